Source: an optimization exercise on an open RTL-to-GDS flow (aim: small area, a short achievable clock period and few clock cycles per item). Production flows keep margins and buffers that such runs may drop. Function was checked by simulation only, so behaviour that the tests miss may differ from the original. The runs stand in the order in which they began. Some may have run side by side, so a run need not build on the results above it, and the first need not be the original design. Not every run is shown, and edits may drop behaviour that the tests do not exercise. Power and IR drop assume default switching activity. The flow treats the clock pin as an ideal source, which a real chip does not have.

--- flow/design.v ---
module fp32_mul (
    input  wire [31:0] a,
    input  wire [31:0] b,
    output reg  [31:0] y
);
    wire        sa = a[31];
    wire        sb = b[31];
    wire [7:0]  ea = a[30:23];
    wire [7:0]  eb = b[30:23];
    wire [22:0] fa = a[22:0];
    wire [22:0] fb = b[22:0];
    wire        sy = sa ^ sb;
    wire a_zero = (ea == 8'd0) && (fa == 23'd0);
    wire b_zero = (eb == 8'd0) && (fb == 23'd0);
    wire a_inf  = (ea == 8'hFF) && (fa == 23'd0);
    wire b_inf  = (eb == 8'hFF) && (fb == 23'd0);
    wire a_nan  = (ea == 8'hFF) && (fa != 23'd0);
    wire b_nan  = (eb == 8'hFF) && (fb != 23'd0);
    wire [23:0] ma = {(ea != 8'd0), fa};
    wire [23:0] mb = {(eb != 8'd0), fb};
    wire [9:0]  ea_eff = (ea == 8'd0) ? 10'd1 : {2'b00, ea};
    wire [9:0]  eb_eff = (eb == 8'd0) ? 10'd1 : {2'b00, eb};
    wire [47:0] prod = ma * mb;
    reg [5:0] lead;
    integer i;
    always @* begin
        lead = 6'd0;
        for (i = 0; i < 48; i = i + 1)
            if (prod[i]) lead = i[5:0];
    end
    wire signed [11:0] e_norm = $signed({6'd0, lead}) + $signed({2'b00, ea_eff})
                              + $signed({2'b00, eb_eff}) - 12'sd173;
    wire [95:0] left  = {prod, 48'd0} << (6'd47 - lead);
    wire [11:0] rsh_full = 12'sd1 - e_norm;
    wire [6:0]  rsh   = (e_norm >= 12'sd1) ? 7'd0 :
                        (rsh_full > 12'd72) ? 7'd72 : rsh_full[6:0];
    wire [95:0] shifted = left >> rsh;
    wire [7:0]  e_field = (e_norm >= 12'sd1) ? e_norm[7:0] : 8'd0;
    wire [22:0] mant    = shifted[94:72];    
    wire        guard   = shifted[71];
    wire        sticky  = |shifted[70:0];
    wire        rnd_up  = guard & (sticky | mant[0]);
    wire [30:0] rounded = {e_field, mant} + {30'd0, rnd_up};
    always @* begin
        if (a_nan || b_nan || (a_inf && b_zero) || (a_zero && b_inf))
            y = 32'h7FC00000;
        else if (a_inf || b_inf)
            y = {sy, 8'hFF, 23'd0};
        else if (a_zero || b_zero)
            y = {sy, 31'd0};
        else if (e_norm >= 12'sd255)
            y = {sy, 8'hFF, 23'd0};
        else if (rounded[30:23] == 8'hFF)
            y = {sy, 8'hFF, 23'd0};
        else
            y = {sy, rounded};
    end
endmodule
module oqpsk_mod (
    input  wire        clk,
    input  wire        rst,
    input  wire        cmd_valid,
    output wire        cmd_ready,
    input  wire [1:0]  cmd_op,
    input  wire [7:0]  cmd_arg,
    input  wire [31:0] cmd_data,
    output reg         out_valid,
    input  wire        out_ready,
    output reg  [31:0] out_i,
    output reg  [31:0] out_q
);
    localparam [31:0] AMP_POS = 32'h3F3504F3;
    localparam [31:0] AMP_NEG = 32'hBF3504F3;
    localparam        NTAPS   = 24;
    localparam [1:0] OP_CONFIG = 2'd0;
    localparam [1:0] OP_TAP    = 2'd1;
    localparam [1:0] OP_BYTE   = 2'd2;
    reg [31:0] taps [0:NTAPS-1];
    reg [3:0]  s_m1;         
    reg [7:0]  cur_byte;
    reg [1:0]  pair;         
    reg [3:0]  k;            
    reg        busy;
    assign cmd_ready = !busy;
    wire cmd_fire = cmd_valid && cmd_ready;
    wire [4:0] s_val  = {1'b0, s_m1} + 5'd1;
    wire [3:0] h      = s_val[4:1];
    wire [4:0] q_idx  = {1'b0, k} + {1'b0, h};
    reg [1:0] v;
    always @* begin
        case (pair)
            2'd0: v = cur_byte[7:6];
            2'd1: v = cur_byte[5:4];
            2'd2: v = cur_byte[3:2];
            default: v = cur_byte[1:0];
        endcase
    end
    wire ineg = v[1] ^ v[0];
    wire qneg = v[1];
    wire [31:0] amp_i = ineg ? AMP_NEG : AMP_POS;
    wire [31:0] amp_q = qneg ? AMP_NEG : AMP_POS;
    wire [31:0] tap_i = taps[{1'b0, k}];
    wire [31:0] tap_q = taps[q_idx];
    wire [31:0] prod_i;
    wire [31:0] prod_q;
    fp32_mul u_mul_i (.a(amp_i), .b(tap_i), .y(prod_i));
    fp32_mul u_mul_q (.a(amp_q), .b(tap_q), .y(prod_q));
    wire advance = !out_valid || out_ready;
    wire produce = busy && advance;
    wire last_k  = (k == s_m1);
    always @(posedge clk) begin
        if (cmd_fire && cmd_op == OP_TAP && cmd_arg < NTAPS)
            taps[cmd_arg[4:0]] <= cmd_data;
    end
    always @(posedge clk) begin
        if (rst) begin
            s_m1      <= 4'd0;
            cur_byte  <= 8'd0;
            pair      <= 2'd0;
            k         <= 4'd0;
            busy      <= 1'b0;
            out_valid <= 1'b0;
            out_i     <= 32'd0;
            out_q     <= 32'd0;
        end else begin
            if (cmd_fire) begin
                case (cmd_op)
                    OP_CONFIG: s_m1 <= cmd_arg[3:0];
                    OP_BYTE: begin
                        cur_byte <= cmd_arg;
                        pair     <= 2'd0;
                        k        <= 4'd0;
                        busy     <= 1'b1;
                    end
                    default: ;
                endcase
            end
            if (produce) begin
                out_valid <= 1'b1;
                out_i     <= prod_i;
                out_q     <= prod_q;
                if (last_k) begin
                    k <= 4'd0;
                    if (pair == 2'd3)
                        busy <= 1'b0;
                    else
                        pair <= pair + 2'd1;
                end else begin
                    k <= k + 4'd1;
                end
            end else if (out_valid && out_ready) begin
                out_valid <= 1'b0;
            end
        end
    end
endmodule
--- flow/run.sh ---
#!/bin/bash
# synth_recipe.tcl (not shown) runs the flow's synth.tcl, then flattens the netlist and writes it again
# the make line also repeats each setting of config.mk as NAME=value (left out here)
make -C /OpenROAD-flow-scripts/flow DESIGN_CONFIG=/design/flow/config.mk WORK_HOME=/design/flow/orfs CLKGATE_MAP_FILE= SYNTH_SCRIPT=/design/flow/synth_recipe.tcl finish
--- flow/config.mk ---
export PLATFORM = sky130hd
export DESIGN_NAME = oqpsk_mod
export DESIGN_NICKNAME = oqpsk_mod
export VERILOG_FILES = /design/flow/design.v
export SDC_FILE = /design/flow/constraint.sdc
export NUM_CORES = 4
export LEC_CHECK = 0
export CAP_MARGIN = 20
export CORE_MARGIN = 2
export CORE_UTILIZATION = 40
export SLEW_MARGIN = 20
--- flow/constraint.sdc ---
create_clock -name core_clock -period 22.0 [get_ports {clk}]
set_input_delay 4.4000 -clock core_clock [delete_from_list [all_inputs] [get_ports {clk}]]
set_output_delay 4.4000 -clock core_clock [all_outputs]
set_load 0.01 [all_outputs]
==> out/summary.md, run 1 <==
The die covers 202000 sq um. After synthesis, the cell types taking the most area are sky130_fd_sc_hd__edfxtp_1, sky130_fd_sc_hd__mux4_2, sky130_fd_sc_hd__ha_1. Counting the buffers created by CTS gives 92. The fraction of synthesized cell area taken by the top area cell type was 29.0%. Weighted congestion reported at the end of routability-driven placement: 0.991. Final clock period utilization by the worst path: 93.6%. The tools report the residual DRC count as 0. After floorplanning, the core was sized to cover 197000 sq um. The tool flagged a number of max-cap violations equal to 0. The flow ran to the end and the layout has no timing, DRC or antenna violations. Sorting the synthesized cells by how often they occur yields sky130_fd_sc_hd__edfxtp_1, sky130_fd_sc_hd__inv_1, sky130_fd_sc_hd__ha_1. Headroom to the max-slew limit came out at 13.8%.

The via count normalized by instance count works out to 6.48. The synthesized netlist occupies a cell area of 79400 sq um. For this run, the post-layout net count is 8675. During synthesis, Yosys emitted a total of 2 warnings. Counting the fill cells in the layout gives 18434. The mean area per synthesized cell came out at 10.5 sq um. The register area share after synthesis is 31.3%, and the number of cells traversed by the worst register-to-register path is 51. The tools report the total of hold buffers inserted after clock tree synthesis as 0. The max-slew violation count was 0; the chip width was 450 um.

In this run, synthesis produced a sequential element count of 856. The first routing iteration left 7899 violations. The clock arrives with 0.124 ns of skew. 112 I/O pins were placed. The H-tree depth was 3. Required time of the worst setup path: 22.54 ns. The tools report the number of global-route vias before repair as 66212. The tools report the post-CTS setup buffer count as 0.

Along the worst path, the maximum fanout reaches 41. The run gives 30.0% as the total routing usage reported by global routing. The quantity of I/O buffers inserted on ports works out to 111.

The root buffer selected by CTS was sky130_fd_sc_hd__clkbuf_16. Synthesis produced a netlist whose cell count is 7570. The netlist uses 124 different library cells.

Among all stages on the critical path, the largest delay is contributed by sky130_fd_sc_hd__dfxtp_4. For this run, the leading register cell type out of synthesis is sky130_fd_sc_hd__edfxtp_1. The worst path needs 20.60 ns of the cycle, external delays included. The detailed router placed 67181 vias in this run. Count of endpoints failing hold in the final timing report: 0. The final routed wirelength across all metal layers was 310000 um; the fraction of final layout cells with drive strength greater than 1 was 13.5%. The remaining global-route overflow is 0, and the maximum buffer depth of the clock tree is 3. In the final timing run, aggregate negative setup slack is 0 ns.

Data arrives at the worst endpoint at 21.14 ns. Category of the critical setup timing path: reg2reg. TritonCTS built the clock tree. The first global-routing pass estimated 457000 um of wire. The number of flops mapped to enable cells by yosys was 768; the initial standard-cell utilization of the core was 40.3%.

The die boundary height was 450 um; the slew of the pin with the lowest slew margin was 1.28 ns. The initial antenna violation count was 4; the number of failing setup endpoints in the final timing report was 0. After legalization and detailed placement, the total HPWL measured 235000 um. The post-cts gate resize count came out at 0.

The start point of the worst min-delay path is out_i[14]$_SDFFE_PP0P_. Leading cell type by number of instances after synthesis: sky130_fd_sc_hd__edfxtp_1. STA classifies the critical path startpoint as a register.

The largest incremental delay on the critical path came out at 0.89 ns. The latest clock arrival within the worst-skew pair is 0.77 ns, and the detailed-routing iteration count for the pre-antenna-repair pass is 9. After floorplanning, the core was divided into 163 placement rows. The average detailed-routed wire length per instance was 29.9 um.

Cell seen most often among critical-path stages: sky130_fd_sc_hd__fa_1. Clock-pin slew was measured on the worst setup and hold paths at 0.06 ns. Setup repair after global routing left no endpoint under its margin. From synthesis to final layout, the design area changed by 10.7%. Along the worst hold path, the cell count comes to 2.

The net count after synthesis is 8600. Entering global routing, the biggest net connects 100 pins. Cell type with the highest aggregate area in the netlist: sky130_fd_sc_hd__edfxtp_1. The clock drives 856 sinks. The proportion of synthesized flip-flops having asynchronous set or reset was 0%.

STA classifies the critical path endpoint as a register. The worst min-delay path class is reg2reg. In this run the remaining antenna-violating nets after routing total 0. The fmax was 48.5 MHz.
[stage by stage]
stage          worst slack [ns]  hold slack, ns  area (sq um)  std cells  utilization, %
6_report                   1.40           0.451         87900      10367            44.6
2_1_floorplan              1.28           0.433         79400       7570               -
3_5_place_dp               1.62           0.443         84700      10190            42.9
4_1_cts                    1.51           0.454         87800      10362            44.5
3_3_place_gp               1.85           0.441         84700      10190            42.9
5_1_grt                   0.456           0.475         87900      10363            44.5
[critical path, delay by kind of cell, from the launching register on]
kind            cells  cell delay (ns)
mux                 3             1.51
flops               1             0.89
buf+inv             7             1.23
compound gates     14             4.81
xor+xnor            3             1.47
fa+ha+maj          10             4.50
simple gates       14             5.91
[flip-flops by register name (all words and copies together) (netlist names), named ones only]
signal     cells
k              4
s_m1           4
out_i         32
cur_byte       8
pair           2
out_valid      1
taps         768
out_q         32
busy           1
[kinds of logic after synthesis]
group / Yosys count / share of synthesized area [%]
AOI/OAI and AO/OA: 1982 / 18.1
xor gates and xnor gates: 172 / 1.90
adders and majority gates: 984 / 19.0
buffers and inverters: 1134 / 5.52
DFF: 856 / 31.3
muxes: 510 / 12.5
and+or+nand+nor: 1932 / 11.7
[layout by cell type (no fill, tap or decap), drive strengths merged, types with 87 or more instances in the layout]
cell	Yosys	final
inv	730	730
xnor2	114	114
nand3	218	218
clkbuf	269	113
buf	131	276
o211ai	119	119
a31oi	87	87
dfxtp	88	88
ha	612	612
mux2i	103	103
edfxtp	768	768
nand2	526	526
clkdlybuf4s50	0	105
a21oi	328	328
a211oi	119	119
nor2	497	497
fa	372	372
o21ai	345	345
nor3	201	201
mux4	384	384
[final timing paths]
kind	end	slack [ns]
setup / recovery	out_i[21]$_SDFFE_PP0P_	1.40
hold / removal	out_i[14]$_SDFFE_PP0P_	0.45
setup reg to reg	out_i[21]$_SDFFE_PP0P_	1.40
hold reg to reg	out_i[14]$_SDFFE_PP0P_	0.45
[area by class of cell]
| type | count | area, sq um | area share, % |
|---|---|---|---|
| Multi-Input combinational cell | 5580 | 50600 | 57.6 |
| Sequential cell | 856 | 24800 | 28.3 |
| Tap cell | 2640 | 3300 | 3.76 |
| Timing Repair Buffer | 381 | 3200 | 3.65 |
| Inverter | 734 | 2760 | 3.14 |
| Clock buffer | 113 | 2400 | 2.73 |
| Clock inverter | 59 | 741 | 0.843 |
| Antenna cell | 4 | 10.0 | 0.0114 |
[metal layers]
metal | vias up | wire length (um) | GRT usage [%]
li1 | 29167 | - | -
met1 | 33789 | 132000 | 42.0
met2 | 3534 | 136000 | 45.6
met3 | 691 | 26500 | 5.56
met4 | 0 | 15700 | 12.9
met5 | - | 0 | 0
Testbench counts, summed over its fixed seeds: cycles 90,657, items 86,016.
Power of run 1 is not shown: default switching activity piles up to over one toggle a cycle in this logic, so the estimate is an artifact.
==> run 2: changes to the inputs <==
==> flow/design.v (replaced) <==
module amp_mul_s1 (
    input  wire [31:0] t,
    output wire [25:0] p_hi,     
    output wire        p_st      
);
    wire [23:0] m = {(t[30:23] != 8'd0), t[22:0]};
    wire [47:0] p = m * 24'hB504F3;
    assign p_hi = p[47:22];
    assign p_st = |p[21:0];
endmodule
module amp_mul_s2 (
    input  wire [7:0]  et,       
    input  wire [25:0] p_hi,     
    input  wire        p_st,     
    output wire [30:0] y         
);
    wire        top   = p_hi[25];                    
    wire        big   = (et[7:1] != 7'd0);           
    wire        shl   = !top && big;                 
    wire [22:0] mant  = shl ? p_hi[23:1] : p_hi[24:2];
    wire        guard = shl ? p_hi[0]    : p_hi[1];
    wire        stk   = p_st | (!shl && p_hi[0]);
    wire [7:0]  e     = top ? et : (big ? et - 8'd1 : 8'd0);
    wire        rnd   = guard & (stk | mant[0]);
    assign y = {e, mant} + {30'd0, rnd};
endmodule
module oqpsk_mod (
    input  wire        clk,
    input  wire        rst,
    input  wire        cmd_valid,
    output wire        cmd_ready,
    input  wire [1:0]  cmd_op,
    input  wire [7:0]  cmd_arg,
    input  wire [31:0] cmd_data,
    output reg         out_valid,
    input  wire        out_ready,
    output reg  [31:0] out_i,
    output reg  [31:0] out_q
);
    localparam        NTAPS   = 24;
    localparam [1:0] OP_CONFIG = 2'd0;
    localparam [1:0] OP_TAP    = 2'd1;
    localparam [1:0] OP_BYTE   = 2'd2;
    reg        r_v;
    reg [1:0]  r_op;
    reg [7:0]  r_arg;
    reg [31:0] r_data;
    reg        rdy;
    assign cmd_ready = rdy;
    wire acc = cmd_valid && rdy;
    reg [3:0]  s_m1;         
    reg [3:0]  h;            
    reg        busy;
    reg [7:0]  sym;          
    reg [1:0]  pair;
    reg [3:0]  k;            
    reg [4:0]  kq;           
    reg [3:0]  e_sm1;        
    reg [3:0]  e_h;          
    reg [31:0] prod [0:NTAPS-1];
    wire adv       = !out_valid || out_ready;
    wire produce   = busy && adv;
    wire last_k    = (k == e_sm1);
    wire last_pair = (pair == 2'd3);
    wire finishing = produce && last_k && last_pair;
    wire r_byte  = (r_op == OP_BYTE);
    wire r_tap   = (r_op == OP_TAP);
    wire r_tapw  = r_tap && (r_arg < NTAPS);
    wire [4:0] e_top = {1'b0, e_sm1} + {1'b0, e_h};
    wire tap_safe = !busy || (last_pair && ({1'b0, k} > r_arg[4:0]))
                          || (r_arg[4:0] > e_top);
    wire start   = r_v && r_byte && (!busy || finishing);
    wire r_cons  = r_byte ? start : (!r_tapw || tap_safe);
    wire r_take  = r_v && r_cons;
    wire       n_v    = acc || (r_v && !r_cons);
    wire [1:0] n_op   = acc ? cmd_op : r_op;
    wire [7:0] n_arg  = acc ? cmd_arg : r_arg;
    wire n_simple = (n_op == OP_CONFIG) || (n_op == 2'd3) ||
                    (n_op == OP_TAP && !(n_arg < NTAPS));
    wire idle_pred = !busy && !(r_v && r_byte);
    wire rdy_d = !n_v || n_simple || idle_pred;
    wire [25:0] m_phi;
    wire        m_pst;
    amp_mul_s1 u_s1 (.t(r_data), .p_hi(m_phi), .p_st(m_pst));
    reg        s1_v;
    reg [4:0]  s1_idx;
    reg        s1_sgn;
    reg [7:0]  s1_e;
    reg [25:0] s1_phi;
    reg        s1_pst;
    wire [30:0] m_y;
    amp_mul_s2 u_s2 (.et(s1_e), .p_hi(s1_phi), .p_st(s1_pst), .y(m_y));
    always @(posedge clk) begin
        s1_idx <= r_arg[4:0];
        s1_sgn <= r_data[31];
        s1_e   <= r_data[30:23];
        s1_phi <= m_phi;
        s1_pst <= m_pst;
        if (s1_v)
            prod[s1_idx] <= {s1_sgn, m_y};
    end
    wire ineg = sym[7] ^ sym[6];
    wire qneg = sym[7];
    wire [31:0] pi = prod[k];
    wire [31:0] pq = prod[kq];
    always @(posedge clk) begin
        if (rdy) begin
            r_op   <= cmd_op;
            r_arg  <= cmd_arg;
            r_data <= cmd_data;
        end
        if (r_v && r_op == OP_CONFIG) begin
            s_m1 <= r_arg[3:0];
            h    <= ({1'b0, r_arg[3:0]} + 5'd1) >> 1;
        end
        if (start) begin
            e_sm1 <= s_m1;
            e_h   <= h;
        end
        if (produce) begin
            out_i <= {pi[31] ^ ineg, pi[30:0]};
            out_q <= {pq[31] ^ qneg, pq[30:0]};
        end
        if (start) begin
            sym  <= r_arg;
            pair <= 2'd0;
            k    <= 4'd0;
            kq   <= {1'b0, h};
        end else if (produce) begin
            if (last_k) begin
                k    <= 4'd0;
                kq   <= {1'b0, e_h};
                pair <= pair + 2'd1;
                sym  <= {sym[5:0], 2'b00};
            end else begin
                k    <= k + 4'd1;
                kq   <= kq + 5'd1;
            end
        end
    end
    always @(posedge clk) begin
        if (rst) begin
            r_v       <= 1'b0;
            rdy       <= 1'b1;
            busy      <= 1'b0;
            out_valid <= 1'b0;
            s1_v      <= 1'b0;
        end else begin
            r_v  <= n_v;
            rdy  <= rdy_d;
            s1_v <= r_take && r_tapw;
            if (start)
                busy <= 1'b1;
            else if (finishing)
                busy <= 1'b0;
            if (produce)
                out_valid <= 1'b1;
            else if (out_ready)
                out_valid <= 1'b0;
        end
    end
endmodule
==> out/summary.md, run 2 <==
The internal power consumption was 5.12 mW; the via count normalized by instance count was 5.44. The number of warnings issued by yosys was 1. In this run, the combinational gates consume 50.2% of the power. Setup repair after global routing left no endpoint under its margin. In this run, the clock network consumes 20.6% of the power. The first global-routing pass estimated 181000 um of wire. In the routed design, unresolved DRC markers number 0.

The site row count was 130; the number of standard cells after synthesis was 3007. The tools report the latest clock arrival within the worst-skew pair as 0.71 ns. Count of maximum capacitance violations: 0. The net switching fraction of the power is 39.1%, and the switching power summed over all nets is 3.30 mW.

Setup violations remaining at the end of the flow were counted as 0. The die boundary height came out at 360 um. For the I/O pin count, the log shows 112.

Of the total power, registers draw 29.2%. Buffers inserted during clock tree synthesis total 102. Timing would allow up to 146 MHz. Wires add up to 120000 um. The critical path goes through clkdlybuf4s50_1 > nand2b_1 > nand2_1 > clkinv_2 > and2_0 > nand2_1 > nand2_1 > nand3_1 > inv_2 > or2_2. Dividing the detail-routed wire length by the instance count gives 24.4 um.

Before antenna repair, the detailed router went through 7 iterations. When the netlist entered floorplanning its net count stood at 3522. The fraction of synthesized cell area taken by the top area cell type works out to 53.5%. Startpoint class of the critical path: a primary input.

The number of buffers and inverters on the critical path is 3. The root buffer cell chosen for the clock tree is sky130_fd_sc_hd__clkbuf_16. Slowest cell on the critical path: sky130_fd_sc_hd__clkinv_2. Once placement completed, the tool counted placed cells totaling 4718. In the synthesized netlist, the cells that appear most often are sky130_fd_sc_hd__edfxtp_1, sky130_fd_sc_hd__mux4_2, sky130_fd_sc_hd__inv_1. The clock passes through at most 3 buffers.

The tools report the weighted congestion reported at the end of routability-driven placement as 0.806. After routing the design area is 57600 sq um. The max-slew violation count came out at 0. Of all nets on the critical path, the largest fanout is 28. Measured against its own limit, the worst slew margin works out to 29.5%. TritonCTS built the clock tree.

The tools report the initial antenna violation count as 3. The mean area per synthesized cell was 16.9 sq um. Counting I/O delays and the setup requirement, the final critical path takes 6.87 ns. The most numerous cell type found on the critical path is sky130_fd_sc_hd__nand2_1. The count of buffers added on input and output ports is 111. Relative to the synthesized area, the layout overhead comes to 13.6%. By startpoint and endpoint, the worst setup path is classified as in2reg. The largest total area in the synthesized netlist belongs to sky130_fd_sc_hd__edfxtp_1. Yosys mapped a number of flops with a built-in enable equal to 902. At the worst endpoint, the required time is 22.43 ns. The post-route netlist has 21.1% of its cells at a drive strength greater than 1. The logs give 14.33 ns for the pre-CTS setup slack and 45.8% for the core occupancy in the finished layout. The run gives 142 uV as the maximum resistive drop on vdd. STA classifies the critical path endpoint as a register. The number of register bits inferred by synthesis is 959. For the pin with the worst max-slew slack, the measured transition is 1.06 ns. Detailed placement finished with a half-perimeter wire length of 74500 um. The tools report the largest net degree at the start of global routing as 110. The count of endpoints failing hold in the final timing report was 0; the power density over cell area was 146 nW/um^2. The reported leakage power is 20.6 nW, and the number of global-route vias before repair is 28323.

The worst min-delay path class was reg2reg. 0 antenna diodes ended up in the layout. For the mapped cell area, the log shows 50700 sq um. The H-tree was split into 3 levels. Largest incremental delay on the critical path: 0.61 ns.

In the post-synthesis netlist, the biggest area contributors are sky130_fd_sc_hd__edfxtp_1, sky130_fd_sc_hd__mux4_2, sky130_fd_sc_hd__fa_1. The floorplan step defined a die boundary enclosing 130000 sq um. After clock tree synthesis, the repair step resized 0 gates. For this run, asynchronously set or reset flops after synthesis account for 0%.

The flow ran to the end and the layout has no timing, DRC or antenna violations. The run gives 0 ns as the setup TNS. Yosys instantiated no cell more often than sky130_fd_sc_hd__edfxtp_1. The top cell types in the final layout, fill and taps aside, are sky130_fd_sc_hd__edfxtp_1, sky130_fd_sc_hd__mux4_2, sky130_fd_sc_hd__inv_1. The die is 360 um wide. Of the synthesized area, sequential elements account for 55.7%. Broken down by cell family, the worst path's largest delay share belongs to simple AND/OR/NAND/NOR gates.

The tools report the count of clock tree sinks as 959. The final antenna-violating net count is 0, and the arrival time of data at the critical path endpoint is 7.30 ns. For the remaining global-route overflow, the log shows 0. Final hold analysis gives a worst-case slack of 0.336 ns.

The design draws 8.42 mW. The flip-flop count of the largest register after layout came out at 768. Clock-pin transition on the worst setup and hold timing paths: 0.05 ns. Among all flip-flop cells after synthesis, the most frequent one is sky130_fd_sc_hd__edfxtp_1.

Once routing completed, OpenROAD measured the worst setup slack at 15.13 ns. The commonest non-fill, non-tap cell in the layout is sky130_fd_sc_hd__edfxtp_1. Dividing the final minimum period by the clock period gives 31.2%. Across every metal layer, demand over resource in global routing totals 18.7%.

The total area inside the core boundary comes to 126000 sq um. Summing all placed instances gives a cell area of 54200 sq um. The worst clock skew was 0.0458 ns; the total number of nets in the final design was 3688. The finished layout holds 4910 standard cells, fillers aside.

Total of hold buffers inserted after clock tree synthesis: 0. In this run the post-CTS setup repair buffer count came out at 0. For this block, the initial DRC count from the detailed router was 2214. Number of different library cells in the post-synthesis netlist: 82. The initial standard-cell utilization of the core was 40.3%; the detailed-route via count was 26722.
==> run 2: cell types whose count changed after synthesis, moves of 107 or more <==
cell and delta:
sky130_fd_sc_hd__edfxtp_1 +134, sky130_fd_sc_hd__clkbuf_1 -196, sky130_fd_sc_hd__inv_1 -388, sky130_fd_sc_hd__nand3_1 -180
sky130_fd_sc_hd__a211oi_1 -107, sky130_fd_sc_hd__o211ai_1 -114, sky130_fd_sc_hd__nor3_1 -191, sky130_fd_sc_hd__fa_1 -178
sky130_fd_sc_hd__nand2_1 -438, sky130_fd_sc_hd__a21oi_1 -225, sky130_fd_sc_hd__ha_1 -337, sky130_fd_sc_hd__o21ai_0 -269
sky130_fd_sc_hd__nor2_1 -393
==> run 2: cell families (layout without fill, tap and decap cells) <==
group	count (synthesis)	after routing	synth area share, %
compound gates	245	245	3.11
xor+xnor	101	101	1.75
fa+ha+maj	469	469	14.5
buf+inv	458	711	3.45
flops	959	959	55.7
mux	439	439	18.2
simple gates	336	336	3.35
==> run 2: final cells by class <==
class,instances,area [sq um]
multi-input cells,1590,20900
well taps,1650,2060
flip-flops and latches,959,28200
inverters,340,1280
repair buffers,180,1660
fillers,10812,68200
clock inverters,67,704
clock buffers,124,2680
==> run 2: power groups by stage <==
stage          logic (mW)  clock network (mW)  registers (mW)
6_report             4.23                1.73            2.46
5_1_grt              4.80                1.84            2.47
4_1_cts              4.26                1.77            2.46
3_5_place_dp         4.23                   0            2.50
3_3_place_gp         4.24                   0            2.50
2_1_floorplan        3.20                   0            2.45
==> run 2: path summary, 6_finish.rpt <==
| kind | cells after the start | from | endpoint | slack, ns |
|---|---|---|---|---|
| worst min-delay path | 0 | r_data[31]$_DFFE_PP_ | s1_sgn$_DFF_P_ | 0.34 |
| worst max register to register | 22 | r_data[28]$_DFFE_PP_ | s1_phi[20]$_DFF_P_ | 15.17 |
| worst max-delay path | 10 | out_ready | sym[2]$_DFFE_PP_ | 15.13 |
| worst min register to register | 0 | r_data[31]$_DFFE_PP_ | s1_sgn$_DFF_P_ | 0.34 |
==> run 2: routing by layer <==
layer / wire (um) / part of all wire (%) / track usage [%]
met5: 8 / 0.0067 / 0
met1: 50100 / 42 / 24.4
met4: 2830 / 2.4 / 4.75
met3: 6150 / 5.1 / 2.88
met2: 60700 / 51 / 32.7
Testbench counts for the RTL of run 2, summed over its fixed seeds: cycles 87,860, items 86,016.
==> run 3: changes to the inputs <==
==> flow/design.v (replaced) <==
module amp_mul_s1 (
    input  wire [31:0] t,
    output wire [31:0] q         
);
    wire [23:0] m = {(t[30:23] != 8'd0), t[22:0]};
    assign q = {8'd0, m} + {6'd0, m, 2'd0} + {4'd0, m, 4'd0}
             + {3'd0, m, 5'd0} + {1'd0, m, 7'd0};
endmodule
module amp_mul_s2 (
    input  wire [7:0]  et,       
    input  wire [31:0] q,        
    output wire [30:0] y         
);
    wire [47:0] p = {q, 16'd0} + {13'd0, q, 3'd0} - {16'd0, q};
    wire        top   = p[47];
    wire        big   = (et[7:1] != 7'd0);           
    wire        shl   = !top && big;                 
    wire [22:0] mant  = shl ? p[45:23] : p[46:24];
    wire        guard = shl ? p[22]    : p[23];
    wire        stk   = (|p[21:0]) | (!shl && p[22]);
    wire [7:0]  e     = top ? et : (big ? et - 8'd1 : 8'd0);
    wire        rnd   = guard & (stk | mant[0]);
    assign y = {e, mant} + {30'd0, rnd};
endmodule
module oqpsk_mod (
    input  wire        clk,
    input  wire        rst,
    input  wire        cmd_valid,
    output wire        cmd_ready,
    input  wire [1:0]  cmd_op,
    input  wire [7:0]  cmd_arg,
    input  wire [31:0] cmd_data,
    output reg         out_valid,
    input  wire        out_ready,
    output reg  [31:0] out_i,
    output reg  [31:0] out_q
);
    localparam        NTAPS   = 24;
    localparam [1:0] OP_CONFIG = 2'd0;
    localparam [1:0] OP_TAP    = 2'd1;
    localparam [1:0] OP_BYTE   = 2'd2;
    reg        r_v;
    reg [1:0]  r_op;
    reg [7:0]  r_arg;
    reg [31:0] r_data;
    reg        rdy;
    assign cmd_ready = rdy;
    wire acc = cmd_valid && rdy;
    reg [3:0]  s_m1;         
    reg [3:0]  h;            
    reg [4:0]  rot_a;        
    reg [4:0]  rot_b;        
    reg [4:0]  zp_m1;        
    reg        busy;
    reg [7:0]  sym;          
    reg [1:0]  pair;
    reg [3:0]  k;            
    reg [3:0]  e_sm1;        
    reg [3:0]  e_h;          
    reg [4:0]  p_i;          
    reg [4:0]  p_q;          
    reg [31:0] ring [0:NTAPS-1];
    function [4:0] inc24(input [4:0] x);
        inc24 = (x == 5'd23) ? 5'd0 : x + 5'd1;
    endfunction
    function [4:0] dec24(input [4:0] x);
        dec24 = (x == 5'd0) ? 5'd23 : x - 5'd1;
    endfunction
    function [4:0] add24(input [4:0] x, input [3:0] y);
        reg [5:0] s;
        begin
            s = {1'b0, x} + {2'b00, y};
            add24 = (s >= 6'd24) ? s[4:0] - 5'd24 : s[4:0];
        end
    endfunction
    wire adv       = !out_valid || out_ready;
    wire last_k    = (k == e_sm1);
    wire last_pair = (pair == 2'd3);
    wire ends      = busy && last_k && last_pair;    
    wire r_byte  = (r_op == OP_BYTE);
    wire r_tap   = (r_op == OP_TAP);
    wire r_tapw  = r_tap && (r_arg < NTAPS);
    wire [4:0] e_top = {1'b0, e_sm1} + {1'b0, e_h};
    wire tap_safe = !busy || (last_pair && ({1'b0, k} > r_arg[4:0]))
                          || (r_arg[4:0] > e_top);
    wire tap_go   = tap_safe && (rot_a == r_arg[4:0]);
    wire start_c = r_v && r_byte && (!busy || last_k && last_pair);
    wire en_e    = !busy || adv;                     
    wire start   = start_c && en_e;
    wire r_cons  = r_byte ? start : (!r_tapw || tap_go);
    wire       r_cons_c = r_byte ? (r_v && !busy) : (!r_tapw || tap_go);
    wire       n_v    = acc || (r_v && !r_cons_c);
    wire [1:0] n_op   = acc ? cmd_op : r_op;
    wire [7:0] n_arg  = acc ? cmd_arg : r_arg;
    wire n_simple = (n_op == OP_CONFIG) || (n_op == 2'd3) ||
                    (n_op == OP_TAP && !(n_arg < NTAPS));
    wire no_start  = !(r_v && r_byte);
    wire idle_pred = !busy && no_start;
    wire safe_pred = no_start && (!busy || (last_pair && ({1'b0, k} > n_arg[4:0]))
                                        || (n_arg[4:0] > e_top));
    wire tap_pred  = (n_op == OP_TAP) && safe_pred && (rot_b == n_arg[4:0]);
    wire rdy_d = !n_v || n_simple || tap_pred || ((n_op == OP_BYTE) && idle_pred);
    wire [31:0] m_q;
    amp_mul_s1 u_s1 (.t(r_data), .q(m_q));
    reg        s1_v;
    reg        s1_sgn;
    reg [7:0]  s1_e;
    reg [31:0] s1_q;
    wire [30:0] m_y;
    amp_mul_s2 u_s2 (.et(s1_e), .q(s1_q), .y(m_y));
    integer p;
    always @(posedge clk) begin
        s1_sgn <= r_data[31];
        s1_e   <= r_data[30:23];
        s1_q   <= m_q;
        for (p = 0; p < NTAPS - 1; p = p + 1)
            ring[p] <= ring[p + 1];
        ring[NTAPS - 1] <= s1_v ? {s1_sgn, m_y} : ring[0];
    end
    wire ineg = sym[7] ^ sym[6];
    wire qneg = sym[7];
    wire [NTAPS-1:0] sel_i = {{(NTAPS-1){1'b0}}, 1'b1} << p_i;
    wire [NTAPS-1:0] sel_q = {{(NTAPS-1){1'b0}}, 1'b1} << p_q;
    reg  [31:0] pi, pq;
    always @* begin
        pi = 32'd0;
        pq = 32'd0;
        for (p = 0; p < NTAPS; p = p + 1) begin
            pi = pi | ({32{sel_i[p]}} & ring[p]);
            pq = pq | ({32{sel_q[p]}} & ring[p]);
        end
    end
    always @(posedge clk) begin
        if (rdy) begin
            r_op   <= cmd_op;
            r_arg  <= cmd_arg;
            r_data <= cmd_data;
        end
        if (r_v && r_op == OP_CONFIG) begin
            s_m1 <= r_arg[3:0];
            h    <= ({1'b0, r_arg[3:0]} + 5'd1) >> 1;
        end
        if (busy && adv) begin
            out_i <= {pi[31] ^ ineg, pi[30:0]};
            out_q <= {pq[31] ^ qneg, pq[30:0]};
        end
        if (en_e) begin
            if (start_c) begin
                e_sm1 <= s_m1;
                e_h   <= h;
                sym   <= r_arg;
                pair  <= 2'd0;
                k     <= 4'd0;
            end else if (busy) begin
                if (last_k) begin
                    k    <= 4'd0;
                    pair <= pair + 2'd1;
                    sym  <= {sym[5:0], 2'b00};
                end else begin
                    k    <= k + 4'd1;
                end
            end
        end
        if (en_e && start_c) begin
            p_i <= zp_m1;
            p_q <= add24(zp_m1, h);
        end else if (busy && adv && last_k) begin
            p_i <= zp_m1;
            p_q <= add24(zp_m1, e_h);
        end else if (!(busy && adv)) begin
            p_i <= dec24(p_i);
            p_q <= dec24(p_q);
        end
    end
    always @(posedge clk) begin
        if (rst) begin
            r_v       <= 1'b0;
            rdy       <= 1'b1;
            busy      <= 1'b0;
            out_valid <= 1'b0;
            s1_v      <= 1'b0;
            rot_a     <= 5'd1;
            rot_b     <= 5'd2;
            zp_m1     <= 5'd23;
        end else begin
            r_v   <= acc || (r_v && !r_cons);
            rdy   <= rdy_d;
            s1_v  <= r_v && r_tapw && tap_go;
            rot_a <= inc24(rot_a);
            rot_b <= inc24(rot_b);
            zp_m1 <= dec24(zp_m1);
            if (en_e)
                busy <= start_c || (busy && !(last_k && last_pair));
            out_valid <= busy || (out_valid && !out_ready);
        end
    end
endmodule
==> out/summary.md, run 3 <==
The internal power consumption is 4.17 mW, and the number of register bits inferred by synthesis is 975. Data on the critical path is required at its endpoint by 22.61 ns. Among all cell types in the netlist, the one instantiated most often is sky130_fd_sc_hd__dfxtp_1. Counting the fill cells in the layout gives 9231.

The quantity of I/O buffers inserted on ports is 111. The run finished with no timing, DRC or antenna violations. Entering global routing, the biggest net connects 67 pins.

The logs give 116 for the site row count and 40500 sq um for the mapped cell area. The final antenna-violating net count was 0; the setup TNS was 0 ns. The routed design could run at a clock period as short as 6.85 ns. TritonCTS built the clock tree. TritonCTS created 99 clock buffers. Cell class contributing the biggest share of worst-path delay: simple AND/OR/NAND/NOR gates. In the global route stage, met2 resource usage came out at 37.6%. STA classifies the critical path endpoint as a register. Derived from the worst setup path, the maximum achievable clock frequency is 146 MHz.

From synthesis to final layout, the design area changed by 15.3%. The largest single stage delay on the critical path is 0.64 ns. In this run, distinct cell masters in the synthesized netlist total 96. The run gives 15.15 ns as the flop-to-flop setup slack.

In the routed design, unresolved DRC markers number 0. The number of warnings issued by yosys is 2. After layout, the worst setup slack is 15.15 ns.

The count of endpoints failing hold in the final timing report was 0; the total number of nets in the final design was 4041. Walking the worst path, the cells encountered are inv_1 > fa_1 > inv_1 > ha_1 > a21oi_1 > o21ai_0 > a211oi_1 > nor2_1 > o21ai_0 > nand3_4 > a31o_2 > nand2_1 > buf_4 > nand2_1 > a21oi_1 > ha_1 > inv_1 > nor3b_1 > nand4_2 > a2111o_1 > nor4_4 > nand4b_1 > or4_1 > a31oi_1. Gates resized during post-CTS repair numbered 0. Global routing consumed, on the met1 layer, 34.8% of the routing resources. Setup repair after global routing left no endpoint under its margin.

Sorting the synthesized cells by how often they occur yields sky130_fd_sc_hd__dfxtp_1, sky130_fd_sc_hd__a221oi_1, sky130_fd_sc_hd__a22o_1. For the reported leakage power, the log shows 18.0 nW. In this run, the number of DRC markers left after iteration 0 of detailed routing was 4649. The core occupancy in the finished layout was 46.6%; the flip-flop count of the largest register after layout was 768.

The met3 routing resource usage after global routing was 7.11%; the initial antenna violation count was 4. The repair_antennas step left the layout with diodes totalling 0. Yosys mapped a number of flops with a built-in enable equal to 146. 112 I/O pins were placed.

The die is 322 um tall. Via count normalized by instance count: 6.19. The min-delay analysis places its worst path in the category reg2reg.

The worst clock skew is 0.0612 ns. The floorplan step set the die width to 322 um. The number of standard cells after synthesis was 3701.

Post-CTS timing repair inserted 0 buffers for setup. met2 is the most crowded layer. The congestion estimate from routability-driven global placement came to 0.872. Max-cap violations in this run came to 0. The area of the core is 100000 sq um.

The first global-routing pass estimated 201000 um of wire. The half-perimeter wire length after detailed placement is 82800 um. The average detailed-routed wire length per instance is 26.3 um, and the max-slew violation count is 0.

The arrival time of data at the critical path endpoint is 7.46 ns, and the pre-CTS setup slack is 14.48 ns. The maximum resistive drop on vdd came out at 151 uV. Summed over all layers, the routed wires come to 137000 um. Ranked by total cell area, the synthesized netlist is headed by sky130_fd_sc_hd__dfxtp_1, sky130_fd_sc_hd__edfxtp_1, sky130_fd_sc_hd__a221oi_1. The number of hold buffers added after CTS was 0. The worst setup path is launched from a register. For this run, the total global-route usage over all layers was measured as 25.7%. Of the synthesized area, sequential elements account for 51.8%. Of all nets on the critical path, the largest fanout is 33.

In the synthesized netlist the async set-or-reset flop fraction comes to 0%. The clock net in this run drives a total of 975 sinks. The synthesized design spends more area on one cell type than any other, namely sky130_fd_sc_hd__dfxtp_1. In this run switching power makes up 44.2% of total power.

Setup violations remaining at the end of the flow were counted as 0. The cell seen most often among critical-path stages was sky130_fd_sc_hd__inv_1. The detailed-routing iteration count for the pre-antenna-repair pass is 10, and the clock network fraction of design power is 23.5%. In this run, the combinational gates consume 50.4% of the power.

After layout, the worst path uses 31.1% of the clock period. The detailed-route via count was 32257. Once the floorplan was initialized, standard cells occupied 40.4% of the core. When the netlist entered floorplanning its net count stood at 3974. Summed over all layers, the global routing overflow is 0. The library cells used most frequently in the layout, excluding fill and tap cells, are sky130_fd_sc_hd__dfxtp_1, sky130_fd_sc_hd__a221oi_1, sky130_fd_sc_hd__a22o_1. Dividing total power by cell area gives a power density of 160 nW/um^2.

Slowest cell on the critical path: sky130_fd_sc_hd__nor4_4. Of the cells placed in the final design, the portion with a size suffix greater than 1 is 8.77%. The slew of the pin with the lowest slew margin was 1.09 ns. For the number of global-route vias before repair, the log shows 31092.

The fraction of synthesized cell area taken by the top area cell type works out to 41.0%. Leaving out fill and tap cells, the most frequent cell in the layout is sky130_fd_sc_hd__dfxtp_1. Switching power summed over all nets: 3.31 mW.

The H-tree generated during clock tree synthesis spans 3 levels. After clock tree synthesis, the clock-pin slew on the worst setup and hold paths is 0.06 ns. The number of buffers and inverters on the critical path is 4. Measured against its own limit, the worst slew margin works out to 26.6%. In the synthesized netlist the dominant register cell turns out to be sky130_fd_sc_hd__dfxtp_1. The die covers 104000 sq um.

The root buffer selected by CTS was sky130_fd_sc_hd__clkbuf_16. Of the total power, registers draw 26.1%. Clock latency on the worst-skew pair, taken at its later pin, is 0.71 ns. The mean area per synthesized cell is 10.9 sq um. The clock passes through at most 3 buffers. The worst setup path is of the reg2reg kind.
==> run 3: logic make-up (layout without fill, tap and decap cells) <==
family	after synthesis	count (layout)	share of synthesized area, %
buffers and inverters	419	572	3.95
xor gates and xnor gates	132	132	2.87
DFF	975	975	51.8
and+or+nand+nor	737	737	9.50
adders and majority gates	227	227	8.19
AOI/OAI and AO/OA	1173	1173	22.7
muxes	38	38	1.00
==> run 3: worst paths after layout <==
path / startpoint / depth (start not counted) / end
worst max-delay path: s1_q[19]$_DFF_P_ / 24 / ring[23][30]$_DFF_P_
worst min-delay path: ring[5][4]$_DFF_P_ / 0 / ring[4][4]$_DFF_P_
worst max register to register: s1_q[19]$_DFF_P_ / 24 / ring[23][30]$_DFF_P_
worst min register to register: ring[5][4]$_DFF_P_ / 0 / ring[4][4]$_DFF_P_
==> run 3: worst reg2reg max path, delay by kind of cell (launching register included) <==
kind | cells | cell delay, ns
buf+inv | 4 | 0.51
simple gates | 9 | 2.65
flops | 1 | 0.40
fa+ha+maj | 3 | 1.09
compound gates | 8 | 2.15
==> run 3: stage by stage <==
stage                     instance area, sq um  cells  power [mW]  hold slack (ns)
after global routing                     46700   5211        7.92            0.341
after CTS                                46700   5211        7.44            0.330
after global placement                   43300   5024        5.67            0.354
final                                    46700   5211        7.48            0.329
after detailed placement                 43300   5024        5.69            0.358
after floorplan                          40500   3701        4.54            0.323
==> run 3: area by class of cell <==
cell class                 count  area, sq um  share of cell area, %
multi-input combinational   2307        18200                   39.0
timing repair buffer         165         1520                   3.25
clock buffer                 143         2940                   6.29
clock inverter                44          515                   1.10
sequential                   975        21000                   44.9
tap                         1357         1700                   3.63
inverter                     220          826                   1.77
==> run 3: power by group through the flow <==
stage          logic, mW  registers, mW  clock network (mW)
2_1_floorplan       2.58           1.96                   0
3_3_place_gp        3.68           1.99                   0
3_5_place_dp        3.69           1.99                   0
4_1_cts             3.72           1.95                1.77
5_1_grt             4.11           1.96                1.85
6_report            3.77           1.95                1.75
==> run 3: metal layers <==
metal	vias up	share of wire, %
li1	14269	-
met1	15418	41
met5	-	0.028
met4	6	5.4
met3	461	12
met2	2103	42
Testbench counts for the RTL of run 3, summed over its fixed seeds: cycles 89,141, items 86,016.
==> run 4: changes to the inputs <==
==> flow/design.v (replaced) <==
module amp_mul_s1 (
    input  wire [31:0] t,
    output wire [31:0] q,        
    output wire        shl,      
    output wire [7:0]  ebase     
);
    wire [7:0]  et  = t[30:23];
    wire [23:0] m   = {(et != 8'd0), t[22:0]};
    wire        top = (m > 24'hB504F3);
    wire        big = (et[7:1] != 7'd0);             
    assign shl   = !top && big;
    assign ebase = top ? et - 8'd1 : (big ? et - 8'd2 : 8'd0);
    assign q = {8'd0, m} + {6'd0, m, 2'd0} + {4'd0, m, 4'd0}
             + {3'd0, m, 5'd0} + {1'd0, m, 7'd0};
endmodule
module amp_mul_s2 (
    input  wire [31:0] q,
    input  wire        shl,
    input  wire [7:0]  ebase,
    output wire [30:0] y         
);
    wire [47:0] p = {q, 16'd0} + {13'd0, q, 3'd0} - {16'd0, q}
                  + (shl ? 48'h40_0000 : 48'h80_0000);
    wire [24:0] x = shl ? p[47:23] : {1'b0, p[47:24]};
    assign y = {ebase + {6'd0, x[24:23]}, x[22:0]};
endmodule
module oqpsk_mod (
    input  wire        clk,
    input  wire        rst,
    input  wire        cmd_valid,
    output wire        cmd_ready,
    input  wire [1:0]  cmd_op,
    input  wire [7:0]  cmd_arg,
    input  wire [31:0] cmd_data,
    output reg         out_valid,
    input  wire        out_ready,
    output reg  [31:0] out_i,
    output reg  [31:0] out_q
);
    localparam        NTAPS   = 24;
    localparam [1:0] OP_CONFIG = 2'd0;
    localparam [1:0] OP_TAP    = 2'd1;
    localparam [1:0] OP_BYTE   = 2'd2;
    reg        r_v;
    reg [1:0]  r_op;
    reg [7:0]  r_arg;
    reg [31:0] r_data;
    reg        rdy;
    assign cmd_ready = rdy;
    wire acc = cmd_valid && rdy;
    reg [3:0]  s_m1;         
    reg [3:0]  h;            
    reg [3:0]  rot;
    reg [3:0]  rot_a;        
    reg [3:0]  rot_b;        
    reg        busy;
    reg [7:0]  sym;          
    reg [1:0]  pair;
    reg [3:0]  k;            
    reg [4:0]  kq;           
    reg [3:0]  e_sm1;        
    reg [3:0]  e_h;          
    reg [31:0] ring_a [0:15];
    reg [31:0] ring_b [0:7];
    wire adv       = !out_valid || out_ready;
    wire last_k    = (k == e_sm1);
    wire last_pair = (pair == 2'd3);
    wire r_byte  = (r_op == OP_BYTE);
    wire r_tap   = (r_op == OP_TAP);
    wire r_tapw  = r_tap && (r_arg < NTAPS);
    reg        s1_v;
    wire [4:0] e_top = {1'b0, e_sm1} + {1'b0, e_h};
    wire tap_safe = !busy || (last_pair && ({1'b0, k} > r_arg[4:0]))
                          || (r_arg[4:0] > e_top);
    function aligned(input [3:0] r, input [4:0] j);
        aligned = (r[2:0] == j[2:0]) && (j[4] || r[3] == j[3]);
    endfunction
    wire tap_go   = tap_safe && aligned(rot_a, r_arg[4:0]);
    wire start_c = r_v && r_byte && (!busy || last_k && last_pair);
    wire en_e    = !busy || adv;                     
    wire start   = start_c && en_e;
    wire r_cons  = r_byte ? start : (!r_tapw || tap_go);
    wire       r_cons_c = r_byte ? (r_v && !busy) : (!r_tapw || tap_go);
    wire       n_v    = acc || (r_v && !r_cons_c);
    wire [1:0] n_op   = acc ? cmd_op : r_op;
    wire [7:0] n_arg  = acc ? cmd_arg : r_arg;
    wire n_simple = (n_op == OP_CONFIG) || (n_op == 2'd3) ||
                    (n_op == OP_TAP && !(n_arg < NTAPS));
    wire no_start  = !(r_v && r_byte);
    wire idle_pred = !busy && no_start;
    wire safe_pred = no_start && (!busy || (last_pair && ({1'b0, k} > n_arg[4:0]))
                                        || (n_arg[4:0] > e_top));
    wire tap_pred  = (n_op == OP_TAP) && safe_pred && aligned(rot_b, n_arg[4:0]);
    wire rdy_d = !n_v || n_simple || tap_pred || ((n_op == OP_BYTE) && idle_pred);
    wire [31:0] m_q;
    wire        m_shl;
    wire [7:0]  m_eb;
    amp_mul_s1 u_s1 (.t(r_data), .q(m_q), .shl(m_shl), .ebase(m_eb));
    reg        s1_b;             
    reg        s1_sgn;
    reg        s1_shl;
    reg [7:0]  s1_eb;
    reg [31:0] s1_q;
    wire [30:0] m_y;
    amp_mul_s2 u_s2 (.q(s1_q), .shl(s1_shl), .ebase(s1_eb), .y(m_y));
    wire [31:0] w_word = {s1_sgn, m_y};
    integer p;
    always @(posedge clk) begin
        s1_b   <= r_arg[4];
        s1_sgn <= r_data[31];
        s1_shl <= m_shl;
        s1_eb  <= m_eb;
        s1_q   <= m_q;
        for (p = 0; p < 15; p = p + 1)
            ring_a[p] <= ring_a[p + 1];
        ring_a[15] <= (s1_v && !s1_b) ? w_word : ring_a[0];
        for (p = 0; p < 7; p = p + 1)
            ring_b[p] <= ring_b[p + 1];
        ring_b[7] <= (s1_v && s1_b) ? w_word : ring_b[0];
    end
    wire ineg = sym[7] ^ sym[6];
    wire qneg = sym[7];
    wire [3:0] pos_i = k - rot;
    wire [3:0] pos_q = kq[3:0] - rot;
    wire [15:0] sel_i  = 16'd1 << pos_i;
    wire [15:0] sel_qa = kq[4] ? 16'd0 : (16'd1 << pos_q);
    wire [7:0]  sel_qb = kq[4] ? (8'd1 << pos_q[2:0]) : 8'd0;
    reg  [31:0] pi, pq;
    always @* begin
        pi = 32'd0;
        pq = 32'd0;
        for (p = 0; p < 16; p = p + 1) begin
            pi = pi | ({32{sel_i[p]}}  & ring_a[p]);
            pq = pq | ({32{sel_qa[p]}} & ring_a[p]);
        end
        for (p = 0; p < 8; p = p + 1)
            pq = pq | ({32{sel_qb[p]}} & ring_b[p]);
    end
    always @(posedge clk) begin
        if (rdy) begin
            r_op   <= cmd_op;
            r_arg  <= cmd_arg;
            r_data <= cmd_data;
        end
        if (r_v && r_op == OP_CONFIG) begin
            s_m1 <= r_arg[3:0];
            h    <= ({1'b0, r_arg[3:0]} + 5'd1) >> 1;
        end
        if (busy && adv) begin
            out_i <= {pi[31] ^ ineg, pi[30:0]};
            out_q <= {pq[31] ^ qneg, pq[30:0]};
        end
        if (en_e) begin
            if (start_c) begin
                e_sm1 <= s_m1;
                e_h   <= h;
                sym   <= r_arg;
                pair  <= 2'd0;
                k     <= 4'd0;
                kq    <= {1'b0, h};
            end else if (busy) begin
                if (last_k) begin
                    k    <= 4'd0;
                    kq   <= {1'b0, e_h};
                    pair <= pair + 2'd1;
                    sym  <= {sym[5:0], 2'b00};
                end else begin
                    k    <= k + 4'd1;
                    kq   <= kq + 5'd1;
                end
            end
        end
    end
    always @(posedge clk) begin
        if (rst) begin
            r_v       <= 1'b0;
            rdy       <= 1'b1;
            busy      <= 1'b0;
            out_valid <= 1'b0;
            s1_v      <= 1'b0;
            rot       <= 4'd0;
            rot_a     <= 4'd1;
            rot_b     <= 4'd2;
        end else begin
            r_v   <= acc || (r_v && !r_cons);
            rdy   <= rdy_d;
            s1_v  <= r_v && r_tapw && tap_go;
            rot   <= rot + 4'd1;
            rot_a <= rot_a + 4'd1;
            rot_b <= rot_b + 4'd1;
            if (en_e)
                busy <= start_c || (busy && !(last_k && last_pair));
            out_valid <= busy || (out_valid && !out_ready);
        end
    end
endmodule
==> out/summary.md, run 4 <==
TritonCTS built the clock tree. Of all flip-flops after synthesis, the portion carrying an async set or reset was 0%. Largest incremental delay on the critical path: 0.65 ns. In this run the number of H-tree levels came out at 3. Between clock sinks in the finished design, the worst skew comes to 0.0215 ns. The initial antenna violation count is 2. The I/O pin count is 112. Die area: 96500 sq um. The half-perimeter wire length after detailed placement was 68300 um; the number of instances in the placed design was 4564. Summed over all nets, the switching power comes to 2.44 mW.

After floorplanning, the core was sized to cover 93200 sq um. The number of cells on the worst reg-to-reg path is 25. In this run, flip-flops and latches consume 30.5% of the power. For the total power draw, the log shows 6.29 mW. Setup repair after global routing left no endpoint under its margin. For this block, the routed nets add up to 114000 um of wire. By count the netlist is led by sky130_fd_sc_hd__dfxtp_1, sky130_fd_sc_hd__a22oi_1, sky130_fd_sc_hd__ha_1.

Routability-driven placement finished with a final weighted congestion of 0.868. Counting distinct cell types in the post-synthesis netlist gives 71. The first global-routing pass estimated 171000 um of wire.

Worst min-delay path class: reg2reg. The fraction of synthesized cell area taken by the top area cell type came out at 44.1%. Summing over every cut layer, the via total after detailed routing is 27795. The max-slew violation count came out at 0. The critical path in this run is classified as reg2out. The smallest clock period supported by the final layout is computed as 6.47 ns.

On the critical path the largest part of the delay comes from buffers and inverters. Dividing the detail-routed wire length by the instance count gives 24.0 um. Cells fill 46.9% of the core in the end. After the last flow step, the layout net total stands at 3714.

Summing all multi-input logic gate instances after layout gives 15700 sq um. At the worst endpoint, the required time is 17.60 ns. The post-CTS setup buffer count was 0; the number of global-route vias before repair was 27663. Setup violations remaining at the end of the flow were counted as 0.

The die is 311 um wide. Registers take 20800 sq um. Setup total negative slack on the finished layout was measured at 0 ns.

After synthesis the cells add up to 37600 sq um. Synthesis handed over a netlist of 3305 instances. The later pin in the worst-skew pair is clocked with a latency of 0.67 ns.

During synthesis, Yosys emitted a total of 3 warnings. Depth of the critical timing path with buffers and inverters included: 2. After clock tree synthesis, the clock-pin slew on the worst setup and hold paths is 0.06 ns. The post-cts gate resize count was 0; the flip-flop count of the largest register after layout was 512. The logs give 2.07 ns for the arrival time of data at the critical path endpoint and 95 for the clock buffer count from CTS. The largest individual stage delay along the critical path comes from the cell sky130_fd_sc_hd__clkdlybuf4s50_1. The logs give 0 for the remaining global-route overflow and 0 for the count of maximum capacitance violations.

The worst setup path is captured at an output pin. The detailed-routing iteration count for the pre-antenna-repair pass is 10, and the count of routing violations after the opening detailed-route iteration is 3559. The tools report the count of endpoints failing hold in the final timing report as 0.

The top cell types in the final layout, fill and taps aside, are sky130_fd_sc_hd__dfxtp_1, sky130_fd_sc_hd__a22oi_1, sky130_fd_sc_hd__ha_1. The commonest non-fill, non-tap cell in the layout was sky130_fd_sc_hd__dfxtp_1. Cell type with the highest aggregate area in the netlist: sky130_fd_sc_hd__dfxtp_1. The filler cell count is 8461, and the net count after synthesis is 3612.

Final hold analysis gives a worst-case slack of 0.340 ns. The layout overhead on the synthesized area is 16.2%, and the slew of the pin with the lowest slew margin is 0.959 ns. For the part of the total power dissipated in combinational logic, the log shows 42.4%. For this run, design rule violations remaining after detail routing come to 0.

The relative slew slack came out at 35.4%. For the site row count, the log shows 112. The worst hold path begins at ring_b[1][4]$_DFF_P_.

The tree built by TritonCTS fans out to 969 sinks. For this design the static power due to leakage is 17.3 nW. The root buffer selected by CTS was sky130_fd_sc_hd__clkbuf_16. The fmax is 155 MHz.

The number of buffers and inverters on the critical path is 2. The internal power consumption is 3.85 mW. The startpoint identified for the worst register-to-register timing path is r_data[3]$_DFFE_PP_. Dividing the final minimum period by the clock period gives 29.4%.

The clock passes through at most 3 buffers. The final antenna-violating net count was 0. The flow ran to the end and the layout has no timing, DRC or antenna violations.

The clock network fraction of design power was 27.1%; the quantity of I/O buffers inserted on ports was 111. In this run switching power makes up 38.8% of total power. Traced cell by cell, the critical path runs through buf_4 > clkdlybuf4s50_1. In this run the worst setup path begins at rdy$_SDFF_PP1_. The largest fanout of any net on the critical path is 44.

Counting flops with a built-in enable in the synthesized netlist gives 141. Commonest register cell after synthesis: sky130_fd_sc_hd__dfxtp_1. From bottom edge to top edge, the die measures 311 um.

The via count normalized by instance count works out to 5.86. By area the synthesized netlist is led by sky130_fd_sc_hd__dfxtp_1, sky130_fd_sc_hd__edfxtp_1, sky130_fd_sc_hd__ha_1. Among all cell types in the netlist, the one instantiated most often is sky130_fd_sc_hd__dfxtp_1. For the register area share after synthesis, the log shows 55.4%. Across the VDD grid, the largest voltage drop is 143 uV.

For this run, the number of standard cells in the final layout without fillers is 4741. The fraction of final layout cells with drive strength greater than 1 works out to 8.41%. The startpoint class of the critical path was a register. The total routing usage reported by global routing is 22.9%. In this run the mean area of a mapped cell was 11.4 sq um. The number of register bits inferred by synthesis was 969; the largest net degree at the start of global routing was 61. The worst hold path was traced through 0 stages.

Total of hold buffers inserted after clock tree synthesis: 0. The power density over cell area was 144 nW/um^2; the initial standard-cell utilization of the core was 40.3%.
run 4: metal layers:
metal	global-route usage, %	vias to the layer above	share of wire (%)
met5	0	-	0
met4	9.57	0	4.0
met3	5.87	293	11
met2	35.3	1545	44
met1	30.6	13318	42
li1	-	12639	-
run 4: final timing paths:
kind | to | slack, ns
max | cmd_ready | 15.53
min | ring_b[0][4]$_DFF_P_ | 0.34
max reg2reg | s1_q[31]$_DFF_P_ | 15.98
min reg2reg | ring_b[0][4]$_DFF_P_ | 0.34
run 4: power by group through the flow:
stage                     Clock, mW  Combinational (mW)  Sequential, mW
after floorplan                   0                1.83            1.93
after global placement            0                2.62            1.96
after detailed placement          0                2.64            1.96
after CTS                      1.73                2.66            1.92
after global routing           1.80                2.96            1.92
final                          1.71                2.66            1.92
run 4: worst register-to-register path: stages, from the launching register on:
cell and delay (ns):
sky130_fd_sc_hd__edfxtp_1 0.50, sky130_fd_sc_hd__ha_1 0.38, sky130_fd_sc_hd__o21ai_0 0.33, sky130_fd_sc_hd__a21oi_1 0.12, sky130_fd_sc_hd__o221ai_1 0.24, sky130_fd_sc_hd__a21oi_1 0.14
sky130_fd_sc_hd__nor4b_1 0.40, sky130_fd_sc_hd__o21bai_1 0.18, sky130_fd_sc_hd__o41ai_2 0.39, sky130_fd_sc_hd__o21bai_1 0.10, sky130_fd_sc_hd__a21oi_1 0.19, sky130_fd_sc_hd__xor2_1 0.22
sky130_fd_sc_hd__fa_1 0.43, sky130_fd_sc_hd__inv_1 0.08, sky130_fd_sc_hd__fa_1 0.41, sky130_fd_sc_hd__ha_1 0.32, sky130_fd_sc_hd__o21ai_0 0.10, sky130_fd_sc_hd__nand2b_1 0.10
sky130_fd_sc_hd__nand3_1 0.11, sky130_fd_sc_hd__nor2_1 0.05, sky130_fd_sc_hd__a21oi_1 0.12, sky130_fd_sc_hd__o31ai_1 0.13, sky130_fd_sc_hd__a221o_1 0.35, sky130_fd_sc_hd__a21o_1 0.18
sky130_fd_sc_hd__a21oi_1 0.21, sky130_fd_sc_hd__o21ai_0 0.12
run 4: final cells by class:
cell class | instances | area share, %
sequential | 969 | 47.6
multi-input combinational | 1992 | 36.0
clock buffer | 144 | 6.72
tap | 1254 | 3.59
timing repair buffer | 160 | 3.39
inverter | 189 | 1.62
clock inverter | 31 | 0.982
antenna | 2 | 0.0115
run 4: logic make-up (layout without fill, tap and decap cells):
group | Yosys count | after routing | share of synthesized area (%)
AOI/OAI and AO/OA | 988 | 988 | 19.9
DFF | 969 | 969 | 55.4
and+or+nand+nor | 611 | 611 | 8.09
buffers and inverters | 344 | 524 | 3.43
adders and majority gates | 261 | 261 | 10.0
xor gates and xnor gates | 108 | 108 | 2.52
muxes | 24 | 24 | 0.666
other | 0 | 2 | 0
run 4: per-stage QoR:
stage	area, sq um	worst slack (ns)
CTS	43700	15.46
detailed placement	40300	14.87
floorplan	37600	14.18
finish	43700	15.53
global placement	40300	14.88
global route	43700	15.32
Testbench counts for the RTL of run 4, summed over its fixed seeds: cycles 88,541, items 86,016.
==> run 5: changes to the inputs <==
--- a/flow/design.v
+++ b/flow/design.v
@@ -1,6 +1,8 @@
 module amp_mul_s1 (
     input  wire [31:0] t,
-    output wire [31:0] q,        
+    output wire [25:0] ra,       
+    output wire [25:0] rb,
+    output wire        cin,      
     output wire        shl,      
     output wire [7:0]  ebase     
 );
@@ -10,20 +12,431 @@
     wire        big = (et[7:1] != 7'd0);             
     assign shl   = !top && big;
     assign ebase = top ? et - 8'd1 : (big ? et - 8'd2 : 8'd0);
-    assign q = {8'd0, m} + {6'd0, m, 2'd0} + {4'd0, m, 4'd0}
-             + {3'd0, m, 5'd0} + {1'd0, m, 7'd0};
+    wire [47:0] a, b;
+    amp_csa u_csa (.m(m), .nshl(!shl), .ra(a), .rb(b));
+    wire [22:0] lo = {1'b0, a[21:0]} + {1'b0, b[21:0]};
+    assign cin = lo[22];
+    assign ra  = a[47:22];
+    assign rb  = b[47:22];
 endmodule
 module amp_mul_s2 (
-    input  wire [31:0] q,
+    input  wire [25:0] ra,
+    input  wire [25:0] rb,
+    input  wire        cin,
     input  wire        shl,
     input  wire [7:0]  ebase,
     output wire [30:0] y         
 );
-    wire [47:0] p = {q, 16'd0} + {13'd0, q, 3'd0} - {16'd0, q}
-                  + (shl ? 48'h40_0000 : 48'h80_0000);
-    wire [24:0] x = shl ? p[47:23] : {1'b0, p[47:24]};
+    wire [25:0] p = ra + rb + {25'd0, cin};          
+    wire [24:0] x = shl ? p[25:1] : {1'b0, p[25:2]};
     assign y = {ebase + {6'd0, x[24:23]}, x[22:0]};
 endmodule
+module amp_csa (
+    input  wire [23:0] m,
+    input  wire        nshl,
+    output wire [47:0] ra,
+    output wire [47:0] rb
+);
+    wire [23:0] mn = ~m;
+    wire hs0 = mn[0] ^ mn[2];
+    wire hc0 = mn[0] & mn[2];
+    wire fs1 = mn[1] ^ mn[3] ^ m[5];
+    wire fc1 = (mn[1] & mn[3]) | (mn[1] & m[5]) | (mn[3] & m[5]);
+    wire fs2 = m[0] ^ mn[2] ^ mn[4];
+    wire fc2 = (m[0] & mn[2]) | (m[0] & mn[4]) | (mn[2] & mn[4]);
+    wire fs3 = m[1] ^ mn[3] ^ mn[5];
+    wire fc3 = (m[1] & mn[3]) | (m[1] & mn[5]) | (mn[3] & mn[5]);
+    wire hs4 = m[2] ^ mn[4];
+    wire hc4 = m[2] & mn[4];
+    wire hs5 = m[3] ^ mn[5];
+    wire hc5 = m[3] & mn[5];
+    wire hs6 = m[0] ^ m[2];
+    wire hc6 = m[0] & m[2];
+    wire fs7 = m[1] ^ m[3] ^ m[9];
+    wire fc7 = (m[1] & m[3]) | (m[1] & m[9]) | (m[3] & m[9]);
+    wire fs8 = mn[0] ^ m[2] ^ m[4];
+    wire fc8 = (mn[0] & m[2]) | (mn[0] & m[4]) | (m[2] & m[4]);
+    wire fs9 = m[10] ^ m[12] ^ mn[16];
+    wire fc9 = (m[10] & m[12]) | (m[10] & mn[16]) | (m[12] & mn[16]);
+    wire fs10 = mn[1] ^ m[3] ^ m[5];
+    wire fc10 = (mn[1] & m[3]) | (mn[1] & m[5]) | (m[3] & m[5]);
+    wire fs11 = m[11] ^ m[13] ^ mn[17];
+    wire fc11 = (m[11] & m[13]) | (m[11] & mn[17]) | (m[13] & mn[17]);
+    wire fs12 = m[4] ^ m[6] ^ m[12];
+    wire fc12 = (m[4] & m[6]) | (m[4] & m[12]) | (m[6] & m[12]);
+    wire fs13 = m[14] ^ mn[18] ^ m[20];
+    wire fc13 = (m[14] & mn[18]) | (m[14] & m[20]) | (mn[18] & m[20]);
+    wire hs14 = mn[22] ^ hs0;
+    wire hc14 = mn[22] & hs0;
+    wire fs15 = m[7] ^ m[13] ^ m[15];
+    wire fc15 = (m[7] & m[13]) | (m[7] & m[15]) | (m[13] & m[15]);
+    wire fs16 = mn[19] ^ m[21] ^ 1'b1;
+    wire fc16 = (mn[19] & m[21]) | (mn[19] & 1'b1) | (m[21] & 1'b1);
+    wire fs17 = hc0 ^ fs1 ^ mn[23];
+    wire fc17 = (hc0 & fs1) | (hc0 & mn[23]) | (fs1 & mn[23]);
+    wire fs18 = m[6] ^ m[8] ^ m[14];
+    wire fc18 = (m[6] & m[8]) | (m[6] & m[14]) | (m[8] & m[14]);
+    wire fs19 = m[16] ^ mn[20] ^ m[22];
+    wire fc19 = (m[16] & mn[20]) | (m[16] & m[22]) | (mn[20] & m[22]);
+    wire fs20 = 1'b1 ^ fc1 ^ fs2;
+    wire fc20 = (1'b1 & fc1) | (1'b1 & fs2) | (fc1 & fs2);
+    wire fs21 = m[7] ^ m[9] ^ m[15];
+    wire fc21 = (m[7] & m[9]) | (m[7] & m[15]) | (m[9] & m[15]);
+    wire fs22 = m[17] ^ mn[21] ^ 1'b1;
+    wire fc22 = (m[17] & mn[21]) | (m[17] & 1'b1) | (mn[21] & 1'b1);
+    wire fs23 = fc2 ^ fs3 ^ m[23];
+    wire fc23 = (fc2 & fs3) | (fc2 & m[23]) | (fs3 & m[23]);
+    wire fs24 = mn[6] ^ m[8] ^ m[10];
+    wire fc24 = (mn[6] & m[8]) | (mn[6] & m[10]) | (m[8] & m[10]);
+    wire fs25 = m[16] ^ m[18] ^ mn[22];
+    wire fc25 = (m[16] & m[18]) | (m[16] & mn[22]) | (m[18] & mn[22]);
+    wire fs26 = 1'b1 ^ fc3 ^ hs4;
+    wire fc26 = (1'b1 & fc3) | (1'b1 & hs4) | (fc3 & hs4);
+    wire fs27 = mn[7] ^ m[9] ^ m[11];
+    wire fc27 = (mn[7] & m[9]) | (mn[7] & m[11]) | (m[9] & m[11]);
+    wire fs28 = m[17] ^ m[19] ^ 1'b1;
+    wire fc28 = (m[17] & m[19]) | (m[17] & 1'b1) | (m[19] & 1'b1);
+    wire fs29 = hc4 ^ hs5 ^ mn[23];
+    wire fc29 = (hc4 & hs5) | (hc4 & mn[23]) | (hs5 & mn[23]);
+    wire fs30 = m[4] ^ mn[6] ^ mn[8];
+    wire fc30 = (m[4] & mn[6]) | (m[4] & mn[8]) | (mn[6] & mn[8]);
+    wire fs31 = m[10] ^ m[12] ^ m[18];
+    wire fc31 = (m[10] & m[12]) | (m[10] & m[18]) | (m[12] & m[18]);
+    wire hs32 = m[20] ^ hc5;
+    wire hc32 = m[20] & hc5;
+    wire fs33 = m[5] ^ mn[7] ^ mn[9];
+    wire fc33 = (m[5] & mn[7]) | (m[5] & mn[9]) | (mn[7] & mn[9]);
+    wire fs34 = m[11] ^ m[13] ^ m[19];
+    wire fc34 = (m[11] & m[13]) | (m[11] & m[19]) | (m[13] & m[19]);
+    wire hs35 = m[21] ^ 1'b1;
+    wire hc35 = m[21] & 1'b1;
+    wire fs36 = m[6] ^ mn[8] ^ mn[10];
+    wire fc36 = (m[6] & mn[8]) | (m[6] & mn[10]) | (mn[8] & mn[10]);
+    wire fs37 = m[12] ^ m[14] ^ m[20];
+    wire fc37 = (m[12] & m[14]) | (m[12] & m[20]) | (m[14] & m[20]);
+    wire hs38 = m[22] ^ 1'b1;
+    wire hc38 = m[22] & 1'b1;
+    wire fs39 = m[7] ^ mn[9] ^ mn[11];
+    wire fc39 = (m[7] & mn[9]) | (m[7] & mn[11]) | (mn[9] & mn[11]);
+    wire fs40 = m[13] ^ m[15] ^ m[21];
+    wire fc40 = (m[13] & m[15]) | (m[13] & m[21]) | (m[15] & m[21]);
+    wire hs41 = 1'b1 ^ m[23];
+    wire hc41 = 1'b1 & m[23];
+    wire fs42 = m[8] ^ mn[10] ^ mn[12];
+    wire fc42 = (m[8] & mn[10]) | (m[8] & mn[12]) | (mn[10] & mn[12]);
+    wire fs43 = m[14] ^ m[16] ^ m[22];
+    wire fc43 = (m[14] & m[16]) | (m[14] & m[22]) | (m[16] & m[22]);
+    wire fs44 = m[9] ^ mn[11] ^ mn[13];
+    wire fc44 = (m[9] & mn[11]) | (m[9] & mn[13]) | (mn[11] & mn[13]);
+    wire hs45 = m[15] ^ m[17];
+    wire hc45 = m[15] & m[17];
+    wire fs46 = m[10] ^ mn[12] ^ mn[14];
+    wire fc46 = (m[10] & mn[12]) | (m[10] & mn[14]) | (mn[12] & mn[14]);
+    wire hs47 = m[11] ^ mn[13];
+    wire hc47 = m[11] & mn[13];
+    wire hs48 = m[12] ^ mn[14];
+    wire hc48 = m[12] & mn[14];
+    wire hs49 = m[13] ^ mn[15];
+    wire hc49 = m[13] & mn[15];
+    wire hs50 = m[14] ^ mn[16];
+    wire hc50 = m[14] & mn[16];
+    wire hs51 = m[15] ^ mn[17];
+    wire hc51 = m[15] & mn[17];
+    wire hs52 = m[0] ^ m[2];
+    wire hc52 = m[0] & m[2];
+    wire fs53 = m[1] ^ m[3] ^ mn[7];
+    wire fc53 = (m[1] & m[3]) | (m[1] & mn[7]) | (m[3] & mn[7]);
+    wire fs54 = m[2] ^ m[4] ^ mn[8];
+    wire fc54 = (m[2] & m[4]) | (m[2] & mn[8]) | (m[4] & mn[8]);
+    wire fs55 = m[3] ^ m[5] ^ mn[9];
+    wire fc55 = (m[3] & m[5]) | (m[3] & mn[9]) | (m[5] & mn[9]);
+    wire fs56 = m[4] ^ m[6] ^ mn[10];
+    wire fc56 = (m[4] & m[6]) | (m[4] & mn[10]) | (m[6] & mn[10]);
+    wire fs57 = m[5] ^ m[7] ^ mn[11];
+    wire fc57 = (m[5] & m[7]) | (m[5] & mn[11]) | (m[7] & mn[11]);
+    wire fs58 = m[0] ^ m[6] ^ m[8];
+    wire fc58 = (m[0] & m[6]) | (m[0] & m[8]) | (m[6] & m[8]);
+    wire hs59 = mn[12] ^ m[14];
+    wire hc59 = mn[12] & m[14];
+    wire fs60 = m[1] ^ m[7] ^ m[9];
+    wire fc60 = (m[1] & m[7]) | (m[1] & m[9]) | (m[7] & m[9]);
+    wire fs61 = mn[13] ^ m[15] ^ mn[17];
+    wire fc61 = (mn[13] & m[15]) | (mn[13] & mn[17]) | (m[15] & mn[17]);
+    wire fs62 = m[8] ^ m[10] ^ mn[14];
+    wire fc62 = (m[8] & m[10]) | (m[8] & mn[14]) | (m[10] & mn[14]);
+    wire fs63 = m[16] ^ mn[18] ^ hs6;
+    wire fc63 = (m[16] & mn[18]) | (m[16] & hs6) | (mn[18] & hs6);
+    wire fs64 = m[11] ^ mn[15] ^ m[17];
+    wire fc64 = (m[11] & mn[15]) | (m[11] & m[17]) | (mn[15] & m[17]);
+    wire fs65 = mn[19] ^ hc6 ^ fs7;
+    wire fc65 = (mn[19] & hc6) | (mn[19] & fs7) | (hc6 & fs7);
+    wire fs66 = m[18] ^ mn[20] ^ 1'b1;
+    wire fc66 = (m[18] & mn[20]) | (m[18] & 1'b1) | (mn[20] & 1'b1);
+    wire fs67 = fc7 ^ fs8 ^ fs9;
+    wire fc67 = (fc7 & fs8) | (fc7 & fs9) | (fs8 & fs9);
+    wire fs68 = m[19] ^ mn[21] ^ fc8;
+    wire fc68 = (m[19] & mn[21]) | (m[19] & fc8) | (mn[21] & fc8);
+    wire fs69 = fc9 ^ fs10 ^ fs11;
+    wire fc69 = (fc9 & fs10) | (fc9 & fs11) | (fs10 & fs11);
+    wire fs70 = fc10 ^ fc11 ^ fs12;
+    wire fc70 = (fc10 & fc11) | (fc10 & fs12) | (fc11 & fs12);
+    wire fs71 = fs13 ^ hs14 ^ nshl;
+    wire fc71 = (fs13 & hs14) | (fs13 & nshl) | (hs14 & nshl);
+    wire fs72 = fc12 ^ fc13 ^ hc14;
+    wire fc72 = (fc12 & fc13) | (fc12 & hc14) | (fc13 & hc14);
+    wire fs73 = fs15 ^ fs16 ^ fs17;
+    wire fc73 = (fs15 & fs16) | (fs15 & fs17) | (fs16 & fs17);
+    wire fs74 = fc15 ^ fc16 ^ fc17;
+    wire fc74 = (fc15 & fc16) | (fc15 & fc17) | (fc16 & fc17);
+    wire fs75 = fs18 ^ fs19 ^ fs20;
+    wire fc75 = (fs18 & fs19) | (fs18 & fs20) | (fs19 & fs20);
+    wire fs76 = fc18 ^ fc19 ^ fc20;
+    wire fc76 = (fc18 & fc19) | (fc18 & fc20) | (fc19 & fc20);
+    wire fs77 = fs21 ^ fs22 ^ fs23;
+    wire fc77 = (fs21 & fs22) | (fs21 & fs23) | (fs22 & fs23);
+    wire fs78 = fc21 ^ fc22 ^ fc23;
+    wire fc78 = (fc21 & fc22) | (fc21 & fc23) | (fc22 & fc23);
+    wire fs79 = fs24 ^ fs25 ^ fs26;
+    wire fc79 = (fs24 & fs25) | (fs24 & fs26) | (fs25 & fs26);
+    wire fs80 = fc24 ^ fc25 ^ fc26;
+    wire fc80 = (fc24 & fc25) | (fc24 & fc26) | (fc25 & fc26);
+    wire fs81 = fs27 ^ fs28 ^ fs29;
+    wire fc81 = (fs27 & fs28) | (fs27 & fs29) | (fs28 & fs29);
+    wire fs82 = fc27 ^ fc28 ^ fc29;
+    wire fc82 = (fc27 & fc28) | (fc27 & fc29) | (fc28 & fc29);
+    wire fs83 = fs30 ^ fs31 ^ hs32;
+    wire fc83 = (fs30 & fs31) | (fs30 & hs32) | (fs31 & hs32);
+    wire fs84 = fc30 ^ fc31 ^ hc32;
+    wire fc84 = (fc30 & fc31) | (fc30 & hc32) | (fc31 & hc32);
+    wire fs85 = fs33 ^ fs34 ^ hs35;
+    wire fc85 = (fs33 & fs34) | (fs33 & hs35) | (fs34 & hs35);
+    wire fs86 = fc33 ^ fc34 ^ hc35;
+    wire fc86 = (fc33 & fc34) | (fc33 & hc35) | (fc34 & hc35);
+    wire fs87 = fs36 ^ fs37 ^ hs38;
+    wire fc87 = (fs36 & fs37) | (fs36 & hs38) | (fs37 & hs38);
+    wire fs88 = fc36 ^ fc37 ^ hc38;
+    wire fc88 = (fc36 & fc37) | (fc36 & hc38) | (fc37 & hc38);
+    wire fs89 = fs39 ^ fs40 ^ hs41;
+    wire fc89 = (fs39 & fs40) | (fs39 & hs41) | (fs40 & hs41);
+    wire fs90 = 1'b1 ^ fc39 ^ fc40;
+    wire fc90 = (1'b1 & fc39) | (1'b1 & fc40) | (fc39 & fc40);
+    wire fs91 = hc41 ^ fs42 ^ fs43;
+    wire fc91 = (hc41 & fs42) | (hc41 & fs43) | (fs42 & fs43);
+    wire fs92 = 1'b1 ^ fc42 ^ fc43;
+    wire fc92 = (1'b1 & fc42) | (1'b1 & fc43) | (fc42 & fc43);
+    wire fs93 = fs44 ^ hs45 ^ m[23];
+    wire fc93 = (fs44 & hs45) | (fs44 & m[23]) | (hs45 & m[23]);
+    wire fs94 = m[16] ^ m[18] ^ 1'b1;
+    wire fc94 = (m[16] & m[18]) | (m[16] & 1'b1) | (m[18] & 1'b1);
+    wire fs95 = fc44 ^ hc45 ^ fs46;
+    wire fc95 = (fc44 & hc45) | (fc44 & fs46) | (hc45 & fs46);
+    wire fs96 = mn[15] ^ m[17] ^ m[19];
+    wire fc96 = (mn[15] & m[17]) | (mn[15] & m[19]) | (m[17] & m[19]);
+    wire fs97 = 1'b1 ^ fc46 ^ hs47;
+    wire fc97 = (1'b1 & fc46) | (1'b1 & hs47) | (fc46 & hs47);
+    wire fs98 = mn[16] ^ m[18] ^ m[20];
+    wire fc98 = (mn[16] & m[18]) | (mn[16] & m[20]) | (m[18] & m[20]);
+    wire fs99 = 1'b1 ^ hc47 ^ hs48;
+    wire fc99 = (1'b1 & hc47) | (1'b1 & hs48) | (hc47 & hs48);
+    wire fs100 = mn[17] ^ m[19] ^ m[21];
+    wire fc100 = (mn[17] & m[19]) | (mn[17] & m[21]) | (m[19] & m[21]);
+    wire fs101 = 1'b1 ^ hc48 ^ hs49;
+    wire fc101 = (1'b1 & hc48) | (1'b1 & hs49) | (hc48 & hs49);
+    wire fs102 = mn[18] ^ m[20] ^ m[22];
+    wire fc102 = (mn[18] & m[20]) | (mn[18] & m[22]) | (m[20] & m[22]);
+    wire fs103 = 1'b1 ^ hc49 ^ hs50;
+    wire fc103 = (1'b1 & hc49) | (1'b1 & hs50) | (hc49 & hs50);
+    wire fs104 = mn[19] ^ m[21] ^ 1'b1;
+    wire fc104 = (mn[19] & m[21]) | (mn[19] & 1'b1) | (m[21] & 1'b1);
+    wire fs105 = hc50 ^ hs51 ^ m[23];
+    wire fc105 = (hc50 & hs51) | (hc50 & m[23]) | (hs51 & m[23]);
+    wire fs106 = m[16] ^ mn[18] ^ mn[20];
+    wire fc106 = (m[16] & mn[18]) | (m[16] & mn[20]) | (mn[18] & mn[20]);
+    wire fs107 = m[22] ^ 1'b1 ^ hc51;
+    wire fc107 = (m[22] & 1'b1) | (m[22] & hc51) | (1'b1 & hc51);
+    wire fs108 = m[17] ^ mn[19] ^ mn[21];
+    wire fc108 = (m[17] & mn[19]) | (m[17] & mn[21]) | (mn[19] & mn[21]);
+    wire hs109 = 1'b1 ^ m[23];
+    wire hc109 = 1'b1 & m[23];
+    wire fs110 = m[18] ^ mn[20] ^ mn[22];
+    wire fc110 = (m[18] & mn[20]) | (m[18] & mn[22]) | (mn[20] & mn[22]);
+    wire hs111 = m[19] ^ mn[21];
+    wire hc111 = m[19] & mn[21];
+    wire hs112 = mn[0] ^ m[2];
+    wire hc112 = mn[0] & m[2];
+    wire hs113 = mn[1] ^ m[3];
+    wire hc113 = mn[1] & m[3];
+    wire hs114 = mn[2] ^ m[4];
+    wire hc114 = mn[2] & m[4];
+    wire hs115 = mn[3] ^ m[5];
+    wire hc115 = mn[3] & m[5];
+    wire fs116 = m[0] ^ mn[4] ^ m[6];
+    wire fc116 = (m[0] & mn[4]) | (m[0] & m[6]) | (mn[4] & m[6]);
+    wire fs117 = m[1] ^ mn[5] ^ m[7];
+    wire fc117 = (m[1] & mn[5]) | (m[1] & m[7]) | (mn[5] & m[7]);
+    wire fs118 = mn[6] ^ m[8] ^ mn[10];
+    wire fc118 = (mn[6] & m[8]) | (mn[6] & mn[10]) | (m[8] & mn[10]);
+    wire fs119 = m[9] ^ mn[11] ^ hc52;
+    wire fc119 = (m[9] & mn[11]) | (m[9] & hc52) | (mn[11] & hc52);
+    wire fs120 = m[10] ^ mn[12] ^ fc53;
+    wire fc120 = (m[10] & mn[12]) | (m[10] & fc53) | (mn[12] & fc53);
+    wire fs121 = m[11] ^ mn[13] ^ fc54;
+    wire fc121 = (m[11] & mn[13]) | (m[11] & fc54) | (mn[13] & fc54);
+    wire fs122 = m[12] ^ mn[14] ^ fc55;
+    wire fc122 = (m[12] & mn[14]) | (m[12] & fc55) | (mn[14] & fc55);
+    wire fs123 = m[13] ^ mn[15] ^ fc56;
+    wire fc123 = (m[13] & mn[15]) | (m[13] & fc56) | (mn[15] & fc56);
+    wire fs124 = mn[16] ^ fc57 ^ fs58;
+    wire fc124 = (mn[16] & fc57) | (mn[16] & fs58) | (fc57 & fs58);
+    wire fs125 = fc58 ^ hc59 ^ fs60;
+    wire fc125 = (fc58 & hc59) | (fc58 & fs60) | (hc59 & fs60);
+    wire fs126 = fc60 ^ fc61 ^ fs62;
+    wire fc126 = (fc60 & fc61) | (fc60 & fs62) | (fc61 & fs62);
+    wire fs127 = fc62 ^ fc63 ^ fs64;
+    wire fc127 = (fc62 & fc63) | (fc62 & fs64) | (fc63 & fs64);
+    wire fs128 = fc64 ^ fc65 ^ fs66;
+    wire fc128 = (fc64 & fc65) | (fc64 & fs66) | (fc65 & fs66);
+    wire fs129 = fc66 ^ fc67 ^ fs68;
+    wire fc129 = (fc66 & fc67) | (fc66 & fs68) | (fc67 & fs68);
+    wire fs130 = fc68 ^ fc69 ^ fs70;
+    wire fc130 = (fc68 & fc69) | (fc68 & fs70) | (fc69 & fs70);
+    wire fs131 = fc70 ^ fc71 ^ fs72;
+    wire fc131 = (fc70 & fc71) | (fc70 & fs72) | (fc71 & fs72);
+    wire fs132 = fc72 ^ fc73 ^ fs74;
+    wire fc132 = (fc72 & fc73) | (fc72 & fs74) | (fc73 & fs74);
+    wire fs133 = fc74 ^ fc75 ^ fs76;
+    wire fc133 = (fc74 & fc75) | (fc74 & fs76) | (fc75 & fs76);
+    wire fs134 = fc76 ^ fc77 ^ fs78;
+    wire fc134 = (fc76 & fc77) | (fc76 & fs78) | (fc77 & fs78);
+    wire fs135 = fc78 ^ fc79 ^ fs80;
+    wire fc135 = (fc78 & fc79) | (fc78 & fs80) | (fc79 & fs80);
+    wire fs136 = fc80 ^ fc81 ^ fs82;
+    wire fc136 = (fc80 & fc81) | (fc80 & fs82) | (fc81 & fs82);
+    wire fs137 = fc82 ^ fc83 ^ fs84;
+    wire fc137 = (fc82 & fc83) | (fc82 & fs84) | (fc83 & fs84);
+    wire fs138 = fc84 ^ fc85 ^ fs86;
+    wire fc138 = (fc84 & fc85) | (fc84 & fs86) | (fc85 & fs86);
+    wire fs139 = fc86 ^ fc87 ^ fs88;
+    wire fc139 = (fc86 & fc87) | (fc86 & fs88) | (fc87 & fs88);
+    wire fs140 = fc88 ^ fc89 ^ fs90;
+    wire fc140 = (fc88 & fc89) | (fc88 & fs90) | (fc89 & fs90);
+    wire fs141 = fc90 ^ fc91 ^ fs92;
+    wire fc141 = (fc90 & fc91) | (fc90 & fs92) | (fc91 & fs92);
+    wire fs142 = fc92 ^ fc93 ^ fs94;
+    wire fc142 = (fc92 & fc93) | (fc92 & fs94) | (fc93 & fs94);
+    wire fs143 = fc94 ^ fc95 ^ fs96;
+    wire fc143 = (fc94 & fc95) | (fc94 & fs96) | (fc95 & fs96);
+    wire fs144 = fc96 ^ fc97 ^ fs98;
+    wire fc144 = (fc96 & fc97) | (fc96 & fs98) | (fc97 & fs98);
+    wire fs145 = fc98 ^ fc99 ^ fs100;
+    wire fc145 = (fc98 & fc99) | (fc98 & fs100) | (fc99 & fs100);
+    wire fs146 = fc100 ^ fc101 ^ fs102;
+    wire fc146 = (fc100 & fc101) | (fc100 & fs102) | (fc101 & fs102);
+    wire fs147 = fc102 ^ fc103 ^ fs104;
+    wire fc147 = (fc102 & fc103) | (fc102 & fs104) | (fc103 & fs104);
+    wire fs148 = fc104 ^ fc105 ^ fs106;
+    wire fc148 = (fc104 & fc105) | (fc104 & fs106) | (fc105 & fs106);
+    wire fs149 = fc106 ^ fc107 ^ fs108;
+    wire fc149 = (fc106 & fc107) | (fc106 & fs108) | (fc107 & fs108);
+    wire fs150 = 1'b1 ^ fc108 ^ hc109;
+    wire fc150 = (1'b1 & fc108) | (1'b1 & hc109) | (fc108 & hc109);
+    wire fs151 = 1'b1 ^ fc110 ^ hs111;
+    wire fc151 = (1'b1 & fc110) | (1'b1 & hs111) | (fc110 & hs111);
+    wire hs152 = m[20] ^ mn[22];
+    wire hc152 = m[20] & mn[22];
+    wire hs153 = m[21] ^ 1'b1;
+    wire hc153 = m[21] & 1'b1;
+    wire hs154 = mn[4] ^ 1'b1;
+    wire hc154 = mn[4] & 1'b1;
+    wire fs155 = mn[5] ^ hc112 ^ hs113;
+    wire fc155 = (mn[5] & hc112) | (mn[5] & hs113) | (hc112 & hs113);
+    wire fs156 = mn[6] ^ hc113 ^ hs114;
+    wire fc156 = (mn[6] & hc113) | (mn[6] & hs114) | (hc113 & hs114);
+    wire fs157 = mn[7] ^ hc114 ^ hs115;
+    wire fc157 = (mn[7] & hc114) | (mn[7] & hs115) | (hc114 & hs115);
+    wire fs158 = mn[8] ^ hc115 ^ fs116;
+    wire fc158 = (mn[8] & hc115) | (mn[8] & fs116) | (hc115 & fs116);
+    wire fs159 = mn[9] ^ fc116 ^ fs117;
+    wire fc159 = (mn[9] & fc116) | (mn[9] & fs117) | (fc116 & fs117);
+    wire fs160 = hs52 ^ fc117 ^ fs118;
+    wire fc160 = (hs52 & fc117) | (hs52 & fs118) | (fc117 & fs118);
+    wire fs161 = fs53 ^ fc118 ^ fs119;
+    wire fc161 = (fs53 & fc118) | (fs53 & fs119) | (fc118 & fs119);
+    wire fs162 = fs54 ^ fc119 ^ fs120;
+    wire fc162 = (fs54 & fc119) | (fs54 & fs120) | (fc119 & fs120);
+    wire fs163 = fs55 ^ fc120 ^ fs121;
+    wire fc163 = (fs55 & fc120) | (fs55 & fs121) | (fc120 & fs121);
+    wire fs164 = fs56 ^ fc121 ^ fs122;
+    wire fc164 = (fs56 & fc121) | (fs56 & fs122) | (fc121 & fs122);
+    wire fs165 = fs57 ^ fc122 ^ fs123;
+    wire fc165 = (fs57 & fc122) | (fs57 & fs123) | (fc122 & fs123);
+    wire fs166 = hs59 ^ fc123 ^ fs124;
+    wire fc166 = (hs59 & fc123) | (hs59 & fs124) | (fc123 & fs124);
+    wire fs167 = fs61 ^ fc124 ^ fs125;
+    wire fc167 = (fs61 & fc124) | (fs61 & fs125) | (fc124 & fs125);
+    wire fs168 = fs63 ^ fc125 ^ fs126;
+    wire fc168 = (fs63 & fc125) | (fs63 & fs126) | (fc125 & fs126);
+    wire fs169 = fs65 ^ fc126 ^ fs127;
+    wire fc169 = (fs65 & fc126) | (fs65 & fs127) | (fc126 & fs127);
+    wire fs170 = fs67 ^ fc127 ^ fs128;
+    wire fc170 = (fs67 & fc127) | (fs67 & fs128) | (fc127 & fs128);
+    wire fs171 = fs69 ^ fc128 ^ fs129;
+    wire fc171 = (fs69 & fc128) | (fs69 & fs129) | (fc128 & fs129);
+    wire fs172 = fs71 ^ fc129 ^ fs130;
+    wire fc172 = (fs71 & fc129) | (fs71 & fs130) | (fc129 & fs130);
+    wire fs173 = fs73 ^ fc130 ^ fs131;
+    wire fc173 = (fs73 & fc130) | (fs73 & fs131) | (fc130 & fs131);
+    wire fs174 = fs75 ^ fc131 ^ fs132;
+    wire fc174 = (fs75 & fc131) | (fs75 & fs132) | (fc131 & fs132);
+    wire fs175 = fs77 ^ fc132 ^ fs133;
+    wire fc175 = (fs77 & fc132) | (fs77 & fs133) | (fc132 & fs133);
+    wire fs176 = fs79 ^ fc133 ^ fs134;
+    wire fc176 = (fs79 & fc133) | (fs79 & fs134) | (fc133 & fs134);
+    wire fs177 = fs81 ^ fc134 ^ fs135;
+    wire fc177 = (fs81 & fc134) | (fs81 & fs135) | (fc134 & fs135);
+    wire fs178 = fs83 ^ fc135 ^ fs136;
+    wire fc178 = (fs83 & fc135) | (fs83 & fs136) | (fc135 & fs136);
+    wire fs179 = fs85 ^ fc136 ^ fs137;
+    wire fc179 = (fs85 & fc136) | (fs85 & fs137) | (fc136 & fs137);
+    wire fs180 = fs87 ^ fc137 ^ fs138;
+    wire fc180 = (fs87 & fc137) | (fs87 & fs138) | (fc137 & fs138);
+    wire fs181 = fs89 ^ fc138 ^ fs139;
+    wire fc181 = (fs89 & fc138) | (fs89 & fs139) | (fc138 & fs139);
+    wire fs182 = fs91 ^ fc139 ^ fs140;
+    wire fc182 = (fs91 & fc139) | (fs91 & fs140) | (fc139 & fs140);
+    wire fs183 = fs93 ^ fc140 ^ fs141;
+    wire fc183 = (fs93 & fc140) | (fs93 & fs141) | (fc140 & fs141);
+    wire fs184 = fs95 ^ fc141 ^ fs142;
+    wire fc184 = (fs95 & fc141) | (fs95 & fs142) | (fc141 & fs142);
+    wire fs185 = fs97 ^ fc142 ^ fs143;
+    wire fc185 = (fs97 & fc142) | (fs97 & fs143) | (fc142 & fs143);
+    wire fs186 = fs99 ^ fc143 ^ fs144;
+    wire fc186 = (fs99 & fc143) | (fs99 & fs144) | (fc143 & fs144);
+    wire fs187 = fs101 ^ fc144 ^ fs145;
+    wire fc187 = (fs101 & fc144) | (fs101 & fs145) | (fc144 & fs145);
+    wire fs188 = fs103 ^ fc145 ^ fs146;
+    wire fc188 = (fs103 & fc145) | (fs103 & fs146) | (fc145 & fs146);
+    wire fs189 = fs105 ^ fc146 ^ fs147;
+    wire fc189 = (fs105 & fc146) | (fs105 & fs147) | (fc146 & fs147);
+    wire fs190 = fs107 ^ fc147 ^ fs148;
+    wire fc190 = (fs107 & fc147) | (fs107 & fs148) | (fc147 & fs148);
+    wire fs191 = hs109 ^ fc148 ^ fs149;
+    wire fc191 = (hs109 & fc148) | (hs109 & fs149) | (fc148 & fs149);
+    wire fs192 = fs110 ^ fc149 ^ fs150;
+    wire fc192 = (fs110 & fc149) | (fs110 & fs150) | (fc149 & fs150);
+    wire fs193 = fc150 ^ fs151 ^ mn[23];
+    wire fc193 = (fc150 & fs151) | (fc150 & mn[23]) | (fs151 & mn[23]);
+    wire fs194 = hc111 ^ fc151 ^ hs152;
+    wire fc194 = (hc111 & fc151) | (hc111 & hs152) | (fc151 & hs152);
+    wire fs195 = hc152 ^ hs153 ^ mn[23];
+    wire fc195 = (hc152 & hs153) | (hc152 & mn[23]) | (hs153 & mn[23]);
+    wire hs196 = m[22] ^ hc153;
+    wire hc196 = m[22] & hc153;
+    wire hs197 = 1'b1 ^ m[23];
+    wire hc197 = 1'b1 & m[23];
+    assign ra = {hc196, fc195, fc194, fc193, fc192, fc191, fc190, fc189, fc188, fc187, fc186, fc185, fc184, fc183, fc182, fc181, fc180, fc179, fc178, fc177, fc176, fc175, fc174, fc173, fc172, fc171, fc170, fc169, fc168, fc167, fc166, fc165, fc164, fc163, fc162, fc161, fc160, fc159, fc158, fc157, fc156, fc155, hc154, hs112, m[1], m[0], mn[1], mn[0]};
+    assign rb = {hs197, hs196, fs195, fs194, fs193, fs192, fs191, fs190, fs189, fs188, fs187, fs186, fs185, fs184, fs183, fs182, fs181, fs180, fs179, fs178, fs177, fs176, fs175, fs174, fs173, fs172, fs171, fs170, fs169, fs168, fs167, fs166, fs165, fs164, fs163, fs162, fs161, fs160, fs159, fs158, fs157, fs156, fs155, hs154, mn[3], mn[2], 1'b0, 1'b1};
+endmodule
 module oqpsk_mod (
     input  wire        clk,
     input  wire        rst,
@@ -81,28 +494,33 @@
     wire start   = start_c && en_e;
     wire r_cons  = r_byte ? start : (!r_tapw || tap_go);
     wire       r_cons_c = r_byte ? (r_v && !busy) : (!r_tapw || tap_go);
-    wire       n_v    = acc || (r_v && !r_cons_c);
-    wire [1:0] n_op   = acc ? cmd_op : r_op;
-    wire [7:0] n_arg  = acc ? cmd_arg : r_arg;
-    wire n_simple = (n_op == OP_CONFIG) || (n_op == 2'd3) ||
-                    (n_op == OP_TAP && !(n_arg < NTAPS));
     wire no_start  = !(r_v && r_byte);
     wire idle_pred = !busy && no_start;
-    wire safe_pred = no_start && (!busy || (last_pair && ({1'b0, k} > n_arg[4:0]))
-                                        || (n_arg[4:0] > e_top));
-    wire tap_pred  = (n_op == OP_TAP) && safe_pred && aligned(rot_b, n_arg[4:0]);
-    wire rdy_d = !n_v || n_simple || tap_pred || ((n_op == OP_BYTE) && idle_pred);
-    wire [31:0] m_q;
+    function sure(input [1:0] op, input [7:0] arg);
+        sure = (op == OP_CONFIG) || (op == 2'd3) ||
+               (op == OP_TAP && !(arg < NTAPS)) ||
+               (op == OP_BYTE && idle_pred) ||
+               (op == OP_TAP && no_start && aligned(rot_b, arg[4:0]) &&
+                (!busy || (last_pair && ({1'b0, k} > arg[4:0])) || (arg[4:0] > e_top)));
+    endfunction
+    wire sure_cmd = sure(cmd_op, cmd_arg);
+    wire sure_r   = !(r_v && !r_cons_c) || sure(r_op, r_arg);
+    wire rdy_d = acc ? sure_cmd : sure_r;
+    wire [25:0] m_ra, m_rb;
+    wire        m_cin;
     wire        m_shl;
     wire [7:0]  m_eb;
-    amp_mul_s1 u_s1 (.t(r_data), .q(m_q), .shl(m_shl), .ebase(m_eb));
+    amp_mul_s1 u_s1 (.t(r_data), .ra(m_ra), .rb(m_rb), .cin(m_cin),
+                     .shl(m_shl), .ebase(m_eb));
     reg        s1_b;             
     reg        s1_sgn;
     reg        s1_shl;
     reg [7:0]  s1_eb;
-    reg [31:0] s1_q;
+    reg [25:0] s1_ra, s1_rb;
+    reg        s1_cin;
     wire [30:0] m_y;
-    amp_mul_s2 u_s2 (.q(s1_q), .shl(s1_shl), .ebase(s1_eb), .y(m_y));
+    amp_mul_s2 u_s2 (.ra(s1_ra), .rb(s1_rb), .cin(s1_cin), .shl(s1_shl),
+                     .ebase(s1_eb), .y(m_y));
     wire [31:0] w_word = {s1_sgn, m_y};
     integer p;
     always @(posedge clk) begin
@@ -110,7 +528,9 @@
         s1_sgn <= r_data[31];
         s1_shl <= m_shl;
         s1_eb  <= m_eb;
-        s1_q   <= m_q;
+        s1_ra  <= m_ra;
+        s1_rb  <= m_rb;
+        s1_cin <= m_cin;
         for (p = 0; p < 15; p = p + 1)
             ring_a[p] <= ring_a[p + 1];
         ring_a[15] <= (s1_v && !s1_b) ? w_word : ring_a[0];
==> out/summary.md, run 5 <==
For this run, design rule violations remaining after detail routing come to 0. Traced cell by cell, the critical path runs through buf_4 > clkdlybuf4s50_1. Category of the critical setup timing path: reg2out. The number of diodes was 0. At the worst endpoint, the required time is 17.60 ns. The run finished with no timing, DRC or antenna violations. The maximum buffer depth of the clock tree is 3, and the largest incremental delay on the critical path is 0.65 ns. The setup TNS was 0 ns. The tools report the category of the worst setup path capture point as an output pin. The cell class contributing the biggest share of worst-path delay was buffers and inverters. Across all layers, the routed design uses 27879 vias. For the remaining global-route overflow, the log shows 0.

After synthesis, the most frequently instantiated cells are sky130_fd_sc_hd__dfxtp_1, sky130_fd_sc_hd__a22oi_1, sky130_fd_sc_hd__inv_1. In the synthesized netlist the dominant register cell turns out to be sky130_fd_sc_hd__dfxtp_1. The count of endpoints failing hold in the final timing report is 0. Clock-pin slew was measured on the worst setup and hold paths at 0.07 ns. The run gives 4769 as the non-filler instance count after layout. For the final database, setup skew stands at 0.0630 ns. The number of hold buffers added after CTS was 0. The number of instances in the placed design is 4585. The count of clock tree sinks is 990. The largest net degree at the start of global routing was 61. The logs give 120000 um for the final routed wirelength across all metal layers and 98700 sq um for the die area. The latest clock arrival within the worst-skew pair is 0.69 ns.

The total routing usage reported by global routing is 23.9%, and the chip width is 314 um. Based on the critical path, the design can be clocked at up to 154 MHz. The site row count is 113, and the final critical-path required period is 6.51 ns. In this run the worst path has a maximum fanout of 44. Counting every instance in the synthesized netlist gives 3322. Power spread over the standard cell area amounts to 109 nW/um^2. After synthesis, the netlist uses 76 different library cells. The layout overhead on the synthesized area came out at 15.8%.

Summed over all nets, the half-perimeter wirelength after detailed placement is 76100 um. Setup repair after global routing left no endpoint under its margin. For the number of failing setup endpoints in the final timing report, the log shows 0.

sky130_fd_sc_hd__dfxtp_1 takes more of the synthesized area than any other cell. The initial antenna violation count is 8. The run gives 112 as the I/O pin count. The H-tree depth is 3, and the via count normalized by instance count is 5.85. The library cell used most frequently in the layout, excluding fill and tap cells, is sky130_fd_sc_hd__dfxtp_1. The worst setup path is launched from a register.

The arrival time of data at the critical path endpoint is 2.11 ns, and the die boundary height is 314 um. The area of the core is 95200 sq um, and the number of buffers and inverters on the critical path is 2. The quantity of I/O buffers inserted on ports was 111; the max-slew violation count was 0. The slowest stage of the critical path belongs to the cell sky130_fd_sc_hd__clkdlybuf4s50_1. Before antenna repair, the detailed router went through 9 iterations. Dividing the detail-routed wire length by the instance count gives 25.1 um. The count of maximum capacitance violations is 0. The run gives 27409 as the number of global-route vias before repair.

The root buffer selected by CTS was sky130_fd_sc_hd__clkbuf_16. The weighted congestion reported at the end of routability-driven placement came out at 0.896. The run gives 66.7 uV as the maximum resistive drop on vdd. After synthesis, the largest area contributor takes up 44.1% of total cell area. Once the floorplan was initialized, standard cells occupied 40.5% of the core.

The fraction of final layout cells with drive strength greater than 1 is 8.42%. The run gives 0 as the post-cts gate resize count. The detail route stage leaves a number of antenna-violating nets equal to 0. The count of routing violations after the opening detailed-route iteration is 3365, and the relative slew slack is 21.9%. Leaving out fill and tap cells, the most frequent cells in the layout are sky130_fd_sc_hd__dfxtp_1, sky130_fd_sc_hd__a22oi_1, sky130_fd_sc_hd__inv_1. In this run the cell area of the synthesized design comes to 38500 sq um. The layout has 8673 filler cells. The proportion of synthesized flip-flops having asynchronous set or reset is 0%. The Yosys step of the flow raised 3 warnings. Synthesis inferred 990 register bits. The analysis attributes to cell leakage a power of 17.5 nW. The number of flops mapped to enable cells by yosys is 141, and the slew of the pin with the lowest slew margin is 1.17 ns. Sequential cells were found to cover 55.1% of the synthesized design area. TritonCTS built the clock tree. After clock tree synthesis, the setup repair step added 0 buffers. The first global-routing pass estimated 177000 um of wire. In the post-synthesis netlist, the biggest area contributors are sky130_fd_sc_hd__dfxtp_1, sky130_fd_sc_hd__edfxtp_1, sky130_fd_sc_hd__fa_1.

The final clock period utilization by the worst path was 29.6%. The worst hold path belongs to the class reg2reg. The number of nets handed over by synthesis was 3655. In the final design database the tool counted 3754 nets. The clock buffer count from CTS is 99. The mean area per synthesized cell came out at 11.6 sq um. Among all cell types in the netlist, the one instantiated most often is sky130_fd_sc_hd__dfxtp_1.

The register with the most flip-flops in the layout has 512 of them.
==> run 5: cell count changes in the layout (fill, tap and decap cells not counted), moves of 57 or more <==
cell	change
sky130_fd_sc_hd__fa_1	+83
sky130_fd_sc_hd__nand2_1	+77
sky130_fd_sc_hd__a221oi_1	-92
sky130_fd_sc_hd__a22o_1	-79
sky130_fd_sc_hd__a22oi_1	+88
sky130_fd_sc_hd__ha_1	-57
==> run 5: stage by stage <==
stage	hold slack [ns]	power [mW]	worst slack, ns	utilization [%]	cell area [sq um]
6_report	0.322	4.87	15.49	46.9	44600
5_1_grt	0.323	5.11	15.35	46.9	44600
4_1_cts	0.328	4.89	15.40	46.9	44600
3_5_place_dp	0.333	3.20	15.28	43.3	41200
3_3_place_gp	0.332	3.18	15.30	43.3	41200
2_1_floorplan	0.322	2.72	13.81	-	38500
==> run 5: cell families (layout without fill, tap and decap cells) <==
family	after synthesis	after routing	share of synthesized area [%]
DFF	990	990	55.1
AOI/OAI and AO/OA	913	913	17.9
and+or+nand+nor	603	603	7.72
buffers and inverters	411	593	4.10
adders and majority gates	287	287	12.3
xor gates and xnor gates	68	68	1.59
muxes	50	50	1.35
==> run 5: final cells by class <==
cell class / instances / area [sq um] / area share [%]
Timing Repair Buffer: 170 / 1550 / 3.49
Clock inverter: 42 / 418 / 0.937
Multi-Input combinational cell: 1921 / 16000 / 35.9
Clock buffer: 142 / 2920 / 6.54
Sequential cell: 990 / 21200 / 47.6
Tap cell: 1265 / 1580 / 3.55
Inverter: 239 / 897 / 2.01
==> run 5: worst paths after layout <==
check	depth (start not counted)	slack [ns]	start	to
worst max-delay path	2	15.49	rdy$_SDFF_PP1_	cmd_ready
worst min-delay path	0	0.32	ring_b[7][20]$_DFF_P_	ring_b[6][20]$_DFF_P_
worst min register to register	0	0.32	ring_b[7][20]$_DFF_P_	ring_b[6][20]$_DFF_P_
worst max register to register	17	17.13	s1_ra[0]$_DFF_P_	ring_a[15][27]$_DFF_P_
==> run 5: power breakdown <==
group | internal [mW] | leakage [nW] | switching [mW]
sequential | 1.90 | 8.23 | 0.0419
clock | 0.968 | 1.66 | 0.735
combinational | 0.390 | 7.57 | 0.834
==> run 5: metal layers <==
layer	GRT usage, %	wire length [um]	vias up
met3	5.78	11400	336
met5	0	12	-
met1	32.4	50700	13585
met2	36.6	52300	1535
met4	9.66	5200	2
li1	-	-	12421
Testbench counts for the RTL of run 5, summed over its fixed seeds: cycles 88,541, items 86,016.
==> run 6: changes to the inputs <==
==> flow/flow/run.sh (new file) <==
#!/bin/bash
# The standard layout, with two changes:
#  - ports are buffered with buf_2 cells (the default picks a slow delay cell);
#  - clock tree synthesis does not add dummy loads.
set -euo pipefail
export BUFFER_PORTS_ARGS="-buffer_cell sky130_fd_sc_hd__buf_2"
export CTS_ARGS="-sink_clustering_enable -repair_clock_nets -dont_use_dummy_load"
bash standard.sh > standard.log 2>&1
==> flow/standard.sh (new file) <==
#!/bin/bash
# synth_recipe.tcl (not shown) runs the flow's synth.tcl, then flattens the netlist and writes it again
# the make line also repeats each setting of config.mk as NAME=value (left out here)
make -C /OpenROAD-flow-scripts/flow DESIGN_CONFIG=/design/flow/config.mk WORK_HOME=/design/flow/orfs CLKGATE_MAP_FILE= SYNTH_SCRIPT=/design/flow/synth_recipe.tcl "${@:-finish}"
removed: flow/run.sh
==> out/summary.md, run 6 <==
The flow ran to the end and the layout has no timing, DRC or antenna violations. Largest fanout of any net on the critical path: 44. After synthesis, the netlist uses 76 different library cells. Cells with a size suffix above 1 make up 10.0% of the layout. Relative to the synthesized area, the layout overhead comes to 12.2%.

The logs give 0.896 for the weighted congestion reported at the end of routability-driven placement and 55.1% for the register area share after synthesis. The logs give 21200 sq um for the combined flip-flop and latch cell area and 100 for the clock buffer count from CTS. Across all layers, the routed design uses 27780 vias. After clock tree synthesis, the flow added hold-fix buffers numbering 0.

After floorplanning, the core was divided into 113 placement rows. Yosys mapped a number of flops with a built-in enable equal to 141. 0 antenna diodes ended up in the layout. The logs give 0.0923 ns for the worst clock skew and 16000 sq um for the multi-input combinational cell area. After the last flow step, the layout net total stands at 3756.

Before CTS, the worst setup slack after placement is 15.75 ns. Clock-pin slew was measured on the worst setup and hold paths at 0.06 ns. The library cells used most frequently in the layout, excluding fill and tap cells, are sky130_fd_sc_hd__dfxtp_1, sky130_fd_sc_hd__a22oi_1, sky130_fd_sc_hd__inv_1. After detailed routing, the average wire length per cell comes to 25.4 um. The worst setup path is captured at an output pin. The tools report the startpoint class of the critical path as a register.

The run gives 0 as the remaining global-route overflow. Dividing the final minimum period by the clock period gives 27.5%. The number of register bits inferred by synthesis was 990; the non-filler instance count after layout was 4686. The H-tree was split into 3 levels.

For this block, the routed nets add up to 119000 um of wire. The number of standard cells after synthesis came out at 3322. At the later pin of the worst-skew pair, clock insertion delay measures 0.69 ns. Based on the critical path, the design can be clocked at up to 165 MHz. The detail route stage leaves a number of antenna-violating nets equal to 0. After synthesis, the most frequently instantiated cells are sky130_fd_sc_hd__dfxtp_1, sky130_fd_sc_hd__a22oi_1, sky130_fd_sc_hd__inv_1.

Max-cap violations in this run came to 0. The die is 314 um tall. The synthesized design spends more area on one cell type than any other, namely sky130_fd_sc_hd__dfxtp_1.

Sorting the synthesized cells by area gives the leading types as sky130_fd_sc_hd__dfxtp_1, sky130_fd_sc_hd__edfxtp_1, sky130_fd_sc_hd__fa_1. The power density over cell area came out at 107 nW/um^2. The logs give 15.95 ns for the post-layout worst setup margin and 0 for the post-cts gate resize count. The first-pass GRT wire length is 176000 um.

CTS placed an instance of sky130_fd_sc_hd__clkbuf_16 at the clock tree root. Commonest non-fill, non-tap cell in the layout: sky130_fd_sc_hd__dfxtp_1. The first detailed-routing pass took 7 iterations. Post-CTS setup buffer count: 0.

For the relative slew slack, the log shows 18.9%. Counting I/O delays and the setup requirement, the final critical path takes 6.05 ns. After the first detailed-routing iteration, the DRC count stood at 3532.

The synthesized netlist occupies a cell area of 38500 sq um. The quantity of I/O buffers inserted on ports is 111, and the number of instances in the placed design is 4586. For the max-slew violation count, the log shows 0. The via count normalized by instance count is 5.93, and the total routing usage reported by global routing is 23.6%.

The commonest register cell after synthesis is sky130_fd_sc_hd__dfxtp_1. In this run the static leakage power is 17.0 nW. The tightest min-delay check is of the reg2reg type. Number of failing setup endpoints in the final timing report: 0. Adding up every negative setup slack in the final design gives 0 ns. The mean area per synthesized cell was 11.6 sq um. For this design the top-level I/O count stands at 112. Setup repair after global routing left no endpoint under its margin.

The initial utilization of the core area, before any placement, comes to 40.5%. The logs give 8705 for the filler cell count and 27196 for the number of global-route vias before repair. By startpoint and endpoint, the worst setup path is classified as reg2out. The die covers 98700 sq um. STA puts the critical path data arrival time at 1.65 ns. The count of clock tree sinks was 990; the half-perimeter wire length after detailed placement was 75400 um. In the synthesized netlist the async set-or-reset flop fraction comes to 0%. Entering global routing, the biggest net connects 61 pins.

The clock passes through at most 3 buffers. TritonCTS built the clock tree. The flip-flop count of the largest register after layout was 512; the initial antenna violation count was 6.

The most common cell in the synthesized netlist is sky130_fd_sc_hd__dfxtp_1. The slew of the pin with the lowest slew margin came out at 1.18 ns. The fraction of synthesized cell area taken by the top area cell type is 44.1%, and the area of the core is 95200 sq um. The maximum resistive drop on vdd is 70.5 uV, and the net count after synthesis is 3655. For this run, design rule violations remaining after detail routing come to 0. The chip width was 314 um; the count of endpoints failing hold in the final timing report was 0.

For this run, the number of Yosys warnings is 3. The tools report the required time of the worst setup path as 17.60 ns.
run 6: cell counts after synthesis:
No cell type changed its count.
run 6: report_power, final:
part / total, mW / internal [mW] / switching, mW
clock network: 1.43 / 0.791 / 0.643
registers: 1.94 / 1.90 / 0.0414
logic: 1.23 / 0.384 / 0.842
run 6: routing by layer:
layer / GRT usage, % / wire length [um]
met5: 0 / 0
met3: 5.21 / 11200
met1: 32.4 / 50600
met2: 36.1 / 52100
met4: 9.84 / 4990
run 6: worst max-delay path: stages (launching register included):
cell and delay, ns:
sky130_fd_sc_hd__dfxtp_2 0.31, sky130_fd_sc_hd__buf_4 0.46, sky130_fd_sc_hd__buf_2 0.24
run 6: kinds of logic (layout without fill, tap and decap cells):
logic type | after synthesis | in the layout | synth area share [%]
AO/OA/AOI/OAI | 913 | 913 | 17.9
XOR/XNOR | 68 | 68 | 1.59
AND/OR/NAND/NOR | 603 | 603 | 7.72
flip-flops | 990 | 990 | 55.1
multiplexers | 50 | 50 | 1.35
adder cells (fa/ha/maj) | 287 | 287 | 12.3
buffers and inverters | 411 | 510 | 4.10
run 6: worst paths after layout:
kind / cells after the start / start / slack [ns] / endpoint
worst max-delay path: 2 / rdy$_SDFF_PP1_ / 15.95 / cmd_ready
worst min-delay path: 0 / ring_b[6][7]$_DFF_P_ / 0.29 / ring_b[5][7]$_DFF_P_
worst max register to register: 17 / s1_ra[0]$_DFF_P_ / 17.16 / ring_b[7][27]$_DFF_P_
worst min register to register: 0 / ring_b[6][7]$_DFF_P_ / 0.29 / ring_b[5][7]$_DFF_P_
run 6: area by class of cell:
type / instances / area share [%]
clock buffers: 100 / 5.79
inverters: 239 / 2.08
multi-input cells: 1921 / 37.0
flip-flops and latches: 990 / 49.1
well taps: 1265 / 3.66
repair buffers: 171 / 2.34
run 6: stage by stage:
step	util [%]	total power [mW]	hold WS, ns	area, sq um
final	45.4	4.60	0.294	43200
after floorplan	-	2.72	0.322	38500
after CTS	45.4	4.61	0.296	43200
after detailed placement	42.8	3.19	0.335	40700
after global placement	42.8	3.17	0.330	40700
after global routing	45.4	4.81	0.304	43200
==> run 7: changes to the inputs <==
==> flow/flow/run.sh (replaced) <==
#!/bin/bash
# The standard layout, with these changes:
#  - ports are buffered with buf_2 cells (the default picks a slow delay cell);
#  - clock tree synthesis does not add dummy loads;
#  - timing repair aims for 16.5 ns of setup slack (the clock stays 22 ns).
set -euo pipefail
export BUFFER_PORTS_ARGS="-buffer_cell sky130_fd_sc_hd__buf_2"
export CTS_ARGS="-sink_clustering_enable -repair_clock_nets -dont_use_dummy_load"
export SETUP_SLACK_MARGIN=16.5
bash standard.sh > standard.log 2>&1
==> out/summary.md, run 7 <==
The flow ran to the end and the layout has no timing, DRC or antenna violations. Dividing total power by cell area gives a power density of 107 nW/um^2. After synthesis, the most frequently instantiated cells are sky130_fd_sc_hd__dfxtp_1, sky130_fd_sc_hd__a22oi_1, sky130_fd_sc_hd__inv_1.

For the worst setup path, the data arrival time is 1.24 ns. The category of the critical setup timing path is reg2out. Each instance of the synthesized netlist takes up on average 11.6 sq um. The final route contains 27597 vias. The final layout contains routed wiring with a total length of 118000 um.

The global-route layer with the greatest usage is met2. The largest fanout of any net on the critical path came out at 1. The worst min-delay path class is reg2reg. On the final layout, the worst hold slack is 0.251 ns. The clock arrives with 0.120 ns of skew. After clock tree synthesis, the clock-pin slew on the worst setup and hold paths is 0.06 ns. In this run the cell area of the synthesized design comes to 38500 sq um.

For the final antenna-violating net count, the log shows 0. The area of the core is 95200 sq um, and the site row count is 113. IR analysis of the VDD net gives a maximum drop of 73.5 uV. TritonCTS built the clock tree.

Non-filler instance count after layout: 4697. Global routing consumed, over all layers together, 23.6% of the routing resources. The logs give 74900 um for the half-perimeter wire length after detailed placement and 55.1% for the register area share after synthesis.

Final critical-path required period: 5.64 ns. The die is 314 um wide. Measured along the y axis, the die boundary spans 314 um.

The number of instances in the placed design is 4588, and the remaining global-route overflow is 0. In the global route stage, met3 resource usage came out at 4.74%. The first-pass GRT wire length is 176000 um. The largest incremental delay on the critical path was 0.37 ns.

In the global route stage, met1 resource usage came out at 32.9%. After synthesis, the largest area contributor takes up 44.1% of total cell area. The filler cell count was 8734; the total number of nets in the final design was 3765. Category of the worst setup path capture point: an output pin.

Timing would allow up to 177 MHz. The signal on the critical path passes through buf_2. The tools report the I/O pin count as 112. Broken down by cell family, the worst path's largest delay share belongs to flip-flops.

The logs give 3655 for the net count after synthesis and 2 for the initial antenna violation count. The tools report the H-tree depth as 3. The fraction of final layout cells with drive strength greater than 1 works out to 10.5%. The number of buffers and inverters on the critical path works out to 1.

The max-slew violation count was 0; the clock buffer count from CTS was 104. Summing all multi-input logic gate instances after layout gives 16000 sq um. Number of failing setup endpoints in the final timing report: 0.

On the critical path, the stage with the largest delay is an instance of sky130_fd_sc_hd__edfxtp_1. For the initial standard-cell utilization of the core, the log shows 40.5%. For the final routed database, the setup TNS stands at 0 ns. At the end of routability-driven placement, the weighted congestion stood at 0.892.

The largest net degree at the start of global routing is 61. For the detailed-routing iteration count for the pre-antenna-repair pass, the log shows 8. For the pin with the worst max-slew slack, the measured transition is 1.07 ns. The number of global-route vias before repair is 27076, and the required time of the worst setup path is 17.60 ns. The run gives 0 as the count of maximum capacitance violations. Ranked by total cell area, the synthesized netlist is headed by sky130_fd_sc_hd__dfxtp_1, sky130_fd_sc_hd__edfxtp_1, sky130_fd_sc_hd__fa_1. The tools report the core occupancy in the finished layout as 45.6%.

The worst setup path is launched from a register. Global routing used 35.8% of the available met2 tracks. Quantity of I/O buffers inserted on ports: 111. By instance count, the leading cell after synthesis is sky130_fd_sc_hd__dfxtp_1. After detailed routing, the average wire length per cell comes to 25.2 um. The synthesized design contains 990 register bits.

The library cells used most frequently in the layout, excluding fill and tap cells, are sky130_fd_sc_hd__dfxtp_1, sky130_fd_sc_hd__a22oi_1, sky130_fd_sc_hd__inv_1. The number of warnings issued by yosys was 3; the number of different library cells in the post-synthesis netlist was 76. Flip-flop count of the largest register after layout: 512. For the count of endpoints failing hold in the final timing report, the log shows 0. In this run the deepest clock path goes through 3 buffers.

Counting every sink on the clock net gives 990. Proportion of synthesized flip-flops having asynchronous set or reset: 0%. The count of routing violations after the opening detailed-route iteration was 3344. Summed over all instances, the cell type with the most area after synthesis is sky130_fd_sc_hd__dfxtp_1.

After detailed routing, the number of vias per cell comes to 5.88. The clock reaches the later pin of the worst-skew pair after 0.72 ns. Counting every instance in the synthesized netlist gives 3322. The run gives 98700 sq um as the die area. Commonest register cell after synthesis: sky130_fd_sc_hd__dfxtp_1.

Setup repair after global routing could not meet its margin everywhere. In this run the static leakage power is 17.1 nW. In this run the tightest slew margin relative to its limit is 26.9%. Summing all flip-flop and latch instances after layout gives 21200 sq um.

Compared with the post-synthesis result, the final layout area differs by 12.7%. The residual DRC count came out at 0. The final clock period utilization by the worst path is 25.6%. Number of flops mapped to enable cells by yosys: 141. The library cell used most frequently in the layout, excluding fill and tap cells, is sky130_fd_sc_hd__dfxtp_1. The tools report the root buffer selected by CTS as sky130_fd_sc_hd__clkbuf_16.
==> run 7: changes by cell type in the layout (fill, tap and decap cells not counted), sizes merged <==
cell / change
clkbuf: +4
diode: +2
buf: +5
==> run 7: where the power goes <==
group	total (mW)	switching (mW)	leakage (nW)	internal (mW)
registers	1.95	0.0424	8.23	1.90
logic	1.21	0.825	7.63	0.382
clock network	1.47	0.651	1.28	0.821
==> run 7: timing repair <==
| action | 4_1_cts | 5_1_grt |
|---|---|---|
| setup buffers | 1 | 2 |
| pin swaps | 0 | 6 |
| setup endpoints to repair | 67 | 67 |
| hold buffers | 0 | 0 |
| gates resized for setup | 4 | 10 |
==> run 7: per-stage QoR <==
step | cell area, sq um | power [mW] | worst slack (ns)
after global routing | 43400 | 4.85 | 16.31
after detailed placement | 40700 | 3.18 | 15.82
after floorplan | 38500 | 2.72 | 15.87
final | 43400 | 4.63 | 16.36
after CTS | 43300 | 4.65 | 16.32
after global placement | 40700 | 3.17 | 15.83
==> run 7: kinds of logic after synthesis <==
logic type,synth area share (%)
simple gates,7.72
flops,55.1
xor+xnor,1.59
compound gates,17.9
mux,1.35
fa+ha+maj,12.3
buf+inv,4.10
==> run 7: final cells by class <==
| cell class | count | share of cell area, % |
|---|---|---|
| Clock buffer | 104 | 6.00 |
| Timing Repair Buffer | 176 | 2.46 |
| Inverter | 239 | 2.07 |
| Tap cell | 1265 | 3.65 |
| Sequential cell | 990 | 48.9 |
| Antenna cell | 2 | 0.0115 |
| Multi-Input combinational cell | 1921 | 36.9 |
==> run 7: final timing paths <==
path	startpoint	endpoint	slack (ns)	cells past startpoint
worst max-delay path	out_q[15]$_DFFE_PP_	out_q[15]	16.36	1
worst min-delay path	ring_b[7][4]$_DFF_P_	ring_b[6][4]$_DFF_P_	0.25	0
worst max register to register	s1_ra[0]$_DFF_P_	ring_a[15][27]$_DFF_P_	17.14	17
worst min register to register	ring_b[7][4]$_DFF_P_	ring_b[6][4]$_DFF_P_	0.25	0
==> run 7: layer usage <==
| metal | share of wire (%) | vias to the layer above | routed length, um |
|---|---|---|---|
| li1 | - | 12369 | - |
| met1 | 43 | 13358 | 50900 |
| met2 | 43 | 1500 | 51400 |
| met3 | 9.2 | 368 | 10900 |
| met4 | 4.5 | 2 | 5280 |
| met5 | 0.0093 | - | 11 |
==> run 7: worst reg2reg max path, stage by stage (launching register included) <==
cell	delay [ns]
sky130_fd_sc_hd__dfxtp_1	0.30
sky130_fd_sc_hd__ha_1	0.31
sky130_fd_sc_hd__a21o_1	0.19
sky130_fd_sc_hd__fa_1	0.43
sky130_fd_sc_hd__a211oi_1	0.35
sky130_fd_sc_hd__o211ai_1	0.16
sky130_fd_sc_hd__a21oi_1	0.41
sky130_fd_sc_hd__a2111o_1	0.24
sky130_fd_sc_hd__nand3_1	0.07
sky130_fd_sc_hd__nor3b_1	0.18
sky130_fd_sc_hd__o21ai_0	0.19
sky130_fd_sc_hd__ha_1	0.20
sky130_fd_sc_hd__inv_1	0.06
sky130_fd_sc_hd__fa_1	0.42
sky130_fd_sc_hd__nor2b_1	0.16
sky130_fd_sc_hd__nand2_1	0.08
sky130_fd_sc_hd__xor2_1	0.78
sky130_fd_sc_hd__o21ai_0	0.22
==> run 8: changes to the inputs <==
--- a/flow/design.v
+++ b/flow/design.v
@@ -463,9 +463,9 @@
     wire acc = cmd_valid && rdy;
     reg [3:0]  s_m1;         
     reg [3:0]  h;            
-    reg [3:0]  rot;
-    reg [3:0]  rot_a;        
-    reg [3:0]  rot_b;        
+    reg [2:0]  rot;
+    reg [2:0]  rot_a;        
+    reg [2:0]  rot_b;        
     reg        busy;
     reg [7:0]  sym;          
     reg [1:0]  pair;
@@ -473,8 +473,9 @@
     reg [4:0]  kq;           
     reg [3:0]  e_sm1;        
     reg [3:0]  e_h;          
-    reg [31:0] ring_a [0:15];
-    reg [31:0] ring_b [0:7];
+    reg [31:0] ring_0 [0:7];
+    reg [31:0] ring_1 [0:7];
+    reg [31:0] ring_2 [0:7];
     wire adv       = !out_valid || out_ready;
     wire last_k    = (k == e_sm1);
     wire last_pair = (pair == 2'd3);
@@ -485,8 +486,8 @@
     wire [4:0] e_top = {1'b0, e_sm1} + {1'b0, e_h};
     wire tap_safe = !busy || (last_pair && ({1'b0, k} > r_arg[4:0]))
                           || (r_arg[4:0] > e_top);
-    function aligned(input [3:0] r, input [4:0] j);
-        aligned = (r[2:0] == j[2:0]) && (j[4] || r[3] == j[3]);
+    function aligned(input [2:0] r, input [4:0] j);
+        aligned = (r == j[2:0]);
     endfunction
     wire tap_go   = tap_safe && aligned(rot_a, r_arg[4:0]);
     wire start_c = r_v && r_byte && (!busy || last_k && last_pair);
@@ -503,6 +504,7 @@
                (op == OP_TAP && no_start && aligned(rot_b, arg[4:0]) &&
                 (!busy || (last_pair && ({1'b0, k} > arg[4:0])) || (arg[4:0] > e_top)));
     endfunction
+    wire r_free   = !r_v || r_cons_c;
     wire sure_cmd = sure(cmd_op, cmd_arg);
     wire sure_r   = !(r_v && !r_cons_c) || sure(r_op, r_arg);
     wire rdy_d = acc ? sure_cmd : sure_r;
@@ -512,7 +514,7 @@
     wire [7:0]  m_eb;
     amp_mul_s1 u_s1 (.t(r_data), .ra(m_ra), .rb(m_rb), .cin(m_cin),
                      .shl(m_shl), .ebase(m_eb));
-    reg        s1_b;             
+    reg [1:0]  s1_b;             
     reg        s1_sgn;
     reg        s1_shl;
     reg [7:0]  s1_eb;
@@ -524,40 +526,45 @@
     wire [31:0] w_word = {s1_sgn, m_y};
     integer p;
     always @(posedge clk) begin
-        s1_b   <= r_arg[4];
+        s1_b   <= r_arg[4:3];
         s1_sgn <= r_data[31];
         s1_shl <= m_shl;
         s1_eb  <= m_eb;
         s1_ra  <= m_ra;
         s1_rb  <= m_rb;
         s1_cin <= m_cin;
-        for (p = 0; p < 15; p = p + 1)
-            ring_a[p] <= ring_a[p + 1];
-        ring_a[15] <= (s1_v && !s1_b) ? w_word : ring_a[0];
-        for (p = 0; p < 7; p = p + 1)
-            ring_b[p] <= ring_b[p + 1];
-        ring_b[7] <= (s1_v && s1_b) ? w_word : ring_b[0];
+        for (p = 0; p < 7; p = p + 1) begin
+            ring_0[p] <= ring_0[p + 1];
+            ring_1[p] <= ring_1[p + 1];
+            ring_2[p] <= ring_2[p + 1];
+        end
+        ring_0[7] <= (s1_v && s1_b == 2'd0) ? w_word : ring_0[0];
+        ring_1[7] <= (s1_v && s1_b == 2'd1) ? w_word : ring_1[0];
+        ring_2[7] <= (s1_v && s1_b[1])      ? w_word : ring_2[0];
     end
     wire ineg = sym[7] ^ sym[6];
     wire qneg = sym[7];
-    wire [3:0] pos_i = k - rot;
-    wire [3:0] pos_q = kq[3:0] - rot;
-    wire [15:0] sel_i  = 16'd1 << pos_i;
-    wire [15:0] sel_qa = kq[4] ? 16'd0 : (16'd1 << pos_q);
-    wire [7:0]  sel_qb = kq[4] ? (8'd1 << pos_q[2:0]) : 8'd0;
+    wire [2:0] pos_i = k[2:0] - rot;
+    wire [2:0] pos_q = kq[2:0] - rot;
+    wire [7:0] oh_i  = 8'd1 << pos_i;
+    wire [7:0] oh_q  = 8'd1 << pos_q;
+    wire [7:0] sel_i0 = k[3] ? 8'd0 : oh_i;
+    wire [7:0] sel_i1 = k[3] ? oh_i : 8'd0;
+    wire [7:0] sel_q0 = (kq[4:3] == 2'd0) ? oh_q : 8'd0;
+    wire [7:0] sel_q1 = (kq[4:3] == 2'd1) ? oh_q : 8'd0;
+    wire [7:0] sel_q2 = kq[4] ? oh_q : 8'd0;
     reg  [31:0] pi, pq;
     always @* begin
         pi = 32'd0;
         pq = 32'd0;
-        for (p = 0; p < 16; p = p + 1) begin
-            pi = pi | ({32{sel_i[p]}}  & ring_a[p]);
-            pq = pq | ({32{sel_qa[p]}} & ring_a[p]);
+        for (p = 0; p < 8; p = p + 1) begin
+            pi = pi | ({32{sel_i0[p]}} & ring_0[p]) | ({32{sel_i1[p]}} & ring_1[p]);
+            pq = pq | ({32{sel_q0[p]}} & ring_0[p]) | ({32{sel_q1[p]}} & ring_1[p])
+                    | ({32{sel_q2[p]}} & ring_2[p]);
         end
-        for (p = 0; p < 8; p = p + 1)
-            pq = pq | ({32{sel_qb[p]}} & ring_b[p]);
     end
     always @(posedge clk) begin
-        if (rdy) begin
+        if (r_free) begin
             r_op   <= cmd_op;
             r_arg  <= cmd_arg;
             r_data <= cmd_data;
@@ -598,16 +605,16 @@
             busy      <= 1'b0;
             out_valid <= 1'b0;
             s1_v      <= 1'b0;
-            rot       <= 4'd0;
-            rot_a     <= 4'd1;
-            rot_b     <= 4'd2;
+            rot       <= 3'd0;
+            rot_a     <= 3'd1;
+            rot_b     <= 3'd2;
         end else begin
             r_v   <= acc || (r_v && !r_cons);
             rdy   <= rdy_d;
             s1_v  <= r_v && r_tapw && tap_go;
-            rot   <= rot + 4'd1;
-            rot_a <= rot_a + 4'd1;
-            rot_b <= rot_b + 4'd1;
+            rot   <= rot + 3'd1;
+            rot_a <= rot_a + 3'd1;
+            rot_b <= rot_b + 3'd1;
             if (en_e)
                 busy <= start_c || (busy && !(last_k && last_pair));
             out_valid <= busy || (out_valid && !out_ready);
==> flow/flow/run.sh (replaced) <==
#!/bin/bash
# The standard layout, with these changes:
#  - ports are buffered with buf_2 cells (the default picks a slow delay cell);
#  - clock tree synthesis does not add dummy loads and clusters up to 24
#    sinks per clkbuf_16.
set -euo pipefail
export BUFFER_PORTS_ARGS="-buffer_cell sky130_fd_sc_hd__buf_2"
export CTS_ARGS="-sink_clustering_enable -repair_clock_nets -dont_use_dummy_load -buf_list sky130_fd_sc_hd__clkbuf_16 -sink_clustering_size 24 -sink_clustering_max_diameter 120"
bash standard.sh > standard.log 2>&1
==> out/summary.md, run 8 <==
In this run the worst path has a maximum fanout of 44. Total of hold buffers inserted after clock tree synthesis: 0. Pre-CTS setup slack: 15.57 ns.

The tools report the startpoint class of the critical path as a primary input. Summed over all failing endpoints, the final setup total negative slack is 0 ns. For this run, the post-layout net count is 3536.

The mean area per synthesized cell was 11.9 sq um; the residual DRC count was 0. The logs give 26173 for the number of global-route vias before repair and 48 for the clock buffer count from CTS. The run finished with no timing, DRC or antenna violations.

The via count normalized by instance count works out to 5.93. The worst hold path belongs to the class reg2reg. After synthesis, the largest area contributor takes up 45.1% of total cell area. The tools report the category of the worst setup path capture point as a register. The clock-pin transition on the worst setup and hold timing paths was 0.10 ns; the combined flip-flop and latch cell area was 21200 sq um.

The slew of the pin with the lowest slew margin is 0.979 ns. The tools report the max-slew violation count as 0. In the synthesized netlist the dominant register cell turns out to be sky130_fd_sc_hd__dfxtp_1. The critical path is of the in2reg type.

Setup repair after global routing left no endpoint under its margin. Slowest cell on the critical path: sky130_fd_sc_hd__nor2b_4. The fraction of final layout cells with drive strength greater than 1 came out at 8.74%. The number of different library cells in the post-synthesis netlist was 67.

The average detailed-routed wire length per instance was 26.7 um; the largest net degree at the start of global routing was 65. Fmax: 175 MHz. The floorplan step set the die width to 311 um. For the placement-stage cell area, the log shows 39700 sq um.

Data on the critical path is required at its endpoint by 22.26 ns. In this run the power density over the cells is 94.9 nW/um^2. The post-CTS setup buffer count came out at 0. In the layout the commonest cells are sky130_fd_sc_hd__dfxtp_1, sky130_fd_sc_hd__a22oi_1, sky130_fd_sc_hd__inv_1. The tools report the latest clock arrival within the worst-skew pair as 0.62 ns. The number of cells traversed by the worst register-to-register path works out to 19. The logs give 40900 sq um for the final cell area excluding filler cells and 119000 um for the final routed wirelength across all metal layers. The final clock period utilization by the worst path is 25.9%, and the total routing usage reported by global routing is 24.1%. Together, buffers and inverters on the worst path number 2.

The commonest cells after synthesis are sky130_fd_sc_hd__dfxtp_1, sky130_fd_sc_hd__a22oi_1, sky130_fd_sc_hd__inv_1. The detail route stage leaves a number of antenna-violating nets equal to 0. The first-pass GRT wire length is 175000 um, and the proportion of synthesized flip-flops having asynchronous set or reset is 0%. The logs give 8630 for the filler cell count and 2 for the H-tree depth. The depth of the critical timing path with buffers and inverters included works out to 4. For this run, the share of the core covered by cells in the final layout is 43.9%. Data on the critical path arrives at its endpoint at 5.96 ns. The number of standard cells after synthesis was 3152. The floorplan step defined a die boundary enclosing 96500 sq um.

The core region is 93200 sq um. The cell family contributing the most delay on the critical path is simple AND/OR/NAND/NOR gates. sky130_fd_sc_hd__dfxtp_1 is the most common cell in the netlist. The relative slew slack came out at 33.0%. The post-layout worst setup margin was 16.29 ns; the count of routing violations after the opening detailed-route iteration was 3440.

In this run the static leakage power is 15.8 nW. TritonCTS built the clock tree. The I/O pin count was 112.

Summing all multi-input logic gate instances after layout gives 15100 sq um. The remaining global-route overflow was 0; the layout overhead on the synthesized area was 8.86%. Counting flops and latches in the post-synthesis netlist gives 988. Cell depth of the worst hold path: 0. Commonest non-fill, non-tap cell in the layout: sky130_fd_sc_hd__dfxtp_1.

The initial antenna violation count is 0. For this design, the sink count on the clock tree is 988. The detailed-route via count was 26458; the final critical-path required period was 5.71 ns.

In this run the core area contains 112 standard-cell rows. Traced cell by cell, the critical path runs through buf_2 > nor2b_1 > nor2b_4 > buf_4. The net count after synthesis is 3481, and the die boundary height is 311 um. The largest single stage delay on the critical path is 0.66 ns.

Yosys attributes the largest share of cell area to sky130_fd_sc_hd__dfxtp_1, sky130_fd_sc_hd__edfxtp_1, sky130_fd_sc_hd__fa_1. Number of failing setup endpoints in the final timing report: 0. The tree is rooted in a sky130_fd_sc_hd__clkbuf_16. The HPWL after detailed placement is 69000 um.

Of the synthesized area, sequential elements account for 56.3%. Yosys mapped a number of flops with a built-in enable equal to 141. The cell type with the highest aggregate area in the netlist was sky130_fd_sc_hd__dfxtp_1. For the worst clock skew, the log shows 0.0520 ns.

The initial standard-cell utilization of the core was 40.4%. For this run, the number of Yosys warnings is 4. After synthesis the cells add up to 37600 sq um.

Routability-driven placement finished with a final weighted congestion of 0.851. The design draws 3.89 mW. The quantity of I/O buffers inserted on ports was 111; the post-cts gate resize count was 0.

The count of endpoints failing hold in the final timing report came out at 0. The maximum resistive drop on vdd was 67.3 uV; the maximum buffer depth of the clock tree was 3. Across the run, the number of max-cap violations was 0. The first detailed-routing pass ran for 5 iterations.
[run 8: changes by cell type in the layout (fill, tap and decap cells not counted), moves of 30 or more]
cell,before,now
sky130_fd_sc_hd__a221oi_1,81,196
sky130_fd_sc_hd__a22o_1,98,195
sky130_fd_sc_hd__nand2_1,221,144
sky130_fd_sc_hd__a22oi_1,319,255
sky130_fd_sc_hd__clkbuf_16,104,48
sky130_fd_sc_hd__nand4_1,55,101
sky130_fd_sc_hd__nor2_4,0,36
sky130_fd_sc_hd__a222oi_1,35,1
sky130_fd_sc_hd__nand3_1,78,48
[run 8: per-stage QoR]
step,instances,hold slack [ns]
after floorplan,3152,0.323
after global placement,4411,0.333
after detailed placement,4411,0.336
after CTS,4459,0.331
after global routing,4459,0.339
final,4461,0.319
[run 8: layout make-up]
type,instances,share of cell area (%)
diodes,2,0.0122
flip-flops and latches,988,51.8
clock buffers,48,2.93
inverters,242,2.22
repair buffers,159,2.24
multi-input cells,1768,37.0
well taps,1254,3.83
[run 8: cell families after synthesis]
kind of cell	Yosys count	share of synthesized area, %
flops	988	56.3
buf+inv	396	4.20
fa+ha+maj	283	12.4
compound gates	902	18.3
xor+xnor	61	1.46
simple gates	492	6.41
mux	30	0.838
[run 8: routing by layer]
metal / track usage [%] / vias to the layer above / wire length [um]
li1: - / 11639 / -
met1: 33.7 / 13067 / 50900
met2: 36.9 / 1471 / 52500
met3: 4.76 / 281 / 11500
met4: 8.77 / 0 / 4320
met5: 0 / - / 0
[run 8: where the power goes]
part | total, mW | switching (mW) | internal [mW]
Combinational | 1.00 | 0.687 | 0.318
Sequential | 1.93 | 0.0387 | 1.89
Clock | 0.954 | 0.564 | 0.390
Total | 3.89 | 1.29 | 2.60
[run 8: final timing paths]
| check | end | start | slack, ns |
|---|---|---|---|
| min | ring_2[1][13]$_DFF_P_ | ring_2[2][13]$_DFF_P_ | 0.32 |
| min reg2reg | ring_2[1][13]$_DFF_P_ | ring_2[2][13]$_DFF_P_ | 0.32 |
| max | out_i[6]$_DFFE_PP_ | out_ready | 16.29 |
| max reg2reg | ring_0[7][27]$_DFF_P_ | s1_ra[0]$_DFF_P_ | 17.03 |
Testbench counts for the RTL of run 8, summed over its fixed seeds: cycles 87,959, items 86,016.
==> run 9: changes to the inputs <==
==> flow/flow/run.sh (replaced) <==
#!/bin/bash
# The standard layout (standard.sh, whole), with these changes:
#  - ports are buffered with buf_2 cells (the default picks a slow delay cell);
#  - clock tree synthesis does not add dummy loads and clusters up to 24
#    sinks per clkbuf_16;
#  - timing repair aims for 16.5 ns of setup slack (the clock stays 22 ns).
set -euo pipefail
export BUFFER_PORTS_ARGS="-buffer_cell sky130_fd_sc_hd__buf_2"
export CTS_ARGS="-sink_clustering_enable -repair_clock_nets -dont_use_dummy_load -buf_list sky130_fd_sc_hd__clkbuf_16 -sink_clustering_size 24 -sink_clustering_max_diameter 120"
export SETUP_SLACK_MARGIN=16.5
bash standard.sh > standard.log 2>&1
==> out/summary.md, run 9 <==
The run finished with no timing, DRC or antenna violations. At the later pin of the worst-skew pair, clock insertion delay measures 0.66 ns. The register area share after synthesis is 56.3%. Data on the critical path is required at its endpoint by 17.60 ns.

The fraction of synthesized cell area taken by the top area cell type is 45.1%, and the slew of the pin with the lowest slew margin is 0.982 ns. 112 I/O pins were placed. The final antenna-violating net count is 0. The region available for standard cell placement spans 93200 sq um. The synthesized design contains 141 enable-type register cells. Global routing used 23.9% of the available tracks across all layers. Setup repair after global routing could not meet its margin everywhere. The tools report the number of global-route vias before repair as 26175. The worst hold path passes through 0 cells.

The clock buffer count from CTS is 48, and the maximum buffer depth of the clock tree is 3. The tools report the count of endpoints failing hold in the final timing report as 0. The site row count is 112. Worst clock skew: 0.0568 ns.

The tools report the max-slew violation count as 0. Registers take 21200 sq um. The number of different library cells used by synthesis comes to 67.

TritonCTS built the clock tree. Walking the worst path, the cells encountered are buf_2. The proportion of synthesized flip-flops having asynchronous set or reset is 0%, and the final clock period utilization by the worst path is 25.9%. The H-tree depth is 2, and the depth of the critical timing path with buffers and inverters included is 1. The slowest stage of the critical path is the sky130_fd_sc_hd__edfxtp_1 cell.

For the initial antenna violation count, the log shows 3. Weighted congestion reported at the end of routability-driven placement: 0.846. The root buffer selected by CTS was sky130_fd_sc_hd__clkbuf_16.

The average detailed-routed wire length per instance works out to 26.6 um. The library cell used most frequently in the layout, excluding fill and tap cells, is sky130_fd_sc_hd__dfxtp_1. The run gives 3.88 mW as the total power draw. Leaving out fill and tap cells, the most frequent cells in the layout are sky130_fd_sc_hd__dfxtp_1, sky130_fd_sc_hd__a22oi_1, sky130_fd_sc_hd__inv_1. Combinational cells account for 25.8% of the total power.

In this run, post-CTS hold repair placed 0 buffers. In this run the worst hold path is classified as reg2reg. The number of buffers and inverters on the critical path was 1; the clock network fraction of design power was 24.6%.

The logs give 0 ns for the setup TNS and 40.4% for the initial standard-cell utilization of the core. The net count after synthesis came out at 3481. STA classifies the critical path startpoint as a register. The most used flip-flop cell after synthesis is sky130_fd_sc_hd__dfxtp_1.

For this block, the via count after detailed routing is 26553. The layout has 8709 filler cells. In this run the cell area of the synthesized design comes to 37600 sq um. The setup path with the least slack is of type reg2out. The arrival time of data at the critical path endpoint is 1.29 ns, and the power density over cell area is 94.7 nW/um^2.

In the final layout, the multi-input gates occupy 15200 sq um. In this run the power spent charging and discharging nets is 1.28 mW. From synthesis to final layout, the design area changed by 9.01%. Dividing the synthesized area by the synthesized cell count gives 11.9 sq um.

The fraction of final layout cells with drive strength greater than 1 is 8.95%. On the critical path the largest part of the delay comes from flip-flops. After global routing the overflow that remains totals 0. For this run, the slowest stage of the critical path takes 0.49 ns.

For the fraction of power consumed by sequential logic, the log shows 49.6%. For this run, the top clock speed supported by timing is 176 MHz. The relative slew slack is 34.5%.

In the post-synthesis netlist, the cell with the most instances is sky130_fd_sc_hd__dfxtp_1. In the synthesized netlist, the number of instances is 3152. The number of warnings issued by yosys was 4; the clock-pin transition on the worst setup and hold timing paths was 0.09 ns. The run gives 7 as the detailed-routing iteration count for the pre-antenna-repair pass. The via count normalized by instance count was 5.95. Final routed wirelength across all metal layers: 119000 um.

Across the VDD grid, the largest voltage drop is 76.6 uV. Entering global routing, the biggest net connects 65 pins. The number of register bits inferred by synthesis is 988. For this run, global-route usage on met1 was measured as 32.7%.

The largest fanout of any net on the critical path is 1, and the final critical-path required period is 5.69 ns. Number of failing setup endpoints in the final timing report: 0. The number of cells traversed by the worst register-to-register path came out at 19. The chip width is 311 um.

Post-CTS timing repair inserted 0 buffers for setup. The first global-routing pass estimated 174000 um of wire. For this run, the post-layout net count is 3537. After legalization and detailed placement, the total HPWL measured 69900 um. The die covers 96500 sq um. sky130_fd_sc_hd__dfxtp_1 takes more of the synthesized area than any other cell.

The tool flagged a number of max-cap violations equal to 0. By area the synthesized netlist is led by sky130_fd_sc_hd__dfxtp_1, sky130_fd_sc_hd__edfxtp_1, sky130_fd_sc_hd__fa_1. The commonest cells after synthesis are sky130_fd_sc_hd__dfxtp_1, sky130_fd_sc_hd__a22oi_1, sky130_fd_sc_hd__inv_1. The tools report the reported leakage power as 15.8 nW.

For this run, global-route usage on met3 was measured as 4.79%. STA classifies the critical path endpoint as an output pin. The logs give 988 for the count of clock tree sinks and 3335 for the count of routing violations after the opening detailed-route iteration. In this run the most used layer during global routing was met2. The net switching fraction of the power was 33.1%; the die boundary height was 311 um.

The met2 usage is 37.6%. The quantity of I/O buffers inserted on ports came out at 111. The internal power consumption is 2.60 mW, and the residual DRC count is 0.
==> run 9: area by class of cell <==
class / instances / share of cell area, %
Antenna cell: 3 / 0.0183
Clock buffer: 48 / 2.93
Inverter: 242 / 2.23
Multi-Input combinational cell: 1768 / 37.0
Sequential cell: 988 / 51.7
Tap cell: 1254 / 3.83
Timing Repair Buffer: 160 / 2.28
==> run 9: cells by family (layout without fill, tap and decap cells) <==
| kind of cell | count (synthesis) | after routing | synth area share [%] |
|---|---|---|---|
| simple gates | 492 | 492 | 6.41 |
| other cells | 0 | 3 | 0 |
| flops | 988 | 988 | 56.3 |
| mux | 30 | 30 | 0.838 |
| xor+xnor | 61 | 61 | 1.46 |
| compound gates | 902 | 902 | 18.3 |
| buf+inv | 396 | 450 | 4.20 |
| fa+ha+maj | 283 | 283 | 12.4 |
==> run 9: final timing paths <==
kind,startpoint,to,slack (ns)
setup reg to reg,s1_ra[0]$_DFF_P_,ring_1[7][27]$_DFF_P_,17.02
setup / recovery,out_q[3]$_DFFE_PP_,out_q[3],16.31
hold / removal,ring_2[3][21]$_DFF_P_,ring_2[2][21]$_DFF_P_,0.32
hold reg to reg,ring_2[3][21]$_DFF_P_,ring_2[2][21]$_DFF_P_,0.32
==> run 9: stage by stage <==
stage	setup slack, ns	util (%)	hold slack (ns)	std cells	area (sq um)
6_report	16.31	44.0	0.321	4463	41000
3_5_place_dp	15.85	42.7	0.337	4412	39800
2_1_floorplan	16.19	-	0.323	3152	37600
3_3_place_gp	15.90	42.7	0.334	4412	39800
5_1_grt	16.26	44.0	0.345	4460	41000
4_1_cts	16.27	44.0	0.333	4460	41000
==> run 9: routing by layer <==
layer  part of all wire, %  routed length (um)
met1                    41               49000
met2                    45               53000
met3                    10               11900
met4                   4.2                5050
met5                     0                   0
==> run 9: timing repair <==
| item | in CTS | in global routing |
|---|---|---|
| resized for setup | 4 | 1 |
| hold endpoints to repair | 0 | 0 |
| endpoints found under the setup margin | 66 | 76 |
==> run 9: power by group through the flow <==
stage	Sequential (mW)	Combinational (mW)	Clock (mW)
floorplan	1.95	0.632	0
global placement	1.97	0.978	0
detailed placement	1.97	0.991	0
CTS	1.92	0.995	0.975
global route	1.93	1.10	1.04
finish	1.92	1.00	0.956
==> run 10: changes to the inputs <==
--- a/flow/config.mk
+++ b/flow/config.mk
@@ -7,5 +7,5 @@
 export LEC_CHECK = 0
 export CAP_MARGIN = 20
 export CORE_MARGIN = 2
-export CORE_UTILIZATION = 40
+export CORE_UTILIZATION = 60
 export SLEW_MARGIN = 20
==> out/summary.md, run 10 <==
Compared with the post-synthesis result, the final layout area differs by 7.54%. The slowest stage of the critical path is the sky130_fd_sc_hd__edfxtp_1 cell. The tools report the number of global-route vias before repair as 27128. The clock period could shrink to 5.70 ns.

For the mapped cell area, the log shows 37600 sq um. Once layout is complete, the utilization of the core stands at 65.4%. The library cell used most frequently in the layout, excluding fill and tap cells, is sky130_fd_sc_hd__dfxtp_1. By area the synthesized netlist is led by sky130_fd_sc_hd__dfxtp_1, sky130_fd_sc_hd__edfxtp_1, sky130_fd_sc_hd__fa_1. In the layout the commonest cells are sky130_fd_sc_hd__dfxtp_1, sky130_fd_sc_hd__a22oi_1, sky130_fd_sc_hd__inv_1.

The relative slew slack came out at 34.3%. The depth of the critical timing path with buffers and inverters included was 1. The clock tree synthesis step divided the H-tree into 2 levels. The tools report the category of the worst setup path capture point as an output pin. In this run the core area contains 91 standard-cell rows. The arrival time of data at the critical path endpoint was 1.30 ns. The initial antenna violation count was 3; the cell depth of the worst hold path was 0. For this run, asynchronously set or reset flops after synthesis account for 0%.

The cell class contributing the biggest share of worst-path delay was flip-flops. For this design the top-level I/O count stands at 112. Detailed placement finished with a half-perimeter wire length of 69000 um. Static timing analysis puts the maximum clock frequency at 175 MHz.

The largest incremental delay on the critical path was 0.51 ns. The final cell area excluding filler cells is 40400 sq um. For the initial standard-cell utilization of the core, the log shows 60.8%.

The setup path with the least slack is of type reg2out. A synthesized cell averages 11.9 sq um. The synthesized design contains 988 register bits.

Counting the buffers created by CTS gives 47. The count of maximum capacitance violations was 0. The number of buffers and inverters on the critical path works out to 1.

The largest fanout of any net on the critical path is 1. Latest clock arrival within the worst-skew pair: 0.66 ns. The average detailed-routed wire length per instance is 29.1 um. Between clock sinks in the finished design, the worst skew comes to 0.0899 ns.

The total overflow left after global routing is 0. The leading cell type by number of instances after synthesis is sky130_fd_sc_hd__dfxtp_1. The number of cells traversed by the worst register-to-register path is 19, and the die boundary height is 254 um. The first global-routing pass estimated 173000 um of wire. The core region is 61800 sq um. Once detail routing completed, the nets flagged for antenna violations numbered 0. After the last flow step, the layout net total stands at 3536.

The fraction of synthesized cell area taken by the top area cell type was 45.1%; the largest net degree at the start of global routing was 65. The flow ran to the end and the layout has no timing, DRC or antenna violations. Setup repair after global routing could not meet its margin everywhere. The number of flops mapped to enable cells by yosys is 141, and the number of different library cells in the post-synthesis netlist is 67. Data on the critical path is required at its endpoint by 17.60 ns.

The tools report the startpoint class of the critical path as a register. The number of instances in the placed design is 3995. The logs give 0.931 for the weighted congestion reported at the end of routability-driven placement and 118000 um for the final routed wirelength across all metal layers.

The tools report the setup TNS as 0 ns. Across the VDD grid, the largest voltage drop is 67.1 uV. The first routing iteration left 3906 violations. The clock drives 988 sinks. The run gives 64700 sq um as the die area.

The commonest cells after synthesis are sky130_fd_sc_hd__dfxtp_1, sky130_fd_sc_hd__a22oi_1, sky130_fd_sc_hd__inv_1. The filler cells instantiated in the layout total 4844. The reported leakage power is 15.8 nW, and the power density over cell area is 95.5 nW/um^2. For this run, design rule violations remaining after detail routing come to 0.

The tools report the root buffer selected by CTS as sky130_fd_sc_hd__clkbuf_16. The fraction of final layout cells with drive strength greater than 1 was 8.89%; the non-filler instance count after layout was 4045. The slew of the pin with the lowest slew margin was 0.986 ns; the number of warnings issued by yosys was 4.

The via count normalized by instance count is 6.72. Synthesis produced a netlist with a net count of 3481. The worst min-delay path class was reg2reg. The maximum buffer depth of the clock tree is 3, and the count of endpoints failing hold in the final timing report is 0. Setup violations remaining at the end of the flow were counted as 0.

The max-slew violation count is 0. The most used flip-flop cell after synthesis is sky130_fd_sc_hd__dfxtp_1. For this block, the via count after detailed routing is 27175. Across every metal layer, demand over resource in global routing totals 36.2%.

After detailed placement, the total cell area comes to 39200 sq um. Once the clock tree was built, the setup fixing pass inserted 0 buffers. Port buffering added 111 buffers. The clock-pin transition on the worst setup and hold timing paths was 0.10 ns.

The chip width was 254 um; the detailed-routing iteration count for the pre-antenna-repair pass was 7. TritonCTS built the clock tree. The cell type with the highest aggregate area in the netlist is sky130_fd_sc_hd__dfxtp_1. The worst path uses 25.9% of the clock period.

The number of standard cells after synthesis came out at 3152. Summing the sequential cell areas from Yosys gives 56.3% of the chip area. The signal on the critical path passes through buf_2.
## run 10: cell counts after synthesis
No cell type changed its count.
## run 10: worst paths after layout
check	startpoint	end	slack, ns
setup / recovery	out_q[4]$_DFFE_PP_	out_q[4]	16.30
hold reg to reg	ring_2[1][21]$_DFF_P_	ring_2[0][21]$_DFF_P_	0.27
hold / removal	ring_2[1][21]$_DFF_P_	ring_2[0][21]$_DFF_P_	0.27
setup reg to reg	s1_ra[0]$_DFF_P_	ring_1[7][27]$_DFF_P_	17.18
## run 10: timing repair
action,in CTS,in global routing
gates resized for setup,0,4
endpoints found under the setup margin,63,69
endpoints found under the hold margin,0,0
hold buffers,0,0
## run 10: through the flow
step	power [mW]	hold slack, ns	worst slack, ns
after CTS	3.85	0.274	16.26
after global placement	2.93	0.333	16.03
after floorplan	2.59	0.323	16.19
after detailed placement	2.95	0.337	15.94
final	3.86	0.269	16.30
after global routing	4.03	0.293	16.27
## run 10: kinds of logic after synthesis
| kind of cell | count (synthesis) | synth area share, % |
|---|---|---|
| buffers and inverters | 396 | 4.20 |
| DFF | 988 | 56.3 |
| xor gates and xnor gates | 61 | 1.46 |
| and+or+nand+nor | 492 | 6.41 |
| AOI/OAI and AO/OA | 902 | 18.3 |
| adders and majority gates | 283 | 12.4 |
| muxes | 30 | 0.838 |
## run 10: layout make-up
cell class              instances  area (sq um)  share of cell area (%)
well taps                     837          1050                    2.59
diodes                          3          7.51                  0.0186
flip-flops and latches        988         21200                    52.4
clock buffers                  47          1180                    2.91
inverters                     242           916                    2.26
multi-input cells            1768         15200                    37.5
repair buffers                160           933                    2.31
## run 10: power breakdown
part           switching [mW]  internal [mW]
clock network           0.547          0.382
registers              0.0377           1.89
logic                   0.686          0.320
## run 10: worst register-to-register path: stages, from the launching register on
cell and delay, ns:
sky130_fd_sc_hd__dfxtp_1 0.31, sky130_fd_sc_hd__ha_1 0.28, sky130_fd_sc_hd__a21oi_1 0.24, sky130_fd_sc_hd__inv_1 0.09
sky130_fd_sc_hd__fa_1 0.44, sky130_fd_sc_hd__a211oi_2 0.27, sky130_fd_sc_hd__o211ai_1 0.26, sky130_fd_sc_hd__a21oi_2 0.36
sky130_fd_sc_hd__o21ai_2 0.13, sky130_fd_sc_hd__a221oi_1 0.38, sky130_fd_sc_hd__xnor2_1 0.21, sky130_fd_sc_hd__nand2_1 0.08
sky130_fd_sc_hd__o21ai_0 0.10, sky130_fd_sc_hd__ha_1 0.20, sky130_fd_sc_hd__inv_1 0.06, sky130_fd_sc_hd__fa_1 0.43
sky130_fd_sc_hd__nor2b_1 0.18, sky130_fd_sc_hd__nand2_1 0.09, sky130_fd_sc_hd__xor2_1 0.44, sky130_fd_sc_hd__o21ai_0 0.18
## run 10: routing by layer
metal	up-vias	GRT usage, %	wire length [um]
met2	1850	56.7	52500
met1	13250	48.5	45600
li1	11637	-	-
met5	-	0	0
met4	0	15.6	5750
met3	438	8.42	13800
==> run 11: changes to the inputs <==
==> flow/flow/run.sh (replaced) <==
#!/bin/bash
# The standard layout (standard.sh, whole), with these changes:
#  - ports are buffered with buf_2 cells (the default picks a slow delay cell);
#  - clock tree synthesis does not add dummy loads and clusters up to 32
#    sinks per clkbuf_16;
#  - timing repair aims for 16.5 ns of setup slack (the clock stays 22 ns).
set -euo pipefail
export BUFFER_PORTS_ARGS="-buffer_cell sky130_fd_sc_hd__buf_2"
export CTS_ARGS="-sink_clustering_enable -repair_clock_nets -dont_use_dummy_load -buf_list sky130_fd_sc_hd__clkbuf_16 -sink_clustering_size 32 -sink_clustering_max_diameter 150"
export SETUP_SLACK_MARGIN=16.5
bash standard.sh > standard.log 2>&1
--- a/flow/config.mk
+++ b/flow/config.mk
@@ -7,5 +7,5 @@
 export LEC_CHECK = 0
 export CAP_MARGIN = 20
 export CORE_MARGIN = 2
-export CORE_UTILIZATION = 60
+export CORE_UTILIZATION = 40
 export SLEW_MARGIN = 20
==> out/summary.md, run 11 <==
The flow ran to the end and the layout has no timing, DRC or antenna violations. In the post-synthesis netlist, the biggest area contributors are sky130_fd_sc_hd__dfxtp_1, sky130_fd_sc_hd__edfxtp_1, sky130_fd_sc_hd__fa_1. For the pin with the worst max-slew slack, the measured transition is 0.975 ns. The logs give 988 for the count of clock tree sinks and 0 for the max-slew violation count. The startpoint identified for the worst hold timing path is ring_2[2][23]$_DFF_P_. The number of failing setup endpoints in the final timing report is 0, and the post-cts gate resize count is 2. At the end of the flow, the number of nets in the layout was 3526. The largest fanout of any net on the critical path is 1, and the setup TNS is 0 ns. The worst hold path terminates at ring_2[1][23]$_DFF_P_. Before CTS, the worst setup slack after placement is 15.85 ns. The quantity of I/O buffers inserted on ports is 111, and the arrival time of data at the critical path endpoint is 1.29 ns. The multi-input combinational cells in the finished layout cover a total of 15200 sq um. The cell class contributing the biggest share of worst-path delay was flip-flops.

For the final cell area excluding filler cells, the log shows 40700 sq um. In the synthesized netlist, the cells that appear most often are sky130_fd_sc_hd__dfxtp_1, sky130_fd_sc_hd__a22oi_1, sky130_fd_sc_hd__inv_1. The tools report the number of global-route vias before repair as 25975. Of all cell types, the one taking the most synthesized area is sky130_fd_sc_hd__dfxtp_1. In the post-synthesis netlist, the cell with the most instances is sky130_fd_sc_hd__dfxtp_1.

The logs give 3 for the initial antenna violation count and 37600 sq um for the mapped cell area. Number of register bits inferred by synthesis: 988. At the later pin of the worst-skew pair, clock insertion delay measures 0.63 ns. For this design the static power due to leakage is 15.7 nW. In the synthesized netlist the dominant register cell turns out to be sky130_fd_sc_hd__dfxtp_1. The run gives 0.0572 ns as the worst clock skew. On the worst path, the slowest cell contributes a delay of 0.50 ns. The worst setup path is captured at an output pin. The relative slew slack is 35.0%. The number of nets in the synthesized netlist is 3481. The tools report the fmax as 176 MHz.

The startpoint identified for the worst register-to-register timing path is s1_ra[0]$_DFF_P_. Setup repair after global routing could not meet its margin everywhere. The area growth from synthesis to layout is 8.25%. The tools report the number of standard cells after synthesis as 3152.

Dividing total power by cell area gives a power density of 92.7 nW/um^2. Of the post-synthesis cell area, the dominant cell type holds 45.1%. The post-layout worst setup margin came out at 16.31 ns. Via count normalized by instance count: 5.92. The tightest hold path in the finished design has a slack of 0.325 ns. The depth of the critical timing path with buffers and inverters included was 1.

Required time of the worst setup path: 17.60 ns. Counting distinct cell types in the post-synthesis netlist gives 67. The residual DRC count is 0.

The tools report the end of the worst register-to-register path as ring_1[7][27]$_DFF_P_. The sequential cells in the finished layout cover a total of 21200 sq um. The mean area per synthesized cell was 11.9 sq um; the flop-to-flop setup slack was 17.10 ns. The detailed router finished its first iteration with 3241 violations. The commonest non-fill, non-tap cell in the layout is sky130_fd_sc_hd__dfxtp_1.

The number of buffers and inverters on the critical path is 1, and the maximum resistive drop on vdd is 67.4 uV. The chip width was 311 um. The run gives 93200 sq um as the area of the core. The logs give 112 for the I/O pin count and 40.4% for the initial standard-cell utilization of the core.

Cell depth of the worst hold path: 0. The clock-pin transition on the worst setup and hold timing paths is 0.12 ns. For this block, the routed nets add up to 118000 um of wire.

For this run, the number of Yosys warnings is 4. The placed instances occupy a cell area of 39800 sq um. The H-tree depth was 2; the average detailed-routed wire length per instance was 26.6 um. The number of flops mapped to enable cells by yosys was 141.

Total power for the finished layout comes to 3.77 mW. In this run the remaining antenna-violating nets after routing total 0. The path class of the tightest hold or removal check is reg2reg. Final clock period utilization by the worst path: 25.9%.

The run gives 4449 as the non-filler instance count after layout. The critical path goes through buf_2. Fraction of final layout cells with drive strength greater than 1: 8.64%. The slowest stage of the critical path belongs to the cell sky130_fd_sc_hd__edfxtp_1. The routed layout has 26358 vias. Detailed placement finished with a half-perimeter wire length of 69900 um. The share of the Yosys chip area taken by registers is 56.3%. For the detailed-routing iteration count for the pre-antenna-repair pass, the log shows 6. First-pass GRT wire length: 174000 um. TritonCTS built the clock tree.

The layout has 8726 filler cells. The tool flagged a number of max-cap violations equal to 0. The final critical-path required period works out to 5.69 ns.

The root buffer selected by CTS was sky130_fd_sc_hd__clkbuf_16. STA classifies the critical path startpoint as a register. The tools report the number of diodes as 0. The number of cells traversed by the worst register-to-register path came out at 19. The floorplan has 112 rows.

Clock tree synthesis inserted a total of 37 buffers. In the layout the commonest cells are sky130_fd_sc_hd__dfxtp_1, sky130_fd_sc_hd__a22oi_1, sky130_fd_sc_hd__inv_1. The tools report the die area as 96500 sq um. The category of the critical setup timing path is reg2out. The proportion of synthesized flip-flops having asynchronous set or reset was 0%. Routability-driven placement finished with a final weighted congestion of 0.846.

The die boundary height was 311 um; the number of instances in the placed design was 4412. Once layout is complete, the utilization of the core stands at 43.7%. The largest net degree at the start of global routing is 65, and the count of endpoints failing hold in the final timing report is 0.

In this run the deepest clock path goes through 3 buffers. Summed over all layers, the global routing overflow is 0. For the post-CTS setup buffer count, the log shows 0. The total routing usage reported by global routing is 23.8%, and the total of hold buffers inserted after clock tree synthesis is 0.
[run 11: cell count changes in the layout (fill, tap and decap cells not counted)]
cell | previous run | this run
sky130_fd_sc_hd__buf_2 | 110 | 109
sky130_fd_sc_hd__buf_4 | 48 | 49
sky130_fd_sc_hd__clkbuf_16 | 47 | 37
sky130_fd_sc_hd__a21oi_1 | 39 | 38
sky130_fd_sc_hd__a21oi_2 | 2 | 3
sky130_fd_sc_hd__diode_2 | 3 | 0
[run 11: how the worst max path moves through the flow]
stage,from,to,slack (ns)
floorplan,out_ready,out_i[0]$_DFFE_PP_,16.19
global placement,out_ready,sym[1]$_SDFFCE_PN0P_,15.90
detailed placement,out_ready,sym[0]$_SDFFCE_PN0P_,15.85
CTS,out_q[3]$_DFFE_PP_,out_q[3],16.28
global route,out_q[3]$_DFFE_PP_,out_q[3],16.26
finish,out_q[4]$_DFFE_PP_,out_q[4],16.31
[run 11: power breakdown]
| part | switching [mW] | internal, mW | leakage [nW] |
|---|---|---|---|
| clock network | 0.542 | 0.307 | 0.456 |
| registers | 0.0352 | 1.89 | 8.21 |
| logic | 0.680 | 0.319 | 7.02 |
[run 11: per-layer routing]
layer  GRT usage (%)  routed length, um
met1            32.7              49000
met2            37.6              53300
met3            4.73              11700
met4            8.10               4370
met5               0                  0
[run 11: kinds of logic (layout without fill, tap and decap cells)]
kind of cell | Yosys count | count (layout) | share of synthesized area [%]
multiplexers | 30 | 30 | 0.838
adder cells (fa/ha/maj) | 283 | 283 | 12.4
AO/OA/AOI/OAI | 902 | 902 | 18.3
flip-flops | 988 | 988 | 56.3
AND/OR/NAND/NOR | 492 | 492 | 6.41
buffers and inverters | 396 | 439 | 4.20
XOR/XNOR | 61 | 61 | 1.46
[run 11: cell type report]
type	count	area share, %
sequential	988	52.1
multi-input combinational	1768	37.3
tap	1254	3.85
timing repair buffer	160	2.30
clock buffer	37	2.27
inverter	242	2.25
[run 11: worst register-to-register path, stage by stage (launching register included)]
cell,delay [ns]
sky130_fd_sc_hd__dfxtp_1,0.32
sky130_fd_sc_hd__ha_1,0.28
sky130_fd_sc_hd__a21oi_1,0.26
sky130_fd_sc_hd__inv_1,0.10
sky130_fd_sc_hd__fa_1,0.44
sky130_fd_sc_hd__a211oi_2,0.26
sky130_fd_sc_hd__o211ai_1,0.25
sky130_fd_sc_hd__a21oi_2,0.33
sky130_fd_sc_hd__o21ai_2,0.13
sky130_fd_sc_hd__a221oi_1,0.36
sky130_fd_sc_hd__xnor2_1,0.21
sky130_fd_sc_hd__nand2_1,0.07
sky130_fd_sc_hd__o21ai_0,0.09
sky130_fd_sc_hd__ha_1,0.19
sky130_fd_sc_hd__inv_1,0.06
sky130_fd_sc_hd__fa_1,0.42
sky130_fd_sc_hd__nor2b_1,0.17
sky130_fd_sc_hd__nand2_1,0.08
sky130_fd_sc_hd__xor2_1,0.60
sky130_fd_sc_hd__o21ai_0,0.19
==> run 12: changes to the inputs <==
==> flow/flow/run.sh (replaced) <==
#!/bin/bash
# The standard layout (standard.sh, whole), with these changes:
#  - ports are buffered with buf_2 cells (the default picks a slow delay cell);
#  - clock tree synthesis does not add dummy loads and clusters up to 24
#    sinks per clkbuf_16;
#  - timing repair aims for 16.5 ns of setup slack (the clock stays 22 ns).
set -euo pipefail
export BUFFER_PORTS_ARGS="-buffer_cell sky130_fd_sc_hd__buf_2"
export CTS_ARGS="-sink_clustering_enable -repair_clock_nets -dont_use_dummy_load -buf_list sky130_fd_sc_hd__clkbuf_16 -sink_clustering_size 24 -sink_clustering_max_diameter 120"
export SETUP_SLACK_MARGIN=16.5
bash standard.sh > standard.log 2>&1
--- a/flow/config.mk
+++ b/flow/config.mk
@@ -8,4 +8,5 @@
 export CAP_MARGIN = 20
 export CORE_MARGIN = 2
 export CORE_UTILIZATION = 40
+export PLACE_DENSITY = 0.8
 export SLEW_MARGIN = 20
==> out/summary.md, run 12 <==
The tools report the largest net degree at the start of global routing as 65. Number of buffers and inverters on the critical path: 1. After synthesis, the largest family of logic cells by area is compound AO/OA/AOI/OAI gates. On the final layout, the worst hold slack is 0.305 ns. The die covers 96500 sq um. The mean area per synthesized cell was 11.9 sq um; the weighted congestion reported at the end of routability-driven placement was 0.907.

TritonCTS created 49 clock buffers. After Yosys synthesis, full adders, half adders and majority gates account for 12.4% of the synthesized area. Clock-pin slew was measured on the worst setup and hold paths at 0.09 ns. The portion of synthesized area spent on multiplexers is 0.838%. The worst setup path is launched from a register. Summed over all layers, the routed wires come to 114000 um. Measured along the y axis, the die boundary spans 311 um.

The initial antenna violation count was 2. For the pin with the worst max-slew slack, the measured transition is 1.12 ns. The cell type with the highest aggregate area in the netlist was sky130_fd_sc_hd__dfxtp_1. The maximum resistive drop on vdd was 92.0 uV. In this run the cell area of the synthesized design comes to 37600 sq um.

The quantity of I/O buffers inserted on ports was 111; the net count after synthesis was 3481. For the I/O pin count, the log shows 112. By count the netlist is led by sky130_fd_sc_hd__dfxtp_1, sky130_fd_sc_hd__a22oi_1, sky130_fd_sc_hd__inv_1.

Once detail routing completed, the nets flagged for antenna violations numbered 0. Chip width: 311 um. The number of warnings issued by yosys was 4; the count of maximum capacitance violations was 0. The first detailed-routing pass took 6 iterations. The worst clock skew was 0.0726 ns; the post-CTS setup buffer count was 0.

Dividing the detail-routed wire length by the instance count gives 25.5 um. In this design, the stage delay of the slowest critical-path cell is 0.38 ns. The initial standard-cell utilization of the core is 40.4%. The via count normalized by instance count works out to 6.14. Setup repair after global routing could not meet its margin everywhere. The fmax was 179 MHz. The parity-gate share of the synthesized area counting xor and xnor cells works out to 1.46%. For the first-pass GRT wire length, the log shows 168000 um.

Leaving out fill and tap cells, the most frequent cells in the layout are sky130_fd_sc_hd__dfxtp_1, sky130_fd_sc_hd__a22oi_1, sky130_fd_sc_hd__inv_1. The analysis attributes to cell leakage a power of 15.8 nW. For this design, the slowest cell found on the critical path is sky130_fd_sc_hd__edfxtp_1. The critical path goes through buf_2.

For the number of standard cells after synthesis, the log shows 3152. The worst setup path is of the reg2out kind. Summed over all layers, the global routing overflow is 0.

Final clock period utilization by the worst path: 25.4%. By area the synthesized netlist is led by sky130_fd_sc_hd__dfxtp_1, sky130_fd_sc_hd__edfxtp_1, sky130_fd_sc_hd__fa_1. The root buffer selected by CTS was sky130_fd_sc_hd__clkbuf_16. The final critical-path required period was 5.58 ns; the arrival time of data at the critical path endpoint was 1.18 ns. The maximum buffer depth of the clock tree was 3. The synthesized netlist devotes 6.41% of its cell area to simple gates. Measured against its own limit, the worst slew margin works out to 24.3%. The number of global-route vias before repair is 26994, and the detailed-route via count is 27380.

Of the synthesized area, sequential elements account for 56.3%. The run gives 67 as the number of different library cells in the post-synthesis netlist. The fraction of final layout cells with drive strength greater than 1 came out at 8.86%.

The initialized floorplan defines 112 standard-cell rows. The area growth from synthesis to layout is 8.99%. The largest fanout of any net on the critical path was 1; the total number of nets in the final design was 3535. The number of register bits inferred by synthesis is 988. CTS built an H-tree with a depth of 2. Across every metal layer, demand over resource in global routing totals 22.7%. The clock net in this run drives a total of 988 sinks. The max-slew violation count was 0; the power density over cell area was 94.8 nW/um^2.

Detailed placement ended at an HPWL of 67700 um. The run finished with no timing, DRC or antenna violations. TritonCTS built the clock tree. The worst setup path is captured at an output pin. Commonest non-fill, non-tap cell in the layout: sky130_fd_sc_hd__dfxtp_1. Summed over its instances, the top area cell type makes up 45.1% of the synthesized netlist area. The leading cell type by number of instances after synthesis is sky130_fd_sc_hd__dfxtp_1. Count of endpoints failing hold in the final timing report: 0. For the residual DRC count, the log shows 0. Commonest register cell after synthesis: sky130_fd_sc_hd__dfxtp_1. The logs give 3.89 mW for the total power draw and 17.60 ns for the required time of the worst setup path. The cell class contributing the biggest share of worst-path delay is flip-flops. Count of routing violations after the opening detailed-route iteration: 4284. The number of failing setup endpoints in the final timing report is 0, and the latest clock arrival within the worst-skew pair is 0.66 ns. Summing the areas of all compound-gate instances in the mapped netlist gives 18.3% of the synthesized area. The number of flops mapped to enable cells by yosys is 141.

The tightest min-delay check is of the reg2reg type. The core region is 93200 sq um. Summed over all failing endpoints, the final setup total negative slack is 0 ns. For flop-to-flop paths, the worst setup slack is 17.16 ns. The proportion of synthesized flip-flops having asynchronous set or reset came out at 0%.
-- run 12: kinds of logic after synthesis --
group / count (synthesis)
multiplexers: 30
flip-flops: 988
adder cells (fa/ha/maj): 283
XOR/XNOR: 61
buffers and inverters: 396
AND/OR/NAND/NOR: 492
AO/OA/AOI/OAI: 902
-- run 12: power by group --
group          internal [mW]  switching, mW  total, mW
sequential              1.89         0.0393       1.93
combinational          0.321          0.687       1.01
clock                  0.397          0.553      0.951
-- run 12: stage by stage --
step	utilization [%]	cells	setup WS, ns	instance area (sq um)
2_1_floorplan	-	3152	16.19	37600
3_3_place_gp	42.6	4409	15.80	39700
3_5_place_dp	42.6	4409	15.76	39700
4_1_cts	44.0	4458	16.40	41000
5_1_grt	44.0	4458	16.38	41000
6_report	44.0	4459	16.42	41000
-- run 12: final timing paths --
check / startpoint / end / cells after the start
hold reg to reg: ring_2[2][0]$_DFF_P_ / ring_2[1][0]$_DFF_P_ / 0
hold / removal: ring_2[2][0]$_DFF_P_ / ring_2[1][0]$_DFF_P_ / 0
setup / recovery: out_q[1]$_DFFE_PP_ / out_q[1] / 1
setup reg to reg: s1_ra[0]$_DFF_P_ / ring_1[7][27]$_DFF_P_ / 19
-- run 12: final cells by class --
| type | instances | area [sq um] |
|---|---|---|
| repair buffers | 157 | 911 |
| diodes | 1 | 2.50 |
| inverters | 242 | 916 |
| flip-flops and latches | 988 | 21200 |
| multi-input cells | 1768 | 15200 |
| clock buffers | 49 | 1230 |
| fillers | 8377 | 52200 |
| well taps | 1254 | 1570 |
-- run 12: worst register-to-register path, stage by stage (launching register included) --
cell and delay, ns:
sky130_fd_sc_hd__dfxtp_1 0.31, sky130_fd_sc_hd__ha_1 0.28, sky130_fd_sc_hd__a21oi_1 0.27, sky130_fd_sc_hd__inv_1 0.10, sky130_fd_sc_hd__fa_1 0.44, sky130_fd_sc_hd__a211oi_2 0.28, sky130_fd_sc_hd__o211ai_1 0.25, sky130_fd_sc_hd__a21oi_2 0.31
sky130_fd_sc_hd__o21ai_2 0.13, sky130_fd_sc_hd__a221oi_1 0.32, sky130_fd_sc_hd__xnor2_1 0.20, sky130_fd_sc_hd__nand2_1 0.08, sky130_fd_sc_hd__o21ai_0 0.12, sky130_fd_sc_hd__ha_1 0.22, sky130_fd_sc_hd__inv_1 0.07, sky130_fd_sc_hd__fa_1 0.44
sky130_fd_sc_hd__nor2b_1 0.17, sky130_fd_sc_hd__nand2_1 0.08, sky130_fd_sc_hd__xor2_1 0.52, sky130_fd_sc_hd__o21ai_0 0.18
-- run 12: metal layers --
layer	up-vias	wire length (um)	GRT usage, %	share of wire [%]
li1	11644	-	-	-
met1	13109	43100	29.9	38
met2	2152	48700	34.5	43
met3	471	16000	6.63	14
met4	4	6050	10.5	5.3
met5	-	26	0	0.023
-- run 12: repair_timing --
item                                    in CTS  in global routing
endpoints found under the setup margin     123                 64
hold buffers                                 0                  0
resized for setup                            4                  0
==> run 13: changes to the inputs <==
==> flow/flow/run.sh (replaced) <==
#!/bin/bash
# The standard layout (standard.sh, whole), with these changes:
#  - ports are buffered with buf_2 cells (the default picks a slow delay cell);
#  - clock tree synthesis does not add dummy loads and clusters up to 28
#    sinks per clkbuf_16;
#  - timing repair aims for 16.5 ns of setup slack (the clock stays 22 ns).
set -euo pipefail
export BUFFER_PORTS_ARGS="-buffer_cell sky130_fd_sc_hd__buf_2"
export CTS_ARGS="-sink_clustering_enable -repair_clock_nets -dont_use_dummy_load -buf_list sky130_fd_sc_hd__clkbuf_16 -sink_clustering_size 28 -sink_clustering_max_diameter 130"
export SETUP_SLACK_MARGIN=16.5
bash standard.sh > standard.log 2>&1
--- a/flow/config.mk
+++ b/flow/config.mk
@@ -8,5 +8,4 @@
 export CAP_MARGIN = 20
 export CORE_MARGIN = 2
 export CORE_UTILIZATION = 40
-export PLACE_DENSITY = 0.8
 export SLEW_MARGIN = 20
==> out/summary.md, run 13 <==
The slew of the pin with the lowest slew margin is 0.991 ns. The tools report the final antenna-violating net count as 0. After floorplanning, the core was sized to cover 93200 sq um.

The number of cells traversed by the worst register-to-register path came out at 19. The largest incremental delay on the critical path was 0.50 ns. The maximum resistive drop on vdd is 55.2 uV. For this design, the slowest cell found on the critical path is sky130_fd_sc_hd__edfxtp_1.

Counting instances, the worst hold path has a depth of 0. At the end of routability-driven placement, the weighted congestion stood at 0.846. For the worst setup path, the data required time is 17.60 ns. In the routed design, unresolved DRC markers number 0.

The run gives 37600 sq um as the mapped cell area. The clock-pin transition on the worst setup and hold timing paths is 0.11 ns, and the site row count is 112. The number of global-route vias before repair came out at 26087. In the post-synthesis netlist, the biggest area contributors are sky130_fd_sc_hd__dfxtp_1, sky130_fd_sc_hd__edfxtp_1, sky130_fd_sc_hd__fa_1. The min-delay analysis places its worst path in the category reg2reg. Total of hold buffers inserted after clock tree synthesis: 0. Summing the areas of all fa, ha and maj instances in the mapped netlist gives 12.4% of the synthesized area. Global routing used 32.8% of the available met1 tracks. The cell type with the highest aggregate area in the netlist was sky130_fd_sc_hd__dfxtp_1. Based on the critical path, the design can be clocked at up to 176 MHz. The later pin in the worst-skew pair is clocked with a latency of 0.66 ns. The worst clock skew is 0.0946 ns, and the first-pass GRT wire length is 174000 um. The count of routing violations after the opening detailed-route iteration was 3356. The count of endpoints failing hold in the final timing report was 0; the met3 routing resource usage after global routing was 4.56%. The total number of nets in the final design is 3531. Ranked by instance count, the synthesized netlist is headed by sky130_fd_sc_hd__dfxtp_1, sky130_fd_sc_hd__a22oi_1, sky130_fd_sc_hd__inv_1.

Setup violations remaining at the end of the flow were counted as 0. The worst hold path begins at ring_2[5][13]$_DFF_P_. The run gives 40.4% as the initial standard-cell utilization of the core.

In the final layout, the share of cells above drive strength 1 is 8.78%. The clock buffer count from CTS came out at 42. Critical register-to-register path startpoint: s1_ra[0]$_DFF_P_. Global routing consumed, on the met2 layer, 37.7% of the routing resources.

Startpoint class of the critical path: a register. After synthesis, the largest family of logic cells by area is compound AO/OA/AOI/OAI gates. Measured against its own limit, the worst slew margin works out to 34.0%. The total overflow left after global routing is 0.

The category of the critical setup timing path is reg2out. The largest net degree at the start of global routing is 65. The detailed-route via count was 26371; the arrival time of data at the critical path endpoint was 1.28 ns. After detailed routing, the average wire length per cell comes to 26.6 um.

The first TritonRoute pass finished after 6 iterations. The global routing stage identified its most utilized layer as met2. For the count of maximum capacitance violations, the log shows 0. Setup repair after global routing could not meet its margin everywhere.

Subtracting the final worst setup slack from the clock period gives 5.68 ns. The number of standard cells after synthesis was 3152; the initial antenna violation count was 1. Flop-to-flop setup slack: 17.08 ns. The total routing usage reported by global routing is 23.9%. A synthesized cell averages 11.9 sq um.

The max-slew violation count was 0. The die covers 96500 sq um. The tools report the register area share after synthesis as 56.3%.

The critical path goes through buf_2. In this run the power density over the cells is 93.6 nW/um^2. TritonCTS built the clock tree. The final clock period utilization by the worst path is 25.8%, and the largest fanout of any net on the critical path is 1.

The number of flops mapped to enable cells by yosys came out at 141. The tools report the number of warnings issued by yosys as 4. The run finished with no timing, DRC or antenna violations.

Leaving out fill and tap cells, the most frequent cell in the layout is sky130_fd_sc_hd__dfxtp_1. During I/O placement, the number of pins put on the boundary was 112. Chip width: 311 um. The quantity of I/O buffers inserted on ports came out at 111. The final routed wirelength across all metal layers came out at 119000 um. The count of clock tree sinks was 988. The endpoint identified for the worst register-to-register timing path is ring_1[7][27]$_DFF_P_. The parity-gate share of the synthesized area counting xor and xnor cells works out to 1.46%. Commonest register cell after synthesis: sky130_fd_sc_hd__dfxtp_1. The leading cell type by number of instances after synthesis is sky130_fd_sc_hd__dfxtp_1.

The portion of synthesized area spent on multiplexers is 0.838%. In this run, synthesis produced a sequential element count of 988. The layout overhead on the synthesized area came out at 8.59%. Placement-stage cell area: 39800 sq um. Grouping stages by cell kind, the critical path spends the most delay in flip-flops. The clock passes through at most 3 buffers. The fraction of synthesized cell area taken by the top area cell type is 45.1%.

The area fraction in and, or, nand and nor cells after synthesis came out at 6.41%. The top cell types in the final layout, fill and taps aside, are sky130_fd_sc_hd__dfxtp_1, sky130_fd_sc_hd__a22oi_1, sky130_fd_sc_hd__inv_1. The category of the worst setup path capture point was an output pin. The synthesized netlist devotes 18.3% of its cell area to compound gates. The setup TNS was 0 ns. The tools report the root buffer selected by CTS as sky130_fd_sc_hd__clkbuf_16. Summing all non-filler instances in the final layout gives an area of 40800 sq um. Counting flops with an async set or reset pin after synthesis yields a share of 0%.

The run gives 3481 as the net count after synthesis. For this design the static power due to leakage is 15.7 nW. Worst hold endpoint: ring_2[4][13]$_DFF_P_.

The number of buffers and inverters on the critical path is 1. The number of different library cells in the post-synthesis netlist was 67; the half-perimeter wire length after detailed placement was 69900 um. The die boundary height is 311 um, and the H-tree depth is 2. Via count normalized by instance count: 5.92.
## run 13: cell counts after synthesis
No cell type changed its count.
## run 13: repair_timing
item,4_1_cts,5_1_grt
endpoints found under the setup margin,66,75
setup buffers,0,0
gates resized for setup,4,1
## run 13: logic make-up after synthesis
logic type,count (synthesis)
DFF,988
AOI/OAI and AO/OA,902
and+or+nand+nor,492
buffers and inverters,396
adders and majority gates,283
xor gates and xnor gates,61
muxes,30
## run 13: per-layer routing
layer  vias to the layer above  routed length, um
met5                         -                  0
met4                         0               4700
met3                       325              11600
met2                      1525              53300
met1                     12872              49100
li1                      11649                  -
## run 13: worst max-delay path by stage
stage | from | to | slack [ns] | cells after the start
floorplan | out_ready | out_i[0]$_DFFE_PP_ | 16.19 | 2
global placement | out_ready | sym[1]$_SDFFCE_PN0P_ | 15.90 | 4
detailed placement | out_ready | sym[0]$_SDFFCE_PN0P_ | 15.85 | 4
CTS | out_q[3]$_DFFE_PP_ | out_q[3] | 16.28 | 1
global route | out_q[3]$_DFFE_PP_ | out_q[3] | 16.28 | 1
finish | out_q[4]$_DFFE_PP_ | out_q[4] | 16.32 | 1
## run 13: layout make-up
class | count | area, sq um
inverter | 242 | 916
clock buffer | 42 | 1050
timing repair buffer | 160 | 936
multi-input combinational | 1768 | 15200
antenna | 1 | 2.50
fill | 8713 | 52400
tap | 1254 | 1570
sequential | 988 | 21200
## run 13: stage by stage
step | power (mW) | utilization [%] | hold slack [ns] | std cells | worst slack [ns]
2_1_floorplan | 2.59 | - | 0.323 | 3152 | 16.19
3_3_place_gp | 2.94 | 42.7 | 0.334 | 4412 | 15.90
3_5_place_dp | 2.96 | 42.7 | 0.337 | 4412 | 15.85
4_1_cts | 3.84 | 43.8 | 0.318 | 4454 | 16.28
5_1_grt | 4.01 | 43.8 | 0.334 | 4454 | 16.28
6_report | 3.82 | 43.8 | 0.307 | 4455 | 16.32
## run 13: where the power goes
part,internal (mW),switching (mW),leakage (nW)
combinational,0.319,0.682,7.02
sequential,1.89,0.0351,8.21
clock,0.345,0.553,0.518
==> run 14: changes to the inputs <==
--- a/flow/config.mk
+++ b/flow/config.mk
@@ -8,4 +8,5 @@
 export CAP_MARGIN = 20
 export CORE_MARGIN = 2
 export CORE_UTILIZATION = 40
+export PLACE_DENSITY = 0.8
 export SLEW_MARGIN = 20
==> out/summary.md, run 14 <==
The most used flip-flop cell after synthesis is sky130_fd_sc_hd__dfxtp_1. A synthesized cell averages 11.9 sq um. In this run the vertical extent of the chip is 311 um. Leaving out fill and tap cells, the most frequent cells in the layout are sky130_fd_sc_hd__dfxtp_1, sky130_fd_sc_hd__a22oi_1, sky130_fd_sc_hd__inv_1. For this block, the routed nets add up to 113000 um of wire. The worst clock skew came out at 0.0691 ns. The count of endpoints failing hold in the final timing report was 0; the fraction of final layout cells with drive strength greater than 1 was 8.72%.

Clock tree synthesis found a total of 988 sinks. Setup violations remaining at the end of the flow were counted as 0. Among cell families on the critical path, the largest total delay comes from flip-flops. For this run, the share of the core covered by cells in the final layout is 43.8%. Post-CTS setup buffer count: 0. Category of the worst setup path capture point: an output pin. Once detail routing completed, the nets flagged for antenna violations numbered 0. The average detailed-routed wire length per instance was 25.4 um; the count of maximum capacitance violations was 0. The tightest min-delay check is of the reg2reg type.

The H-tree was split into 2 levels. Setup repair after global routing could not meet its margin everywhere. The analysis attributes to cell leakage a power of 15.7 nW. Leaving out fill and tap cells, the most frequent cell in the layout is sky130_fd_sc_hd__dfxtp_1.

By instance count, the leading cell after synthesis is sky130_fd_sc_hd__dfxtp_1. The non-filler instance count after layout was 4453. The max-slew violation count is 0.

The number of clock buffers added by TritonCTS is 43. After global routing the overflow that remains totals 0. The number of global-route vias before repair was 26720. Headroom to the max-slew limit came out at 26.7%. The category of the critical setup timing path was reg2out.

Detailed placement ended at an HPWL of 67700 um. The number of warnings issued by yosys came out at 4. Dividing the detail-routed via count by the number of cells gives 6.13. The slew of the pin with the lowest slew margin came out at 1.10 ns. The initial utilization of the core area, before any placement, comes to 40.4%. Static timing analysis puts the maximum clock frequency at 180 MHz. The synthesized design contains 141 enable-type register cells. The later pin in the worst-skew pair is clocked with a latency of 0.62 ns. Of all cell types, the one taking the most synthesized area is sky130_fd_sc_hd__dfxtp_1. Sequential elements use 56.3% of the synthesized area. The initial antenna violation count was 2; the residual DRC count was 0.

Fill cells in the final layout number 8404. By area the synthesized netlist is led by sky130_fd_sc_hd__dfxtp_1, sky130_fd_sc_hd__edfxtp_1, sky130_fd_sc_hd__fa_1. STA puts the critical path data required time at 17.60 ns.

The flow ran to the end and the layout has no timing, DRC or antenna violations. Buffers inserted to repair hold after CTS numbered 0. Traced cell by cell, the critical path runs through buf_2. The run gives 4409 as the number of instances in the placed design. Synthesis handed over a netlist of 3152 instances. The power density over cell area came out at 93.7 nW/um^2.

In this run the standard cell core region covers 93200 sq um. The worst path uses 25.3% of the clock period. In the synthesized netlist, the cells that appear most often are sky130_fd_sc_hd__dfxtp_1, sky130_fd_sc_hd__a22oi_1, sky130_fd_sc_hd__inv_1. At the end of the flow, the number of nets in the layout was 3529. At the end of routability-driven placement, the weighted congestion stood at 0.907. The arrival time of data at the critical path endpoint is 1.17 ns, and the die area is 96500 sq um.

Among all stages on the critical path, the largest delay is contributed by sky130_fd_sc_hd__edfxtp_1. Clock-pin slew was measured on the worst setup and hold paths at 0.11 ns. Counting along the longest clock path gives a buffer depth of 3.

The largest fanout of any net on the critical path was 1. The mapped netlist covers 37600 sq um. The largest single stage delay on the critical path is 0.39 ns.

For the finished layout, the period the worst path requires is 5.57 ns. The total routing usage reported by global routing is 22.6%, and the quantity of I/O buffers inserted on ports is 111. The fraction of synthesized cell area taken by the top area cell type is 45.1%. CTS placed an instance of sky130_fd_sc_hd__clkbuf_16 at the clock tree root. Total power for the finished layout comes to 3.83 mW. After synthesis, the share of flip-flops with an asynchronous set or reset is 0%.

The logs give 40800 sq um for the final cell area excluding filler cells and 0 ns for the setup TNS. TritonCTS built the clock tree. The maximum resistive drop on vdd was 87.7 uV.

After floorplanning, the core was divided into 112 placement rows. Counting flops and latches in the post-synthesis netlist gives 988. The run gives 39700 sq um as the placement-stage cell area. The largest net degree at the start of global routing came out at 65.

The tools report the I/O pin count as 112. For this run, the detailed router's first-pass iteration total came to 8. The net count after synthesis was 3481.

The number of buffers and inverters on the critical path was 1. STA classifies the critical path startpoint as a register. For the count of routing violations after the opening detailed-route iteration, the log shows 4509. The area growth from synthesis to layout is 8.61%. The chip width was 311 um; the number of different library cells in the post-synthesis netlist was 67. The detailed-route via count is 27304, and the first-pass GRT wire length is 167000 um.
## run 14: cell families (layout without fill, tap and decap cells)
family / count (synthesis) / count (layout) / synth area share (%)
AO/OA/AOI/OAI: 902 / 902 / 18.3
XOR/XNOR: 61 / 61 / 1.46
adder cells (fa/ha/maj): 283 / 283 / 12.4
buffers and inverters: 396 / 442 / 4.20
flip-flops: 988 / 988 / 56.3
multiplexers: 30 / 30 / 0.838
other: 0 / 1 / 0
AND/OR/NAND/NOR: 492 / 492 / 6.41
## run 14: path summary, 6_finish.rpt
check                                          start                     to  slack [ns]  cells past startpoint
worst max-delay path             out_q[11]$_DFFE_PP_              out_q[11]       16.43                      1
worst min-delay path            ring_2[2][0]$_DFF_P_   ring_2[1][0]$_DFF_P_        0.32                      0
worst max register to register      s1_ra[0]$_DFF_P_  ring_1[7][27]$_DFF_P_       17.08                     19
worst min register to register  ring_2[2][0]$_DFF_P_   ring_2[1][0]$_DFF_P_        0.32                      0
## run 14: repair_timing
item / in CTS / in global routing
gates resized for setup: 5 / 1
endpoints found under the hold margin: 0 / 0
pin swaps: 0 / 0
endpoints found under the setup margin: 127 / 65
## run 14: power by group
group | switching [mW] | internal, mW | total [mW]
sequential | 0.0397 | 1.89 | 1.93
clock | 0.541 | 0.352 | 0.893
combinational | 0.685 | 0.321 | 1.01
## run 14: metal layers
metal  vias to the layer above  share of wire, %  GRT usage, %  wire, um
met5                         -                 0             0         0
met4                         0               5.2          10.2      5870
li1                      11626                 -             -         -
met3                       452                14          6.36     15800
met1                     13084                38          29.9     43100
met2                      2142                43          34.4     48600
## run 14: final cells by class
cell class              instances  area (sq um)  share of cell area (%)
inverters                     242           916                    2.24
well taps                    1254          1570                    3.84
multi-input cells            1768         15200                    37.1
flip-flops and latches        988         21200                    51.9
repair buffers                157           917                    2.25
clock buffers                  43          1080                    2.63
diodes                          1          2.50                 0.00613
## run 14: metrics by stage
step | hold WS (ns) | setup WS (ns)
2_1_floorplan | 0.323 | 16.19
3_3_place_gp | 0.333 | 15.80
3_5_place_dp | 0.335 | 15.76
4_1_cts | 0.320 | 16.40
5_1_grt | 0.327 | 16.39
6_report | 0.317 | 16.43
==> run 15: changes to the inputs <==
--- a/flow/config.mk
+++ b/flow/config.mk
@@ -8,5 +8,5 @@
 export CAP_MARGIN = 20
 export CORE_MARGIN = 2
 export CORE_UTILIZATION = 40
-export PLACE_DENSITY = 0.8
+export PLACE_DENSITY = 0.9
 export SLEW_MARGIN = 20
==> out/summary.md, run 15 <==
The logs give 4769 for the count of routing violations after the opening detailed-route iteration and 15.7 nW for the reported leakage power. The initial antenna violation count is 3. The most used flip-flop cell after synthesis is sky130_fd_sc_hd__dfxtp_1. The worst setup path is captured at an output pin. The number of standard cells after synthesis came out at 3152. Cell type with the highest aggregate area in the netlist: sky130_fd_sc_hd__dfxtp_1. For this run, design rule violations remaining after detail routing come to 0. The category of the critical setup timing path was reg2out. The power density over cell area was 94.0 nW/um^2.

The tool flagged a number of max-cap violations equal to 0. The mux cell area share after synthesis was 0.838%; the net count after synthesis was 3481. Dominant combinational cell family by area after synthesis: compound AO/OA/AOI/OAI gates. At the end of the flow the core is filled with cells to 43.8%.

Summing the areas of all compound-gate instances in the mapped netlist gives 18.3% of the synthesized area. The tools report the max-slew violation count as 0. By instance count, the leading cell after synthesis is sky130_fd_sc_hd__dfxtp_1.

After the flow finishes, the layout carries non-filler instances totaling 4452. Of the cells placed in the final design, the portion with a size suffix greater than 1 is 8.63%. The clock reaches the later pin of the worst-skew pair after 0.61 ns. Entering global routing, the biggest net connects 65 pins. For the count of endpoints failing hold in the final timing report, the log shows 0. In the layout the commonest cells are sky130_fd_sc_hd__dfxtp_1, sky130_fd_sc_hd__a22oi_1, sky130_fd_sc_hd__inv_1. Counting I/O delays and the setup requirement, the final critical path takes 5.57 ns. The required time of the worst setup path was 17.60 ns; the fmax was 180 MHz. The largest fanout of any net on the critical path works out to 1. After global routing the overflow that remains totals 0.

The total of hold buffers inserted after clock tree synthesis was 0; the first-pass GRT wire length was 168000 um. The run gives 27809 as the detailed-route via count. The worst setup path is launched from a register.

The clock-pin transition on the worst setup and hold timing paths was 0.11 ns. The mapped cell area was 37600 sq um; the proportion of synthesized flip-flops having asynchronous set or reset was 0%. The layout overhead on the synthesized area was 8.50%; the weighted congestion reported at the end of routability-driven placement was 0.917.

The layout has 8118 filler cells. The die covers 96500 sq um. The tools report the number of global-route vias before repair as 28033. The average detailed-routed wire length per instance is 25.4 um, and the multi-input combinational cell area is 15200 sq um. Number of buffers and inverters on the critical path: 1. The top cell type by area accounts for 45.1% of the synthesized area. The count of clock tree sinks came out at 988. The total number of nets in the final design was 3528. The die boundary height was 311 um. The clock passes through at most 3 buffers. The number of failing setup endpoints in the final timing report was 0; the I/O pin count was 112. The tools report the number of instances in the placed design as 4409. Of the total synthesized cell area, the portion taken by AND, OR, NAND and NOR gates is 6.41%. Leaving out fill and tap cells, the most frequent cell in the layout is sky130_fd_sc_hd__dfxtp_1. The number of flops mapped to enable cells by yosys works out to 141. The tools report the total power draw as 3.83 mW. The mean area per synthesized cell is 11.9 sq um.

The maximum resistive drop on vdd was 70.2 uV. The commonest cells after synthesis are sky130_fd_sc_hd__dfxtp_1, sky130_fd_sc_hd__a22oi_1, sky130_fd_sc_hd__inv_1. The run finished with no timing, DRC or antenna violations. Clock skew on the completed layout was measured at 0.0782 ns. The parity-gate share of the synthesized area counting xor and xnor cells is 1.46%.

The H-tree generated during clock tree synthesis spans 2 levels. In this run the tightest slew margin relative to its limit is 27.0%. The area of the core is 93200 sq um, and the quantity of I/O buffers inserted on ports is 111. Via count normalized by instance count: 6.25.

Slew of the pin with the lowest slew margin: 1.09 ns. The number of clock buffers added by TritonCTS is 42. The run gives 113000 um as the final routed wirelength across all metal layers. Setup total negative slack on the finished layout was measured at 0 ns. The cell sitting at the root of the clock tree is a sky130_fd_sc_hd__clkbuf_16. The arrival time of data at the critical path endpoint was 1.17 ns; the site row count was 112. The largest incremental delay on the critical path was 0.38 ns. The cell family contributing the most delay on the critical path is flip-flops.

The run gives 0 as the final antenna-violating net count. The die is 311 um wide. Sorting the synthesized cells by area gives the leading types as sky130_fd_sc_hd__dfxtp_1, sky130_fd_sc_hd__edfxtp_1, sky130_fd_sc_hd__fa_1. The number of register bits inferred by synthesis was 988; the detailed-routing iteration count for the pre-antenna-repair pass was 10. The worst min-delay path class is reg2reg. The signal on the critical path passes through buf_2. Of the available clock period, the critical path in the final layout requires 25.3%. The initial standard-cell utilization of the core was 40.4%.

The synthesized netlist contains 67 unique library cells. Pre-CTS setup slack: 15.76 ns. Setup repair after global routing could not meet its margin everywhere. Detailed placement finished with a half-perimeter wire length of 67600 um. Registers take 21200 sq um. The number of warnings issued by yosys came out at 4. The synthesized-area fraction occupied by adder cells is 12.4%, and the register area share after synthesis is 56.3%. For the total routing usage reported by global routing, the log shows 22.6%. Across all setup checks in the final design, the least slack found is 16.43 ns. TritonCTS built the clock tree. Slowest cell on the critical path: sky130_fd_sc_hd__edfxtp_1.
==> run 15: changes by cell type in the layout (fill, tap and decap cells not counted) <==
| cell | before | now |
|---|---|---|
| sky130_fd_sc_hd__buf_6 | 3 | 1 |
| sky130_fd_sc_hd__dfxtp_2 | 3 | 1 |
| sky130_fd_sc_hd__buf_2 | 109 | 111 |
| sky130_fd_sc_hd__dfxtp_1 | 844 | 846 |
| sky130_fd_sc_hd__clkbuf_16 | 43 | 42 |
==> run 15: cell families (layout without fill, tap and decap cells) <==
| group | count (synthesis) | after routing |
|---|---|---|
| flip-flops | 988 | 988 |
| multiplexers | 30 | 30 |
| buffers and inverters | 396 | 441 |
| AO/OA/AOI/OAI | 902 | 902 |
| other | 0 | 1 |
| adder cells (fa/ha/maj) | 283 | 283 |
| AND/OR/NAND/NOR | 492 | 492 |
| XOR/XNOR | 61 | 61 |
==> run 15: power by group <==
part           internal (mW)  switching (mW)  total [mW]
Clock                  0.344           0.540       0.884
Combinational          0.323           0.700        1.02
Sequential              1.89          0.0386        1.93
Total                   2.56            1.28        3.83
==> run 15: cell type report <==
class	count	area share, %
Timing Repair Buffer	157	2.22
Antenna cell	1	0.00613
Clock buffer	42	2.58
Multi-Input combinational cell	1768	37.2
Tap cell	1254	3.85
Inverter	242	2.24
Sequential cell	988	51.9
==> run 15: worst paths after layout <==
check / from / end / slack (ns) / depth (start not counted)
worst max-delay path: out_q[7]$_DFFE_PP_ / out_q[7] / 16.43 / 1
worst min-delay path: ring_2[7][24]$_DFF_P_ / ring_2[6][24]$_DFF_P_ / 0.31 / 0
worst max register to register: s1_ra[0]$_DFF_P_ / ring_1[7][27]$_DFF_P_ / 16.97 / 19
worst min register to register: ring_2[7][24]$_DFF_P_ / ring_2[6][24]$_DFF_P_ / 0.31 / 0
==> run 15: metal layers <==
metal	vias to the layer above	track usage [%]	share of wire, %
met5	-	0.148	0.0097
met4	2	12.1	6.6
met3	623	7.92	15
met2	2333	34.5	43
met1	13220	27.9	35
li1	11631	-	-
==> run 15: stage by stage <==
step | instance area [sq um] | hold slack (ns)
finish | 40800 | 0.314
floorplan | 37600 | 0.323
global placement | 39700 | 0.333
global route | 40800 | 0.328
detailed placement | 39700 | 0.336
CTS | 40800 | 0.311
==> run 15: repair_timing <==
| action | CTS | global route |
|---|---|---|
| setup buffers | 0 | 0 |
| endpoints found under the setup margin | 117 | 74 |
| gates resized for setup | 1 | 1 |
==> run 16: changes to the inputs <==
==> flow/flow/run.sh (replaced) <==
#!/bin/bash
# The standard layout (standard.sh, whole), with these changes:
#  - ports are buffered with buf_2 cells (the default picks a slow delay cell);
#  - clock tree synthesis does not add dummy loads and clusters up to 28
#    sinks per clkbuf_16;
#  - timing repair aims for 17.0 ns of setup slack (the clock stays 22 ns).
set -euo pipefail
export BUFFER_PORTS_ARGS="-buffer_cell sky130_fd_sc_hd__buf_2"
export CTS_ARGS="-sink_clustering_enable -repair_clock_nets -dont_use_dummy_load -buf_list sky130_fd_sc_hd__clkbuf_16 -sink_clustering_size 28 -sink_clustering_max_diameter 130"
export SETUP_SLACK_MARGIN=17.0
bash standard.sh > standard.log 2>&1
==> out/summary.md, run 16 <==
The clock passes through at most 3 buffers. Data on the critical path is required at its endpoint by 17.60 ns. In this run, synthesis produced a sequential element count of 988. The run gives 0 as the final antenna-violating net count. The clock buffer count from CTS is 42. Root buffer selected by CTS: sky130_fd_sc_hd__clkbuf_16.

The die covers 96500 sq um. The clock-pin transition on the worst setup and hold timing paths is 0.11 ns, and the number of instances in the placed design is 4409. Entering global routing, the biggest net connects 65 pins. STA classifies the critical path startpoint as a register. The final routed wirelength across all metal layers is 113000 um, and the latest clock arrival within the worst-skew pair is 0.63 ns. For this run, the number of Yosys warnings is 4. After detailed routing, the average wire length per cell comes to 25.4 um. After detailed routing, the number of remaining DRC violations is 0. The floorplan step set the die width to 311 um. The count of clock tree sinks was 988; the met3 routing resource usage after global routing was 7.84%.

Final clock period utilization by the worst path: 25.3%. The commonest register cell after synthesis is sky130_fd_sc_hd__dfxtp_1. Max-slew violation count: 0.

The floorplan step set the die height to 311 um. By area the synthesized netlist is led by sky130_fd_sc_hd__dfxtp_1, sky130_fd_sc_hd__edfxtp_1, sky130_fd_sc_hd__fa_1. The min-delay analysis places its worst path in the category reg2reg.

The post-layout worst setup margin is 16.43 ns, and the global routing met1 resource utilization is 27.9%. The setup TNS was 0 ns. The via count normalized by instance count is 6.27. H-tree depth: 2. After global routing, the most crowded layer is met2. The worst setup path is captured at an output pin. Summing over every cut layer, the via total after detailed routing is 27932. The commonest non-fill, non-tap cell in the layout was sky130_fd_sc_hd__dfxtp_1. The tools report the I/O pin count as 112. Summed over all cells, the static leakage comes to 15.8 nW. Slew of the pin with the lowest slew margin: 1.17 ns. The largest incremental delay on the critical path is 0.39 ns, and the total of hold buffers inserted after clock tree synthesis is 0. The count of endpoints failing hold in the final timing report was 0; the number of flops mapped to enable cells by yosys was 141. After the flow finishes, the layout carries non-filler instances totaling 4457. Setup violations remaining at the end of the flow were counted as 0. Dividing total power by cell area gives a power density of 94.1 nW/um^2. The detailed-routing iteration count for the pre-antenna-repair pass was 19; the fraction of synthesized cell area taken by the top area cell type was 45.1%. The total area inside the core boundary comes to 93200 sq um. The most common cell in the synthesized netlist is sky130_fd_sc_hd__dfxtp_1. Detailed placement finished with a half-perimeter wire length of 67000 um. In the layout the commonest cells are sky130_fd_sc_hd__dfxtp_1, sky130_fd_sc_hd__a22oi_1, sky130_fd_sc_hd__inv_1. The logs give 3531 for the total number of nets in the final design and 22.5% for the total routing usage reported by global routing. The final critical-path required period works out to 5.57 ns. Cell type with the highest aggregate area in the netlist: sky130_fd_sc_hd__dfxtp_1. For this configuration, the core starts out at a cell density of 40.4%. In the synthesized netlist the async set-or-reset flop fraction comes to 0%. The initialized floorplan defines 112 standard-cell rows. The relative slew slack came out at 21.8%. The flow ran to the end and the layout has no timing, DRC or antenna violations. OpenSTA, run right after detailed placement, puts the worst setup slack at 15.64 ns.

The largest fanout of any net on the critical path is 1. Of the cells placed in the final design, the portion with a size suffix greater than 1 is 9.09%. On the critical path, the stage with the largest delay is an instance of sky130_fd_sc_hd__edfxtp_1. The mean area per synthesized cell is 11.9 sq um, and the first-pass GRT wire length is 168000 um. The remaining global-route overflow was 0. Data on the critical path arrives at its endpoint at 1.17 ns. Port buffering added 111 buffers. Setup repair after global routing could not meet its margin everywhere.

Global routing used 34.6% of the available met2 tracks. TritonCTS built the clock tree. After layout, the design draws a total of 3.85 mW. Walking the worst path, the cells encountered are buf_2. VDD sags by at most 67.6 uV.

After synthesis, flip-flops and latches occupy 56.3% of the total area. The mapped cell area is 37600 sq um. The layout has 8153 filler cells.

The initial antenna violation count was 5. The count of routing violations after the opening detailed-route iteration was 4687. The worst clock skew is 0.0494 ns, and the number of buffers and inverters on the critical path is 1. The category of the critical setup timing path was reg2out. On the critical path the largest part of the delay comes from flip-flops.

The logs give 0 for the count of maximum capacitance violations and 27967 for the number of global-route vias before repair. Static timing analysis puts the maximum clock frequency at 180 MHz. Routability-driven placement finished with a final weighted congestion of 0.944. The number of different library cells in the post-synthesis netlist is 67. By count the netlist is led by sky130_fd_sc_hd__dfxtp_1, sky130_fd_sc_hd__a22oi_1, sky130_fd_sc_hd__inv_1.

The layout overhead on the synthesized area was 8.89%. The number of nets in the synthesized netlist is 3481. For the number of standard cells after synthesis, the log shows 3152.
==> run 16: final timing paths <==
check | startpoint | end | slack [ns] | depth (start not counted)
worst min-delay path | ring_2[4][1]$_DFF_P_ | ring_2[3][1]$_DFF_P_ | 0.33 | 0
worst min register to register | ring_2[4][1]$_DFF_P_ | ring_2[3][1]$_DFF_P_ | 0.33 | 0
worst max-delay path | out_q[4]$_DFFE_PP_ | out_q[4] | 16.43 | 1
worst max register to register | s1_ra[0]$_DFF_P_ | ring_1[7][25]$_DFF_P_ | 17.21 | 17
==> run 16: power breakdown <==
group | switching, mW | total, mW | leakage [nW] | internal, mW
clock network | 0.541 | 0.885 | 0.518 | 0.344
logic | 0.709 | 1.04 | 7.04 | 0.329
registers | 0.0399 | 1.93 | 8.21 | 1.89
total | 1.29 | 3.85 | 15.8 | 2.56
==> run 16: cell type report <==
class                   instances  area [sq um]  share of cell area [%]
flip-flops and latches        988         21200                    51.8
inverters                     242           916                    2.24
clock buffers                  42          1050                    2.57
repair buffers                160           966                    2.36
diodes                          3          7.51                  0.0183
well taps                    1254          1570                    3.83
multi-input cells            1768         15200                    37.2
==> run 16: cell families (layout without fill, tap and decap cells) <==
kind of cell	after synthesis	count (layout)	share of synthesized area [%]
AO/OA/AOI/OAI	902	902	18.3
other	0	3	0
XOR/XNOR	61	61	1.46
multiplexers	30	30	0.838
adder cells (fa/ha/maj)	283	283	12.4
AND/OR/NAND/NOR	492	492	6.41
flip-flops	988	988	56.3
buffers and inverters	396	444	4.20
==> run 16: layer usage <==
layer	vias to the layer above	part of all wire (%)
met2	2371	43
li1	11628	-
met3	607	15
met4	8	6.2
met5	-	0.081
met1	13318	35
==> run 16: repair_timing <==
item / CTS / global route
pin swaps: 9 / 6
setup endpoints to repair: 135 / 88
setup buffers: 2 / 1
resized for setup: 15 / 10
==> run 16: metrics by stage <==
step / hold WS (ns) / utilization, % / instance area, sq um
CTS: 0.333 / 43.9 / 40900
global route: 0.338 / 43.9 / 40900
finish: 0.330 / 43.9 / 40900
detailed placement: 0.337 / 42.6 / 39700
global placement: 0.333 / 42.6 / 39700
floorplan: 0.323 / - / 37600

==> separate check: timing with driven ports <==
No port has a modelled driver above. Below, the same layouts with a new extraction and two added sets of constraints.
Step 1 (the two cells are an assumption about what drives the block):
set clk [get_ports {clk}]
set_driving_cell -lib_cell sky130_fd_sc_hd__clkbuf_16 $clk
set_driving_cell -lib_cell sky130_fd_sc_hd__buf_2 [delete_from_list [all_inputs] $clk]
Step 2, shift: input delay + t, output delay - t, t = (earliest + latest rising clock arrival at the registers) / 2. This alone moves slack from input paths to output paths.
Three values: no drivers, after step 1, after step 2; two values: the first two.
| run | t (ns) | setup WS [ns] | hold WS [ns] | worst setup path at the end | slew at the worst register clock pin (ns) |
|---|---|---|---|---|---|
| run 1 | 0.793 | 1.400 / 1.400 / 1.400 | 0.451 / 0.451 / 0.451 | register to register | 0.07 / 0.07 |
| run 2 | 0.758 | 15.129 / 15.173 / 14.415 | 0.336 / 0.336 / 0.336 | input to register | 0.06 / 0.06 |
| run 3 | 0.743 | 15.148 / 15.148 / 14.498 | 0.329 / 0.329 / 0.329 | input to register | 0.07 / 0.07 |
| run 4 | 0.723 | 15.530 / 15.462 / 14.868 | 0.340 / 0.340 / 0.340 | input to register | 0.07 / 0.07 |
| run 5 | 0.730 | 15.494 / 15.426 / 15.233 | 0.322 / 0.322 / 0.322 | input to register | 0.07 / 0.07 |
| run 6 | 0.703 | 15.953 / 15.889 / 15.718 | 0.294 / 0.294 / 0.294 | input to register | 0.06 / 0.06 |
| run 7 | 0.723 | 16.360 / 16.297 / 15.716 | 0.251 / 0.251 / 0.251 | input to register | 0.06 / 0.06 |
| run 8 | 0.669 | 16.294 / 16.314 / 15.661 | 0.319 / 0.319 / 0.319 | input to register | 0.10 / 0.10 |
| run 9 | 0.680 | 16.311 / 16.251 / 16.030 | 0.321 / 0.321 / 0.321 | input to register | 0.10 / 0.10 |
| run 10 | 0.677 | 16.297 / 16.228 / 16.079 | 0.269 / 0.269 / 0.269 | input to register | 0.10 / 0.10 |
| run 11 | 0.650 | 16.308 / 16.248 / 16.044 | 0.325 / 0.325 / 0.325 | input to register | 0.12 / 0.12 |
| run 12 | 0.665 | 16.422 / 16.364 / 15.954 | 0.305 / 0.305 / 0.305 | input to register | 0.10 / 0.10 |
| run 13 | 0.672 | 16.317 / 16.249 / 16.038 | 0.307 / 0.307 / 0.307 | input to register | 0.11 / 0.11 |
| run 14 | 0.662 | 16.430 / 16.366 / 15.951 | 0.317 / 0.317 / 0.317 | input to register | 0.11 / 0.11 |
| run 15 | 0.654 | 16.432 / 16.364 / 16.010 | 0.314 / 0.314 / 0.314 | input to register | 0.11 / 0.11 |
| run 16 | 0.668 | 16.432 / 16.370 / 16.216 | 0.330 / 0.330 / 0.330 | input to register | 0.11 / 0.11 |
After both steps setup and hold are still met in every run listed. For run 2, which loses most, drivers alone change the setup slack by +0.044 ns; drivers and shift together by -0.714 ns.
